What follows belongs to an exercise in optimizing a design on an open flow for small area; a production flow would make more cautious choices. At most, simulation tests tie the RTL to the original design; equivalence was not proved. Runs are listed by start time; runs that overlapped did not see each other's results, and the first one shown may already differ from the original design. Not every run is shown, and edits may drop behaviour that the tests do not exercise. The RTL of runs 4, 5, 11 and 12 was laid out without a check of its function. Power and IR drop assume default switching activity.

**flow/config.mk**
```make
export PLATFORM = sky130hd
export DESIGN_NAME = linkcore_dp
export DESIGN_NICKNAME = linkcore_dp
export VERILOG_FILES = /design/flow/design.v
export SDC_FILE = /design/flow/constraint.sdc
export NUM_CORES = 4
export LEC_CHECK = 0
export CAP_MARGIN = 20
export CORE_MARGIN = 2
export CORE_UTILIZATION = 40
export SLEW_MARGIN = 20
```
**flow/constraint.sdc**
```tcl
create_clock -name core_clock -period 10.0 [get_ports {clk}]
set_input_delay 2.0000 -clock core_clock [delete_from_list [all_inputs] [get_ports {clk}]]
set_output_delay 2.0000 -clock core_clock [all_outputs]
set_load 0.01 [all_outputs]
```
**flow/design.v**
```verilog
module linkcore_dp (
    input  wire        clk,
    input  wire        rst,         
    input  wire        op_valid,
    output wire        op_ready,
    input  wire [7:0]  op_code,
    input  wire [31:0] op_a,
    input  wire [31:0] op_b,
    output reg         res_valid,
    output reg         res_err,
    output wire [31:0] res_data,
    output wire [31:0] key,
    output wire [31:0] csum,
    output wire [31:0] localkey,
    output wire [31:0] remotekey,
    output wire [31:0] err
);
    localparam OP_NOP        = 4'h0;
    localparam OP_CSUM_INIT  = 4'h1;
    localparam OP_CSUM_FOLD  = 4'h2;
    localparam OP_CSUM_FINAL = 4'h3;
    localparam OP_KDF        = 4'h4;
    localparam OP_RKEY       = 4'h5;
    localparam OP_KSEED      = 4'h6;
    localparam OP_KADV       = 4'h7;
    localparam OP_MASK       = 4'h8;
    localparam OP_CRYPT      = 4'h9;
    localparam OP_PAYW       = 4'hB;
    localparam OP_SEAL       = 4'hC;
    localparam [31:0] CSUM_SEED      = 32'h0000_15A0;
    localparam [31:0] CSUM_POLY      = 32'h0000_A1C1;
    localparam [31:0] LCG_MUL        = 32'h6177_614B;
    localparam [31:0] MASK_OFS_BIAS  = 32'h0200_0000;
    localparam [31:0] MASK_CONST     = 32'h2079_6220;
    localparam [31:0] REMOTE_KEY_XOR = 32'h6F64_6573;
    localparam [31:0] KDF_C0         = 32'h4B61_7761;
    localparam [31:0] KDF_C1         = 32'h7365_646F;
    localparam [7:0] E_WINSMALL = 8'd5;
    localparam [7:0] E_RESOP    = 8'd7;
    localparam [7:0] E_MISALIGN = 8'd9;
    reg [31:0] key_r, csum_r, lkey_r, rkey_r, opr_r;
    reg [9:0]  err_bits;
    reg [7:0]  last_err;
    assign key       = key_r;
    assign csum      = csum_r;
    assign localkey  = lkey_r;
    assign remotekey = rkey_r;
    assign err       = {8'd0, last_err, 6'd0, err_bits};
    assign res_data  = opr_r;
    reg        busy;
    reg [4:0]  cnt;
    reg [7:0]  cur_op;
    reg [31:0] cur_a, cur_b;
    reg [31:0] fc;      
    reg [31:0] fw;      
    reg [31:0] macc;    
    reg [31:0] mk;      
    assign op_ready = ~busy;
    wire       accept = op_valid & op_ready;
    wire [3:0] opc    = cur_op[3:0];
    wire reserved = (cur_op[7:4] != 4'h0) || (opc == 4'hA) || (opc == 4'hD)
                 || (opc == 4'hE) || (opc == 4'hF);
    wire misaligned = (cur_a[1:0] != 2'b00);
    wire long_op = !reserved &&
                   ((opc == OP_CSUM_FOLD) || (opc == OP_KADV) || (opc == OP_CRYPT) ||
                    (opc == OP_SEAL) || (opc == OP_PAYW && !misaligned));
    wire [31:0] fc_next   = ((fc[0] ^ fw[0]) ? ((fc >> 1) ^ CSUM_POLY) : (fc >> 1));
    wire [31:0] macc_next = LCG_MUL[cnt] ? (macc + mk) : macc;
    wire        last_step = (cnt == 5'd31);
    wire [31:0] fold_res = fc_next;
    wire [31:0] adv_res  = macc_next + 32'd1;
    function [31:0] mask_fn(input [31:0] k, input [31:0] o);
        mask_fn = k ^ (~(o + MASK_OFS_BIAS) + 32'd1) ^ MASK_CONST;
    endfunction
    function [31:0] kdf_fn(input [31:0] w);
        reg [31:0] n, i, s, v;
        begin
            n = (w - 32'h200) >> 3;
            i = ((n & 32'h3F80) << 1) | ((n & 32'h4000) << 2) | (n & 32'h7F) | 32'h0038_0000;
            s = (i >> 8) + (i >> 16);
            v = (s << 24) | i | 32'h8080_8080;
            kdf_fn = {v[7:0], v[15:8], v[23:16], v[31:24]} ^ (v[9] ? KDF_C1 : KDF_C0);
        end
    endfunction
    wire [31:0] seal_csum = csum_r | (cur_a << 16);
    always @(posedge clk) begin
        if (rst) begin
            key_r     <= 32'd0;
            csum_r    <= CSUM_SEED;
            lkey_r    <= 32'd0;
            rkey_r    <= 32'd0;
            opr_r     <= 32'd0;
            err_bits  <= 10'd0;
            last_err  <= 8'd0;
            busy      <= 1'b0;
            cnt       <= 5'd0;
            cur_op    <= 8'd0;
            cur_a     <= 32'd0;
            cur_b     <= 32'd0;
            fc        <= 32'd0;
            fw        <= 32'd0;
            macc      <= 32'd0;
            mk        <= 32'd0;
            res_valid <= 1'b0;
            res_err   <= 1'b0;
        end else begin
            res_valid <= 1'b0;
            res_err   <= 1'b0;
            if (accept) begin
                busy   <= 1'b1;
                cnt    <= 5'd0;
                cur_op <= op_code;
                cur_a  <= op_a;
                cur_b  <= op_b;
                fc     <= csum_r;
                fw     <= (op_code[3:0] == OP_PAYW) ? op_b : op_a;
                macc   <= 32'd0;
                mk     <= key_r;
            end else if (busy) begin
                if (long_op && !last_step) begin
                    fc   <= fc_next;
                    fw   <= fw >> 1;
                    macc <= macc_next;
                    mk   <= mk << 1;
                    cnt  <= cnt + 5'd1;
                end else begin
                    busy      <= 1'b0;
                    res_valid <= 1'b1;
                    if (reserved) begin
                        res_err          <= 1'b1;
                        err_bits[6]      <= 1'b1;
                        last_err         <= E_RESOP;
                    end else begin
                        case (opc)
                            OP_NOP: ;
                            OP_CSUM_INIT: begin
                                csum_r <= CSUM_SEED;
                                opr_r  <= CSUM_SEED;
                            end
                            OP_CSUM_FOLD: begin
                                csum_r <= fold_res;
                                opr_r  <= fold_res;
                            end
                            OP_CSUM_FINAL: begin
                                csum_r <= csum_r | (cur_a << 16);
                                opr_r  <= csum_r | (cur_a << 16);
                            end
                            OP_KDF: begin
                                if (cur_a < 32'h200) begin
                                    res_err     <= 1'b1;
                                    err_bits[4] <= 1'b1;
                                    last_err    <= E_WINSMALL;
                                end else begin
                                    lkey_r <= kdf_fn(cur_a);
                                    opr_r  <= kdf_fn(cur_a);
                                end
                            end
                            OP_RKEY: begin
                                rkey_r <= cur_a ^ REMOTE_KEY_XOR;
                                opr_r  <= cur_a ^ REMOTE_KEY_XOR;
                            end
                            OP_KSEED: begin
                                key_r <= rkey_r;
                                opr_r <= rkey_r;
                            end
                            OP_KADV: begin
                                key_r <= adv_res;
                                opr_r <= adv_res;
                            end
                            OP_MASK: begin
                                opr_r <= cur_b ^ mask_fn(key_r, cur_a);
                            end
                            OP_CRYPT: begin
                                key_r <= adv_res;
                                opr_r <= cur_b ^ mask_fn(adv_res, cur_a);
                            end
                            OP_PAYW: begin
                                if (misaligned) begin
                                    res_err     <= 1'b1;
                                    err_bits[8] <= 1'b1;
                                    last_err    <= E_MISALIGN;
                                end else begin
                                    csum_r <= fold_res;
                                    key_r  <= adv_res;
                                    opr_r  <= cur_b ^ mask_fn(adv_res, cur_a);
                                end
                            end
                            OP_SEAL: begin
                                csum_r <= seal_csum;
                                key_r  <= adv_res;
                                opr_r  <= seal_csum ^ mask_fn(adv_res, cur_b);
                            end
                            default: ;
                        endcase
                    end
                end
            end
        end
    end
endmodule
```
**flow/run.sh**
```bash
#!/bin/bash
# synth_recipe.tcl (not shown) runs the flow's synth.tcl, then flattens the netlist and writes it again
# the make line also repeats each setting of config.mk as NAME=value (left out here)
make -C /OpenROAD-flow-scripts/flow DESIGN_CONFIG=/design/flow/config.mk WORK_HOME=/design/flow/orfs CLKGATE_MAP_FILE= SYNTH_SCRIPT=/design/flow/synth_recipe.tcl finish
```
==> results.json, run 1 <==
{
  "sequentialPowerShare_pct": 39.2,
  "reg2reg_depth": 19,
  "final_cell_mix": "631 x nand2_1, 367 x dfxtp_1, 327 x nor2_1, 259 x a21oi_1, 242 x clkdlybuf4s50_1",
  "ant_nets": 0,
  "worstPathRequired_ns": 10.48,
  "hold-path-cell-count": 2,
  "synth_xor_area_share_pct": 10.20,
  "synth-async-reset-ratio_pct": 0,
  "htreeDepth": 2,
  "area_growth_pct": 19.30,
  "drv_cap": 0,
  "cp-start-kind": "flop",
  "hold_viol": 0,
  "synth_comb_area_leader": "simple AND/OR/NAND/NOR gates",
  "fp.coreArea_um2": 56500,
  "cp-end-kind": "flop",
  "yosysUniqueCellTypes": 100,
  "ys_warn_count": 1,
  "layout-drive-gt1-share_pct": 6.734,
  "fin_crit_sh_pct": 55.02,
  "synth_compound_area_share_pct": 22.85,
  "cts_made_buffers": 45,
  "rsz0062_at_grt": "no",
  "startpoint": "cnt[0]",
  "clock-sinks": 367,
  "avgSynthCellArea_um2": 7.500,
  "synthesis.area_um2": 22860,
  "min_period_ns": 5.502,
  "tightest_slew_ns": 1.265,
  "switchingPower_mw": 1.227,
  "power_density_nw_per_um2": 149.3,
  "synth_cells": 3048,
  "drc_errors": 0,
  "pre_cts_slack_ns": 4.510,
  "ys.flop_type": "dfxtp_1",
  "finalNonFillerCells": 3934,
  "cts_root_buf": "clkbuf_16",
  "p_clk_share_pct": 43.1,
  "maxSlewHeadroom_pct": 15.68,
  "routabilityCongestion": 0.9575,
  "port_buffers": 243,
  "fin_tns_setup_ns": 0,
  "ir_drop_uv": 133.2,
  "critPathKind": "flop to flop",
  "ctsHoldBuffers": 0,
  "dieArea_um2": 59080,
  "p_sw_share_pct": 30.13,
  "rows": 87,
  "crit_fanout": 52,
  "cp.arrival_ns": 5.98,
  "setup_violations": 0,
  "fp.dieH_um": 243.1,
  "n_antenna_cell": 0,
  "r2r-end": "opr_r[26]",
  "synthMuxAreaShare_pct": 2.819,
  "hold_end": "last_err[0]",
  "drt_iter0_markers": 2759,
  "post_cts_buffers": 0,
  "vias_per_cell": 6.017,
  "synth_edf_count": 0,
  "detail_route.first_pass.iterations": 7,
  "layout_commonest_cell": "nand2_1",
  "grt-ovfl-total": 0,
  "synth-seq-cells": 367,
  "clk_latency_ns": 0.60,
  "dp_cells": 3855,
  "grt_max_degree": 205,
  "via_count": 23671,
  "ctsResizeCount": 0,
  "routedWlPerCell_um": 25.35,
  "tritoncts": "built",
  "layout.nets": 3270,
  "start_util_pct": 40.46,
  "grt_pass1_vias": 21697,
  "antenna_found_initial": 0,
  "die_w_um": 243.1,
  "boundaryPins": 270,
  "clkTransAtPathRegs_ns": 0.06,
  "clockBufferDepth": 3,
  "status": "finished clean",
  "ys_seq_area_share_pct": 32.14,
  "dp_hpwl_mm": 74.33,
  "p_int_mw": 2.845,
  "grt.total_usage_pct": 32.48,
  "fmax_mhz": 181.7,
  "synthAdderAreaFrac_pct": 2.758,
  "total_leakage_power_nw": 9.386,
  "hp-start": "last_err[0]",
  "report.final.slew_viol_count": 0,
  "fin_ws_ns": 4.498,
  "skew_ns": 0.03503,
  "combPwrFrac_pct": 17.7,
  "power_mw": 4.071,
  "yosys.area_share.simple_pct": 23.86,
  "regToRegStartpoint": "cnt[0]",
  "rrSetupSlack_ns": 4.50,
  "drt_wl_total_mm": 99.73,
  "hold_path.class": "flop to flop",
  "grt_pass1_wl_mm": 146.0
}
==> layer usage <==
layer	vias to the layer above	global-route usage [%]	share of wire, %
met5	-	0	0
met4	0	11.19	3.5
met3	175	4.920	8.8
met2	1125	50.36	44
met1	11426	45.77	43
li1	10945	-	-
==> worst max-delay path, stage by stage (launching register included) <==
cell     delay (ns)
dfxtp_1        0.40
inv_1          0.12
ha_1           0.32
mux2_1         0.31
and2_2         0.24
nor2_4         0.08
buf_4          0.52
nand2_1        0.13
nand2_1        0.25
ha_1           0.30
nand2_1        0.07
nor3_1         0.24
a31o_2         0.28
nand4_1        0.15
or4b_1         0.61
nor4_2         0.50
o21ba_2        0.27
mux2i_1        0.17
xnor2_1        0.10
a221o_1        0.33
==> through the flow <==
stage	utilization, %	hold slack (ns)	cell area (um2)
2_1_floorplan	-	0.4360	22950
3_3_place_gp	45.45	0.4376	25680
3_5_place_dp	45.48	0.4463	25690
4_1_cts	48.26	0.4540	27260
5_1_grt	48.27	0.4697	27270
6_report	48.27	0.4483	27270
==> cell type report <==
cell class | count | area [um2]
inverters | 23 | 86.33
repair buffers | 290 | 2823
clock inverters | 19 | 286.5
flip-flops and latches | 367 | 7347
well taps | 756 | 945.9
multi-input cells | 2419 | 14500
fillers | 5570 | 29220
clock buffers | 60 | 1284
==> power groups by stage <==
stage	sequential (mW)	combinational, mW	clock (mW)
final	1.59	0.720	1.76
after CTS	1.59	0.707	1.78
after global placement	1.62	0.699	0
after detailed placement	1.62	0.705	0
after global routing	1.60	0.770	1.84
after floorplan	1.58	0.486	0
==> flip-flops by register name, indices dropped and copies added (netlist names) <==
signal and flops:
lkey_r 24, opr_r 32, res_valid 1, fw 32, err 3, res_err 1, busy 1, key_r 32
cur_a 32, last_err 4, rkey_r 32, cur_b 32, csum_r 32, fc 32, macc 32, cur_op 8
cnt 5, mk 32
==> how the worst max path moves through the flow <==
stage | endpoint | slack, ns
after floorplan | opr_r[18] | 4.65
after global placement | opr_r[26] | 4.73
after detailed placement | opr_r[26] | 4.51
after CTS | opr_r[26] | 4.50
after global routing | opr_r[26] | 4.15
final | opr_r[26] | 4.50
==> synth_stat cells, drive strengths merged (10+ instances only) <==
| cell | count | area [um2] |
|---|---|---|
| o22ai | 18 | 112.6 |
| mux2 | 35 | 394.1 |
| inv | 23 | 86.33 |
| a21oi | 264 | 1344 |
| or4 | 12 | 90.09 |
| nand3 | 58 | 305.3 |
| and2 | 14 | 91.35 |
| a211oi | 73 | 558.0 |
| mux2i | 25 | 250.2 |
| nor2 | 329 | 1242 |
| or3 | 13 | 81.33 |
| nand2 | 634 | 2380 |
| dfxtp | 367 | 7347 |
| o2111ai | 11 | 102.6 |
| a22oi | 24 | 180.2 |
| and3 | 18 | 112.6 |
| a311oi | 96 | 840.8 |
| ha | 48 | 600.6 |
| nand4 | 22 | 152.7 |
| xor2 | 77 | 681.9 |
| o21ai | 85 | 425.4 |
| nor3 | 80 | 405.4 |
| xnor2 | 181 | 1604 |
| nor2b | 13 | 81.33 |
| o31ai | 20 | 206.5 |
| a21o | 24 | 180.2 |
| o221ai | 10 | 87.58 |
| clkbuf | 210 | 788.3 |
| a221oi | 38 | 350.3 |
| o211ai | 26 | 195.2 |
| buf | 54 | 351.6 |
| nor4 | 30 | 212.7 |
==> cell families after synthesis <==
group           Yosys count
simple gates           1260
compound gates          763
flops                   367
buf+inv                 287
xor+xnor                260
mux                      60
fa+ha+maj                50
other cells               1
==> inputs of run 2 (changes only) <==
==> flow/design.v (replaced) <==
module linkcore_dp (
    input  wire        clk,
    input  wire        rst,         
    input  wire        op_valid,
    output wire        op_ready,
    input  wire [7:0]  op_code,
    input  wire [31:0] op_a,
    input  wire [31:0] op_b,
    output reg         res_valid,
    output reg         res_err,
    output wire [31:0] res_data,
    output wire [31:0] key,
    output wire [31:0] csum,
    output wire [31:0] localkey,
    output wire [31:0] remotekey,
    output wire [31:0] err
);
    localparam OP_NOP        = 4'h0;
    localparam OP_CSUM_INIT  = 4'h1;
    localparam OP_CSUM_FOLD  = 4'h2;
    localparam OP_CSUM_FINAL = 4'h3;
    localparam OP_KDF        = 4'h4;
    localparam OP_RKEY       = 4'h5;
    localparam OP_KSEED      = 4'h6;
    localparam OP_KADV       = 4'h7;
    localparam OP_MASK       = 4'h8;
    localparam OP_CRYPT      = 4'h9;
    localparam OP_RESV       = 4'hA;    
    localparam OP_PAYW       = 4'hB;
    localparam OP_SEAL       = 4'hC;
    localparam OP_MISAL      = 4'hD;    
    localparam [31:0] CSUM_SEED      = 32'h0000_15A0;
    localparam [31:0] MASK_CONST     = 32'h2079_6220;
    localparam [31:0] REMOTE_KEY_XOR = 32'h6F64_6573;
    localparam [31:0] KDF_C0         = 32'h4B61_7761;
    localparam [31:0] KDF_C1         = 32'h7365_646F;
    localparam M_CLR  = 2'd0;
    localparam M_IDLE = 2'd1;
    localparam M_PRE  = 2'd2;
    localparam M_POST = 2'd3;
    reg [31:0] K, C, L, R, O, S;
    reg [15:0] T;
    reg [4:0]  p;
    reg [1:0]  mode;
    reg [2:0]  pass;
    reg        predone;
    reg [3:0]  opl;
    reg        cy, seen;        
    reg        c1, c2;          
    reg        kc;              
    reg        e4, e6, e8, l1, l2, l3;
    assign key       = K;
    assign csum      = C;
    assign localkey  = L;
    assign remotekey = R;
    assign res_data  = O;
    assign err       = {8'd0, 4'd0, l3, l2, l1, (e4 | e6 | e8), 6'd0, 1'b0, e8, 1'b0, e6, 1'b0, e4, 4'd0};
    wire p0    = (p == 5'd0);
    wire p31   = (p == 5'd31);
    wire plo   = ~p[4];         
    assign op_ready = (mode == M_IDLE) && p0 && (!op_valid || predone);
    wire accept = op_ready && op_valid;
    wire [3:0] pc  = op_code[3:0];
    wire a_t = op_a[p];
    wire b_t = op_b[p];
    wire pc_kdf  = (pc == OP_KDF);
    wire pc_rkey = (pc == OP_RKEY);
    wire pc_seal = (pc == OP_SEAL);
    wire pc_msk  = (pc == OP_MASK) || (pc == OP_CRYPT) || (pc == OP_PAYW) || pc_seal;
    wire pc_fold = (pc == OP_CSUM_FOLD) || (pc == OP_PAYW);
    wire pc_tld  = (pc == OP_CSUM_FINAL) || pc_seal;
    wire x_t   = pc_seal ? b_t : a_t;
    wire kbit  = pc_kdf ? (p == 5'd9) : (p == 5'd25);
    wire cin   = (pc_msk || pc_kdf) && (kbit || (cy && !p0));
    wire z_t   = x_t ^ cin;
    wire sn    = seen && !p0;
    wire w_t   = z_t ^ sn;                         
    wire unit  = pc_msk  ? (w_t ^ MASK_CONST[p]) :
                 pc_kdf  ? z_t :
                 pc_rkey ? (a_t ^ REMOTE_KEY_XOR[p]) : 1'b0;
    wire cseal = C[0] | (~plo & T[0]);             
    wire d_t   = pc_seal ? cseal : (pc_msk ? b_t : 1'b0);
    wire s_pre = d_t ^ unit;
    wire fw_t  = (pc == OP_PAYW) ? b_t : a_t;
    wire fb    = T[0] ^ C[0] ^ fw_t;
    wire n8    = op_a[11] ^ ~(op_a[9] | op_a[10]);    
    wire mult = (opl == OP_KADV) || (opl == OP_CRYPT) || (opl == OP_PAYW) || (opl == OP_SEAL);
    wire in_post = (mode == M_POST);
    wire last = in_post && (pass == 3'd6);
    reg  [4:0] s1, s2;
    reg        n1, n2;
    reg        tp1, tp2;
    always @(*) begin
        case (pass)
            3'd1:    begin s1 = 5'd2;  n1 = 1'b1; s2 = 5'd4;  n2 = 1'b0; tp1 = K[30]; tp2 = K[28]; end
            3'd2:    begin s1 = 5'd6;  n1 = 1'b0; s2 = 5'd8;  n2 = 1'b0; tp1 = K[26]; tp2 = K[24]; end
            3'd3:    begin s1 = 5'd13; n1 = 1'b1; s2 = 5'd15; n2 = 1'b1; tp1 = K[19]; tp2 = K[17]; end
            3'd4:    begin s1 = 5'd19; n1 = 1'b1; s2 = 5'd23; n2 = 1'b1; tp1 = K[13]; tp2 = K[9];  end
            3'd5:    begin s1 = 5'd25; n1 = 1'b0; s2 = 5'd29; n2 = 1'b1; tp1 = K[7];  tp2 = K[3];  end
            default: begin s1 = 5'd0;  n1 = 1'b1; s2 = 5'd31; n2 = 1'b0; tp1 = K[0];  tp2 = 1'b0;  end
        endcase
    end
    wire g1 = (p >= s1);
    wire g2 = (p >= s2) && !last;
    wire t1 = n1 ^ (g1 & tp1);
    wire t2 = n2 ^ (g2 & tp2);
    wire i1 = n1;
    wire i2 = n2 | last;
    wire acc = O[0] & (pass != 3'd1);
    wire c1e = p0 ? i1 : c1;
    wire c2e = p0 ? i2 : c2;
    wire sum1 = acc ^ t1 ^ c1e;
    wire co1  = (acc & t1) | (acc & c1e) | (t1 & c1e);
    wire sum2 = sum1 ^ t2 ^ c2e;
    wire co2  = (sum1 & t2) | (sum1 & c2e) | (t2 & c2e);
    wire y_t  = sum2 ^ ((pass == 3'd1) & p31 & K[1]);     
    wire kn   = S[10];                                    
    wire kk   = (p == 5'd0) ? S[17] : ((p == 5'd3) || (p == 5'd4) || (p == 5'd5));
    wire kce  = kc && !p0;
    wire ks   = kn ^ kk ^ kce;
    wire kco  = (kn & kk) | (kn & kce) | (kk & kce);
    reg  vb;
    always @(*) begin
        if (p <= 5'd6)        vb = ks;
        else if (p == 5'd8)   vb = S[9];                  
        else if (p >= 5'd16 && p <= 5'd22) vb = S[26];    
        else if (p >= 5'd24 && p <= 5'd30) vb = S[11];    
        else                  vb = (32'h8080_B880 >> p) & 1'b1;
    end
    wire kdf_t = vb ^ (T[0] ? KDF_C1[p] : KDF_C0[p]);
    wire er_res = (opl == OP_RESV);
    wire er_mis = (opl == OP_MISAL);
    wire er_win = (opl == OP_KDF) && cy;
    wire er_any = er_res | er_mis | er_win;
    wire clr = (mode == M_CLR);
    wire pre = (mode == M_PRE);
    wire seed_t = CSUM_SEED[p];
    wire knew = mult ? y_t : K[0];
    reg hK, hC, hL, hR, hO;
    always @(*) begin
        hK = K[0]; hC = C[0]; hL = L[0]; hR = R[0]; hO = O[0];
        if (clr) begin
            hK = 1'b0; hC = seed_t; hL = 1'b0; hR = 1'b0; hO = 1'b0;
        end else if (in_post && pass != 3'd0 && pass != 3'd6) begin
            if (mult) hO = y_t;
        end else if (last) begin
            case (opl)
                OP_CSUM_INIT:  begin hC = seed_t; hO = seed_t; end
                OP_CSUM_FOLD:  begin hC = plo & T[0]; hO = plo & T[0]; end
                OP_CSUM_FINAL: begin hC = cseal; hO = cseal; end
                OP_KDF:        if (!cy) begin hL = kdf_t; hO = kdf_t; end
                OP_RKEY:       begin hR = S[0]; hO = S[0]; end
                OP_KSEED:      begin hK = R[0]; hO = R[0]; end
                OP_KADV, OP_MASK, OP_CRYPT:
                               begin hK = knew; hO = knew ^ S[0]; end
                OP_PAYW:       begin hK = knew; hO = knew ^ S[0]; hC = plo & T[0]; end
                OP_SEAL:       begin hK = knew; hO = knew ^ S[0]; hC = cseal; end
                default: ;
            endcase
        end
    end
    wire hS = pre ? s_pre : S[0];
    wire tfold = pre && pc_fold;
    reg  hT;
    always @(*) begin
        if (pre) begin
            if (pc_fold)      hT = fb;
            else if (pc_tld)  hT = plo ? a_t : T[0];
            else if (pc_kdf)  hT = n8;
            else              hT = 1'b0;
        end else if (in_post || (mode == M_IDLE && predone))
            hT = T[0];
        else
            hT = 1'b0;
    end
    wire [15:0] tpoly = tfold ? (16'hA1C1 & {16{fb}}) : 16'h0000;
    always @(posedge clk) begin
        K <= {hK, K[31:1]};
        C <= {hC, C[31:1]};
        L <= {hL, L[31:1]};
        R <= {hR, R[31:1]};
        O <= {hO, O[31:1]};
        S <= {hS, S[31:1]};
        T <= {hT, T[15:1] ^ tpoly[14:0]};
    end
    always @(posedge clk) begin
        if (pre) begin
            cy   <= cin & (x_t ^ pc_kdf);
            seen <= sn | z_t;
        end
        c1 <= co1;
        c2 <= co2;
        kc <= kco;
    end
    always @(posedge clk) begin
        if (rst) begin
            p         <= 5'd0;
            mode      <= M_CLR;
            pass      <= 3'd0;
            predone   <= 1'b0;
            res_valid <= 1'b0;
            res_err   <= 1'b0;
            e4 <= 1'b0; e6 <= 1'b0; e8 <= 1'b0;
            l1 <= 1'b0; l2 <= 1'b0; l3 <= 1'b0;
        end else begin
            p         <= p + 5'd1;
            res_valid <= 1'b0;
            res_err   <= 1'b0;
            if (!op_valid || accept) predone <= 1'b0;
            case (mode)
                M_CLR:  if (p31) mode <= M_IDLE;
                M_IDLE: begin
                    if (accept) begin
                        mode <= M_POST;
                        pass <= 3'd0;
                        opl  <= (op_code[7:4] != 4'h0 || pc == 4'hA || pc == 4'hD ||
                                 pc == 4'hE || pc == 4'hF) ? OP_RESV :
                                (pc == OP_PAYW && op_a[1:0] != 2'b00) ? OP_MISAL : pc;
                    end else if (p31 && op_valid && !predone) begin
                        mode    <= M_PRE;
                        predone <= 1'b1;
                    end
                end
                M_PRE:  if (p31) mode <= M_IDLE;
                M_POST: if (p31) begin
                    pass <= pass + 3'd1;
                    if (pass == 3'd6) begin
                        mode      <= M_IDLE;
                        res_valid <= 1'b1;
                        res_err   <= er_any;
                        if (er_res) begin e6 <= 1'b1; l1 <= 1'b1; l2 <= 1'b1; l3 <= 1'b0; end
                        if (er_mis) begin e8 <= 1'b1; l1 <= 1'b0; l2 <= 1'b0; l3 <= 1'b1; end
                        if (er_win) begin e4 <= 1'b1; l1 <= 1'b0; l2 <= 1'b1; l3 <= 1'b0; end
                    end
                end
            endcase
        end
    end
endmodule
==> run 2 against run 1 <==
  * Critical path depth fell by 15
  * Still clean on timing, DRC and antenna
  * Core utilization rose by 9.1 points
  * Clock power fell by 54%
  * Critical endpoint is now op_ready
==> results.json, run 2 <==
{
  "power_mw": 1.896,
  "drv_cap": 0,
  "tritoncts": "built",
  "setup_violations": 0,
  "drt_iter0_markers": 283,
  "post_cts_buffers": 0,
  "path_buf_inv": 2,
  "final_cell_mix": "244 x clkdlybuf4s50_1, 230 x dfxtp_1, 49 x nand2_1, 38 x nor2_1, 30 x a21oi_1",
  "startpoint": "op_valid",
  "start_util_pct": 40.83,
  "synthesis.area_um2": 7973,
  "fp.coreArea_um2": 19530,
  "fin_tns_setup_ns": 0,
  "stdcell_area_um2": 11210,
  "ctsResizeCount": 0,
  "synth_edf_count": 6,
  "maxSlewHeadroom_pct": 40.92,
  "utilization_pct": 57.41,
  "fin_ws_ns": 4.692,
  "routabilityCongestion": 0.8438,
  "critical-path-slowest-cell": "clkdlybuf4s50_1",
  "ys_warn_count": 1,
  "multi_input_area_um2": 2824,
  "rows": 51,
  "boundaryPins": 270,
  "grt_pass1_vias": 5942,
  "grt-ovfl-total": 0,
  "fp.dieH_um": 145.2,
  "hold_path.class": "flop to flop",
  "fmax_mhz": 188.4,
  "yosysUniqueCellTypes": 67,
  "synth_top_area_cell": "dfxtp_1",
  "grt.total_usage_pct": 18.52,
  "htreeDepth": 1,
  "critPathKind": "input port to output port",
  "clk_latency_ns": 0.49,
  "yosysMostFrequentCell": "dfxtp_1",
  "hold_viol": 0,
  "cts_made_buffers": 23,
  "register_area_um2": 4785,
  "power_density_nw_per_um2": 169.1,
  "drt_wl_total_mm": 19.80,
  "synth_top_area_share_pct": 57.75,
  "skew_ns": 0.01284,
  "cp_cell_sequence": "clkdlybuf4s50_1, nor2b_1, nor2_1, clkdlybuf4s50_1",
  "crit_fanout": 3,
  "ant_nets": 0,
  "critPathMaxStageDelay_ns": 0.50,
  "fill_cells": 1673,
  "min_period_ns": 5.309,
  "grt_max_degree": 29,
  "via_count": 5758,
  "status": "finished clean",
  "cts_root_buf": "clkbuf_16",
  "regToRegStartpoint": "pass[2]",
  "dieArea_um2": 21080,
  "clock-sinks": 236,
  "crit_top_cell": "clkdlybuf4s50_1",
  "dp_cells": 1167,
  "cp.arrival_ns": 3.31,
  "report.final.slew_viol_count": 0,
  "rrSetupSlack_ns": 4.80,
  "layout.nets": 1027,
  "hp-start": "T[11]",
  "placed_cell_area_um2": 10490,
  "routedWlPerCell_um": 16.43,
  "port_buffers": 244,
  "layout_commonest_cell": "clkdlybuf4s50_1",
  "vias_per_cell": 4.778,
  "cp-end-kind": "output port",
  "ys_top_cells_by_count": "230 x dfxtp_1, 49 x nand2_1, 38 x nor2_1, 32 x buf_4, 30 x a21oi_1",
  "clkTransAtPathRegs_ns": 0.06,
  "die_w_um": 145.2,
  "ir_drop_uv": 146.8,
  "fin_crit_sh_pct": 53.09,
  "total_leakage_power_nw": 4.348,
  "grt_pass1_wl_mm": 31.89,
  "cp-start-kind": "input port",
  "synth-seq-cells": 236,
  "clockBufferDepth": 3,
  "rsz0062_at_grt": "no",
  "layout-drive-gt1-share_pct": 5.638,
  "ys.flop_type": "dfxtp_1",
  "netlist_top_cells_area": "dfxtp_1 58%, ha_1 3.5%, buf_4 3.0%",
  "drc_errors": 0,
  "cp_top_family": "buffers and inverters",
  "synth-async-reset-ratio_pct": 0,
  "pre_cts_slack_ns": 4.711,
  "ctsHoldBuffers": 0,
  "dp_hpwl_mm": 14.89,
  "area_growth_pct": 40.60,
  "finalNonFillerCells": 1205,
  "n_antenna_cell": 0,
  "avgSynthCellArea_um2": 11.52,
  "ys_seq_area_share_pct": 60.01,
  "whs_ns": 0.3241,
  "tightest_slew_ns": 0.8849,
  "detail_route.first_pass.iterations": 6,
  "worstPathRequired_ns": 8.00,
  "synth_cells": 692,
  "antenna_found_initial": 0
}
run 2: worst paths after layout:
kind | to | cells past startpoint
max | op_ready | 4
min | T[10] | 0
max reg2reg | O[31] | 20
min reg2reg | T[10] | 0
run 2: routing by layer:
layer | wire (um) | track usage (%)
met1 | 8744 | 24.11
met2 | 9346 | 31.31
met3 | 1270 | 4.057
met4 | 440 | 4.902
met5 | 0 | 0
run 2: area by class of cell:
type	count	share of cell area, %
clock buffers	35	6.273
clock inverters	3	0.1674
inverters	20	0.6697
multi-input cells	398	25.19
flip-flops and latches	236	42.68
well taps	265	2.958
repair buffers	248	22.06
run 2: cells by family (layout without fill, tap and decap cells):
family / Yosys count / after routing / synth area share (%)
AOI/OAI and AO/OA: 119 / 119 / 9.997
xor gates and xnor gates: 16 / 16 / 1.758
adders and majority gates: 25 / 25 / 4.206
buffers and inverters: 82 / 306 / 5.697
DFF: 236 / 236 / 60.01
muxes: 37 / 37 / 7.297
other: 1 / 25 / 0.04704
and+or+nand+nor: 176 / 176 / 10.99
run 2: report_power, final:
group / switching [mW] / total (mW) / internal [mW]
logic: 0.0563 / 0.128 / 0.0718
clock network: 0.329 / 0.811 / 0.482
registers: 0.00660 / 0.957 / 0.950
total: 0.392 / 1.90 / 1.50
==> inputs of run 3 (changes only) <==
==> flow/flow/run.sh (new file) <==
#!/bin/bash
set -o pipefail
cp standard.sh standard_sh.log
export BUFFER_PORTS_ARGS="-buffer_cell sky130_fd_sc_hd__buf_1"
bash standard.sh > standard.log 2>&1
==> flow/standard.sh (new file) <==
#!/bin/bash
# synth_recipe.tcl (not shown) runs the flow's synth.tcl, then flattens the netlist and writes it again
# the make line also repeats each setting of config.mk as NAME=value (left out here)
make -C /OpenROAD-flow-scripts/flow DESIGN_CONFIG=/design/flow/config.mk WORK_HOME=/design/flow/orfs CLKGATE_MAP_FILE= SYNTH_SCRIPT=/design/flow/synth_recipe.tcl "${@:-finish}"
removed: flow/run.sh
==> run 3 against run 2 <==
  * Sequential share of layout area grew 6.0 points
  * Worst hold slack about the same
  * Via count fell by 0.78%
  * Cell count increased by 0.50%
  * Combinational power decreased by 17%
  * First-iteration DRC count decreased by 17%
  * Global-route usage fell by 2.0 points
  * Non-clock buffer count unchanged
  * Synthesized cell count is the same
  * Sequential cell count did not move
  * Core utilization shrank 7.1 points
  * Critical path depth increased by 16
  * Critical endpoint is now O[31]
==> results.json, run 3 <==
{
  "routabilityCongestion": 0.8562,
  "layout-drive-gt1-share_pct": 6.871,
  "utilization_pct": 50.30,
  "boundaryPins": 270,
  "ctsHoldBuffers": 0,
  "yosysUniqueCellTypes": 67,
  "drt_iter0_markers": 234,
  "drt_wl_total_mm": 17.87,
  "ctsResizeCount": 0,
  "ys_warn_count": 1,
  "status": "finished clean",
  "area_growth_pct": 23.20,
  "min_period_ns": 5.237,
  "tightest_slew_ns": 0.8985,
  "rows": 51,
  "critical-path-slowest-cell": "dfxtp_1",
  "grt-ovfl-total": 0,
  "synth_edf_count": 6,
  "yosysMostFrequentCell": "dfxtp_1",
  "synthMuxAreaShare_pct": 7.298,
  "fp.coreArea_um2": 19530,
  "report.final.slew_viol_count": 0,
  "fill_cells": 1845,
  "register_area_um2": 4785,
  "fin_tns_setup_ns": 0,
  "cts_root_buf": "clkbuf_16",
  "met2_length_mm": 8.076,
  "route.met3.wl_mm": 1.134,
  "ys.flop_type": "dfxtp_1",
  "setup_violations": 0,
  "clk_latency_ns": 0.51,
  "netlist_top_cells_area": "dfxtp_1 58%, ha_1 3.5%, buf_4 3.0%",
  "synth_xor_area_share_pct": 1.758,
  "htreeDepth": 1,
  "antenna_found_initial": 0,
  "fmax_mhz": 190.9,
  "synth_top_area_share_pct": 57.75,
  "cp_top_family": "adder cells",
  "cp_cell_sequence": "inv_1, ha_1, nand2b_1, ha_1, nand2b_1, a21o_1, a21o_1, a21oi_1, nor2b_1, o22ai_1, xnor2_1, fa_1, inv_1, fa_1, xor2_1, o221ai_1, a31oi_1, xor2_1, a21oi_1, a211oi_1",
  "maxSlewHeadroom_pct": 39.55,
  "drv_cap": 0,
  "via_count": 5713,
  "grt_max_degree": 32,
  "drc_errors": 0,
  "hold_path.class": "flop to flop",
  "vias_per_cell": 4.718,
  "yosys.area_share.simple_pct": 10.99,
  "worstPathRequired_ns": 10.42,
  "port_buffers": 244,
  "path_buf_inv": 2,
  "post_cts_buffers": 0,
  "cp.arrival_ns": 5.66,
  "top_layer": "met4",
  "tritoncts": "built",
  "rsz0062_at_grt": "no",
  "synthesis.area_um2": 7973,
  "synthAdderAreaFrac_pct": 4.206,
  "cp-start-kind": "flop",
  "hold_viol": 0,
  "fin_crit_sh_pct": 52.37,
  "synth_comb_area_leader": "simple AND/OR/NAND/NOR gates",
  "synth-seq-cells": 236,
  "cp-end-kind": "flop",
  "synth_top_area_cell": "dfxtp_1",
  "total_leakage_power_nw": 3.834,
  "routedWlPerCell_um": 14.76,
  "clkTransAtPathRegs_ns": 0.06,
  "ant_nets": 0,
  "multi_input_area_um2": 2824,
  "synth-async-reset-ratio_pct": 0,
  "critPathMaxStageDelay_ns": 0.67,
  "detail_route.first_pass.iterations": 4,
  "layout_commonest_cell": "buf_1",
  "grt_pass1_wl_mm": 28.52,
  "power_density_nw_per_um2": 203.7,
  "die_w_um": 145.2,
  "grt.total_usage_pct": 16.53,
  "ys_seq_area_share_pct": 60.01,
  "ys_top_cells_by_count": "230 x dfxtp_1, 49 x nand2_1, 38 x nor2_1, 32 x buf_4, 30 x a21oi_1",
  "cts_made_buffers": 24,
  "clock-sinks": 236,
  "clockBufferDepth": 3,
  "final_cell_mix": "244 x buf_1, 230 x dfxtp_1, 49 x nand2_1, 38 x nor2_1, 30 x a21oi_1",
  "ir_drop_uv": 144.5,
  "grt_pass1_vias": 5410,
  "wl_met1_mm": 8.268,
  "layout.nets": 1028,
  "fp.dieH_um": 145.2,
  "synth_cells": 692,
  "skew_ns": 0.006548,
  "avgSynthCellArea_um2": 11.52,
  "start_util_pct": 40.83,
  "dp_hpwl_mm": 13.24,
  "n_antenna_cell": 0,
  "synth_compound_area_share_pct": 9.997,
  "critPathKind": "flop to flop",
  "dieArea_um2": 21080,
  "crit_fanout": 19
}
## run 3: area by class of cell
class                           count  share of cell area [%]
Clock buffer                       27                   6.650
Clock inverter                     17                   2.115
Inverter                           20                  0.7643
Multi-Input combinational cell    398                   28.75
Sequential cell                   236                   48.71
Tap cell                          265                   3.376
Timing Repair Buffer              248                   9.631
## run 3: path summary, 6_finish.rpt
path / startpoint / to / slack (ns) / cells past startpoint
max: pass[2] / O[31] / 4.76 / 20
min reg2reg: T[11] / T[10] / 0.32 / 0
min: T[11] / T[10] / 0.32 / 0
max reg2reg: pass[2] / O[31] / 4.76 / 20
## run 3: per-stage QoR
stage	setup WS [ns]	power, mW	instances	hold slack, ns	area [um2]
finish	4.763	2.001	1211	0.3238	9822
global route	4.372	2.085	1211	0.3277	9822
CTS	4.788	2.030	1211	0.3254	9822
detailed placement	4.809	1.081	1167	0.3121	8961
global placement	5.092	1.080	1167	0.3100	8961
floorplan	5.421	1.059	716	0.3096	8063
## run 3: metal layers
metal | track usage (%) | up-vias
met3 | 4.025 | 28
met2 | 26.17 | 197
li1 | - | 2840
met4 | 4.755 | 0
met1 | 22.58 | 2648
met5 | 0 | -
## run 3: power by group
part,leakage [nW],switching [mW],total [mW],internal (mW)
combinational,1.50,0.0581,0.106,0.0483
sequential,1.91,0.00362,0.954,0.950
clock,0.420,0.364,0.941,0.577
total,3.83,0.426,2.00,1.58
## run 3: logic make-up after synthesis
group	Yosys count
xor gates and xnor gates	16
AOI/OAI and AO/OA	119
adders and majority gates	25
muxes	37
DFF	236
other	1
buffers and inverters	82
and+or+nand+nor	176
==> inputs of run 4 (changes only) <==
--- a/flow/design.v
+++ b/flow/design.v
@@ -57,2 +57,8 @@
     assign err       = {8'd0, 4'd0, l3, l2, l1, (e4 | e6 | e8), 6'd0, 1'b0, e8, 1'b0, e6, 1'b0, e4, 4'd0};
+    function pge(input [4:0] n, input [4:0] ph);
+        pge = (32'hFFFF_FFFF << n) >> ph;
+    endfunction
+    localparam [31:0] PLE6   = 32'h0000_007F;
+    localparam [31:0] P16_22 = 32'h007F_0000;
+    localparam [31:0] P24_30 = 32'h7F00_0000;
     wire p0    = (p == 5'd0);
@@ -89,4 +95,4 @@
     wire last = in_post && (pass == 3'd6);
-    reg  [4:0] s1, s2;
     reg        n1, n2;
+    reg        g1, g2;
     reg        tp1, tp2;
@@ -94,12 +100,10 @@
         case (pass)
-            3'd1:    begin s1 = 5'd2;  n1 = 1'b1; s2 = 5'd4;  n2 = 1'b0; tp1 = K[30]; tp2 = K[28]; end
-            3'd2:    begin s1 = 5'd6;  n1 = 1'b0; s2 = 5'd8;  n2 = 1'b0; tp1 = K[26]; tp2 = K[24]; end
-            3'd3:    begin s1 = 5'd13; n1 = 1'b1; s2 = 5'd15; n2 = 1'b1; tp1 = K[19]; tp2 = K[17]; end
-            3'd4:    begin s1 = 5'd19; n1 = 1'b1; s2 = 5'd23; n2 = 1'b1; tp1 = K[13]; tp2 = K[9];  end
-            3'd5:    begin s1 = 5'd25; n1 = 1'b0; s2 = 5'd29; n2 = 1'b1; tp1 = K[7];  tp2 = K[3];  end
-            default: begin s1 = 5'd0;  n1 = 1'b1; s2 = 5'd31; n2 = 1'b0; tp1 = K[0];  tp2 = 1'b0;  end
+            3'd1:    begin n1 = 1'b1; g1 = pge(5'd2, p);  tp1 = K[30]; n2 = 1'b0; g2 = pge(5'd4, p);  tp2 = K[28]; end
+            3'd2:    begin n1 = 1'b0; g1 = pge(5'd6, p);  tp1 = K[26]; n2 = 1'b0; g2 = pge(5'd8, p);  tp2 = K[24]; end
+            3'd3:    begin n1 = 1'b1; g1 = pge(5'd13, p); tp1 = K[19]; n2 = 1'b1; g2 = pge(5'd15, p); tp2 = K[17]; end
+            3'd4:    begin n1 = 1'b1; g1 = pge(5'd19, p); tp1 = K[13]; n2 = 1'b1; g2 = pge(5'd23, p); tp2 = K[9];  end
+            3'd5:    begin n1 = 1'b0; g1 = pge(5'd25, p); tp1 = K[7];  n2 = 1'b1; g2 = pge(5'd29, p); tp2 = K[3];  end
+            default: begin n1 = 1'b1; g1 = 1'b1;         tp1 = K[0];  n2 = 1'b0; g2 = 1'b0;          tp2 = 1'b0;  end
         endcase
     end
-    wire g1 = (p >= s1);
-    wire g2 = (p >= s2) && !last;
     wire t1 = n1 ^ (g1 & tp1);
@@ -123,6 +127,6 @@
     always @(*) begin
-        if (p <= 5'd6)        vb = ks;
+        if (PLE6[p])          vb = ks;
         else if (p == 5'd8)   vb = S[9];                  
-        else if (p >= 5'd16 && p <= 5'd22) vb = S[26];    
-        else if (p >= 5'd24 && p <= 5'd30) vb = S[11];    
+        else if (P16_22[p])   vb = S[26];    
+        else if (P24_30[p])   vb = S[11];    
         else                  vb = (32'h8080_B880 >> p) & 1'b1;
==> flow/flow/run.sh (replaced) <==
#!/bin/bash
set -o pipefail
export BUFFER_PORTS_ARGS="-buffer_cell sky130_fd_sc_hd__buf_1"
export CTS_ARGS="-sink_clustering_enable -repair_clock_nets -buf_list sky130_fd_sc_hd__clkbuf_4 -root_buf sky130_fd_sc_hd__clkbuf_8 -dont_use_dummy_load -sink_clustering_size 10 -sink_clustering_max_diameter 50"
bash standard.sh > standard.log 2>&1
==> run 4 against run 3 <==
  * Register-to-register slack gained 0.67 ns
  * Critical path type unchanged
  * Worst setup slack gained 0.67 ns
  * Critical endpoint unchanged
  * Highest routed layer unchanged
  * Clock-buffer cell count grew 2
  * Largest power group unchanged
  * Maximum frequency grew 15%
  * Via count grew 2.1%
  * Final area shrank 7.3%
  * Sequential share of layout area grew 3.8 points
  * Area after synthesis shrank 1.0%
  * Total power shrank 26%
  * Core utilization shrank 3.4 points
  * Sequential power is essentially flat
==> results.json, run 4 <==
{
  "status": "finished clean",
  "vias_per_cell": 4.909,
  "tightest_slew_ns": 0.9403,
  "hold_path.class": "flop to flop",
  "fin_tns_setup_ns": 0,
  "synthesis.area_um2": 7893,
  "detail_route.first_pass.iterations": 5,
  "maxSlewHeadroom_pct": 36.73,
  "drv_cap": 0,
  "ir_drop_uv": 92.34,
  "r2r-end": "O[31]",
  "grt_pass1_vias": 5199,
  "ctsResizeCount": 0,
  "ys_warn_count": 1,
  "fin_crit_sh_pct": 45.66,
  "boundaryPins": 270,
  "grt.total_usage_pct": 15.89,
  "reg2reg_depth": 17,
  "ys.flop_type": "dfxtp_1",
  "layout.nets": 1015,
  "drt_wl_total_mm": 17.40,
  "cts_root_buf": "clkbuf_8",
  "min_period_ns": 4.566,
  "power_mw": 1.473,
  "fp.coreArea_um2": 19400,
  "drc_errors": 0,
  "antenna_found_initial": 0,
  "routedWlPerCell_um": 14.65,
  "cts_made_buffers": 29,
  "ys_seq_area_share_pct": 60.62,
  "p_clk_share_pct": 28.8,
  "htreeDepth": 1,
  "post_cts_buffers": 0,
  "netlist_top_cells_area": "dfxtp_1 58%, buf_4 3.2%, mux4_1 3.0%",
  "n_antenna_cell": 0,
  "tritoncts": "built",
  "switchingPower_mw": 0.3343,
  "report.final.slew_viol_count": 0,
  "crit_path_end": "O[31]",
  "dp_hpwl_mm": 12.72,
  "power_density_nw_per_um2": 161.8,
  "regToRegStartpoint": "pass[2]",
  "drt_iter0_markers": 276,
  "start_util_pct": 40.69,
  "grt_max_degree": 35,
  "cp.arrival_ns": 5.01,
  "clock-sinks": 236,
  "die_w_um": 144.5,
  "area_growth_pct": 15.38,
  "final_cell_mix": "244 x buf_1, 230 x dfxtp_1, 47 x nand2_1, 37 x a21oi_1, 33 x nor2_1",
  "synth_edf_count": 6,
  "setup_violations": 0,
  "clk_latency_ns": 0.54,
  "rows": 51,
  "grt_pass1_wl_mm": 26.81,
  "sequentialPowerShare_pct": 64.5,
  "port_buffers": 244,
  "total_leakage_power_nw": 3.385,
  "synth_cells": 684,
  "p_sw_share_pct": 22.69,
  "layout_commonest_cell": "buf_1",
  "dieArea_um2": 20870,
  "ys_top_cells_by_count": "230 x dfxtp_1, 47 x nand2_1, 37 x a21oi_1, 34 x buf_4, 33 x nor2_1",
  "synth-async-reset-ratio_pct": 0,
  "grt-ovfl-total": 0,
  "clockBufferDepth": 3,
  "fmax_mhz": 219.0,
  "startpoint": "pass[2]",
  "crit_fanout": 17,
  "via_count": 5832,
  "hold_viol": 0,
  "yosysUniqueCellTypes": 82,
  "routabilityCongestion": 0.8990,
  "critPathKind": "flop to flop",
  "layout-drive-gt1-share_pct": 5.634,
  "cp-end-kind": "flop",
  "p_int_mw": 1.139,
  "rrSetupSlack_ns": 5.43,
  "worstPathRequired_ns": 10.44,
  "synth_top_area_cell": "dfxtp_1",
  "clkTransAtPathRegs_ns": 0.10,
  "yosysMostFrequentCell": "dfxtp_1",
  "combPwrFrac_pct": 6.7,
  "synth-seq-cells": 236,
  "avgSynthCellArea_um2": 11.54,
  "synth_top_area_share_pct": 58.34,
  "ant_nets": 0,
  "ctsHoldBuffers": 0,
  "cp-start-kind": "flop",
  "fp.dieH_um": 144.5,
  "rsz0062_at_grt": "no",
  "skew_ns": 0.05588
}
==> run 4: layout make-up <==
| cell class | instances | area [um2] |
|---|---|---|
| multi-input cells | 381 | 2691 |
| inverters | 27 | 101.3 |
| clock buffers | 29 | 236.5 |
| well taps | 265 | 331.6 |
| fillers | 1855 | 10290 |
| repair buffers | 250 | 960.9 |
| flip-flops and latches | 236 | 4785 |
==> run 4: cell families (layout without fill, tap and decap cells) <==
logic type,after synthesis,in the layout,share of synthesized area (%)
adder cells (fa/ha/maj),15,15,2.663
XOR/XNOR,18,18,1.997
other,1,25,0.04751
buffers and inverters,91,306,6.420
AO/OA/AOI/OAI,145,145,12.83
flip-flops,236,236,60.62
AND/OR/NAND/NOR,156,156,9.972
multiplexers,22,22,5.453
==> run 4: through the flow <==
stage | hold slack, ns | instances | instance area [um2] | utilization, % | setup slack (ns)
2_1_floorplan | 0.3096 | 708 | 7983 | - | 5.770
3_3_place_gp | 0.3108 | 1159 | 8870 | 45.72 | 5.424
3_5_place_dp | 0.3121 | 1159 | 8870 | 45.72 | 5.421
4_1_cts | 0.2911 | 1188 | 9106 | 46.94 | 5.428
5_1_grt | 0.2939 | 1188 | 9106 | 46.94 | 4.970
6_report | 0.3000 | 1188 | 9106 | 46.94 | 5.434
==> run 4: metal layers <==
metal | track usage, % | vias to the layer above | wire (um)
met3 | 2.980 | 36 | 1328
li1 | - | 2827 | -
met4 | 4.701 | 0 | 441
met5 | 0 | - | 0
met1 | 22.80 | 2709 | 8032
met2 | 24.40 | 260 | 7598
==> run 4: how the worst min path moves through the flow <==
stage	from	end	slack, ns	depth (start not counted)
5_1_grt	S[6]	S[5]	0.29	0
2_1_floorplan	S[1]	S[0]	0.31	0
3_5_place_dp	S[8]	S[7]	0.31	0
3_3_place_gp	S[2]	S[1]	0.31	0
4_1_cts	S[8]	S[7]	0.29	0
6_report	S[8]	S[7]	0.30	0
==> run 4: worst max-delay path: stages, from the launching register on <==
cell and delay (ns):
dfxtp_1 0.63, inv_1 0.17, ha_1 0.35, nand2b_1 0.26, a211oi_1 0.21, a31oi_1 0.06
o31ai_1 0.22, o22ai_1 0.14, xnor2_1 0.15, fa_1 0.52, inv_1 0.06, fa_1 0.54
xor2_1 0.30, o311ai_1 0.12, a31oi_1 0.29, xnor2_1 0.15, a21oi_1 0.06, o31a_1 0.24
==> run 4: power by group through the flow <==
stage	combinational, mW	clock, mW	sequential (mW)
6_report	0.0989	0.424	0.951
5_1_grt	0.111	0.487	0.952
4_1_cts	0.0994	0.452	0.951
3_5_place_dp	0.0991	0	0.973
3_3_place_gp	0.0992	0	0.972
2_1_floorplan	0.0779	0	0.975
==> inputs of run 5 (changes only) <==
==> flow/flow/run.sh (replaced) <==
#!/bin/bash
set -o pipefail
export BUFFER_PORTS_ARGS="-buffer_cell sky130_fd_sc_hd__buf_1"
export CTS_ARGS="-sink_clustering_enable -repair_clock_nets -buf_list sky130_fd_sc_hd__clkbuf_8 -root_buf sky130_fd_sc_hd__clkbuf_8 -dont_use_dummy_load -sink_clustering_size 20 -sink_clustering_max_diameter 60"
bash standard.sh > standard.log 2>&1
==> run 5 against run 4 <==
  * Worst setup slack got worse by 0.027 ns
  * Critical path depth did not move
  * Clock-buffer cell count fell by 10
  * Global-route usage fell by 0.25 points
==> results.json, run 5 <==
{
  "cts_made_buffers": 19,
  "ys_warn_count": 1,
  "synth-async-reset-ratio_pct": 0,
  "fin_crit_sh_pct": 45.93,
  "fp.coreArea_um2": 19400,
  "ctsHoldBuffers": 0,
  "regToRegStartpoint": "pass[2]",
  "total_leakage_power_nw": 3.380,
  "drt_wl_total_mm": 17.22,
  "n_antenna_cell": 0,
  "synthesis.area_um2": 7893,
  "layout.nets": 1005,
  "stdcell_area_um2": 9131,
  "grt_max_degree": 35,
  "grt_pass1_wl_mm": 26.39,
  "drt_iter0_markers": 330,
  "htreeDepth": 1,
  "power_mw": 1.489,
  "ys.flop_type": "dfxtp_1",
  "post_cts_buffers": 0,
  "routedWlPerCell_um": 14.62,
  "fp.dieH_um": 144.5,
  "clockBufferDepth": 3,
  "tightest_slew_ns": 0.9379,
  "layout_commonest_cell": "buf_1",
  "critPathKind": "flop to flop",
  "ant_nets": 0,
  "skew_ns": 0.06887,
  "hold_viol": 0,
  "worstPathRequired_ns": 10.34,
  "final_cell_mix": "244 x buf_1, 230 x dfxtp_1, 47 x nand2_1, 37 x a21oi_1, 33 x nor2_1",
  "whs_ns": 0.3043,
  "cp.arrival_ns": 4.93,
  "synth_edf_count": 6,
  "dieArea_um2": 20870,
  "yosysUniqueCellTypes": 82,
  "hold_path.class": "flop to flop",
  "start_util_pct": 40.69,
  "rsz0062_at_grt": "no",
  "fmax_mhz": 217.7,
  "power_density_nw_per_um2": 163.0,
  "ir_drop_uv": 119.5,
  "hp-start": "L[1]",
  "crit_fanout": 17,
  "clk_latency_ns": 0.52,
  "ctsResizeCount": 0,
  "grt_pass1_vias": 5068,
  "rows": 51,
  "startpoint": "pass[2]",
  "clkTransAtPathRegs_ns": 0.10,
  "vias_per_cell": 4.889,
  "drc_errors": 0,
  "synth_top_area_cell": "dfxtp_1",
  "detail_route.first_pass.iterations": 5,
  "synth_top_area_share_pct": 58.34,
  "ys_seq_area_share_pct": 60.62,
  "antenna_found_initial": 0,
  "setup_violations": 0,
  "drv_cap": 0,
  "min_period_ns": 4.593,
  "tritoncts": "built",
  "cts_root_buf": "clkbuf_8",
  "die_w_um": 144.5,
  "avgSynthCellArea_um2": 11.54,
  "grt-ovfl-total": 0,
  "clock-sinks": 236,
  "yosysMostFrequentCell": "dfxtp_1",
  "synth-seq-cells": 236,
  "boundaryPins": 270,
  "ys_top_cells_by_count": "230 x dfxtp_1, 47 x nand2_1, 37 x a21oi_1, 34 x buf_4, 33 x nor2_1",
  "port_buffers": 244,
  "layout-drive-gt1-share_pct": 4.600,
  "placed_cell_area_um2": 8870,
  "synth_cells": 684,
  "dp_hpwl_mm": 12.72,
  "grt.total_usage_pct": 15.64,
  "utilization_pct": 47.07,
  "report.final.slew_viol_count": 0,
  "area_growth_pct": 15.69,
  "netlist_top_cells_area": "dfxtp_1 58%, buf_4 3.2%, mux4_1 3.0%",
  "status": "finished clean",
  "maxSlewHeadroom_pct": 36.90,
  "routabilityCongestion": 0.8990,
  "cp-end-kind": "flop",
  "via_count": 5759,
  "fin_tns_setup_ns": 0,
  "cp-start-kind": "flop"
}
[run 5: worst paths after layout]
path	end	slack [ns]	cells past startpoint
setup / recovery	O[31]	5.41	17
hold / removal	L[0]	0.30	0
setup reg to reg	O[31]	5.41	17
hold reg to reg	L[0]	0.30	0
[run 5: power breakdown]
part           switching (mW)  total [mW]  internal [mW]
clock network           0.268       0.439          0.171
logic                  0.0560      0.0989         0.0429
registers             0.00242       0.951          0.948
total                   0.327        1.49           1.16
[run 5: worst max-delay path, stage by stage, from the launching register on]
cell and delay (ns):
dfxtp_1 0.62, inv_1 0.17, ha_1 0.35, nand2b_1 0.26, a211oi_1 0.21, a31oi_1 0.06, o31ai_1 0.22, o22ai_1 0.14
xnor2_1 0.16, fa_1 0.52, inv_1 0.06, fa_1 0.54, xor2_1 0.30, o311ai_1 0.12, a31oi_1 0.29, xnor2_1 0.15
a21oi_1 0.06, o31a_1 0.24
[run 5: logic make-up (layout without fill, tap and decap cells)]
kind of cell    count (synthesis)  in the layout  share of synthesized area [%]
xor+xnor                       18             18                          1.997
simple gates                  156            156                          9.972
buf+inv                        91            296                          6.420
mux                            22             22                          5.453
compound gates                145            145                          12.83
fa+ha+maj                      15             15                          2.663
flops                         236            236                          60.62
other cells                     1             25                        0.04751
[run 5: area by class of cell]
cell class	instances	area [um2]
Clock buffer	19	261.5
Fill cell	1843	10270
Inverter	27	101.3
Multi-Input combinational cell	381	2691
Sequential cell	236	4785
Tap cell	265	331.6
Timing Repair Buffer	250	960.9
[run 5: metrics by stage]
stage               worst slack [ns]  std cells
finish                         5.407       1178
global route                   4.926       1178
CTS                            5.421       1178
detailed placement             5.421       1159
global placement               5.424       1159
floorplan                      5.770        708
[run 5: metal layers]
metal  wire, um  share of wire (%)  global-route usage [%]  vias up
met3       1257                7.3                   2.550       20
li1           -                  -                       -     2804
met1       8090                 47                   22.95     2687
met2       7583                 44                   23.92      248
met5          0                  0                       0        -
met4        288                1.7                   4.190        0
==> inputs of run 6 (changes only) <==
--- a/flow/design.v
+++ b/flow/design.v
@@ -40,3 +40,4 @@
     localparam M_POST = 2'd3;
-    reg [31:0] K, C, L, R, O, S;
+    reg [31:0] K, C, R, O, S;
+    reg [15:0] L;               
     reg [15:0] T;
@@ -53,3 +54,12 @@
     assign csum      = C;
-    assign localkey  = L;
+    wire       lv   = L[15];
+    wire       ln8  = L[1];
+    wire [6:0] lnh  = {~L[6], ~L[5], L[4], L[3], L[2] ^ L[1], L[1], ~L[0]};    
+    wire       ln14 = L[7] ^ ~L[1];
+    wire [7:0] ls8  = {1'b0, lnh} + 8'h38 + {7'd0, ln14};
+    wire [31:0] lcx = ln8 ? KDF_C1 : KDF_C0;
+    wire [7:0] llo  = {1'b1, ls8[6:0]} ^ lcx[7:0];
+    assign localkey  = {L[15:8], lv, L[6:0],
+                        lv, lv, 1'b0, L[1], lv, lv, lv & ~L[1], L[7],
+                        llo & {8{lv}}};
     assign remotekey = R;
@@ -154,3 +164,7 @@
                 OP_CSUM_FINAL: begin hC = cseal; hO = cseal; end
-                OP_KDF:        if (!cy) begin hL = kdf_t; hO = kdf_t; end
+                OP_KDF:        if (!cy) begin
+                                   hO = kdf_t;
+                                   if (p == 5'd23)  hL = S[26] ^ ~T[0];    
+                                   else if (p[4])   hL = kdf_t;
+                               end
                 OP_RKEY:       begin hR = S[0]; hO = S[0]; end
@@ -183,3 +197,3 @@
         C <= {hC, C[31:1]};
-        L <= {hL, L[31:1]};
+        L <= {hL, L[15:1]};
         R <= {hR, R[31:1]};
==> flow/flow/run.sh (replaced) <==
#!/bin/bash
set -o pipefail
export BUFFER_PORTS_ARGS="-buffer_cell sky130_fd_sc_hd__buf_1"
export CTS_ARGS="-sink_clustering_enable -repair_clock_nets -buf_list sky130_fd_sc_hd__clkbuf_4 -root_buf sky130_fd_sc_hd__clkbuf_8 -dont_use_dummy_load -sink_clustering_size 10 -sink_clustering_max_diameter 50"
bash standard.sh > standard.log 2>&1
==> run 6 against run 5 <==
  * Still clean on timing, DRC and antenna
  * Register-to-register slack lost 0.18 ns
  * Global-route usage is 0.94 points higher
  * Critical path depth stayed put
  * Critical path type unchanged
==> results.json, run 6 <==
{
  "grt_pass1_wl_mm": 27.42,
  "rsz0062_at_grt": "no",
  "utilization_pct": 46.41,
  "grt-ovfl-total": 0,
  "skew_ns": 0.07728,
  "rows": 51,
  "tritoncts": "built",
  "htreeDepth": 1,
  "total_leakage_power_nw": 3.341,
  "cts_made_buffers": 28,
  "final_cell_mix": "242 x buf_1, 214 x dfxtp_1, 45 x nor2_1, 40 x a21oi_1, 39 x nand2_1",
  "port_buffers": 243,
  "boundaryPins": 270,
  "worstPathRequired_ns": 10.50,
  "ir_drop_uv": 53.78,
  "avgSynthCellArea_um2": 11.05,
  "ant_nets": 0,
  "hold_path.class": "flop to flop",
  "p_sw_share_pct": 22.76,
  "synth_cells": 704,
  "post_cts_buffers": 0,
  "combPwrFrac_pct": 7.3,
  "ys_top_cells_by_count": "214 x dfxtp_1, 45 x nor2_1, 42 x buf_4, 40 x a21oi_1, 39 x nand2_1",
  "yosysMostFrequentCell": "dfxtp_1",
  "stdcell_area_um2": 8944,
  "pre_cts_slack_ns": 5.156,
  "antenna_found_initial": 0,
  "drt_iter0_markers": 313,
  "start_util_pct": 40.37,
  "status": "finished clean",
  "layout.nets": 1025,
  "layout_commonest_cell": "buf_1",
  "multi_input_area_um2": 2867,
  "min_period_ns": 4.772,
  "layout-drive-gt1-share_pct": 6.015,
  "netlist_top_cells_area": "dfxtp_1 55%, buf_4 4.1%, mux4_2 3.5%",
  "sequentialPowerShare_pct": 63.9,
  "routedWlPerCell_um": 14.69,
  "dieArea_um2": 20580,
  "whs_ns": 0.2709,
  "die_w_um": 143.5,
  "synth_top_area_cell": "dfxtp_1",
  "hp-start": "S[1]",
  "drt_wl_total_mm": 17.57,
  "fill_cells": 1889,
  "synthesis.area_um2": 7780,
  "dp_cells": 1168,
  "reg2reg_depth": 17,
  "hold-path-cell-count": 0,
  "yosysUniqueCellTypes": 70,
  "grt.total_usage_pct": 16.59,
  "ctsResizeCount": 0,
  "dp_hpwl_mm": 13.09,
  "register_area_um2": 4464,
  "rrSetupSlack_ns": 5.23,
  "power_density_nw_per_um2": 155.2,
  "drv_cap": 0,
  "hold_end": "S[0]",
  "p_int_mw": 1.072,
  "placed_cell_area_um2": 8707,
  "synth_top_area_share_pct": 55.07,
  "synth-async-reset-ratio_pct": 0,
  "routabilityCongestion": 0.8154,
  "critPathKind": "flop to flop",
  "cts_root_buf": "clkbuf_8",
  "maxSlewHeadroom_pct": 47.83,
  "cp.arrival_ns": 5.27,
  "vias_per_cell": 4.858,
  "finalNonFillerCells": 1196,
  "clkTransAtPathRegs_ns": 0.11,
  "regToRegStartpoint": "pass[2]",
  "setup_violations": 0,
  "fp.coreArea_um2": 19270,
  "synth-seq-cells": 220,
  "fin_crit_sh_pct": 47.72,
  "ys_seq_area_share_pct": 57.38,
  "ys_warn_count": 1,
  "power_mw": 1.388,
  "hold_viol": 0,
  "report.final.slew_viol_count": 0,
  "switchingPower_mw": 0.3160,
  "cp-start-kind": "flop",
  "n_antenna_cell": 0,
  "area_growth_pct": 14.96,
  "via_count": 5810,
  "fp.dieH_um": 143.5,
  "grt_max_degree": 29,
  "fin_ws_ns": 5.228,
  "synth_edf_count": 6,
  "drc_errors": 0,
  "p_clk_share_pct": 28.8,
  "tightest_slew_ns": 0.7760,
  "ctsHoldBuffers": 0,
  "cp-end-kind": "flop",
  "clockBufferDepth": 3,
  "clk_latency_ns": 0.54,
  "clock-sinks": 220,
  "fin_tns_setup_ns": 0,
  "detail_route.first_pass.iterations": 5,
  "fmax_mhz": 209.6,
  "crit_fanout": 17,
  "r2r-end": "K[31]",
  "ys.flop_type": "dfxtp_1",
  "grt_pass1_vias": 5385
}
run 6: changes by cell type in the layout (fill, tap and decap cells not counted), moves of 7 or more:
| cell | previous run | this run |
|---|---|---|
| clkbuf_8 | 19 | 3 |
| nor2b_1 | 12 | 24 |
| clkbuf_4 | 0 | 25 |
| mux4_2 | 5 | 12 |
| nor2_1 | 33 | 45 |
| dfxtp_1 | 230 | 214 |
| nand2_1 | 47 | 39 |
run 6: how the worst max path moves through the flow:
stage               slack (ns)       end  cells past startpoint       start
floorplan                 5.48     S[31]                     10     op_a[9]
global placement          5.20     S[31]                     11  op_code[2]
detailed placement        5.16     S[31]                     11  op_code[2]
CTS                       5.28  op_ready                      7        p[0]
global route              4.87     K[31]                     17     pass[2]
finish                    5.23     K[31]                     17     pass[2]
run 6: power groups by stage:
stage | Clock [mW] | Sequential (mW) | Combinational (mW)
CTS | 0.425 | 0.887 | 0.101
floorplan | 0 | 0.910 | 0.0774
global placement | 0 | 0.908 | 0.100
global route | 0.457 | 0.888 | 0.114
detailed placement | 0 | 0.908 | 0.101
finish | 0.400 | 0.887 | 0.101
run 6: layout make-up:
cell class	count	share of cell area [%]
tap	265	3.707
inverter	27	1.133
multi-input combinational	408	32.05
clock buffer	28	2.560
sequential	220	49.92
timing repair buffer	248	10.63
run 6: worst max-delay path, cell delays in order (launching register included):
cell,delay [ns]
dfxtp_1,0.67
inv_1,0.16
ha_1,0.32
nor2b_1,0.37
a31oi_1,0.07
o221ai_1,0.16
a41oi_1,0.16
a21oi_1,0.21
xor2_1,0.11
fa_1,0.51
inv_1,0.05
fa_1,0.54
xor2_1,0.29
a221oi_1,0.13
o311a_1,0.41
a211o_1,0.30
o21ai_0,0.07
a221o_1,0.16
run 6: cells by family after synthesis:
group / after synthesis / share of synthesized area [%]
adder cells (fa/ha/maj): 17 / 3.024
other: 1 / 0.04820
multiplexers: 23 / 5.967
flip-flops: 220 / 57.38
AND/OR/NAND/NOR: 175 / 11.35
XOR/XNOR: 26 / 2.927
buffers and inverters: 101 / 7.060
AO/OA/AOI/OAI: 141 / 12.24
run 6: metal layers:
layer / track usage, % / wire [um] / vias up
met5: 0 / 0 / -
met4: 5.470 / 274 / 0
met3: 3.132 / 1301 / 18
met2: 26.64 / 8031 / 257
met1: 22.56 / 7964 / 2681
li1: - / - / 2854
==> inputs of run 7 (changes only) <==
--- a/flow/config.mk
+++ b/flow/config.mk
@@ -7,2 +7,3 @@
 export LEC_CHECK = 0
+export ABC_AREA = 1
 export CAP_MARGIN = 20
==> run 7 against run 6 <==
  * Still clean on timing, DRC and antenna
  * Final area about the same
  * Maximum frequency increased by 3.0%
  * Critical path depth decreased by 12
  * Worst hold slack improved by 0.044 ns
  * Core utilization decreased by 0.13 points
  * Area after synthesis increased by 0.60%
  * Total power about the same
  * Critical endpoint is now op_ready
==> results.json, run 7 <==
{
  "routedWlPerCell_um": 12.66,
  "cp_cell_sequence": "buf_1, inv_1, nor2_1, nor3_1, buf_1",
  "p_clk_share_pct": 27.6,
  "multi_input_area_um2": 2606,
  "detail_route.first_pass.iterations": 5,
  "grt.total_usage_pct": 16.64,
  "switchingPower_mw": 0.3278,
  "skew_ns": 0.03357,
  "via_count": 6444,
  "fp.coreArea_um2": 19330,
  "report.final.slew_viol_count": 0,
  "synthesis.area_um2": 7826,
  "post_cts_buffers": 0,
  "rrSetupSlack_ns": 5.81,
  "total_leakage_power_nw": 3.835,
  "fin_tns_setup_ns": 0,
  "ys_top_cells_by_count": "225 x nand2_1, 214 x dfxtp_1, 101 x inv_1, 78 x nor2_1, 48 x nand3_1",
  "layout_commonest_cell": "buf_1",
  "maxSlewHeadroom_pct": 51.86,
  "path_buf_inv": 3,
  "hp-start": "S[14]",
  "synth_top_area_cell": "dfxtp_1",
  "grt_max_degree": 35,
  "dp_cells": 1375,
  "netlist_top_cells_area": "dfxtp_1 55%, nand2_1 11%, inv_1 4.8%",
  "hold_end": "S[13]",
  "synth_top_area_share_pct": 54.74,
  "drt_wl_total_mm": 17.74,
  "cp_top_family": "buffers and inverters",
  "r2r-end": "O[31]",
  "critPathKind": "input port to output port",
  "p_sw_share_pct": 23.61,
  "drv_cap": 0,
  "regToRegStartpoint": "p[0]",
  "drc_errors": 0,
  "grt-ovfl-total": 0,
  "reg2reg_depth": 19,
  "utilization_pct": 46.28,
  "clockBufferDepth": 3,
  "dp_hpwl_mm": 13.42,
  "layout-drive-gt1-share_pct": 3.609,
  "power_density_nw_per_um2": 155.1,
  "clk_latency_ns": 0.51,
  "hold_viol": 0,
  "grt_pass1_wl_mm": 27.95,
  "clkTransAtPathRegs_ns": 0.10,
  "clock-sinks": 220,
  "pre_cts_slack_ns": 5.357,
  "grt_pass1_vias": 5837,
  "n_antenna_cell": 0,
  "start_util_pct": 40.48,
  "min_period_ns": 4.633,
  "rows": 51,
  "synth_cells": 901,
  "ir_drop_uv": 102.0,
  "ys.flop_type": "dfxtp_1",
  "ant_nets": 0,
  "cts_root_buf": "clkbuf_8",
  "p_int_mw": 1.060,
  "vias_per_cell": 4.600,
  "area_growth_pct": 14.34,
  "die_w_um": 143.9,
  "synth-seq-cells": 220,
  "boundaryPins": 270,
  "htreeDepth": 1,
  "placed_cell_area_um2": 8735,
  "status": "finished clean",
  "cp-start-kind": "input port",
  "setup_violations": 0,
  "finalNonFillerCells": 1401,
  "tightest_slew_ns": 0.7211,
  "avgSynthCellArea_um2": 8.686,
  "register_area_um2": 4464,
  "combPwrFrac_pct": 8.1,
  "crit_top_cell": "buf_1",
  "ys_seq_area_share_pct": 57.04,
  "drt_iter0_markers": 360,
  "yosysMostFrequentCell": "nand2_1",
  "yosysUniqueCellTypes": 42,
  "port_buffers": 243,
  "ys_warn_count": 1,
  "hold-path-cell-count": 0,
  "fin_ws_ns": 5.367,
  "crit_fanout": 3,
  "critPathMaxStageDelay_ns": 0.24,
  "fin_crit_sh_pct": 46.33,
  "cp.arrival_ns": 2.63,
  "rsz0062_at_grt": "no",
  "dieArea_um2": 20700,
  "fill_cells": 1971,
  "cp-end-kind": "output port",
  "sequentialPowerShare_pct": 64.3,
  "synth-async-reset-ratio_pct": 0,
  "cts_made_buffers": 26,
  "tritoncts": "built",
  "synth_edf_count": 6,
  "fmax_mhz": 215.8,
  "worstPathRequired_ns": 8.00,
  "ctsHoldBuffers": 0,
  "antenna_found_initial": 0,
  "layout.nets": 1230,
  "fp.dieH_um": 143.9,
  "critical-path-slowest-cell": "nor3_1",
  "routabilityCongestion": 0.8853,
  "hold_path.class": "flop to flop",
  "ctsResizeCount": 0,
  "stdcell_area_um2": 8949,
  "final_cell_mix": "243 x buf_1, 225 x nand2_1, 214 x dfxtp_1, 101 x inv_1, 78 x nor2_1"
}
==> run 7: worst max path at each step <==
stage                        start  endpoint  slack [ns]  depth (start not counted)
after global routing          p[0]  op_ready        5.08                          6
after global placement    op_valid  op_ready        5.39                          5
after detailed placement  op_valid  op_ready        5.36                          5
after floorplan           op_valid  op_ready        5.57                          3
final                     op_valid  op_ready        5.37                          5
after CTS                 op_valid  op_ready        5.35                          5
==> run 7: power groups by stage <==
stage / sequential [mW] / combinational (mW) / clock [mW]
4_1_cts: 0.892 / 0.113 / 0.408
5_1_grt: 0.894 / 0.131 / 0.441
3_3_place_gp: 0.912 / 0.112 / 0
2_1_floorplan: 0.912 / 0.0897 / 0
3_5_place_dp: 0.913 / 0.112 / 0
6_report: 0.892 / 0.113 / 0.383
==> run 7: layer usage <==
metal | up-vias | GRT usage [%] | wire (um)
met3 | 29 | 3.565 | 1313
met2 | 252 | 28.17 | 8192
met5 | - | 0 | 0
li1 | 3230 | - | -
met1 | 2933 | 21.90 | 7936
met4 | 0 | 3.560 | 299
==> run 7: kinds of logic (layout without fill, tap and decap cells) <==
group | count (synthesis) | count (layout) | share of synthesized area, %
compound gates | 99 | 99 | 7.195
xor+xnor | 19 | 19 | 2.126
fa+ha+maj | 17 | 17 | 3.006
buf+inv | 166 | 376 | 10.86
flops | 220 | 220 | 57.04
other cells | 1 | 26 | 0.04792
simple gates | 379 | 379 | 19.73
==> run 7: cell type report <==
type	instances	share of cell area, %
repair buffers	246	10.44
well taps	265	3.705
multi-input cells	540	29.12
flip-flops and latches	220	49.89
clock buffers	26	2.391
inverters	104	4.446
==> run 7: per-stage QoR <==
stage,power [mW],hold slack [ns]
finish,1.388,0.3146
global route,1.465,0.3205
CTS,1.414,0.3172
detailed placement,1.025,0.3121
global placement,1.024,0.3109
floorplan,1.002,0.3096
==> run 7: worst register-to-register path, cell delays in order, from the launching register on <==
cell and delay [ns]:
dfxtp_1 0.58, buf_4 0.42, inv_6 0.18, ha_1 0.30, nand3_1 0.33, inv_1 0.17
nand2_1 0.09, nand2_1 0.06, fa_1 0.49, inv_1 0.06, fa_1 0.49, xnor2_1 0.25
nand2_1 0.07, o21ai_0 0.12, xor2_1 0.10, o21ai_0 0.15, inv_1 0.05, nand2_1 0.06
nand2_1 0.05, a21oi_1 0.13
==> inputs of run 8 (changes only) <==
==> flow/flow/run.sh (replaced) <==
#!/bin/bash
# The standard layout (standard.sh), changed in three ways:
#  - synthesis maps the logic with an area-oriented ABC script
#    (flow/abc_area.scr) instead of ORFS's speed script; everything else in
#    the synthesis (synth_recipe.tcl, ORFS synth.tcl) is unchanged, so the
#    registers keep their names and cell types;
#  - the port buffers are the smallest buffer cell (buf_1);
#  - the clock tree uses clkbuf_4 leaves without dummy loads.
set -euo pipefail
here=$(pwd)
abc_scr=$here/flow/abc_area.scr
sed "s|log_cmd abc {\*}\$abc_args|log_cmd abc -script $abc_scr {*}[lrange \$abc_args 2 end]|" \
    "$FLOW_HOME/scripts/synth.tcl" > "$here/synth_area.tcl"
grep -q "abc -script $abc_scr" "$here/synth_area.tcl"
sed "s|source \$::env(SCRIPTS_DIR)/synth.tcl|source $here/synth_area.tcl|" \
    "$here/synth_recipe.tcl" > "$here/synth_recipe_area.tcl"
grep -q "source $here/synth_area.tcl" "$here/synth_recipe_area.tcl"
sed "s|SYNTH_SCRIPT=[^ ]*|SYNTH_SCRIPT=$here/synth_recipe_area.tcl|" \
    "$here/standard.sh" > "$here/standard_area.sh"
grep -q "SYNTH_SCRIPT=$here/synth_recipe_area.tcl" "$here/standard_area.sh"
export BUFFER_PORTS_ARGS="-buffer_cell sky130_fd_sc_hd__buf_1"
export CTS_ARGS="-sink_clustering_enable -repair_clock_nets -buf_list sky130_fd_sc_hd__clkbuf_4 -root_buf sky130_fd_sc_hd__clkbuf_8 -dont_use_dummy_load -sink_clustering_size 10 -sink_clustering_max_diameter 50"
bash "$here/standard_area.sh" > "$here/standard.log" 2>&1
==> flow/flow/abc_area.scr (new file) <==
strash
&get -n
&deepsyn -T 30
&put
dch -f
amap
--- a/flow/config.mk
+++ b/flow/config.mk
@@ -7,3 +7,2 @@
 export LEC_CHECK = 0
-export ABC_AREA = 1
 export CAP_MARGIN = 20
==> run 8 against run 7 <==
  * Maximum frequency is 12% lower
  * Sequential cell count stayed put
  * Largest power group unchanged
  * Total power is 0.24% higher
  * Core utilization is 1.6 points higher
  * Die area is 8.9% lower
  * Sequential power hardly changed
  * Worst hold slack better by 0.0010 ns
  * Clock skew is 0.0090 ns higher
  * Register-to-register slack worse by 0.48 ns
  * Worst setup slack worse by 0.64 ns
  * Cell count is 16% lower
  * Via count is 11% lower
==> results.json, run 8 <==
{
  "r2r-end": "O[31]",
  "layout_commonest_cell": "buf_1",
  "switchingPower_mw": 0.3287,
  "critical-path-slowest-cell": "nor2_1",
  "ir_drop_uv": 86.09,
  "netlist_top_cells_area": "dfxtp_1 60%, nor2_1 6.7%, buf_4 4.3%",
  "whs_ns": 0.3156,
  "avgSynthCellArea_um2": 10.12,
  "fmax_mhz": 189.5,
  "gr-usage-met1_pct": 25.07,
  "cts_root_buf": "clkbuf_8",
  "synth_top_area_cell": "dfxtp_1",
  "detail_route.first_pass.iterations": 5,
  "min_period_ns": 5.276,
  "routedWlPerCell_um": 14.83,
  "fp.dieH_um": 137.3,
  "report.final.slew_viol_count": 0,
  "cts_made_buffers": 27,
  "grt-ovfl-total": 0,
  "hold-path-cell-count": 0,
  "crit_fanout": 11,
  "synthesis.area_um2": 7107,
  "yosysMostFrequentCell": "dfxtp_1",
  "critPathKind": "flop to output port",
  "grt_pass1_wl_mm": 26.52,
  "grt_pass1_vias": 5131,
  "synth_cells": 702,
  "clkTransAtPathRegs_ns": 0.11,
  "ctsHoldBuffers": 0,
  "regToRegStartpoint": "p[0]",
  "die_w_um": 137.3,
  "dp_hpwl_mm": 13.47,
  "grt_max_degree": 18,
  "hp-start": "S[28]",
  "total_leakage_power_nw": 3.082,
  "grt.total_usage_pct": 17.78,
  "layout.nets": 1051,
  "via_count": 5763,
  "boundaryPins": 270,
  "synth-seq-cells": 220,
  "ys_top_cells_by_count": "214 x dfxtp_1, 126 x nor2_1, 71 x clkinv_1, 41 x buf_4, 36 x a21oi_1",
  "fin_crit_sh_pct": 52.76,
  "grtUsageMet3_pct": 4.378,
  "routabilityCongestion": 0.8859,
  "start_util_pct": 40.95,
  "rrSetupSlack_ns": 5.33,
  "drt_iter0_markers": 347,
  "ant_nets": 0,
  "layout-drive-gt1-share_pct": 2.926,
  "hold_path.class": "flop to flop",
  "synth_edf_count": 6,
  "grt_busiest_layer": "met2",
  "port_buffers": 243,
  "combPwrFrac_pct": 7.1,
  "hold_viol": 0,
  "drt_wl_total_mm": 17.53,
  "p_int_mw": 1.063,
  "post_cts_buffers": 0,
  "final_cell_mix": "243 x buf_1, 214 x dfxtp_1, 126 x nor2_1, 71 x clkinv_1, 36 x a21oi_1",
  "ctsResizeCount": 0,
  "cp-start-kind": "flop",
  "yosysUniqueCellTypes": 43,
  "drv_cap": 0,
  "ys_warn_count": 1,
  "clockBufferDepth": 3,
  "cp.arrival_ns": 3.28,
  "vias_per_cell": 4.876,
  "tightest_slew_ns": 0.9747,
  "power_density_nw_per_um2": 167.3,
  "setup_violations": 0,
  "clock-sinks": 220,
  "htreeDepth": 1,
  "maxSlewHeadroom_pct": 34.78,
  "area_growth_pct": 17.01,
  "n_antenna_cell": 0,
  "cp-end-kind": "output port",
  "clk_latency_ns": 0.53,
  "ys.flop_type": "dfxtp_1",
  "fp.coreArea_um2": 17360,
  "rows": 48,
  "sequentialPowerShare_pct": 64.1,
  "cp_cell_sequence": "nor2_1, clkinv_1, nor2_1, clkinv_1, nor3_1, buf_1",
  "status": "finished clean",
  "p_sw_share_pct": 23.63,
  "worstPathRequired_ns": 8.00,
  "synth-async-reset-ratio_pct": 0,
  "fin_tns_setup_ns": 0,
  "reg2reg_depth": 18,
  "drc_errors": 0,
  "utilization_pct": 47.91,
  "antenna_found_initial": 0,
  "synth_top_area_share_pct": 60.28,
  "ys_seq_area_share_pct": 62.82,
  "tritoncts": "built",
  "dieArea_um2": 18850,
  "rsz0062_at_grt": "no",
  "p_clk_share_pct": 28.8,
  "critPathMaxStageDelay_ns": 0.62,
  "skew_ns": 0.04253,
  "hold_end": "S[27]",
  "met2_usage_pct": 27.20
}
run 8: final cells by class:
class	instances	area, um2
Tap cell	225	281.5
Multi-Input combinational cell	395	2162
Fill cell	1708	9041
Sequential cell	220	4464
Timing Repair Buffer	244	919.6
Clock buffer	27	221.5
Inverter	71	266.5
run 8: worst max-delay path by stage:
stage | startpoint | cells after the start | slack [ns] | to
after global placement | op_a[10] | 15 | 5.33 | S[31]
after detailed placement | op_a[10] | 15 | 5.18 | S[31]
final | p[4] | 6 | 4.72 | op_ready
after CTS | p[4] | 6 | 4.75 | op_ready
after global routing | p[4] | 6 | 4.49 | op_ready
after floorplan | op_valid | 3 | 5.60 | op_ready
run 8: power by group through the flow:
stage | Combinational [mW] | Clock [mW] | Sequential, mW
6_report | 0.0990 | 0.400 | 0.892
2_1_floorplan | 0.0689 | 0 | 0.914
3_3_place_gp | 0.0977 | 0 | 0.913
3_5_place_dp | 0.0982 | 0 | 0.913
5_1_grt | 0.112 | 0.451 | 0.894
4_1_cts | 0.0987 | 0.421 | 0.893
run 8: kinds of logic (layout without fill, tap and decap cells):
kind of cell / count (synthesis) / after routing / synth area share (%)
fa+ha+maj: 17 / 17 / 3.310
simple gates: 208 / 208 / 12.39
buf+inv: 112 / 342 / 8.081
compound gates: 144 / 144 / 13.35
flops: 220 / 220 / 62.82
other cells: 1 / 26 / 0.05277
run 8: per-stage QoR:
step | instances | setup slack (ns) | area, um2 | power [mW]
4_1_cts | 1182 | 4.754 | 8315 | 1.413
2_1_floorplan | 727 | 5.601 | 7201 | 0.9826
6_report | 1182 | 4.724 | 8315 | 1.391
5_1_grt | 1182 | 4.485 | 8315 | 1.457
3_3_place_gp | 1155 | 5.326 | 8094 | 1.010
3_5_place_dp | 1155 | 5.176 | 8094 | 1.011
run 8: per-layer routing:
layer  share of wire [%]  vias to the layer above
met3                 7.6                       33
met1                  46                     2647
li1                    -                     2853
met4                 1.9                        0
met5                   0                        -
met2                  45                      230
run 8: critical path: cells and delay by family (launching register included):
family        cells  cell delay, ns
simple gates      3            1.44
buf+inv           3            0.84
flops             1            0.47
==> inputs of run 9 (changes only) <==
--- a/flow/flow/run.sh
+++ b/flow/flow/run.sh
@@ -3,3 +3,4 @@
 #  - synthesis maps the logic with an area-oriented ABC script
-#    (flow/abc_area.scr) instead of ORFS's speed script; everything else in
+#    (flow/abc_area.scr) instead of ORFS's speed script, and leaves adders to
+#    ABC (ADDER_MAP_FILE empty) instead of mapping them first; the rest of
 #    the synthesis (synth_recipe.tcl, ORFS synth.tcl) is unchanged, so the
@@ -17,3 +18,3 @@
 grep -q "source $here/synth_area.tcl" "$here/synth_recipe_area.tcl"
-sed "s|SYNTH_SCRIPT=[^ ]*|SYNTH_SCRIPT=$here/synth_recipe_area.tcl|" \
+sed "s|SYNTH_SCRIPT=[^ ]*|SYNTH_SCRIPT=$here/synth_recipe_area.tcl ADDER_MAP_FILE=|" \
     "$here/standard.sh" > "$here/standard_area.sh"
==> run 9 against run 8 <==
  * Combinational power fell by 4.9%
  * Largest cell class unchanged
  * Maximum frequency rose by 7.0%
  * Non-clock buffer count rose by 2
  * Area after synthesis fell by 4.0%
  * Final area fell by 3.3%
  * Worst hold slack got worse by 0.016 ns
  * Routed wire length fell by 3.7%
  * Sequential share of layout area rose by 1.8 points
  * Still clean on timing, DRC and antenna
  * Clock skew fell by 0.0067 ns
  * Core utilization rose by 0.40 points
  * Clock power barely moved
  * Synthesized cell count fell by 5.3%
==> results.json, run 9 <==
{
  "cts_made_buffers": 27,
  "antenna_found_initial": 0,
  "synth_cells": 665,
  "skew_ns": 0.03585,
  "ys_seq_area_share_pct": 65.42,
  "layout_commonest_cell": "buf_1",
  "avgSynthCellArea_um2": 10.26,
  "ys.flop_type": "dfxtp_1",
  "fmax_mhz": 202.8,
  "synth_top_area_cell": "dfxtp_1",
  "detail_route.first_pass.iterations": 5,
  "cp-end-kind": "output port",
  "status": "finished clean",
  "synth_edf_count": 6,
  "fill_cells": 1641,
  "ctsHoldBuffers": 0,
  "netlist_top_cells_area": "dfxtp_1 63%, nor2_1 5.9%, buf_4 4.5%",
  "final_cell_mix": "243 x buf_1, 214 x dfxtp_1, 107 x nor2_1, 47 x clkinv_1, 47 x nand2_1",
  "worstPathRequired_ns": 8.00,
  "htreeDepth": 1,
  "fp.coreArea_um2": 16640,
  "grt.total_usage_pct": 18.00,
  "yosysMostFrequentCell": "dfxtp_1",
  "clockBufferDepth": 3,
  "crit_fanout": 9,
  "boundaryPins": 270,
  "tightest_slew_ns": 0.8620,
  "grtUsageMet3_pct": 3.679,
  "register_area_um2": 4464,
  "vias_per_cell": 4.856,
  "synth_top_area_share_pct": 62.78,
  "placed_cell_area_um2": 7812,
  "tritoncts": "built",
  "yosysUniqueCellTypes": 42,
  "dp_hpwl_mm": 12.91,
  "via_count": 5545,
  "grt_max_degree": 20,
  "die_w_um": 134.6,
  "maxSlewHeadroom_pct": 42.53,
  "grt_busiest_layer": "met2",
  "ir_drop_uv": 81.84,
  "report.final.slew_viol_count": 0,
  "post_cts_buffers": 0,
  "layout.nets": 999,
  "setup_violations": 0,
  "port_buffers": 243,
  "grt_pass1_wl_mm": 26.30,
  "synth-async-reset-ratio_pct": 0,
  "ys_top_cells_by_count": "214 x dfxtp_1, 107 x nor2_1, 47 x clkinv_1, 47 x nand2_1, 41 x buf_4",
  "rsz0062_at_grt": "no",
  "start_util_pct": 41.00,
  "critPathKind": "flop to output port",
  "drc_errors": 0,
  "synthesis.area_um2": 6824,
  "grt-ovfl-total": 0,
  "grt_pass1_vias": 5175,
  "fp.dieH_um": 134.6,
  "area_growth_pct": 17.80,
  "hold_path.class": "flop to flop",
  "drt_iter0_markers": 263,
  "min_period_ns": 4.930,
  "power_density_nw_per_um2": 172.8,
  "met2_usage_pct": 29.56,
  "whs_ns": 0.2994,
  "utilization_pct": 48.30,
  "layout-drive-gt1-share_pct": 3.254,
  "routabilityCongestion": 0.8702,
  "ys_warn_count": 1,
  "cp-start-kind": "flop",
  "dieArea_um2": 18120,
  "synth-seq-cells": 220,
  "clk_latency_ns": 0.53,
  "fin_tns_setup_ns": 0,
  "stdcell_area_um2": 8039,
  "multi_input_area_um2": 1969,
  "routedWlPerCell_um": 14.79,
  "gr-usage-met1_pct": 24.01,
  "rows": 47,
  "drt_wl_total_mm": 16.89,
  "ctsResizeCount": 0,
  "drv_cap": 0,
  "hold_viol": 0,
  "cp.arrival_ns": 2.93,
  "total_leakage_power_nw": 2.948,
  "clock-sinks": 220,
  "clkTransAtPathRegs_ns": 0.11,
  "cts_root_buf": "clkbuf_8",
  "ant_nets": 0,
  "fin_crit_sh_pct": 49.30,
  "n_antenna_cell": 0
}
run 9: cell types whose count changed after synthesis, sizes merged, moves of 12 or more:
cell / change
ha: -14
nor2: -19
nor3: +16
o21ai: -12
clkinv: -24
nand2: +14
run 9: worst max-delay path, cell delays in order (launching register included):
cell	delay [ns]
dfxtp_1	0.43
nor2_1	0.47
nand2_1	0.19
nor2_1	0.35
clkinv_1	0.34
nor3_1	0.41
buf_1	0.21
run 9: routing by layer:
layer	wire length [um]	share of wire [%]
met1	7542	45
met2	7722	46
met3	1215	7.2
met4	408	2.4
met5	0	0
run 9: logic make-up (layout without fill, tap and decap cells):
kind of cell / count (synthesis) / count (layout) / share of synthesized area (%)
simple gates: 221 / 221 / 13.99
flops: 220 / 220 / 65.42
compound gates: 134 / 134 / 13.31
buf+inv: 88 / 320 / 7.096
other cells: 1 / 26 / 0.05495
xor+xnor: 1 / 1 / 0.1284
run 9: path summary, 6_finish.rpt:
check	start	end	slack [ns]	cells past startpoint
worst min register to register	S[27]	S[26]	0.30	0
worst min-delay path	S[27]	S[26]	0.30	0
worst max-delay path	p[3]	op_ready	5.07	6
worst max register to register	p[3]	O[31]	5.99	18
run 9: power by group:
part           switching [mW]  internal [mW]  leakage (nW)  total, mW
clock                   0.261          0.139         0.132      0.400
sequential            0.00637          0.889          1.78      0.896
combinational          0.0605         0.0336          1.03     0.0941
total                   0.328           1.06          2.95       1.39
run 9: area by class of cell:
type | count | area share (%)
inverter | 47 | 2.195
timing repair buffer | 246 | 11.60
tap | 220 | 3.424
multi-input combinational | 382 | 24.50
sequential | 220 | 55.53
clock buffer | 27 | 2.755
run 9: metrics by stage:
stage | setup slack (ns) | total power [mW] | cells
5_1_grt | 4.838 | 1.460 | 1142
4_1_cts | 5.069 | 1.410 | 1141
2_1_floorplan | 5.611 | 0.9814 | 690
6_report | 5.070 | 1.389 | 1142
3_3_place_gp | 5.203 | 1.008 | 1114
3_5_place_dp | 5.204 | 1.009 | 1114
==> inputs of run 10 (changes only) <==
--- a/flow/design.v
+++ b/flow/design.v
@@ -9,3 +9,3 @@
     output reg         res_valid,
-    output reg         res_err,
+    output wire        res_err,
     output wire [31:0] res_data,
@@ -104,21 +104,27 @@
     wire in_post = (mode == M_POST);
-    wire last = in_post && (pass == 3'd6);
-    reg        n1, n2;
+    wire last = in_post && (pass == 3'd5);
+    reg        na, n1, n2;
     reg        g1, g2;
-    reg        tp1, tp2;
+    reg        ta, tp1, tp2;
     always @(*) begin
         case (pass)
-            3'd1:    begin n1 = 1'b1; g1 = pge(5'd2, p);  tp1 = K[30]; n2 = 1'b0; g2 = pge(5'd4, p);  tp2 = K[28]; end
-            3'd2:    begin n1 = 1'b0; g1 = pge(5'd6, p);  tp1 = K[26]; n2 = 1'b0; g2 = pge(5'd8, p);  tp2 = K[24]; end
-            3'd3:    begin n1 = 1'b1; g1 = pge(5'd13, p); tp1 = K[19]; n2 = 1'b1; g2 = pge(5'd15, p); tp2 = K[17]; end
-            3'd4:    begin n1 = 1'b1; g1 = pge(5'd19, p); tp1 = K[13]; n2 = 1'b1; g2 = pge(5'd23, p); tp2 = K[9];  end
-            3'd5:    begin n1 = 1'b0; g1 = pge(5'd25, p); tp1 = K[7];  n2 = 1'b1; g2 = pge(5'd29, p); tp2 = K[3];  end
-            default: begin n1 = 1'b1; g1 = 1'b1;         tp1 = K[0];  n2 = 1'b0; g2 = 1'b0;          tp2 = 1'b0;  end
+            3'd1:    begin na = 1'b0; ta = K[0];
+                           n1 = 1'b0; g1 = pge(5'd13, p); tp1 = K[19];
+                           n2 = 1'b0; g2 = pge(5'd16, p); tp2 = K[16]; end
+            3'd2:    begin na = 1'b1; ta = O[0];
+                           n1 = 1'b1; g1 = pge(5'd2, p);  tp1 = O[30];
+                           n2 = 1'b0; g2 = pge(5'd4, p);  tp2 = O[28]; end
+            3'd3:    begin na = 1'b0; ta = K[0];
+                           n1 = 1'b0; g1 = pge(5'd6, p);  tp1 = O[26];
+                           n2 = 1'b0; g2 = pge(5'd8, p);  tp2 = O[24]; end
+            default: begin na = 1'b0; ta = K[0];
+                           n1 = 1'b1; g1 = pge(5'd16, p); tp1 = O[16];
+                           n2 = 1'b0; g2 = pge(5'd18, p); tp2 = O[14]; end
         endcase
     end
+    wire acc = na ^ ta;
     wire t1 = n1 ^ (g1 & tp1);
     wire t2 = n2 ^ (g2 & tp2);
-    wire i1 = n1;
-    wire i2 = n2 | last;
-    wire acc = O[0] & (pass != 3'd1);
+    wire i1 = na | n1;                  
+    wire i2 = na | (pass == 3'd4);      
     wire c1e = p0 ? i1 : c1;
@@ -129,3 +135,3 @@
     wire co2  = (sum1 & t2) | (sum1 & c2e) | (t2 & c2e);
-    wire y_t  = sum2 ^ ((pass == 3'd1) & p31 & K[1]);     
+    wire y_t  = sum2;
     wire kn   = S[10];                                    
@@ -148,2 +154,3 @@
     wire er_any = er_res | er_mis | er_win;
+    assign res_err = er_any;       
     wire clr = (mode == M_CLR);
@@ -151,30 +158,29 @@
     wire seed_t = CSUM_SEED[p];
-    wire knew = mult ? y_t : K[0];
-    reg hK, hC, hL, hR, hO;
-    always @(*) begin
-        hK = K[0]; hC = C[0]; hL = L[0]; hR = R[0]; hO = O[0];
-        if (clr) begin
-            hK = 1'b0; hC = seed_t; hL = 1'b0; hR = 1'b0; hO = 1'b0;
-        end else if (in_post && pass != 3'd0 && pass != 3'd6) begin
-            if (mult) hO = y_t;
-        end else if (last) begin
-            case (opl)
-                OP_CSUM_INIT:  begin hC = seed_t; hO = seed_t; end
-                OP_CSUM_FOLD:  begin hC = plo & T[0]; hO = plo & T[0]; end
-                OP_CSUM_FINAL: begin hC = cseal; hO = cseal; end
-                OP_KDF:        if (!cy) begin
-                                   hO = kdf_t;
-                                   if (p == 5'd23)  hL = S[26] ^ ~T[0];    
-                                   else if (p[4])   hL = kdf_t;
-                               end
-                OP_RKEY:       begin hR = S[0]; hO = S[0]; end
-                OP_KSEED:      begin hK = R[0]; hO = R[0]; end
-                OP_KADV, OP_MASK, OP_CRYPT:
-                               begin hK = knew; hO = knew ^ S[0]; end
-                OP_PAYW:       begin hK = knew; hO = knew ^ S[0]; hC = plo & T[0]; end
-                OP_SEAL:       begin hK = knew; hO = knew ^ S[0]; hC = cseal; end
-                default: ;
-            endcase
-        end
-    end
+    wire o_init = (opl == OP_CSUM_INIT);
+    wire o_cfold = (opl == OP_CSUM_FOLD) || (opl == OP_PAYW);     
+    wire o_cor   = (opl == OP_CSUM_FINAL) || (opl == OP_SEAL);    
+    wire o_cgrp  = o_init || (opl == OP_CSUM_FOLD) || (opl == OP_CSUM_FINAL);    
+    wire o_kdf   = (opl == OP_KDF) && !cy;
+    wire o_rkey  = (opl == OP_RKEY);
+    wire o_kseed = (opl == OP_KSEED);
+    wire o_kgrp  = o_kseed || (opl == OP_KADV) || (opl == OP_MASK) || (opl == OP_CRYPT) ||
+                   (opl == OP_PAYW) || (opl == OP_SEAL);                        
+    wire mulk = in_post && mult && (pass == 3'd2 || pass == 3'd3 || pass == 3'd4);
+    wire mulo = in_post && mult && (pass == 3'd1);
+    wire hK = clr ? 1'b0 :
+              (last && o_kseed) ? R[0] :
+              mulk ? y_t : K[0];
+    wire hC = (clr || (last && o_init)) ? seed_t :
+              ((~(last && o_cfold) & C[0]) |
+               (last & ((o_cfold & plo) | (o_cor & ~plo)) & T[0]));
+    wire hR = clr ? 1'b0 : (last && o_rkey) ? S[0] : R[0];
+    wire hL = clr ? 1'b0 :
+              (last && o_kdf && p[4]) ? ((p == 5'd23) ? (S[26] ^ ~T[0]) : kdf_t) : L[0];
+    wire hO = clr ? 1'b0 :
+              mulo ? y_t :
+              !last ? O[0] :
+              o_cgrp ? hC :
+              o_kdf  ? kdf_t :
+              o_rkey ? S[0] :
+              o_kgrp ? (hK ^ S[0]) : O[0];
     wire hS = pre ? s_pre : S[0];
@@ -219,3 +225,2 @@
             res_valid <= 1'b0;
-            res_err   <= 1'b0;
             e4 <= 1'b0; e6 <= 1'b0; e8 <= 1'b0;
@@ -225,3 +230,2 @@
             res_valid <= 1'b0;
-            res_err   <= 1'b0;
             if (!op_valid || accept) predone <= 1'b0;
@@ -244,6 +248,5 @@
                     pass <= pass + 3'd1;
-                    if (pass == 3'd6) begin
+                    if (pass == 3'd5) begin
                         mode      <= M_IDLE;
                         res_valid <= 1'b1;
-                        res_err   <= er_any;
                         if (er_res) begin e6 <= 1'b1; l1 <= 1'b1; l2 <= 1'b1; l3 <= 1'b0; end
==> run 10 against run 9 <==
  * Synthesized cell count fell by 1.5%
  * Sequential power fell by 0.6%
  * Area after synthesis fell by 1.6%
  * Critical path depth rose by 1
  * Die area fell by 1.6%
  * Global-route usage fell by 0.71 points
  * First-iteration DRC count rose by 19%
  * Sequential share of layout area rose by 0.55 points
==> results.json, run 10 <==
{
  "status": "finished clean",
  "final_cell_mix": "243 x buf_1, 213 x dfxtp_1, 121 x nor2_1, 61 x clkinv_1, 34 x o21ai_0",
  "routedWlPerCell_um": 14.06,
  "synth_top_area_cell": "dfxtp_1",
  "layout-drive-gt1-share_pct": 3.183,
  "hold_viol": 0,
  "report.final.slew_viol_count": 0,
  "utilization_pct": 48.12,
  "min_period_ns": 5.057,
  "detail_route.first_pass.iterations": 5,
  "grt-ovfl-total": 0,
  "ys_top_cells_by_count": "213 x dfxtp_1, 121 x nor2_1, 61 x clkinv_1, 41 x buf_4, 34 x o21ai_0",
  "hp-start": "S[13]",
  "boundaryPins": 270,
  "clk_latency_ns": 0.52,
  "netlist_top_cells_area": "dfxtp_1 64%, nor2_1 6.8%, buf_4 4.6%",
  "grt_max_degree": 17,
  "rrSetupSlack_ns": 5.56,
  "post_cts_buffers": 0,
  "yosys.area_share.simple_pct": 12.69,
  "ys_warn_count": 1,
  "grt_pass1_vias": 5021,
  "antenna_found_initial": 0,
  "cp_cell_sequence": "nor2_1, clkinv_1, nor3_1, buf_4, clkinv_1, nor3_1, buf_1",
  "pre_cts_slack_ns": 5.207,
  "yosysUniqueCellTypes": 42,
  "critical-path-slowest-cell": "clkinv_1",
  "cp_top_family": "simple AND/OR/NAND/NOR gates",
  "n_antenna_cell": 0,
  "critPathMaxStageDelay_ns": 0.48,
  "path_buf_inv": 4,
  "avgSynthCellArea_um2": 10.25,
  "routabilityCongestion": 0.8913,
  "fin_tns_setup_ns": 0,
  "skew_ns": 0.04487,
  "tritoncts": "built",
  "fp.coreArea_um2": 16470,
  "rows": 47,
  "ctsResizeCount": 0,
  "worstPathRequired_ns": 8.00,
  "synth_cells": 655,
  "clock-sinks": 219,
  "grt_pass1_wl_mm": 24.98,
  "start_util_pct": 40.78,
  "whs_ns": 0.2871,
  "ys.flop_type": "dfxtp_1",
  "stdcell_area_um2": 7924,
  "via_count": 5434,
  "layout.nets": 988,
  "ys_seq_area_share_pct": 66.19,
  "rsz0062_at_grt": "no",
  "setup_violations": 0,
  "cts_root_buf": "clkbuf_8",
  "fp.dieH_um": 133.6,
  "synth_comb_area_leader": "compound AO/OA/AOI/OAI gates",
  "ant_nets": 0,
  "layout_commonest_cell": "buf_1",
  "synthAdderAreaFrac_pct": 0,
  "cp-end-kind": "output port",
  "synth_compound_area_share_pct": 13.06,
  "clockBufferDepth": 3,
  "clkTransAtPathRegs_ns": 0.10,
  "port_buffers": 243,
  "synthesis.area_um2": 6714,
  "fin_ws_ns": 4.943,
  "synth_xor_area_share_pct": 0,
  "finalNonFillerCells": 1131,
  "ctsHoldBuffers": 0,
  "total_leakage_power_nw": 2.854,
  "dieArea_um2": 17840,
  "yosysMostFrequentCell": "dfxtp_1",
  "crit_fanout": 15,
  "placed_cell_area_um2": 7702,
  "synth_top_area_share_pct": 63.51,
  "synth-seq-cells": 219,
  "startpoint": "p[1]",
  "drt_iter0_markers": 314,
  "ir_drop_uv": 85.51,
  "critPathKind": "flop to output port",
  "htreeDepth": 1,
  "regToRegStartpoint": "p[1]",
  "area_growth_pct": 18.02,
  "fmax_mhz": 197.7,
  "fin_crit_sh_pct": 50.57,
  "cp-start-kind": "flop",
  "dp_hpwl_mm": 12.12,
  "cp.arrival_ns": 3.06,
  "cts_made_buffers": 27,
  "dp_cells": 1104,
  "synth-async-reset-ratio_pct": 0,
  "drt_wl_total_mm": 15.90,
  "synthMuxAreaShare_pct": 0,
  "hold_path.class": "flop to flop",
  "power_density_nw_per_um2": 174.5,
  "tightest_slew_ns": 0.7167,
  "power_mw": 1.382,
  "maxSlewHeadroom_pct": 52.22,
  "grt.total_usage_pct": 17.29,
  "vias_per_cell": 4.805,
  "drc_errors": 0,
  "die_w_um": 133.6,
  "synth_edf_count": 6,
  "drv_cap": 0
}
## run 10: cell types whose count changed after synthesis, moves of 7 or more
cell / delta
o22ai_1: +9
nand2_1: -28
o21ai_0: +11
nor2_1: +14
clkinv_1: +14
nor4_1: +7
and3_1: -10
## run 10: final timing paths
check	end	cells after the start
max	op_ready	7
max reg2reg	O[31]	22
min reg2reg	S[12]	0
min	S[12]	0
## run 10: power breakdown
group,switching (mW),internal (mW),leakage (nW)
registers,0.00615,0.885,1.77
logic,0.0626,0.0364,0.948
clock network,0.254,0.139,0.132
## run 10: layout make-up
cell class	instances	area, um2
Inverter	61	229.0
Fill cell	1616	8542
Timing Repair Buffer	245	927.1
Clock buffer	27	221.5
Multi-Input combinational cell	359	1827
Tap cell	220	275.3
Sequential cell	219	4444
## run 10: logic make-up (layout without fill, tap and decap cells)
family	Yosys count	after routing
flip-flops	219	219
AND/OR/NAND/NOR	197	197
AO/OA/AOI/OAI	136	136
buffers and inverters	102	333
other	1	26
## run 10: routing by layer
layer | share of wire (%) | up-vias | GRT usage (%)
met2 | 43 | 270 | 26.12
met1 | 46 | 2415 | 24.47
met3 | 9.2 | 30 | 4.148
li1 | - | 2719 | -
met4 | 2.2 | 0 | 5.615
met5 | 0 | - | 0
==> inputs of run 11 (changes only) <==
--- a/flow/design.v
+++ b/flow/design.v
@@ -48,6 +48,6 @@
     reg [3:0]  opl;
-    reg        cy, seen;        
+    reg        cy;              
+    reg        seen;            
     reg        c1, c2;          
-    reg        kc;              
-    reg        e4, e6, e8, l1, l2, l3;
+    reg        e4, e6, e8, l1, l2;    
     assign key       = K;
@@ -66,3 +66,3 @@
     assign res_data  = O;
-    assign err       = {8'd0, 4'd0, l3, l2, l1, (e4 | e6 | e8), 6'd0, 1'b0, e8, 1'b0, e6, 1'b0, e4, 4'd0};
+    assign err       = {8'd0, 4'd0, eany & ~l2, l2, l1, eany, 6'd0, 1'b0, e8, 1'b0, e6, 1'b0, e4, 4'd0};
     function pge(input [4:0] n, input [4:0] ph);
@@ -73,2 +73,3 @@
     localparam [31:0] P24_30 = 32'h7F00_0000;
+    wire eany  = e4 | e6 | e8;
     wire p0    = (p == 5'd0);
@@ -138,3 +139,3 @@
     wire kk   = (p == 5'd0) ? S[17] : ((p == 5'd3) || (p == 5'd4) || (p == 5'd5));
-    wire kce  = kc && !p0;
+    wire kce  = seen && !p0;
     wire ks   = kn ^ kk ^ kce;
@@ -213,2 +214,4 @@
             seen <= sn | z_t;
+        end else begin
+            seen <= kco;
         end
@@ -216,3 +219,2 @@
         c2 <= co2;
-        kc <= kco;
     end
@@ -226,3 +228,3 @@
             e4 <= 1'b0; e6 <= 1'b0; e8 <= 1'b0;
-            l1 <= 1'b0; l2 <= 1'b0; l3 <= 1'b0;
+            l1 <= 1'b0; l2 <= 1'b0;
         end else begin
@@ -251,5 +253,5 @@
                         res_valid <= 1'b1;
-                        if (er_res) begin e6 <= 1'b1; l1 <= 1'b1; l2 <= 1'b1; l3 <= 1'b0; end
-                        if (er_mis) begin e8 <= 1'b1; l1 <= 1'b0; l2 <= 1'b0; l3 <= 1'b1; end
-                        if (er_win) begin e4 <= 1'b1; l1 <= 1'b0; l2 <= 1'b1; l3 <= 1'b0; end
+                        if (er_res) begin e6 <= 1'b1; l1 <= 1'b1; l2 <= 1'b1; end
+                        if (er_mis) begin e8 <= 1'b1; l1 <= 1'b0; l2 <= 1'b0; end
+                        if (er_win) begin e4 <= 1'b1; l1 <= 1'b0; l2 <= 1'b1; end
                     end
--- a/flow/flow/run.sh
+++ b/flow/flow/run.sh
@@ -22,3 +22,3 @@
 export BUFFER_PORTS_ARGS="-buffer_cell sky130_fd_sc_hd__buf_1"
-export CTS_ARGS="-sink_clustering_enable -repair_clock_nets -buf_list sky130_fd_sc_hd__clkbuf_4 -root_buf sky130_fd_sc_hd__clkbuf_8 -dont_use_dummy_load -sink_clustering_size 10 -sink_clustering_max_diameter 50"
+export CTS_ARGS="-sink_clustering_enable -repair_clock_nets -buf_list sky130_fd_sc_hd__clkbuf_4 -root_buf sky130_fd_sc_hd__clkbuf_8 -dont_use_dummy_load -sink_clustering_size 11 -sink_clustering_max_diameter 50"
 bash "$here/standard_area.sh" > "$here/standard.log" 2>&1
==> run 11 against run 10 <==
  * Synthesized cell count decreased by 2.4%
  * Register-to-register slack improved by 0.16 ns
  * Cell count decreased by 1.2%
  * First-iteration DRC count increased by 14%
  * Routed wire length increased by 3.7%
  * Critical endpoint unchanged
==> results.json, run 11 <==
{
  "status": "finished clean",
  "synthMuxAreaShare_pct": 0,
  "tightest_slew_ns": 0.9843,
  "met2_usage_pct": 27.98,
  "via_count": 5423,
  "drt_iter0_markers": 359,
  "synthAdderAreaFrac_pct": 0,
  "crit_fanout": 15,
  "cp-start-kind": "flop",
  "grt_pass1_vias": 4858,
  "ys.flop_type": "dfxtp_1",
  "yosysUniqueCellTypes": 41,
  "dieArea_um2": 17760,
  "ctsResizeCount": 0,
  "grtUsageMet3_pct": 3.805,
  "detail_route.first_pass.iterations": 5,
  "synth_edf_count": 5,
  "critPathKind": "flop to output port",
  "min_period_ns": 4.509,
  "power_mw": 1.356,
  "grt-ovfl-total": 0,
  "cp.arrival_ns": 2.51,
  "power_density_nw_per_um2": 171.4,
  "tritoncts": "built",
  "synth-async-reset-ratio_pct": 0,
  "synth_compound_area_share_pct": 14.02,
  "fmax_mhz": 221.8,
  "port_buffers": 243,
  "drv_cap": 0,
  "ys_warn_count": 1,
  "synth_top_area_cell": "dfxtp_1",
  "ctsHoldBuffers": 0,
  "hold_viol": 0,
  "utilization_pct": 48.03,
  "die_w_um": 133.3,
  "synth_top_area_share_pct": 63.50,
  "area_growth_pct": 18.33,
  "multi_input_area_um2": 1869,
  "drt_wl_total_mm": 16.50,
  "drc_errors": 0,
  "grt_busiest_layer": "met2",
  "report.final.slew_viol_count": 0,
  "setup_violations": 0,
  "synth_comb_area_leader": "compound AO/OA/AOI/OAI gates",
  "routabilityCongestion": 0.8569,
  "fp.coreArea_um2": 16470,
  "grt.total_usage_pct": 17.65,
  "total_leakage_power_nw": 2.944,
  "routedWlPerCell_um": 14.77,
  "start_util_pct": 40.59,
  "cp-end-kind": "output port",
  "skew_ns": 0.07770,
  "avgSynthCellArea_um2": 10.46,
  "htreeDepth": 1,
  "ys_top_cells_by_count": "212 x dfxtp_1, 92 x nor2_1, 55 x clkinv_1, 41 x buf_4, 40 x nand2_1",
  "rsz0062_at_grt": "no",
  "dp_hpwl_mm": 12.38,
  "boundaryPins": 270,
  "cts_made_buffers": 26,
  "synth-seq-cells": 217,
  "clk_latency_ns": 0.54,
  "layout.nets": 974,
  "critPathMaxStageDelay_ns": 0.54,
  "yosys.area_share.simple_pct": 12.35,
  "ys_seq_area_share_pct": 65.74,
  "fp.dieH_um": 133.3,
  "hold_path.class": "flop to flop",
  "post_cts_buffers": 0,
  "register_area_um2": 4394,
  "fill_cells": 1627,
  "cts_root_buf": "clkbuf_8",
  "worstPathRequired_ns": 8.00,
  "clock-sinks": 217,
  "synth_xor_area_share_pct": 0.1310,
  "netlist_top_cells_area": "dfxtp_1 63%, nor2_1 5.2%, buf_4 4.6%",
  "synth_cells": 639,
  "grt_pass1_wl_mm": 25.07,
  "layout_commonest_cell": "buf_1",
  "gr-usage-met1_pct": 24.40,
  "cp_cell_sequence": "nor2_1, nand3_1, clkinv_1, nand3_1, nor2_1, buf_1",
  "yosysMostFrequentCell": "dfxtp_1",
  "rows": 47,
  "layout-drive-gt1-share_pct": 3.456,
  "fin_crit_sh_pct": 45.09,
  "fin_tns_setup_ns": 0,
  "ant_nets": 0,
  "final_cell_mix": "243 x buf_1, 212 x dfxtp_1, 92 x nor2_1, 55 x clkinv_1, 40 x nand2_1",
  "maxSlewHeadroom_pct": 34.14,
  "vias_per_cell": 4.855,
  "ir_drop_uv": 103.8,
  "critical-path-slowest-cell": "nor2_1",
  "clkTransAtPathRegs_ns": 0.11,
  "antenna_found_initial": 0,
  "clockBufferDepth": 3,
  "grt_max_degree": 21,
  "synthesis.area_um2": 6684,
  "n_antenna_cell": 0
}
[run 11: cell count changes in the layout (fill, tap and decap cells not counted), moves of 7 or more]
cell	before	now
o21ai_0	34	27
a2111oi_0	2	9
and3_1	0	12
a222oi_1	3	11
nand2_1	19	40
a21oi_1	30	22
nor2_1	121	92
nor4_1	11	3
o22ai_1	18	7
[run 11: final timing paths]
path / from / depth (start not counted) / slack, ns / to
hold / removal: S[25] / 0 / 0.28 / S[24]
setup reg to reg: p[0] / 14 / 5.72 / T[13]
setup / recovery: p[4] / 6 / 5.49 / op_ready
hold reg to reg: S[25] / 0 / 0.28 / S[24]
[run 11: final cells by class]
| class | count | area share (%) |
|---|---|---|
| well taps | 220 | 3.480 |
| multi-input cells | 351 | 23.64 |
| clock buffers | 26 | 2.705 |
| flip-flops and latches | 217 | 55.56 |
| inverters | 55 | 2.610 |
| repair buffers | 248 | 12.01 |
[run 11: logic make-up after synthesis]
logic type | Yosys count
other cells | 1
buf+inv | 96
flops | 217
simple gates | 190
compound gates | 134
xor+xnor | 1
[run 11: metrics by stage]
stage	hold WS [ns]	instance area, um2	setup slack, ns	instances
5_1_grt	0.2979	7909	5.276	1117
3_5_place_dp	0.3121	7695	5.382	1091
2_1_floorplan	0.3096	6778	5.401	664
6_report	0.2849	7909	5.491	1117
3_3_place_gp	0.3096	7695	5.443	1091
4_1_cts	0.2906	7909	5.517	1117
[run 11: report_power, final]
group          internal, mW  switching (mW)  leakage (nW)
Clock                 0.134           0.260         0.127
Combinational        0.0307          0.0523          1.06
Sequential            0.873         0.00545          1.76
Total                  1.04           0.318          2.94
[run 11: per-layer routing]
layer  vias up  wire, um
met5         -         0
met4         0       403
met3        31      1373
met2       253      7264
met1      2464      7454
li1       2675         -
[run 11: critical path: cells and delay by family (launching register included)]
family                 cells  cell delay, ns
and+or+nand+nor            4            1.06
DFF                        1            0.53
buffers and inverters      2            0.36
==> inputs of run 12 (changes only) <==
--- a/flow/flow/run.sh
+++ b/flow/flow/run.sh
@@ -22,3 +22,3 @@
 export BUFFER_PORTS_ARGS="-buffer_cell sky130_fd_sc_hd__buf_1"
-export CTS_ARGS="-sink_clustering_enable -repair_clock_nets -buf_list sky130_fd_sc_hd__clkbuf_4 -root_buf sky130_fd_sc_hd__clkbuf_8 -dont_use_dummy_load -sink_clustering_size 11 -sink_clustering_max_diameter 50"
+export CTS_ARGS="-sink_clustering_enable -repair_clock_nets -buf_list sky130_fd_sc_hd__clkbuf_4 -root_buf sky130_fd_sc_hd__clkbuf_8 -dont_use_dummy_load -sink_clustering_size 10 -sink_clustering_max_diameter 50"
 bash "$here/standard_area.sh" > "$here/standard.log" 2>&1
==> run 12 against run 11 <==
  * Final area unchanged
  * Clock skew down 0.053 ns
  * Non-clock buffer count unchanged
  * Synthesized cell count unchanged
  * Area after synthesis unchanged
  * Critical path type unchanged
  * Largest cell class unchanged
==> results.json, run 12 <==
{
  "routabilityCongestion": 0.8569,
  "crit_fanout": 15,
  "fin_crit_sh_pct": 44.96,
  "tightest_slew_ns": 1.012,
  "avgSynthCellArea_um2": 10.46,
  "dp_hpwl_mm": 12.38,
  "rrSetupSlack_ns": 5.72,
  "layout_commonest_cell": "buf_1",
  "synth_top_area_cell": "dfxtp_1",
  "via_count": 5444,
  "start_util_pct": 40.59,
  "antenna_found_initial": 0,
  "synth_edf_count": 5,
  "switchingPower_mw": 0.3163,
  "ys_warn_count": 1,
  "setup_violations": 0,
  "yosysMostFrequentCell": "dfxtp_1",
  "detail_route.first_pass.iterations": 7,
  "ctsResizeCount": 0,
  "synth_cells": 639,
  "die_w_um": 133.3,
  "grt_pass1_wl_mm": 25.13,
  "clkTransAtPathRegs_ns": 0.11,
  "ys.flop_type": "dfxtp_1",
  "hold-path-cell-count": 0,
  "cp-start-kind": "flop",
  "finalNonFillerCells": 1117,
  "combPwrFrac_pct": 6.1,
  "fp.coreArea_um2": 16470,
  "hold_path.class": "flop to flop",
  "cp-end-kind": "output port",
  "rsz0062_at_grt": "no",
  "dieArea_um2": 17760,
  "p_sw_share_pct": 23.35,
  "sequentialPowerShare_pct": 64.9,
  "hp-start": "T[4]",
  "post_cts_buffers": 0,
  "grt_max_degree": 21,
  "ant_nets": 0,
  "tritoncts": "built",
  "routedWlPerCell_um": 14.74,
  "final_cell_mix": "243 x buf_1, 212 x dfxtp_1, 92 x nor2_1, 55 x clkinv_1, 40 x nand2_1",
  "rows": 47,
  "clock-sinks": 217,
  "synth_top_area_share_pct": 63.50,
  "drt_wl_total_mm": 16.47,
  "fmax_mhz": 222.4,
  "worstPathRequired_ns": 8.00,
  "ys_top_cells_by_count": "212 x dfxtp_1, 92 x nor2_1, 55 x clkinv_1, 41 x buf_4, 40 x nand2_1",
  "synthesis.area_um2": 6684,
  "synth-seq-cells": 217,
  "total_leakage_power_nw": 2.944,
  "ctsHoldBuffers": 0,
  "cts_made_buffers": 26,
  "layout-drive-gt1-share_pct": 3.456,
  "netlist_top_cells_area": "dfxtp_1 63%, nor2_1 5.2%, buf_4 4.6%",
  "yosysUniqueCellTypes": 41,
  "reg2reg_depth": 14,
  "status": "finished clean",
  "grt-ovfl-total": 0,
  "whs_ns": 0.3201,
  "power_density_nw_per_um2": 171.2,
  "power_mw": 1.354,
  "clk_latency_ns": 0.52,
  "fin_tns_setup_ns": 0,
  "drv_cap": 0,
  "layout.nets": 974,
  "hold_viol": 0,
  "maxSlewHeadroom_pct": 32.26,
  "synth-async-reset-ratio_pct": 0,
  "cts_root_buf": "clkbuf_8",
  "min_period_ns": 4.496,
  "regToRegStartpoint": "p[0]",
  "p_clk_share_pct": 29.0,
  "drt_iter0_markers": 357,
  "grt_pass1_vias": 4920,
  "area_growth_pct": 18.33,
  "dp_cells": 1091,
  "htreeDepth": 1,
  "drc_errors": 0,
  "ys_seq_area_share_pct": 65.74,
  "startpoint": "p[4]",
  "ir_drop_uv": 90.39,
  "r2r-end": "T[13]",
  "p_int_mw": 1.038,
  "clockBufferDepth": 3,
  "hold_end": "T[3]",
  "fp.dieH_um": 133.3,
  "port_buffers": 243,
  "grt.total_usage_pct": 17.60,
  "cp.arrival_ns": 2.50,
  "critPathKind": "flop to output port",
  "vias_per_cell": 4.874,
  "report.final.slew_viol_count": 0,
  "boundaryPins": 270,
  "n_antenna_cell": 0,
  "skew_ns": 0.02515
}
## run 12: cell counts after synthesis
No cell type changed its count.
## run 12: cells by family after synthesis
kind of cell	after synthesis	share of synthesized area, %
other cells	1	0.05610
compound gates	134	14.02
simple gates	190	12.35
buf+inv	96	7.694
flops	217	65.74
xor+xnor	1	0.1311
## run 12: area by class of cell
type                       instances  area [um2]
clock buffer                      26       214.0
multi-input combinational        351        1869
sequential                       217        4394
timing repair buffer             248       949.7
inverter                          55       206.4
fill                            1634        8557
tap                              220       275.3
## run 12: layer usage
metal / track usage (%) / wire (um) / share of wire, % / up-vias
met5: 0 / 0 / 0 / -
met4: 5.142 / 307 / 1.9 / 0
met3: 3.387 / 1298 / 7.9 / 29
met2: 28.32 / 7369 / 45 / 254
met1: 24.20 / 7493 / 45 / 2487
li1: - / - / - / 2674
## run 12: power groups by stage
stage	Sequential [mW]	Clock, mW	Combinational, mW
2_1_floorplan	0.899	0	0.0564
3_3_place_gp	0.898	0	0.0815
3_5_place_dp	0.899	0	0.0817
4_1_cts	0.879	0.414	0.0822
5_1_grt	0.880	0.445	0.0919
6_report	0.879	0.393	0.0829
## run 12: worst max path at each step
| stage | end | slack, ns |
|---|---|---|
| final | op_ready | 5.50 |
| after floorplan | T[0] | 5.40 |
| after CTS | op_ready | 5.52 |
| after detailed placement | T[13] | 5.38 |
| after global routing | T[6] | 5.26 |
| after global placement | T[8] | 5.44 |
## run 12: critical path: stages, from the launching register on
cell	delay, ns
dfxtp_1	0.53
nor2_1	0.55
nand3_1	0.19
clkinv_1	0.20
nand3_1	0.18
nor2_1	0.15
buf_1	0.17
## run 12: stage by stage
step                      setup slack, ns  instance area, um2  utilization, %
after floorplan                     5.401                6778               -
final                               5.504                7909           48.03
after detailed placement            5.382                7695           46.73
after global placement              5.443                7695           46.73
after global routing                5.260                7909           48.03
after CTS                           5.517                7909           48.03
==> inputs of run 13 (changes only) <==
--- a/flow/design.v
+++ b/flow/design.v
@@ -31,2 +31,3 @@
     localparam OP_MISAL      = 4'hD;    
+    localparam OP_WINSM      = 4'hE;    
     localparam [31:0] CSUM_SEED      = 32'h0000_15A0;
@@ -48,4 +49,2 @@
     reg [3:0]  opl;
-    reg        cy;              
-    reg        seen;            
     reg        c1, c2;          
@@ -88,9 +87,8 @@
     wire pc_tld  = (pc == OP_CSUM_FINAL) || pc_seal;
+    localparam [31:0] K_NEG = 32'hFE00_0001;
+    localparam [31:0] K_SUB = 32'hFFFF_FE00;
     wire x_t   = pc_seal ? b_t : a_t;
-    wire kbit  = pc_kdf ? (p == 5'd9) : (p == 5'd25);
-    wire cin   = (pc_msk || pc_kdf) && (kbit || (cy && !p0));
-    wire z_t   = x_t ^ cin;
-    wire sn    = seen && !p0;
-    wire w_t   = z_t ^ sn;                         
-    wire unit  = pc_msk  ? (w_t ^ MASK_CONST[p]) :
+    wire k_t   = pc_kdf ? K_SUB[p] : K_NEG[p];
+    wire z_t;
+    wire unit  = pc_msk  ? (z_t ^ MASK_CONST[p]) :
                  pc_kdf  ? z_t :
@@ -109,2 +107,3 @@
     reg        ta, tp1, tp2;
+    wire       kk;
     always @(*) begin
@@ -120,5 +119,11 @@
                            n2 = 1'b0; g2 = pge(5'd8, p);  tp2 = O[24]; end
-            default: begin na = 1'b0; ta = K[0];
+            3'd4:    begin na = 1'b0; ta = K[0];
                            n1 = 1'b1; g1 = pge(5'd16, p); tp1 = O[16];
                            n2 = 1'b0; g2 = pge(5'd18, p); tp2 = O[14]; end
+            3'd5:    begin na = 1'b0; ta = S[10];                   
+                           n1 = 1'b0; g1 = 1'b1;          tp1 = kk;
+                           n2 = 1'b0; g2 = 1'b0;          tp2 = 1'b0;  end
+            default: begin na = pc_msk; ta = x_t;                   
+                           n1 = 1'b0; g1 = 1'b1;          tp1 = k_t;
+                           n2 = 1'b0; g2 = 1'b0;          tp2 = 1'b0;  end
         endcase
@@ -128,6 +133,5 @@
     wire t2 = n2 ^ (g2 & tp2);
-    wire i1 = na | n1;                  
-    wire i2 = na | (pass == 3'd4);      
-    wire c1e = p0 ? i1 : c1;
-    wire c2e = p0 ? i2 : c2;
+    wire i12 = (pass == 3'd2) || (pass == 3'd4);    
+    wire c1e = p0 ? i12 : c1;
+    wire c2e = p0 ? i12 : c2;
     wire sum1 = acc ^ t1 ^ c1e;
@@ -136,8 +140,6 @@
     wire co2  = (sum1 & t2) | (sum1 & c2e) | (t2 & c2e);
+    assign z_t = sum1;
     wire y_t  = sum2;
-    wire kn   = S[10];                                    
-    wire kk   = (p == 5'd0) ? S[17] : ((p == 5'd3) || (p == 5'd4) || (p == 5'd5));
-    wire kce  = seen && !p0;
-    wire ks   = kn ^ kk ^ kce;
-    wire kco  = (kn & kk) | (kn & kce) | (kk & kce);
+    assign kk = (p == 5'd0) ? S[17] : ((p == 5'd3) || (p == 5'd4) || (p == 5'd5));
+    wire ks   = sum1;
     reg  vb;
@@ -153,3 +155,3 @@
     wire er_mis = (opl == OP_MISAL);
-    wire er_win = (opl == OP_KDF) && cy;
+    wire er_win = (opl == OP_WINSM);
     wire er_any = er_res | er_mis | er_win;
@@ -163,3 +165,3 @@
     wire o_cgrp  = o_init || (opl == OP_CSUM_FOLD) || (opl == OP_CSUM_FINAL);    
-    wire o_kdf   = (opl == OP_KDF) && !cy;
+    wire o_kdf   = (opl == OP_KDF);
     wire o_rkey  = (opl == OP_RKEY);
@@ -211,9 +213,3 @@
     always @(posedge clk) begin
-        if (pre) begin
-            cy   <= cin & (x_t ^ pc_kdf);
-            seen <= sn | z_t;
-        end else begin
-            seen <= kco;
-        end
-        c1 <= co1;
+        if (pre || in_post) c1 <= co1;
         c2 <= co2;
@@ -241,3 +237,4 @@
                                  pc == 4'hE || pc == 4'hF) ? OP_RESV :
-                                (pc == OP_PAYW && op_a[1:0] != 2'b00) ? OP_MISAL : pc;
+                                (pc == OP_PAYW && op_a[1:0] != 2'b00) ? OP_MISAL :
+                                (pc == OP_KDF && !c1) ? OP_WINSM : pc;
                     end else if (p31 && op_valid && !predone) begin
--- a/flow/flow/run.sh
+++ b/flow/flow/run.sh
@@ -22,3 +22,3 @@
 export BUFFER_PORTS_ARGS="-buffer_cell sky130_fd_sc_hd__buf_1"
-export CTS_ARGS="-sink_clustering_enable -repair_clock_nets -buf_list sky130_fd_sc_hd__clkbuf_4 -root_buf sky130_fd_sc_hd__clkbuf_8 -dont_use_dummy_load -sink_clustering_size 10 -sink_clustering_max_diameter 50"
+export CTS_ARGS="-sink_clustering_enable -repair_clock_nets -buf_list sky130_fd_sc_hd__clkbuf_4 -root_buf sky130_fd_sc_hd__clkbuf_8 -dont_use_dummy_load -sink_clustering_size 11 -sink_clustering_max_diameter 50"
 bash "$here/standard_area.sh" > "$here/standard.log" 2>&1
==> run 13 against run 12 <==
  * Still clean on timing, DRC and antenna
  * Routed wire length is 1.7% lower
  * Worst setup slack worse by 0.74 ns
  * Cell count shrank 0.54%
  * Register-to-register slack got worse by 0.96 ns
  * Non-clock buffer count down 3
  * Via count is 1.7% lower
  * Area after synthesis is 1.2% lower
  * Global-route usage fell by 0.28 points
  * Sequential share of layout area is 0.29 points higher
  * Critical path type is now flop to flop
==> results.json, run 13 <==
{
  "status": "finished clean",
  "synthesis.area_um2": 6605,
  "ir_drop_uv": 120.3,
  "avgSynthCellArea_um2": 10.29,
  "path_buf_inv": 2,
  "critPathKind": "flop to flop",
  "cts_root_buf": "clkbuf_8",
  "layout.nets": 972,
  "drt_wl_total_mm": 16.19,
  "synth_edf_count": 5,
  "grt-ovfl-total": 0,
  "clkTransAtPathRegs_ns": 0.11,
  "clk_latency_ns": 0.51,
  "ctsResizeCount": 0,
  "via_count": 5352,
  "antenna_found_initial": 0,
  "start_util_pct": 41.28,
  "dieArea_um2": 17560,
  "cp_top_family": "compound AO/OA/AOI/OAI gates",
  "drc_errors": 0,
  "fin_tns_setup_ns": 0,
  "synth_cells": 642,
  "crit_fanout": 11,
  "synth-async-reset-ratio_pct": 0,
  "layout_commonest_cell": "buf_1",
  "drt_iter0_markers": 521,
  "report.final.slew_viol_count": 0,
  "n_antenna_cell": 0,
  "synth_top_area_share_pct": 63.65,
  "port_buffers": 243,
  "fin_crit_sh_pct": 52.37,
  "cts_made_buffers": 25,
  "whs_ns": 0.2870,
  "cp-start-kind": "flop",
  "hold_path.class": "flop to flop",
  "grt_max_degree": 15,
  "routabilityCongestion": 0.9485,
  "drv_cap": 0,
  "fin_ws_ns": 4.763,
  "htreeDepth": 1,
  "fmax_mhz": 191.0,
  "hold-path-cell-count": 0,
  "crit_top_cell": "nor2_1",
  "ys_top_cells_by_count": "210 x dfxtp_1, 123 x nor2_1, 46 x clkinv_1, 41 x buf_4, 36 x nand2_1",
  "boundaryPins": 270,
  "synth_top_area_cell": "dfxtp_1",
  "power_mw": 1.335,
  "rsz0062_at_grt": "no",
  "critPathMaxStageDelay_ns": 0.73,
  "fp.dieH_um": 132.5,
  "ctsHoldBuffers": 0,
  "path_depth": 24,
  "ys_warn_count": 1,
  "final_cell_mix": "243 x buf_1, 210 x dfxtp_1, 123 x nor2_1, 46 x clkinv_1, 36 x nand2_1",
  "cp.arrival_ns": 5.63,
  "synth-seq-cells": 215,
  "area_growth_pct": 18.03,
  "reg2reg_depth": 24,
  "critical-path-slowest-cell": "nor2_1",
  "worstPathRequired_ns": 10.39,
  "setup_violations": 0,
  "cp-end-kind": "flop",
  "min_period_ns": 5.237,
  "detail_route.first_pass.iterations": 5,
  "maxSlewHeadroom_pct": 41.32,
  "tritoncts": "built",
  "vias_per_cell": 4.817,
  "netlist_top_cells_area": "dfxtp_1 64%, nor2_1 7.0%, buf_4 4.7%",
  "yosysUniqueCellTypes": 46,
  "r2r-end": "O[31]",
  "clockBufferDepth": 3,
  "rows": 46,
  "hold_end": "K[9]",
  "regToRegStartpoint": "p[1]",
  "routedWlPerCell_um": 14.57,
  "clock-sinks": 215,
  "ant_nets": 0,
  "total_leakage_power_nw": 2.853,
  "pre_cts_slack_ns": 4.423,
  "skew_ns": 0.05433,
  "rrSetupSlack_ns": 4.76,
  "ys_seq_area_share_pct": 65.92,
  "layout-drive-gt1-share_pct": 3.128,
  "post_cts_buffers": 0,
  "grt_pass1_wl_mm": 24.62,
  "tightest_slew_ns": 0.8770,
  "fp.coreArea_um2": 16000,
  "yosysMostFrequentCell": "dfxtp_1",
  "ys.flop_type": "dfxtp_1",
  "hp-start": "K[10]",
  "startpoint": "p[1]",
  "grt_pass1_vias": 4717,
  "grt.total_usage_pct": 17.32,
  "cp_cell_sequence": "clkinv_1, nor2_1, clkinv_1, o21ai_0, nor4_1, nor2_1, o311ai_0, a22o_1, nor2_1, a2111o_1, nand3_1, o21ai_0, nor2_1, a21oi_1, nor2_1, a21oi_1, nand2_1, o2111ai_1, o21ai_0, a21oi_1, nor2_1, a2111oi_0, nor2_1, a311oi_1",
  "dp_hpwl_mm": 12.31,
  "die_w_um": 132.5,
  "hold_viol": 0,
  "power_density_nw_per_um2": 171.3
}
run 13: changes by cell type after synthesis, moves of 4 or more:
cell       change
nor2_1        +31
clkinv_1       -9
and3_1         -8
a21oi_1        +7
a31oi_1        -7
a2111oi_0      -6
nand2_1        -4
run 13: per-layer routing:
metal | share of wire (%) | routed length (um) | vias up | global-route usage (%)
li1 | - | - | 2662 | -
met1 | 44 | 7059 | 2379 | 23.70
met2 | 45 | 7248 | 268 | 27.09
met3 | 9.1 | 1466 | 43 | 4.215
met4 | 2.5 | 411 | 0 | 5.436
met5 | 0 | 0 | - | 0
run 13: worst max-delay path by stage:
stage / end / slack, ns
floorplan: O[31] / 5.02
global placement: O[31] / 4.55
detailed placement: O[31] / 4.42
CTS: O[31] / 4.88
global route: O[31] / 4.31
finish: O[31] / 4.76
run 13: where the power goes:
group | switching (mW) | internal, mW
sequential | 0.00483 | 0.866
combinational | 0.0561 | 0.0308
clock | 0.248 | 0.129
total | 0.309 | 1.03
run 13: stage by stage:
stage	instance area [um2]	cells	util, %
after floorplan	6699	667	-
after global placement	7585	1086	47.40
after detailed placement	7585	1086	47.40
after CTS	7791	1111	48.69
after global routing	7796	1111	48.73
final	7796	1111	48.73
run 13: area by class of cell:
cell class,count,area (um2)
inverters,46,172.7
well taps,216,270.3
flip-flops and latches,215,4354
repair buffers,245,927.1
multi-input cells,364,1866
clock buffers,25,206.4
fillers,1588,8204
run 13: cells by family after synthesis:
kind of cell    count (synthesis)  synth area share (%)
other cells                     1               0.05677
simple gates                  214                 13.77
buf+inv                        88                 7.331
compound gates                124                 12.92
flops                         215                 65.92
==> inputs of run 14 (changes only) <==
--- a/flow/design.v
+++ b/flow/design.v
@@ -94,3 +94,3 @@
                  pc_kdf  ? z_t :
-                 pc_rkey ? (a_t ^ REMOTE_KEY_XOR[p]) : 1'b0;
+                 pc_rkey ? (a_t ^ REMOTE_KEY_XOR[p] ^ K[0]) : 1'b0;    
     wire cseal = C[0] | (~plo & T[0]);             
@@ -168,4 +168,4 @@
     wire o_kseed = (opl == OP_KSEED);
-    wire o_kgrp  = o_kseed || (opl == OP_KADV) || (opl == OP_MASK) || (opl == OP_CRYPT) ||
-                   (opl == OP_PAYW) || (opl == OP_SEAL);                        
+    wire o_kgrp  = o_kseed || o_rkey || (opl == OP_KADV) || (opl == OP_MASK) ||
+                   (opl == OP_CRYPT) || (opl == OP_PAYW) || (opl == OP_SEAL);   
     wire mulk = in_post && mult && (pass == 3'd2 || pass == 3'd3 || pass == 3'd4);
@@ -178,3 +178,3 @@
                (last & ((o_cfold & plo) | (o_cor & ~plo)) & T[0]));
-    wire hR = clr ? 1'b0 : (last && o_rkey) ? S[0] : R[0];
+    wire hR = clr ? 1'b0 : (last && o_rkey) ? (K[0] ^ S[0]) : R[0];
     wire hL = clr ? 1'b0 :
@@ -186,3 +186,2 @@
               o_kdf  ? kdf_t :
-              o_rkey ? S[0] :
               o_kgrp ? (hK ^ S[0]) : O[0];
==> run 14 against run 13 <==
  * Synthesized cell count grew 2.8%
  * Combinational power fell by 7.8%
  * Worst setup slack better by 0.039 ns
  * Clock-buffer cell count decreased by 1
  * Final area up 0.72%
  * Critical endpoint unchanged
  * Total power down 1.2%
  * Die area increased by 0.72%
  * Sequential share of layout area down 0.40 points
  * Register-to-register slack better by 0.56 ns
  * Largest cell class unchanged
  * Worst hold slack got worse by 0.014 ns
  * First-iteration DRC count is 49% lower
==> results.json, run 14 <==
{
  "status": "finished clean",
  "met2_length_mm": 7.545,
  "path_buf_inv": 1,
  "cp-start-kind": "input port",
  "avgSynthCellArea_um2": 10.08,
  "drt_wl_total_mm": 17.52,
  "final_cell_mix": "243 x buf_1, 210 x dfxtp_1, 116 x nor2_1, 62 x clkinv_1",
  "grt_pass1_wl_mm": 26.99,
  "ys.flop_type": "dfxtp_1",
  "wl_met1_mm": 7.590,
  "skew_ns": 0.09049,
  "crit_fanout": 6,
  "setup_violations": 0,
  "ir_drop_uv": 121.5,
  "hold_path.class": "flop to flop",
  "port_buffers": 243,
  "ys_seq_area_share_pct": 65.44,
  "synth_top_area_share_pct": 63.18,
  "rows": 47,
  "report.final.slew_viol_count": 0,
  "critPathMaxStageDelay_ns": 0.98,
  "cp_top_family": "compound AO/OA/AOI/OAI gates",
  "fin_ws_ns": 4.802,
  "cts_root_buf": "clkbuf_8",
  "rsz0062_at_grt": "no",
  "grt.total_usage_pct": 19.18,
  "total_leakage_power_nw": 2.884,
  "post_cts_buffers": 0,
  "n_antenna_cell": 0,
  "antenna_found_initial": 0,
  "routabilityCongestion": 0.9214,
  "synth-async-reset-ratio_pct": 0,
  "synth_cells": 660,
  "fp.coreArea_um2": 16410,
  "power_density_nw_per_um2": 168.1,
  "cp.arrival_ns": 5.69,
  "yosysMostFrequentCell": "dfxtp_1",
  "drt_iter0_markers": 264,
  "critical-path-slowest-cell": "a2111oi_0",
  "synthesis.area_um2": 6654,
  "fin_tns_setup_ns": 0,
  "ctsResizeCount": 0,
  "dp_hpwl_mm": 13.26,
  "grt_pass1_vias": 5169,
  "detail_route.first_pass.iterations": 5,
  "grt-ovfl-total": 0,
  "htreeDepth": 1,
  "tightest_slew_ns": 1.155,
  "critPathKind": "input port to flop",
  "routedWlPerCell_um": 15.45,
  "synth_top_area_cell": "dfxtp_1",
  "fill_cells": 1645,
  "whs_ns": 0.2726,
  "maxSlewHeadroom_pct": 21.03,
  "min_period_ns": 5.198,
  "layout_commonest_cell": "buf_1",
  "layout-drive-gt1-share_pct": 3.063,
  "fin_crit_sh_pct": 51.98,
  "ys_top_cells_by_count": "210 x dfxtp_1, 116 x nor2_1, 62 x clkinv_1, 41 x buf_4",
  "dieArea_um2": 17680,
  "hold_viol": 0,
  "boundaryPins": 270,
  "clock-sinks": 215,
  "start_util_pct": 40.56,
  "clkTransAtPathRegs_ns": 0.11,
  "power_mw": 1.320,
  "via_count": 5550,
  "route.met3.wl_mm": 1.942,
  "ctsHoldBuffers": 0,
  "vias_per_cell": 4.894,
  "top_layer": "met4",
  "worstPathRequired_ns": 10.49,
  "ys_warn_count": 1,
  "netlist_top_cells_area": "dfxtp_1 63%, nor2_1 6.5%, buf_4 4.6%",
  "synth_edf_count": 5,
  "yosysUniqueCellTypes": 38,
  "fmax_mhz": 192.4,
  "die_w_um": 133.0,
  "area_growth_pct": 18.01,
  "clk_latency_ns": 0.54,
  "cts_made_buffers": 24,
  "synth-seq-cells": 215,
  "drc_errors": 0,
  "clockBufferDepth": 3,
  "fp.dieH_um": 133.0,
  "drv_cap": 0,
  "ant_nets": 0,
  "cp-end-kind": "flop",
  "pre_cts_slack_ns": 4.355,
  "grt_max_degree": 15,
  "cp_cell_sequence": "buf_1, a222oi_1, and3_1, a2111oi_0, nor2_1, o21ai_0, a21oi_1, a21oi_1, o21ai_0, nor2_1, a21oi_1, o21ai_0, nor2_1, a21oi_1, o21ai_0, o311a_1, a2111oi_0, o311a_1",
  "layout.nets": 991,
  "tritoncts": "built"
}
## run 14: cell types whose count changed after synthesis, sizes merged, moves of 5 or more
cell / delta
clkinv: +16
o21ai: +8
nor2: -7
o22ai: +6
a21oi: +5
nor3: +5
or3: -5
## run 14: path summary, 6_finish.rpt
check / from / to / slack (ns) / cells after the start
min reg2reg: S[2] / S[1] / 0.27 / 0
min: S[2] / S[1] / 0.27 / 0
max reg2reg: p[0] / O[31] / 5.32 / 20
max: op_a[1] / O[31] / 4.80 / 18
## run 14: cell families after synthesis
logic type      count (synthesis)  synth area share [%]
compound gates                138                 13.50
buf+inv                       104                 8.180
flops                         215                 65.44
other cells                     1               0.05636
simple gates                  202                 12.82
## run 14: through the flow
stage	area (um2)	utilization, %	std cells
after floorplan	6748	-	685
after global placement	7654	46.65	1110
after detailed placement	7654	46.65	1110
after CTS	7853	47.86	1134
after global routing	7853	47.86	1134
final	7853	47.86	1134
## run 14: area by class of cell
type	count	area, um2	area share (%)
Clock buffer	24	198.9	2.533
Tap cell	220	275.3	3.505
Inverter	62	232.7	2.964
Multi-Input combinational cell	366	1849	23.55
Sequential cell	215	4354	55.45
Timing Repair Buffer	247	942.2	12.00
## run 14: worst register-to-register path: stages, from the launching register on
cell	delay (ns)
dfxtp_1	0.45
clkinv_1	0.17
nor2_1	0.16
clkinv_1	0.30
nor2b_1	0.20
a2111oi_0	0.08
a2111oi_0	0.98
nor2_1	0.25
o21ai_0	0.22
a21oi_1	0.07
a21oi_1	0.12
o21ai_0	0.11
nor2_1	0.15
a21oi_1	0.11
o21ai_0	0.25
nor2_1	0.07
a21oi_1	0.24
o21ai_0	0.11
o311a_1	0.13
a2111oi_0	0.30
o311a_1	0.19
## run 14: routing by layer
metal | vias up | GRT usage (%)
met5 | - | 0
met4 | 0 | 7.049
met3 | 35 | 6.015
met2 | 304 | 29.65
met1 | 2511 | 25.30
li1 | 2700 | -
## run 14: power by group
group	internal, mW	total, mW	switching [mW]
clock network	0.125	0.372	0.247
registers	0.865	0.868	0.00350
logic	0.0276	0.0802	0.0526
==> inputs of run 15 (changes only) <==
--- a/flow/design.v
+++ b/flow/design.v
@@ -94,3 +94,3 @@
                  pc_kdf  ? z_t :
-                 pc_rkey ? (a_t ^ REMOTE_KEY_XOR[p] ^ K[0]) : 1'b0;    
+                 pc_rkey ? (a_t ^ REMOTE_KEY_XOR[p]) : 1'b0;
     wire cseal = C[0] | (~plo & T[0]);             
@@ -168,4 +168,4 @@
     wire o_kseed = (opl == OP_KSEED);
-    wire o_kgrp  = o_kseed || o_rkey || (opl == OP_KADV) || (opl == OP_MASK) ||
-                   (opl == OP_CRYPT) || (opl == OP_PAYW) || (opl == OP_SEAL);   
+    wire o_kgrp  = o_kseed || (opl == OP_KADV) || (opl == OP_MASK) || (opl == OP_CRYPT) ||
+                   (opl == OP_PAYW) || (opl == OP_SEAL);                        
     wire mulk = in_post && mult && (pass == 3'd2 || pass == 3'd3 || pass == 3'd4);
@@ -178,3 +178,3 @@
                (last & ((o_cfold & plo) | (o_cor & ~plo)) & T[0]));
-    wire hR = clr ? 1'b0 : (last && o_rkey) ? (K[0] ^ S[0]) : R[0];
+    wire hR = clr ? 1'b0 : (last && o_rkey) ? S[0] : R[0];
     wire hL = clr ? 1'b0 :
@@ -186,2 +186,3 @@
               o_kdf  ? kdf_t :
+              o_rkey ? S[0] :
               o_kgrp ? (hK ^ S[0]) : O[0];
--- a/flow/flow/run.sh
+++ b/flow/flow/run.sh
@@ -2,4 +2,5 @@
 # The standard layout (standard.sh), changed in three ways:
-#  - synthesis maps the logic with an area-oriented ABC script
-#    (flow/abc_area.scr) instead of ORFS's speed script, and leaves adders to
+#  - synthesis maps the logic with area-oriented ABC scripts
+#    (flow/abc_best.tcl runs flow/abc_area1..3.scr and keeps the smallest
+#    result) instead of ORFS's speed script, and leaves adders to
 #    ABC (ADDER_MAP_FILE empty) instead of mapping them first; the rest of
@@ -11,6 +12,5 @@
 here=$(pwd)
-abc_scr=$here/flow/abc_area.scr
-sed "s|log_cmd abc {\*}\$abc_args|log_cmd abc -script $abc_scr {*}[lrange \$abc_args 2 end]|" \
+sed "s|log_cmd abc {\*}\$abc_args|source $here/flow/abc_best.tcl|" \
     "$FLOW_HOME/scripts/synth.tcl" > "$here/synth_area.tcl"
-grep -q "abc -script $abc_scr" "$here/synth_area.tcl"
+grep -q "source $here/flow/abc_best.tcl" "$here/synth_area.tcl"
 sed "s|source \$::env(SCRIPTS_DIR)/synth.tcl|source $here/synth_area.tcl|" \
==> flow/flow/abc_area1.scr (new file) <==
strash
&get -n
&deepsyn -T 20 -S 1
&put
dch -f
amap
==> flow/flow/abc_area2.scr (new file) <==
strash
&get -n
&deepsyn -T 20 -S 2
&put
dch -f
amap
==> flow/flow/abc_area3.scr (new file) <==
strash
&get -n
&deepsyn -T 20 -S 3
&put
dch -f
amap
==> flow/flow/abc_best.tcl (new file) <==
# Map the logic with each of the ABC scripts abc_area1..3.scr (deepsyn with
# three different seeds, then area mapping) and keep the smallest result.
# Only the combinational mapping differs between the runs: the flip-flops
# are mapped before this step and are the same in every run.
set abc_rest [lrange $abc_args 2 end]
set abc_dir [file dirname [info script]]
design -save before_abc
set best_area -1
set best_i 0
foreach i {1 2 3} {
  design -load before_abc
  log_cmd abc -script $abc_dir/abc_area$i.scr {*}$abc_rest
  tee -q -o $::env(OBJECTS_DIR)/abc_area$i.stat stat {*}$lib_args
  set fh [open $::env(OBJECTS_DIR)/abc_area$i.stat r]
  set txt [read $fh]
  close $fh
  regexp {Chip area for module[^:]*:\s*([0-9.]+)} $txt -> area
  puts "ABC run $i: area $area"
  if { $best_area < 0 || $area < $best_area } {
    set best_area $area
    set best_i $i
    design -save best_abc
  }
}
puts "Keeping ABC run $best_i (area $best_area)"
design -load best_abc
removed: flow/flow/abc_area.scr
==> run 15 against run 14 <==
  * Still clean
  * Critical path depth rose by 3
  * Combinational power down 7.2%
  * Clock-buffer cell count increased by 1
  * Critical endpoint is now L[15]
  * Largest cell class unchanged
  * Highest routed layer unchanged
==> results.json, run 15 <==
{
  "status": "finished clean",
  "path_buf_inv": 4,
  "dp_hpwl_mm": 12.46,
  "drt_wl_total_mm": 16.33,
  "final_cell_mix": "243 x buf_1, 210 x dfxtp_1, 101 x nor2_1, 54 x clkinv_1, 38 x nand2_1",
  "area_growth_pct": 17.91,
  "tightest_slew_ns": 0.9239,
  "ant_nets": 0,
  "avgSynthCellArea_um2": 10.35,
  "cp-start-kind": "flop",
  "cts_root_buf": "clkbuf_8",
  "crit_fanout": 12,
  "htreeDepth": 1,
  "placed_cell_area_um2": 7543,
  "tritoncts": "built",
  "power_mw": 1.320,
  "synth_top_area_cell": "dfxtp_1",
  "ir_drop_uv": 90.06,
  "grt_max_degree": 14,
  "drv_cap": 0,
  "grt.total_usage_pct": 18.03,
  "maxSlewHeadroom_pct": 37.90,
  "post_cts_buffers": 0,
  "rsz0062_at_grt": "no",
  "drt_iter0_markers": 165,
  "cp_cell_sequence": "clkinv_1, nor2_1, clkinv_1, o22ai_1, nor2_1, o211ai_1, o41ai_1, or4_1, o41ai_1, clkinv_1, o221ai_1, a222oi_1, nor2_1, a21oi_1, clkinv_1, a21oi_1, a2111oi_0, o21ai_0, o21a_1, a211oi_1, a211oi_1",
  "drc_errors": 0,
  "yosysUniqueCellTypes": 42,
  "ys.flop_type": "dfxtp_1",
  "routedWlPerCell_um": 14.81,
  "cp-end-kind": "flop",
  "stdcell_area_um2": 7750,
  "cp_top_family": "compound AO/OA/AOI/OAI gates",
  "dieArea_um2": 17470,
  "hold_viol": 0,
  "n_antenna_cell": 0,
  "grt_pass1_vias": 4905,
  "ys_warn_count": 1,
  "synth-async-reset-ratio_pct": 0,
  "ys_seq_area_share_pct": 66.25,
  "critPathKind": "flop to flop",
  "via_count": 5306,
  "rows": 46,
  "vias_per_cell": 4.815,
  "boundaryPins": 270,
  "crit_top_cell": "clkinv_1",
  "fp.dieH_um": 132.2,
  "layout-drive-gt1-share_pct": 2.935,
  "worstPathRequired_ns": 10.37,
  "report.final.slew_viol_count": 0,
  "synthesis.area_um2": 6573,
  "fmax_mhz": 182.9,
  "grt_pass1_wl_mm": 25.65,
  "critPathMaxStageDelay_ns": 0.59,
  "yosysMostFrequentCell": "dfxtp_1",
  "critical-path-slowest-cell": "nor2_1",
  "detail_route.first_pass.iterations": 5,
  "total_leakage_power_nw": 2.805,
  "cp.arrival_ns": 5.84,
  "synth_edf_count": 5,
  "synth_top_area_share_pct": 63.96,
  "power_density_nw_per_um2": 170.4,
  "fin_crit_sh_pct": 54.66,
  "clkTransAtPathRegs_ns": 0.10,
  "synth_cells": 635,
  "die_w_um": 132.2,
  "min_period_ns": 5.466,
  "grt-ovfl-total": 0,
  "setup_violations": 0,
  "netlist_top_cells_area": "dfxtp_1 64%, nor2_1 5.8%, buf_4 4.7%",
  "clk_latency_ns": 0.51,
  "cts_made_buffers": 25,
  "start_util_pct": 41.08,
  "skew_ns": 0.04829,
  "ys_top_cells_by_count": "210 x dfxtp_1, 101 x nor2_1, 54 x clkinv_1, 41 x buf_4, 38 x nand2_1",
  "fin_tns_setup_ns": 0,
  "clockBufferDepth": 3,
  "layout.nets": 963,
  "routabilityCongestion": 0.8528,
  "ctsResizeCount": 0,
  "hold_path.class": "flop to flop",
  "synth-seq-cells": 215,
  "clock-sinks": 215,
  "ctsHoldBuffers": 0,
  "layout_commonest_cell": "buf_1",
  "port_buffers": 243,
  "fp.coreArea_um2": 16000,
  "antenna_found_initial": 0
}
[run 15: changes by cell type after synthesis, sizes merged, moves of 4 or more]
cell,before,now
nor2b,6,2
nand2,33,38
nor3,23,18
o21ai,34,30
o221ai,1,6
clkinv,62,54
nor2,116,101
[run 15: cells by family after synthesis]
| group | Yosys count | synth area share (%) |
|---|---|---|
| other cells | 1 | 0.05706 |
| buf+inv | 96 | 7.824 |
| simple gates | 181 | 11.54 |
| compound gates | 142 | 14.33 |
| flops | 215 | 66.25 |
[run 15: through the flow]
step	utilization, %	worst slack, ns	cells	hold slack [ns]
floorplan	-	5.236	660	0.3096
global placement	47.15	4.677	1077	0.3102
detailed placement	47.15	4.578	1077	0.3121
CTS	48.44	4.721	1102	0.3192
global route	48.44	3.970	1102	0.3354
finish	48.44	4.534	1102	0.3196
[run 15: final timing paths]
| check | endpoint | depth (start not counted) | slack [ns] | from |
|---|---|---|---|---|
| hold reg to reg | S[13] | 0 | 0.32 | S[14] |
| setup reg to reg | L[15] | 21 | 4.53 | p[1] |
| setup / recovery | L[15] | 21 | 4.53 | p[1] |
| hold / removal | S[13] | 0 | 0.32 | S[14] |
[run 15: cell type report]
class                      count  area [um2]
fill                        1604        8250
timing repair buffer         243       912.1
clock buffer                  25       206.4
multi-input combinational    349        1804
sequential                   215        4354
inverter                      54       202.7
tap                          216       270.3
[run 15: where the power goes]
group | total [mW] | internal, mW | switching (mW)
clock network | 0.379 | 0.130 | 0.249
logic | 0.0744 | 0.0248 | 0.0496
registers | 0.867 | 0.864 | 0.00342
[run 15: worst register-to-register path, cell delays in order, from the launching register on]
cell and delay, ns:
dfxtp_1 0.44, clkinv_1 0.20, nor2_1 0.59, clkinv_1 0.58, o22ai_1 0.31, nor2_1 0.06, o211ai_1 0.09, o41ai_1 0.10
or4_1 0.45, o41ai_1 0.17, clkinv_1 0.27, o221ai_1 0.30, a222oi_1 0.16, nor2_1 0.14, a21oi_1 0.07, clkinv_1 0.12
a21oi_1 0.07, a2111oi_0 0.54, o21ai_0 0.28, o21a_1 0.17, a211oi_1 0.18, a211oi_1 0.06
[run 15: layer usage]
layer	up-vias	global-route usage, %	routed length, um
met3	29	3.652	1064
met4	0	5.317	286
met5	-	0	0
li1	2631	-	-
met1	2440	23.56	7136
met2	206	30.32	7839
==> inputs of run 16 (changes only) <==
--- a/flow/design.v
+++ b/flow/design.v
@@ -94,3 +94,3 @@
                  pc_kdf  ? z_t :
-                 pc_rkey ? (a_t ^ REMOTE_KEY_XOR[p]) : 1'b0;
+                 pc_rkey ? (a_t ^ REMOTE_KEY_XOR[p] ^ K[0]) : 1'b0;    
     wire cseal = C[0] | (~plo & T[0]);             
@@ -168,4 +168,4 @@
     wire o_kseed = (opl == OP_KSEED);
-    wire o_kgrp  = o_kseed || (opl == OP_KADV) || (opl == OP_MASK) || (opl == OP_CRYPT) ||
-                   (opl == OP_PAYW) || (opl == OP_SEAL);                        
+    wire o_kgrp  = o_kseed || o_rkey || (opl == OP_KADV) || (opl == OP_MASK) ||
+                   (opl == OP_CRYPT) || (opl == OP_PAYW) || (opl == OP_SEAL);   
     wire mulk = in_post && mult && (pass == 3'd2 || pass == 3'd3 || pass == 3'd4);
@@ -178,3 +178,3 @@
                (last & ((o_cfold & plo) | (o_cor & ~plo)) & T[0]));
-    wire hR = clr ? 1'b0 : (last && o_rkey) ? S[0] : R[0];
+    wire hR = clr ? 1'b0 : (last && o_rkey) ? (K[0] ^ S[0]) : R[0];
     wire hL = clr ? 1'b0 :
@@ -186,3 +186,2 @@
               o_kdf  ? kdf_t :
-              o_rkey ? S[0] :
               o_kgrp ? (hK ^ S[0]) : O[0];
--- a/flow/flow/run.sh
+++ b/flow/flow/run.sh
@@ -3,3 +3,3 @@
 #  - synthesis maps the logic with area-oriented ABC scripts
-#    (flow/abc_best.tcl runs flow/abc_area1..3.scr and keeps the smallest
+#    (flow/abc_best.tcl runs flow/abc_area1..5.scr and keeps the smallest
 #    result) instead of ORFS's speed script, and leaves adders to
==> flow/flow/abc_area4.scr (new file) <==
strash
&get -n
&deepsyn -T 20 -S 4
&put
dch -f
amap
==> flow/flow/abc_area5.scr (new file) <==
strash
&get -n
&deepsyn -T 20 -S 5
&put
dch -f
amap
--- a/flow/flow/abc_best.tcl
+++ b/flow/flow/abc_best.tcl
@@ -1,3 +1,3 @@
-# Map the logic with each of the ABC scripts abc_area1..3.scr (deepsyn with
-# three different seeds, then area mapping) and keep the smallest result.
+# Map the logic with each of the ABC scripts abc_area1..5.scr (deepsyn with
+# five different seeds, then area mapping) and keep the smallest result.
 # Only the combinational mapping differs between the runs: the flip-flops
@@ -9,3 +9,3 @@
 set best_i 0
-foreach i {1 2 3} {
+foreach i {1 2 3 4 5} {
   design -load before_abc
==> run 16 against run 15 <==
  * Non-clock buffer count up 5
  * Critical path depth down 4
  * Sequential cell count unchanged
  * Largest power group unchanged
==> results.json, run 16 <==
{
  "min_period_ns": 4.835,
  "area_growth_pct": 18.30,
  "fin_ws_ns": 5.165,
  "synthesis.area_um2": 6599,
  "hold-path-cell-count": 0,
  "power_density_nw_per_um2": 169.0,
  "report.final.slew_viol_count": 0,
  "dp_hpwl_mm": 12.37,
  "placed_cell_area_um2": 7607,
  "fp.coreArea_um2": 16000,
  "start_util_pct": 41.24,
  "ant_nets": 0,
  "synth_top_area_cell": "dfxtp_1",
  "grt_pass1_vias": 4904,
  "htreeDepth": 1,
  "synth-async-reset-ratio_pct": 0,
  "crit_fanout": 6,
  "dieArea_um2": 17540,
  "cts_made_buffers": 24,
  "cts_root_buf": "clkbuf_8",
  "regToRegStartpoint": "p[0]",
  "critical-path-slowest-cell": "a2111oi_0",
  "grt_pass1_wl_mm": 24.76,
  "drt_iter0_markers": 302,
  "routabilityCongestion": 0.9188,
  "grt.total_usage_pct": 17.36,
  "fmax_mhz": 206.8,
  "clkTransAtPathRegs_ns": 0.11,
  "finalNonFillerCells": 1109,
  "critPathKind": "input port to flop",
  "cp-start-kind": "input port",
  "layout_commonest_cell": "buf_1",
  "rows": 46,
  "n_antenna_cell": 0,
  "reg2reg_depth": 18,
  "drc_errors": 0,
  "ys.flop_type": "dfxtp_1",
  "ctsHoldBuffers": 0,
  "whs_ns": 0.2768,
  "boundaryPins": 270,
  "drv_cap": 0,
  "hold_end": "T[9]",
  "fin_crit_sh_pct": 48.35,
  "synth_cells": 638,
  "layout.nets": 970,
  "ir_drop_uv": 114.6,
  "yosysUniqueCellTypes": 43,
  "final_cell_mix": "243 x buf_1, 210 x dfxtp_1, 93 x nor2_1, 59 x clkinv_1, 43 x a21oi_1",
  "post_cts_buffers": 0,
  "detail_route.first_pass.iterations": 5,
  "cp-end-kind": "flop",
  "fp.dieH_um": 132.4,
  "cp_cell_sequence": "buf_1, clkinv_1, nand3_1, clkinv_1, a2111oi_0, o32ai_1, o21ai_0, o21ai_0, o21ai_0, nor2_1, a21oi_1, a21oi_1, o2111ai_1, o21ai_0, or2_0, a41oi_1, nor3_1",
  "critPathMaxStageDelay_ns": 0.44,
  "layout-drive-gt1-share_pct": 3.359,
  "worstPathRequired_ns": 10.40,
  "total_leakage_power_nw": 2.840,
  "tritoncts": "built",
  "yosysMostFrequentCell": "dfxtp_1",
  "synth_top_area_share_pct": 63.71,
  "fin_tns_setup_ns": 0,
  "die_w_um": 132.4,
  "maxSlewHeadroom_pct": 38.91,
  "vias_per_cell": 4.811,
  "crit_top_cell": "o21ai_0",
  "grt-ovfl-total": 0,
  "pre_cts_slack_ns": 4.690,
  "ys_top_cells_by_count": "210 x dfxtp_1, 93 x nor2_1, 59 x clkinv_1, 43 x a21oi_1, 42 x nand2_1",
  "routedWlPerCell_um": 14.54,
  "cp.arrival_ns": 5.24,
  "clock-sinks": 215,
  "hold_path.class": "flop to flop",
  "antenna_found_initial": 0,
  "clockBufferDepth": 3,
  "port_buffers": 243,
  "dp_cells": 1085,
  "netlist_top_cells_area": "dfxtp_1 64%, nor2_1 5.3%, buf_4 4.7%",
  "synth-seq-cells": 215,
  "rsz0062_at_grt": "no",
  "ctsResizeCount": 0,
  "rrSetupSlack_ns": 5.34,
  "setup_violations": 0,
  "tightest_slew_ns": 0.9048,
  "stdcell_area_um2": 7806,
  "ys_seq_area_share_pct": 65.98,
  "drt_wl_total_mm": 16.12,
  "hold_viol": 0,
  "via_count": 5335,
  "ys_warn_count": 1,
  "r2r-end": "O[31]",
  "skew_ns": 0.04984,
  "status": "finished clean",
  "grt_max_degree": 16,
  "avgSynthCellArea_um2": 10.34,
  "clk_latency_ns": 0.52,
  "synth_edf_count": 5,
  "hp-start": "T[10]"
}
run 16: cell types whose count changed in the layout (fill, tap and decap cells not counted), moves of 3 or more:
cell | before | now
a21oi_1 | 36 | 43
a211oi_1 | 13 | 8
o221ai_1 | 6 | 3
nor2_1 | 101 | 93
a22oi_1 | 1 | 4
clkinv_1 | 54 | 59
a222oi_1 | 5 | 12
o21ai_0 | 30 | 23
nand2_1 | 38 | 42
o22ai_1 | 10 | 5
buf_4 | 0 | 5
nand3_1 | 4 | 12
run 16: how the worst max path moves through the flow:
stage | end | slack (ns) | depth (start not counted) | startpoint
3_3_place_gp | O[31] | 4.69 | 16 | op_a[21]
4_1_cts | O[31] | 5.25 | 17 | op_code[3]
2_1_floorplan | O[31] | 5.30 | 17 | op_a[29]
3_5_place_dp | O[31] | 4.69 | 16 | op_a[21]
6_report | O[31] | 5.16 | 17 | op_code[3]
5_1_grt | O[31] | 4.72 | 17 | op_code[3]
run 16: routing by layer:
metal	track usage [%]	vias to the layer above	routed length [um]
met5	0	-	0
met4	6.272	0	426
met3	4.713	31	1560
met1	22.31	2366	6958
li1	-	2665	-
met2	28.15	273	7178
run 16: per-stage QoR:
| stage | power [mW] | utilization (%) |
|---|---|---|
| after floorplan | 0.9426 | - |
| after global placement | 0.9664 | 47.54 |
| after detailed placement | 0.9664 | 47.54 |
| after CTS | 1.344 | 48.79 |
| after global routing | 1.384 | 48.79 |
| final | 1.320 | 48.79 |
run 16: power by group:
part / total, mW / leakage [nW] / internal, mW / switching, mW
Combinational: 0.0792 / 0.983 / 0.0281 / 0.0511
Clock: 0.371 / 0.118 / 0.125 / 0.246
Sequential: 0.869 / 1.74 / 0.865 / 0.00435
run 16: logic make-up (layout without fill, tap and decap cells):
logic type	count (synthesis)	in the layout	synth area share, %
compound gates	139	139	14.24
flops	215	215	65.98
buf+inv	101	331	8.077
simple gates	182	182	11.64
other cells	1	26	0.05683
run 16: cell type report:
cell class | count | area [um2]
well taps | 216 | 270.3
multi-input cells | 347 | 1812
clock buffers | 24 | 198.9
fillers | 1627 | 8194
inverters | 59 | 221.5
repair buffers | 248 | 949.7
flip-flops and latches | 215 | 4354
run 16: critical path: cells and delay by family:
family                 cells  cell delay (ns)
AOI/OAI and AO/OA         10             2.08
buffers and inverters      3             0.58
and+or+nand+nor            4             0.59

==> separate check: timing with driven ports <==
In the flow no input, the clock included, has a driving cell. The finished layouts below were timed again as built, in two steps. Step 1 assumes that a clkbuf_16 drives the clock port and a buf_2 every other input. Step 2, shift: input delay + t, output delay - t, t = (earliest + latest rising clock arrival at the registers) / 2. This alone moves slack from input paths to output paths. Three values: ideal ports, drivers, drivers and shift; two values: the first two.
run | t (ns) | setup slack, ns | latest minus earliest clock arrival (ns) | worst register clock-pin slew, ns
run 1 | 0.649 | 4.498 / 4.498 / 4.498 | 0.035 / 0.035 | 0.07 / 0.07
run 2 | 0.534 | 4.691 / 4.659 / 4.659 | 0.013 / 0.013 | 0.07 / 0.07
run 3 | 0.550 | 4.763 / 4.763 / 4.763 | 0.009 / 0.009 | 0.07 / 0.07
run 4 | 0.554 | 5.434 / 5.411 / 5.411 | 0.057 / 0.057 | 0.10 / 0.10
run 5 | 0.522 | 5.407 / 5.407 / 5.407 | 0.072 / 0.072 | 0.11 / 0.11
run 6 | 0.546 | 5.228 / 5.228 / 5.057 | 0.078 / 0.077 | 0.11 / 0.11
run 7 | 0.526 | 5.367 / 5.348 / 5.348 | 0.033 / 0.034 | 0.10 / 0.10
run 8 | 0.544 | 4.724 / 4.685 / 5.140 | 0.043 / 0.043 | 0.11 / 0.11
run 9 | 0.548 | 5.070 / 5.031 / 5.251 | 0.036 / 0.036 | 0.11 / 0.11
run 10 | 0.533 | 4.943 / 4.906 / 5.117 | 0.046 / 0.046 | 0.10 / 0.10
run 11 | 0.542 | 5.491 / 5.452 / 5.294 | 0.078 / 0.077 | 0.12 / 0.12
run 12 | 0.544 | 5.504 / 5.467 / 5.316 | 0.026 / 0.025 | 0.11 / 0.11
run 13 | 0.523 | 4.763 / 4.763 / 4.330 | 0.062 / 0.062 | 0.12 / 0.12
run 14 | 0.531 | 4.802 / 4.820 / 4.289 | 0.092 / 0.092 | 0.12 / 0.12
run 15 | 0.526 | 4.534 / 4.534 / 4.414 | 0.049 / 0.049 | 0.11 / 0.11
run 16 | 0.532 | 5.165 / 5.166 / 4.634 | 0.051 / 0.050 | 0.11 / 0.11
After both steps setup and hold are still met in every run listed. For run 16, which loses most, drivers alone change the setup slack by +0.001 ns; drivers and shift together by -0.531 ns.
